From an optimization exercise on the open Yosys and OpenROAD flow, aimed at small area; shortcuts taken in it are not production practice. In this exercise RTL edits were held to simulation tests only and were not proved equivalent to the original. Order is by start time. A run may have started before the one above it ended, and the first run may already hold edits. The series may have gaps, and a smaller design here may also do less where the tests do not look. Power is estimated from default activity; no workload was simulated.

==> flow/design.v <==
module tsld_raster #(
    parameter W          = 32,
    parameter H          = 16,
    parameter FONT_COUNT = 95
) (
    input             clk,
    input             rst,
    input             cmd_valid,
    output            cmd_ready,
    input      [31:0] cmd_w0,
    input      [31:0] cmd_w1,
    input      [31:0] cmd_w2,
    input      [31:0] cmd_w3,
    output            pix_we,
    output      [4:0] pix_x,
    output      [3:0] pix_y,
    output     [23:0] pix_color,
    output            busy,
    output reg        halted,
    output reg  [3:0] fault_cause,
    output reg  [7:0] fault_op
);
    reg [47:0] font [0:FONT_COUNT-1];
    initial $readmemh("tsld_font.hex", font);
    localparam S_IDLE   = 4'd0;
    localparam S_HALT   = 4'd1;
    localparam S_RUN    = 4'd2;    
    localparam S_LINE0  = 4'd3;    
    localparam S_LINE   = 4'd4;    
    localparam S_RSET   = 4'd5;    
    localparam S_RECT   = 4'd6;    
    localparam S_RFILL  = 4'd7;    
    localparam S_CCHK   = 4'd8;    
    localparam S_CSPAN  = 4'd9;    
    localparam S_CPLOT  = 4'd10;   
    localparam S_CSTEP  = 4'd11;   
    localparam S_FILL   = 4'd12;
    localparam S_GCHK   = 4'd13;   
    localparam S_GLYPH  = 4'd14;
    localparam OP_NOP   = 8'h00;
    localparam OP_PIXEL = 8'h01;
    localparam OP_LINE  = 8'h02;
    localparam OP_RECT  = 8'h03;
    localparam OP_RECTF = 8'h04;
    localparam OP_CIRC  = 8'h05;
    localparam OP_CIRCF = 8'h06;
    localparam OP_FILL  = 8'h07;
    localparam OP_GLYPH = 8'h08;
    reg [3:0] state;
    reg         is_filled;           
    reg  [23:0] col_o;               
    reg  [23:0] col_f;               
    reg  signed [31:0] ax, ay;       
    reg  signed [31:0] bx, by;       
    reg   [7:0] chr;
    reg  signed [31:0] px, py;
    reg  [31:0] cnt;
    reg         vert;
    reg  [23:0] pcol;
    reg   [3:0] ret;
    reg         steep;
    reg  signed [31:0] lx, ly, lend, ldx, ldy, lerr;
    reg         ystep_up;
    reg  signed [31:0] xm, ym, rw, rh;
    reg   [1:0] phase;
    reg  [31:0] outer;
    reg  signed [31:0] rx, ry, cerr;
    reg   [2:0] k;
    reg   [1:0] span;
    reg         done_f;
    reg  [47:0] gbits;
    reg   [2:0] gcx, gcy;
    wire  [7:0] op = cmd_w0[31:24];
    wire        op_legal = (op <= OP_GLYPH);
    reg         rsv_bad;
    always @(*) begin
        case (op)
            OP_NOP:   rsv_bad = (cmd_w0[23:0] != 24'd0);
            OP_RECTF: rsv_bad = (cmd_w3[31:24] != 8'd0);
            OP_CIRC:  rsv_bad = (cmd_w2[31:16] != 16'd0);
            OP_CIRCF: rsv_bad = (cmd_w2[31:16] != 16'd0) || (cmd_w3[31:24] != 8'd0);
            OP_GLYPH: rsv_bad = (cmd_w2[31:8] != 24'd0);
            default:  rsv_bad = 1'b0;
        endcase
    end
    wire signed [31:0] w1x = {{16{cmd_w1[31]}}, cmd_w1[31:16]};
    wire signed [31:0] w1y = {{16{cmd_w1[15]}}, cmd_w1[15:0]};
    wire signed [31:0] w2x = {{16{cmd_w2[31]}}, cmd_w2[31:16]};
    wire signed [31:0] w2y = {{16{cmd_w2[15]}}, cmd_w2[15:0]};
    wire signed [31:0] w2r = {{16{cmd_w2[15]}}, cmd_w2[15:0]};
    assign cmd_ready = (state == S_IDLE) || (state == S_HALT);
    assign busy      = (state != S_IDLE) && (state != S_HALT);
    wire   accept    = cmd_valid && (state == S_IDLE);
    wire signed [31:0] l_adx = (bx > ax) ? (bx - ax) : (ax - bx);
    wire signed [31:0] l_ady = (by > ay) ? (by - ay) : (ay - by);
    wire               l_steep = (l_ady > l_adx);
    wire signed [31:0] s_x0 = l_steep ? ay : ax;
    wire signed [31:0] s_y0 = l_steep ? ax : ay;
    wire signed [31:0] s_x1 = l_steep ? by : bx;
    wire signed [31:0] s_y1 = l_steep ? bx : by;
    wire               l_swap = (s_x0 > s_x1);
    wire signed [31:0] t_x0 = l_swap ? s_x1 : s_x0;
    wire signed [31:0] t_y0 = l_swap ? s_y1 : s_y0;
    wire signed [31:0] t_x1 = l_swap ? s_x0 : s_x1;
    wire signed [31:0] t_y1 = l_swap ? s_y0 : s_y1;
    wire signed [31:0] t_dx = t_x1 - t_x0;
    wire signed [31:0] t_dy = (t_y1 > t_y0) ? (t_y1 - t_y0) : (t_y0 - t_y1);
    wire signed [31:0] l_err_n  = lerr - ldy;
    wire signed [31:0] c_ry_n = ry + 32'sd1;
    wire signed [31:0] c_rx_n = rx - 32'sd1;
    reg               plot_en;
    reg signed [31:0] plot_x, plot_y;
    reg        [23:0] plot_c;
    always @(*) begin
        plot_en = 1'b0;
        plot_x  = px;
        plot_y  = py;
        plot_c  = pcol;
        case (state)
            S_RUN, S_FILL: begin
                plot_en = 1'b1;
            end
            S_LINE: begin
                plot_en = 1'b1;
                plot_x  = steep ? ly : lx;
                plot_y  = steep ? lx : ly;
                plot_c  = col_o;
            end
            S_CPLOT: begin
                plot_en = 1'b1;
                plot_c  = col_o;
                case (k)
                    3'd0: begin plot_x = ax + rx; plot_y = ay + ry; end
                    3'd1: begin plot_x = ax + ry; plot_y = ay + rx; end
                    3'd2: begin plot_x = ax - rx; plot_y = ay + ry; end
                    3'd3: begin plot_x = ax - ry; plot_y = ay + rx; end
                    3'd4: begin plot_x = ax - rx; plot_y = ay - ry; end
                    3'd5: begin plot_x = ax - ry; plot_y = ay - rx; end
                    3'd6: begin plot_x = ax + rx; plot_y = ay - ry; end
                    default: begin plot_x = ax + ry; plot_y = ay - rx; end
                endcase
            end
            S_GLYPH: begin
                plot_en = gbits[{gcx, gcy}];
                plot_x  = ax + {29'd0, gcx};
                plot_y  = ay + {29'd0, gcy};
                plot_c  = col_o;
            end
            default: ;
        endcase
    end
    wire in_bounds = (plot_x >= 0) && (plot_x < W) && (plot_y >= 0) && (plot_y < H);
    assign pix_we    = plot_en && in_bounds;
    assign pix_x     = plot_x[4:0];
    assign pix_y     = plot_y[3:0];
    assign pix_color = plot_c;
    always @(posedge clk) begin
        if (rst) begin
            state       <= S_IDLE;
            halted      <= 1'b0;
            fault_cause <= 4'd0;
            fault_op    <= 8'd0;
        end else begin
            case (state)
                S_IDLE: if (accept) begin
                    col_o     <= cmd_w0[23:0];
                    col_f     <= cmd_w3[23:0];
                    ax        <= w1x;
                    ay        <= w1y;
                    bx        <= w2x;
                    by        <= w2y;
                    chr       <= cmd_w2[7:0];
                    is_filled <= (op == OP_RECTF) || (op == OP_CIRCF);
                    if (!op_legal) begin
                        halted      <= 1'b1;
                        fault_cause <= 4'd1;
                        fault_op    <= op;
                        state       <= S_HALT;
                    end else if (rsv_bad) begin
                        halted      <= 1'b1;
                        fault_cause <= 4'd2;
                        fault_op    <= op;
                        state       <= S_HALT;
                    end else begin
                        case (op)
                            OP_PIXEL: begin
                                px    <= w1x;
                                py    <= w1y;
                                cnt   <= 32'd0;
                                vert  <= 1'b0;
                                pcol  <= cmd_w0[23:0];
                                ret   <= S_IDLE;
                                state <= S_RUN;
                            end
                            OP_LINE:  state <= S_LINE0;
                            OP_RECT,
                            OP_RECTF: state <= S_RSET;
                            OP_CIRC,
                            OP_CIRCF: begin
                                rx     <= w2r;
                                ry     <= 32'sd0;
                                cerr   <= 32'sd1 - w2r;
                                done_f <= 1'b0;
                                state  <= S_CCHK;
                            end
                            OP_FILL: begin
                                px    <= 32'sd0;
                                py    <= 32'sd0;
                                pcol  <= cmd_w0[23:0];
                                state <= S_FILL;
                            end
                            OP_GLYPH: state <= S_GCHK;
                            default:  state <= S_IDLE;    
                        endcase
                    end
                end
                S_HALT: ;    
                S_RUN: begin
                    if (cnt == 32'd0) begin
                        state <= ret;
                    end else begin
                        if (vert) py <= py + 32'sd1;
                        else      px <= px + 32'sd1;
                        cnt <= cnt - 32'd1;
                    end
                end
                S_LINE0: begin
                    pcol <= col_o;
                    ret  <= S_IDLE;
                    vert <= (ax == bx);
                    if (ax == bx) begin
                        px    <= ax;
                        py    <= (ay < by) ? ay : by;
                        cnt   <= l_ady;
                        state <= S_RUN;
                    end else if (ay == by) begin
                        px    <= (ax < bx) ? ax : bx;
                        py    <= ay;
                        cnt   <= l_adx;
                        state <= S_RUN;
                    end else begin
                        steep    <= l_steep;
                        lx       <= t_x0;
                        ly       <= t_y0;
                        lend     <= t_x1;
                        ldx      <= t_dx;
                        ldy      <= t_dy;
                        lerr     <= t_dx >>> 1;
                        ystep_up <= (t_y0 < t_y1);
                        state    <= S_LINE;
                    end
                end
                S_LINE: begin
                    if (lx == lend) begin
                        state <= S_IDLE;
                    end else begin
                        lx <= lx + 32'sd1;
                        if (l_err_n < 0) begin
                            ly   <= ystep_up ? (ly + 32'sd1) : (ly - 32'sd1);
                            lerr <= l_err_n + ldx;
                        end else begin
                            lerr <= l_err_n;
                        end
                    end
                end
                S_RSET: begin
                    xm    <= (ax < bx) ? ax : bx;
                    ym    <= (ay < by) ? ay : by;
                    rw    <= l_adx;
                    rh    <= l_ady;
                    phase <= 2'd0;
                    outer <= 32'd0;
                    state <= is_filled ? S_RFILL : S_RECT;
                end
                S_RECT: begin
                    pcol  <= col_o;
                    phase <= phase + 2'd1;
                    ret   <= (phase == 2'd3) ? S_IDLE : S_RECT;
                    state <= S_RUN;
                    case (phase)
                        2'd0: begin px <= xm;      py <= ym;      cnt <= rw; vert <= 1'b0; end
                        2'd1: begin px <= xm;      py <= ym + rh; cnt <= rw; vert <= 1'b0; end
                        2'd2: begin px <= xm;      py <= ym;      cnt <= rh; vert <= 1'b1; end
                        default: begin px <= xm + rw; py <= ym;   cnt <= rh; vert <= 1'b1; end
                    endcase
                end
                S_RFILL: begin
                    pcol  <= col_f;
                    outer <= outer + 32'd1;
                    state <= S_RUN;
                    if (rh > rw) begin
                        px   <= xm + outer;
                        py   <= ym;
                        cnt  <= rh;
                        vert <= 1'b1;
                        if (outer == rw) ret <= (col_o != col_f) ? S_RECT : S_IDLE;
                        else             ret <= S_RFILL;
                    end else begin
                        px   <= xm;
                        py   <= ym + outer;
                        cnt  <= rw;
                        vert <= 1'b0;
                        if (outer == rh) ret <= (col_o != col_f) ? S_RECT : S_IDLE;
                        else             ret <= S_RFILL;
                    end
                end
                S_CCHK: begin
                    k    <= 3'd0;
                    span <= 2'd0;
                    if (rx >= ry) state <= is_filled ? S_CSPAN : S_CPLOT;
                    else          state <= S_IDLE;
                end
                S_CSPAN: begin
                    pcol <= col_f;
                    vert <= 1'b0;
                    case (span)
                        2'd0: begin
                            px <= ax - rx; py <= ay + ry; cnt <= rx <<< 1;
                            span <= 2'd1; ret <= S_CSPAN; state <= S_RUN;
                        end
                        2'd1: begin
                            px <= ax - rx; py <= ay - ry; cnt <= rx <<< 1;
                            span <= 2'd2; ret <= S_CSPAN; state <= S_RUN;
                        end
                        2'd2: begin
                            if (!done_f) begin
                                px <= ax - ry; py <= ay + rx; cnt <= ry <<< 1;
                                span <= 2'd3; ret <= S_CSPAN; state <= S_RUN;
                            end else begin
                                state <= S_CPLOT;
                            end
                        end
                        default: begin
                            px <= ax - ry; py <= ay - rx; cnt <= ry <<< 1;
                            done_f <= 1'b1; ret <= S_CPLOT; state <= S_RUN;
                        end
                    endcase
                end
                S_CPLOT: begin
                    k <= k + 3'd1;
                    if (k == 3'd7) state <= S_CSTEP;
                end
                S_CSTEP: begin
                    ry <= c_ry_n;
                    if (cerr < 0) begin
                        cerr <= cerr + (c_ry_n <<< 1) + 32'sd1;
                    end else begin
                        rx     <= c_rx_n;
                        cerr   <= cerr + ((c_ry_n - c_rx_n + 32'sd1) <<< 1);
                        done_f <= 1'b0;
                    end
                    state <= S_CCHK;
                end
                S_FILL: begin
                    if (px == W - 1) begin
                        px <= 32'sd0;
                        if (py == H - 1) state <= S_IDLE;
                        else             py <= py + 32'sd1;
                    end else begin
                        px <= px + 32'sd1;
                    end
                end
                S_GCHK: begin
                    gcx <= 3'd0;
                    gcy <= 3'd0;
                    if (chr < 8'd32 || chr >= 8'd32 + FONT_COUNT) begin
                        halted      <= 1'b1;
                        fault_cause <= 4'd3;
                        fault_op    <= OP_GLYPH;
                        state       <= S_HALT;
                    end else begin
                        gbits <= font[chr - 8'd32];
                        state <= S_GLYPH;
                    end
                end
                S_GLYPH: begin
                    gcy <= gcy + 3'd1;
                    if (gcy == 3'd7) begin
                        gcx <= gcx + 3'd1;
                        if (gcx == 3'd5) state <= S_IDLE;
                    end
                end
                default: state <= S_IDLE;
            endcase
        end
    end
endmodule
==> flow/tsld_font.hex <==
000000000000
0000005f0000
00d3d102bb6a
00ee5eda4ccd
00296f904531
00426edf1f5f
008d9c2ca08f
00bbf5bc5a2f
0069bcfa8717
0034252a8195
0057d63013b8
000656750652
00beb0fa82f7
00a9f001006a
002d94c529de
001b6aa71949
00bc2e93aee2
009886f53b60
00ce54d3e9b5
007fdf1e3b0a
008ec1cdbc37
006f96412fab
000a21f5ea84
00ddfb4d2afa
003af72602d5
006228578a59
00b60f0c0352
00ccfe631471
00c502c92deb
0083ad375eb6
000f9f7b1fc2
00c5537da003
00f3ec6bf79c
007e1111117e
00a9c45d338c
0014268e1eb2
0055f7e42a7e
00492929343b
00b285178926
007ea8002500
00ef9bd52fe2
00814318d9cc
00c0ca1067c0
003e2e6a75f4
005f062fe0eb
002d2d652d54
00e484d2ae92
00b18369f53f
00a4111e536a
009fa031be75
008722bf3392
004a91543be4
00c5b1828920
00420fcce4ab
00cc5d0b6dc6
00a11b928984
00e15f2711c2
00bf4609a2b5
004e665eaf71
00bc4f439c72
0072430c7a7e
00eb22583807
00cda0f8ad00
009a1c0715ef
007d65dc30df
00e63559452e
0063d850b94c
00c85e4d9d13
0029306b0add
003b4ed12414
002603336c55
00ca0883f31d
00dd516457ff
00267c193d0a
008891423494
0048bdfa285b
001817dfdb09
00a8818c3587
000386fb68f6
0088962685c7
00e6c8c39653
0006706a7529
0063de07a95f
00a88ad0ac5a
007078510498
00cc6350510b
009f9061204c
00f37c1c910e
00082c9d181e
0037d54f0df0
00787f751886
0038e7386c0f
006229c8be54
00feff3d8b96
002eec78fdaf
==> flow/run.sh <==
#!/bin/bash
# synth_recipe.tcl (not shown) runs the flow's synth.tcl, then flattens the netlist and writes it again
# the make line also repeats each setting of config.mk as NAME=value (left out here)
make -C /OpenROAD-flow-scripts/flow DESIGN_CONFIG=/design/flow/config.mk WORK_HOME=/design/flow/orfs CLKGATE_MAP_FILE= SYNTH_SCRIPT=/design/flow/synth_recipe.tcl finish
==> flow/config.mk <==
export PLATFORM = sky130hd
export DESIGN_NAME = tsld_raster
export DESIGN_NICKNAME = tsld_raster
export VERILOG_FILES = /design/flow/design.v
export SDC_FILE = /design/flow/constraint.sdc
export NUM_CORES = 4
export LEC_CHECK = 0
export ABC_CLOCK_PERIOD_IN_PS = 12000
export CAP_MARGIN = 20
export CORE_MARGIN = 2
export CORE_UTILIZATION = 30
export PLACE_DENSITY = 0.5
export SETUP_SLACK_MARGIN = 0.3
export SLEW_MARGIN = 20
==> flow/constraint.sdc <==
create_clock -name core_clock -period 16.0 [get_ports {clk}]
set_input_delay 3.2000 -clock core_clock [delete_from_list [all_inputs] [get_ports {clk}]]
set_output_delay 3.2000 -clock core_clock [all_outputs]
set_load 0.01 [all_outputs]
==> flow_summary_export.csv, run 1 <==
group,metric,value,unit
global_route,grt_usage,27.62,%
logic_synthesis,synth-edff-count,664,
setup_path,crit_slowest_cell,"ha_1",
power,vdd_ir_drop_max,0.6350,mV
clock_tree,h-tree-depth,3,
logic_synthesis,async_reset_ff_share,0,%
setup_path,cp.arrival,15.66,ns
logic_synthesis,ys_seq_area_share,27.14,%
finish,fill_cells,25940,
sta,setup_slack,0.9472,ns
clock_tree,cts_buffers,93,
logic_synthesis,synth_comb_area_leader,"compound AO/OA/AOI/OAI gates",
detailed_routing,drt-met1-wl,164.6,mm
detailed_routing,maxUsedRoutingLayer,"met5",
placement,io_buffers,177,
finish,layout-drive-gt1-share,6.076,%
clock_tree,clk_latency,0.80,ns
setup_path,critPathMostFrequentCell,"nand2_1",
setup_path,r2r_setup_slack,0.95,ns
detailed_routing,drt_iter0_drc,8586,
logic_synthesis,synth_cells,9082,
detailed_routing,first_pass_iters,7,
clock_tree,holdBufCountCts,0,
finish,register_area,0.02024,mm2
placement,post-dp-hpwl,283.7,mm
detailed_routing,vias,73760,
detailed_routing,wl_per_cell,28.84,um
floorplan,ios,180,
logic_synthesis,synth_seq_cells,679,
logic_synthesis,synth-xor-area-share,9.253,%
sta,whs,0.5088,ns
sta,fin_crit,15.05,ns
sta,slew_viol_final,0,
global_route,grt_pass1_vias,69190,
placement,dp_slack,0.005437,ns
finish,area_growth,12.62,%
setup_path,slowest_delay,0.55,ns
finish,multiInputGateArea,0.05115,mm2
clock_tree,root_buffer,"clkbuf_16",
placement,dp.cells,12350,
global_route,grt_max_degree,123,
logic_synthesis,synth.distinct_cells,105,
sta,rsz0062_at_grt,"no",
sta,fmax,0.06643,GHz
logic_synthesis,synth-simple-area-share,17.77,%
logic_synthesis,synth_warnings,1,
global_route,grt_antenna_before_repair,18,
placement,gp_congestion,0.9979,
clock_tree,cts_tree,"built",
sta,post-route-period-util,94.08,%
detailed_routing,drt-total-wl,361.6,mm
floorplan,die_x,502.6,um
sta,clock_skew,0.08572,ns
sta,setup_viol,0,
clock_tree,path_clk_slew,0.06,ns
detailed_routing,met2_wirelength,150.6,mm
logic_synthesis,avgSynthCellArea,8.212,um2
power,total_power,22.79,mW
finish,layout.cells.non_filler,12540,
setup_path,end_kind,"register",
global_route,grt_pass1_wl,509.1,mm
logic_synthesis,muxShareOfSynthArea,3.457,%
logic_synthesis,synth_area,0.07458,mm2
floorplan,core_area,0.2480,mm2
status,status,"no timing/DRC/antenna violations",
sta,worst_pin_slew,1.303,ns
detailed_routing,via_per_inst,5.883,
clock_tree,cts_buffer_depth,3,
logic_synthesis,synth_fa_ha_area_share,13.54,%
finish,finalNetCount,10040,
clock_tree,clock_sinks,679,
sta,final.setup.tns,0,ns
setup_path,worstSetupPathType,"reg2reg",
setup_path,crit_fanout,27,
power,p_per_area,271.3,mW/mm2
global_route,grt_overflow,0,
sta,finalHoldViolations,0,
power,power.leakage,32.63,nW
setup_path,worstPathRequired,16.61,ns
floorplan,start_util,30.08,%
detailed_routing,wl_met3,28.65,mm
setup_path,cp-start-kind,"register",
detailed_routing,remaining_drc_errors,0,
logic_synthesis,synth-compound-area-share,24.00,%
floorplan,rows,183,
floorplan,die_area,0.2526,mm2
floorplan,die_h,502.6,um
job,drv_cap,0,
sta,max-slew-margin-rel,10.68,%
hold_path,hp-class,"reg2reg",
detailed_routing,ant_nets,0,
logic_synthesis,ys.flop_type,"edfxtp_1",
## per-layer routing
metal / global-route usage (%) / vias up
met4: 12.24 / 8
met5: 0 / -
li1: - / 33570
met2: 40.63 / 3327
met3: 4.553 / 586
met1: 39.36 / 36270
## cells in the mapped netlist, types with 104 or more instances
cell | n | area (um2)
inv_1 | 491 | 1843
mux2i_1 | 176 | 1762
o211ai_1 | 119 | 893.4
edfxtp_1 | 664 | 19940
xor2_1 | 275 | 2409
nand3_1 | 232 | 1161
o21ai_0 | 664 | 3323
o21bai_1 | 135 | 1013
nor2_1 | 763 | 2864
xnor2_1 | 513 | 4493
nor3_1 | 223 | 1116
ha_1 | 755 | 9447
a21oi_1 | 859 | 4299
nor4_1 | 104 | 650.6
nand2_1 | 883 | 3314
a21o_1 | 171 | 1284
clkbuf_1 | 349 | 1310
## cells in the final DEF (no fill, tap or decap), types with 56 or more instances in the layout
cell / Yosys / final
o221ai_1: 59 / 59
xor2_1: 275 / 275
buf_4: 6 / 203
mux2i_1: 176 / 172
o21bai_1: 135 / 134
nor2_1: 763 / 752
clkdlybuf4s50_1: 0 / 176
nor3_1: 223 / 214
clkbuf_16: 0 / 93
nand2b_1: 87 / 87
inv_1: 491 / 485
or3_1: 69 / 69
a22oi_1: 57 / 56
nand3_1: 232 / 228
a21o_1: 171 / 169
nand4_1: 100 / 100
nor2b_1: 103 / 102
edfxtp_1: 664 / 664
nand2_1: 883 / 881
and2_1: 74 / 74
a21oi_1: 859 / 853
and3_1: 86 / 86
a31oi_1: 87 / 86
ha_1: 755 / 751
a211oi_1: 80 / 80
o21ai_0: 664 / 658
o21a_1: 67 / 67
o211ai_1: 119 / 119
xnor2_1: 513 / 510
nor4_1: 104 / 99
## layout make-up
cell class                 instances  share of cell area [%]
sequential                       679                   24.10
antenna                            8                 0.02383
clock buffer                     116                   2.874
inverter                         500                   2.243
clock inverter                    55                  0.8327
multi-input combinational       7463                   60.90
tap                             3330                   4.961
timing repair buffer             387                   4.073
## power by group
| part | switching, mW | internal (mW) |
|---|---|---|
| Sequential | 0.225 | 3.21 |
| Combinational | 11.3 | 5.83 |
| Clock | 0.935 | 1.25 |
| Total | 12.5 | 10.3 |
## metrics by stage
step / utilization (%) / cell area, um2
floorplan: - / 74590
global placement: 32.52 / 80640
detailed placement: 32.54 / 80700
CTS: 33.81 / 83830
global route: 33.86 / 83980
finish: 33.87 / 83990
## path summary, 6_finish.rpt
check | start | end | cells past startpoint
hold / removal | fault_op[3] | fault_op[3] | 2
hold reg to reg | fault_op[3] | fault_op[3] | 2
setup reg to reg | ax[8] | ldy[26] | 62
setup / recovery | ax[8] | ldy[26] | 62
## repair_timing
item | CTS | global route
endpoints found under the setup margin | 14 | 19
pin swaps | 0 | 2
resized for setup | 2 | 22
setup buffers | 1 | 4
cloned | 0 | 1
## registers in the layout, summed over array words and instances (netlist names), 17 cells and up
name and cells:
ry 32, rx 32, rh 17, py 32, pcol 24, rw 17, cerr 32, col_o 24
ly 32, cnt 32, col_f 24, ldx 32, ldy 32, px 32, gbits 40, lx 32
lerr 32, outer 32
## kinds of logic after synthesis
group,count (synthesis)
compound gates,2815
mux,229
fa+ha+maj,789
simple gates,2839
xor+xnor,788
buf+inv,942
flops,679
other cells,1
## critical path: cells and delay by family (launching register included)
kind / cells / cell delay (ns)
AOI/OAI and AO/OA: 23 / 5.42
and+or+nand+nor: 25 / 4.35
adders and majority gates: 5 / 2.11
buffers and inverters: 5 / 1.18
muxes: 3 / 0.99
DFF: 1 / 0.52
xor gates and xnor gates: 1 / 0.23
==> run 2: changes to the inputs <==
==> flow/design.v (replaced) <==
module tsld_raster #(
    parameter W          = 32,
    parameter H          = 16,
    parameter FONT_COUNT = 95
) (
    input             clk,
    input             rst,
    input             cmd_valid,
    output            cmd_ready,
    input      [31:0] cmd_w0,
    input      [31:0] cmd_w1,
    input      [31:0] cmd_w2,
    input      [31:0] cmd_w3,
    output            pix_we,
    output      [4:0] pix_x,
    output      [3:0] pix_y,
    output     [23:0] pix_color,
    output            busy,
    output reg        halted,
    output      [3:0] fault_cause,
    output reg  [7:0] fault_op
);
    reg [47:0] font [0:FONT_COUNT-1];
    initial $readmemh("tsld_font.hex", font);
    localparam S_IDLE = 5'd0;
    localparam S_HALT = 5'd1;
    localparam S_PXY  = 5'd2;    
    localparam S_PIX  = 5'd3;    
    localparam S_D0   = 5'd4;    
    localparam S_D1   = 5'd5;    
    localparam S_L2   = 5'd6;    
    localparam S_L3   = 5'd7;    
    localparam S_L4   = 5'd8;    
    localparam S_L5   = 5'd9;    
    localparam S_LA   = 5'd10;   
    localparam S_LB   = 5'd11;   
    localparam S_G0   = 5'd12;   
    localparam S_RF   = 5'd13;   
    localparam S_O1   = 5'd14;   
    localparam S_O2   = 5'd15;   
    localparam S_O3   = 5'd16;   
    localparam S_O4   = 5'd17;   
    localparam S_C0   = 5'd18;   
    localparam S_C1   = 5'd19;   
    localparam S_CK   = 5'd20;   
    localparam S_SX   = 5'd21;   
    localparam S_SY   = 5'd22;   
    localparam S_SW   = 5'd23;   
    localparam S_PX   = 5'd24;   
    localparam S_PY   = 5'd25;   
    localparam S_PP   = 5'd26;   
    localparam S_U1   = 5'd27;   
    localparam S_U2   = 5'd28;   
    localparam S_U3   = 5'd29;   
    localparam S_U4   = 5'd30;   
    localparam OP_NOP   = 8'h00;
    localparam OP_PIXEL = 8'h01;
    localparam OP_LINE  = 8'h02;
    localparam OP_RECT  = 8'h03;
    localparam OP_RECTF = 8'h04;
    localparam OP_CIRC  = 8'h05;
    localparam OP_CIRCF = 8'h06;
    localparam OP_FILL  = 8'h07;
    localparam OP_GLYPH = 8'h08;
    reg  [4:0] state;
    reg  [1:0] cause;
    assign fault_cause = {2'b00, cause};
    reg  [23:0] col_o, col_f;
    reg  signed [16:0] A, B;
    reg  signed [15:0] C, D;
    reg  signed [17:0] E;
    reg  signed [16:0] X, Y;
    reg        sx, sy;         
    reg        steep;
    reg        is_rf;          
    reg        is_gl;          
    reg        is_cf;          
    reg        is_ln;          
    reg        done_f;
    reg  [2:0] k;              
    wire  [7:0] op = cmd_w0[31:24];
    wire        op_legal = (op <= OP_GLYPH);
    reg         rsv_bad;
    always @(*) begin
        case (op)
            OP_NOP:   rsv_bad = (cmd_w0[23:0] != 24'd0);
            OP_RECTF: rsv_bad = (cmd_w3[31:24] != 8'd0);
            OP_CIRC:  rsv_bad = (cmd_w2[31:16] != 16'd0);
            OP_CIRCF: rsv_bad = (cmd_w2[31:16] != 16'd0) || (cmd_w3[31:24] != 8'd0);
            OP_GLYPH: rsv_bad = (cmd_w2[31:8] != 24'd0);
            default:  rsv_bad = 1'b0;
        endcase
    end
    wire gl_bad = (cmd_w2[7:0] < 8'd32) || (cmd_w2[7:0] > 8'd126);
    assign cmd_ready = (state == S_IDLE) || (state == S_HALT);
    assign busy      = !cmd_ready;
    wire   accept    = cmd_valid && (state == S_IDLE);
    reg  [2:0] psel;      
    reg  [2:0] qsel;      
    reg        qinv, cin;
    reg  signed [17:0] P, Q;
    always @(*) begin
        case (psel)
            3'd1: P = {A[16], A};
            3'd2: P = {B[16], B};
            3'd3: P = {{2{C[15]}}, C};
            3'd4: P = {{2{D[15]}}, D};
            3'd5: P = E;
            default: P = 18'sd0;
        endcase
        case (qsel)
            3'd1: Q = {A[16], A};
            3'd2: Q = {B[16], B};
            3'd3: Q = {{2{C[15]}}, C};
            3'd4: Q = {{2{D[15]}}, D};
            3'd5: Q = {C[15], C, 1'b1};
            3'd6: Q = {D[15], D, 1'b0};
            default: Q = 18'sd0;
        endcase
    end
    wire signed [17:0] S = P + (Q ^ {18{qinv}}) + {17'd0, cin};
    wire               Sneg = S[17];
    wire maj_neg = steep ? sy : sx;
    always @(*) begin
        psel = 3'd0; qsel = 3'd0; qinv = 1'b0; cin = 1'b0;
        case (state)
            S_D0: begin psel = 3'd1; qsel = 3'd3; qinv = 1'b1; cin = 1'b1; end    
            S_D1: begin psel = 3'd2; qsel = 3'd4; qinv = 1'b1; cin = 1'b1; end    
            S_L2: begin psel = sx ? 3'd1 : 3'd3; qsel = sx ? 3'd3 : 3'd1;
                        qinv = 1'b1; cin = 1'b1; end                              
            S_L3: begin psel = sy ? 3'd2 : 3'd4; qsel = sy ? 3'd4 : 3'd2;
                        qinv = 1'b1; cin = 1'b1; end                              
            S_L4: begin psel = 3'd1; qsel = 3'd2; qinv = 1'b1; cin = 1'b1; end    
            S_L5: begin psel = steep ? 3'd2 : 3'd1; qinv = maj_neg; end           
            S_LA: begin psel = 3'd5; qsel = steep ? 3'd1 : 3'd2; qinv = 1'b1; cin = 1'b1; end
            S_LB: begin psel = 3'd5; qsel = steep ? 3'd2 : 3'd1; end
            S_C0: begin qsel = 3'd4; qinv = 1'b1; cin = 1'b1; end                 
            S_C1: begin psel = 3'd5; cin = 1'b1; end                              
            S_CK: begin psel = 3'd4; qsel = 3'd3; qinv = 1'b1; cin = 1'b1; end    
            S_SX: begin psel = 3'd1; qsel = k[1] ? 3'd3 : 3'd4; qinv = 1'b1; cin = 1'b1; end
            S_SY: begin psel = 3'd2; qsel = k[1] ? 3'd4 : 3'd3; qinv = k[0]; cin = k[0]; end
            S_SW: begin psel = 3'd1; qsel = k[1] ? 3'd3 : 3'd4; end               
            S_PX: begin psel = 3'd1; qsel = k[0] ? 3'd3 : 3'd4;
                        qinv = k[2] ^ k[1]; cin = k[2] ^ k[1]; end
            S_PY: begin psel = 3'd2; qsel = k[0] ? 3'd4 : 3'd3;
                        qinv = k[2]; cin = k[2]; end
            S_U1: begin psel = 3'd3; cin = 1'b1; end                              
            S_U2: begin psel = 3'd4; qinv = 1'b1; end                             
            S_U3: begin psel = 3'd5; qsel = 3'd5; cin = !done_f; end              
            S_U4: begin psel = 3'd5; qsel = 3'd6; qinv = 1'b1; cin = 1'b1; end    
            default: ;
        endcase
    end
    wire signed [16:0] X_step = sx ? X - 17'sd1 : X + 17'sd1;
    wire signed [16:0] Y_step = sy ? Y - 17'sd1 : Y + 17'sd1;
    wire x_at_c = (X == {C[15], C});
    wire y_at_d = (Y == {D[15], D});
    wire [2:0] g_cx = X[2:0] - A[2:0];
    wire [2:0] g_cy = Y[2:0] - B[2:0];
    wire [6:0] g_idx = D[6:0] - 7'd32;
    wire [47:0] g_word = font[g_idx];
    wire g_bit = g_word[{g_cx, g_cy}];
    wire row_end = is_gl ? (g_cx == 3'd5) : x_at_c;
    wire col_end = is_gl ? (g_cy == 3'd7) : y_at_d;
    reg plot_en;
    reg use_f;
    always @(*) begin
        plot_en = 1'b0;
        use_f   = 1'b0;
        case (state)
            S_PIX, S_LA, S_O1, S_O2, S_O3, S_O4, S_PP: plot_en = 1'b1;
            S_RF: begin plot_en = is_gl ? g_bit : 1'b1; use_f = is_rf; end
            S_SW: begin plot_en = 1'b1; use_f = 1'b1; end
            default: ;
        endcase
    end
    wire in_bounds = (X[16:5] == 12'd0) && (Y[16:4] == 13'd0);
    assign pix_we    = plot_en && in_bounds;
    assign pix_x     = X[4:0];
    assign pix_y     = Y[3:0];
    assign pix_color = use_f ? col_f : col_o;
    always @(posedge clk) begin
        if (rst) begin
            state  <= S_IDLE;
            halted <= 1'b0;
        end else begin
            case (state)
                S_IDLE: if (cmd_valid) begin
                    col_o  <= cmd_w0[23:0];
                    col_f  <= cmd_w3[23:0];
                    A      <= (op == OP_FILL) ? 17'sd0 : {cmd_w1[31], cmd_w1[31:16]};
                    B      <= (op == OP_FILL) ? 17'sd0 : {cmd_w1[15], cmd_w1[15:0]};
                    C      <= (op == OP_FILL) ? 16'sd31 : cmd_w2[31:16];
                    D      <= (op == OP_FILL) ? 16'sd15 : cmd_w2[15:0];
                    is_rf  <= (op == OP_RECTF);
                    is_gl  <= (op == OP_GLYPH);
                    is_cf  <= (op == OP_CIRCF);
                    is_ln  <= (op == OP_LINE);
                    sx     <= 1'b0;
                    sy     <= 1'b0;
                    done_f <= 1'b0;
                    k      <= 3'd0;
                    if (!op_legal) begin
                        halted      <= 1'b1;
                        cause <= 2'd1;
                        fault_op    <= op;
                        state       <= S_HALT;
                    end else if (rsv_bad) begin
                        halted      <= 1'b1;
                        cause <= 2'd2;
                        fault_op    <= op;
                        state       <= S_HALT;
                    end else if (op == OP_GLYPH && gl_bad) begin
                        halted      <= 1'b1;
                        cause <= 2'd3;
                        fault_op    <= op;
                        state       <= S_HALT;
                    end else begin
                        case (op)
                            OP_PIXEL: state <= S_PXY;
                            OP_LINE, OP_RECT, OP_RECTF: state <= S_D0;
                            OP_CIRC, OP_CIRCF: state <= S_C0;
                            OP_FILL, OP_GLYPH: state <= S_G0;
                            default: state <= S_IDLE;
                        endcase
                    end
                end
                S_HALT: ;
                S_PXY: begin X <= A; Y <= B; state <= S_PIX; end
                S_PIX: state <= S_IDLE;
                S_D0: begin
                    sx <= !Sneg;
                    X  <= A;
                    Y  <= B;
                    state <= S_D1;
                end
                S_D1: begin
                    sy <= !Sneg;
                    state <= is_rf ? S_RF : (is_ln ? S_L2 : S_O1);
                end
                S_L2: begin A <= S[16:0]; state <= S_L3; end
                S_L3: begin B <= S[16:0]; state <= S_L4; end
                S_L4: begin steep <= Sneg; state <= S_L5; end
                S_L5: begin E <= S >>> 1; state <= S_LA; end
                S_LA: begin
                    if (x_at_c && y_at_d) begin
                        state <= S_IDLE;
                    end else begin
                        if (steep) Y <= Y_step; else X <= X_step;
                        E <= S;
                        state <= S_LB;
                    end
                end
                S_LB: begin
                    if (E[17]) begin
                        if (steep) X <= X_step; else Y <= Y_step;
                        E <= S;
                    end
                    state <= S_LA;
                end
                S_G0: begin X <= A; Y <= B; state <= S_RF; end
                S_RF: begin
                    if (row_end) begin
                        X <= A;
                        if (col_end) begin
                            Y <= B;
                            state <= (is_rf && col_o != col_f) ? S_O1 : S_IDLE;
                        end else begin
                            Y <= Y_step;
                        end
                    end else begin
                        X <= X_step;
                    end
                end
                S_O1: if (x_at_c) state <= S_O2; else X <= X_step;
                S_O2: if (y_at_d) begin X <= A; Y <= B; state <= S_O3; end else Y <= Y_step;
                S_O3: if (y_at_d) state <= S_O4; else Y <= Y_step;
                S_O4: if (x_at_c) state <= S_IDLE; else X <= X_step;
                S_C0: begin E <= S; state <= S_C1; end
                S_C1: begin E <= S; state <= S_CK; end
                S_CK: begin
                    k <= 3'd0;
                    if (Sneg) state <= S_IDLE;
                    else      state <= is_cf ? S_SX : S_PX;
                end
                S_SX: begin X <= S[16:0]; state <= S_SY; end
                S_SY: begin Y <= S[16:0]; state <= S_SW; end
                S_SW: begin
                    if (X == S[16:0]) begin
                        k <= k + 3'd1;
                        if (k[1:0] == 2'd3) begin
                            done_f <= 1'b1;
                            k      <= 3'd0;
                            state  <= S_PX;
                        end else if (k[1:0] == 2'd1 && done_f) begin
                            k      <= 3'd0;
                            state  <= S_PX;
                        end else begin
                            state  <= S_SX;
                        end
                    end else begin
                        X <= X + 17'sd1;
                    end
                end
                S_PX: begin X <= S[16:0]; state <= S_PY; end
                S_PY: begin Y <= S[16:0]; state <= S_PP; end
                S_PP: begin
                    k <= k + 3'd1;
                    state <= (k == 3'd7) ? S_U1 : S_PX;
                end
                S_U1: begin C <= S[15:0]; done_f <= 1'b1; state <= S_U2; end
                S_U2: begin
                    if (!E[17]) begin D <= S[15:0]; done_f <= 1'b0; end
                    state <= S_U3;
                end
                S_U3: begin E <= S; state <= done_f ? S_CK : S_U4; end
                S_U4: begin E <= S; state <= S_CK; end
                default: state <= S_IDLE;
            endcase
        end
    end
endmodule
==> run 2 against run 1 <==
Against the previous run: still clean; worst hold slack got worse by 0.045 ns; final cell count fell by 73%; sequential power shrank 74%; clock-buffer cell count is 99 lower; final area down 73%; routed wire length is 71% lower; sequential cell count decreased by 486; synthesized cell count fell by 73%; core utilization grew 1.2 points; die area shrank 73%; maximum frequency rose by 58%; register-to-register slack better by 6.3 ns; critical endpoint is now pix_we; highest routed layer unchanged.
==> flow_summary_export.csv, run 2 <==
group,metric,value,unit
status,status,"no timing/DRC/antenna violations",
setup_path,cp.arrival,6.31,ns
detailed_routing,remaining_drc_errors,0,
sta,finalHoldViolations,0,
floorplan,core_area,0.06586,mm2
logic_synthesis,yosys-top-cells-count,"258 x o21ai_0, 187 x edfxtp_1, 176 x nor2_1",
clock_tree,cts_tree,"built",
job,drv_cap,0,
logic_synthesis,async_reset_ff_share,0,%
clock_tree,ctsResizeCount,0,
global_route,grt_pass1_wl,149.1,mm
clock_tree,h-tree-depth,4,
hold_path,hp-class,"reg2reg",
clock_tree,holdBufCountCts,0,
global_route,grt_pass1_vias,20980,
floorplan,start_util,30.39,%
setup_path,end_kind,"output port",
power,p_per_area,172.4,mW/mm2
finish,final_cell_mix,"257 x o21ai_0, 187 x edfxtp_1, 177 x clkdlybuf4s50_1",
placement,io_buffers,177,
logic_synthesis,synth-simple-area-share,19.94,%
finish,final_util,35.03,%
global_route,grt_antenna_before_repair,3,
clock_tree,path_clk_slew,0.07,ns
sta,rsz0062_at_grt,"no",
power,vdd_ir_drop_max,0.08739,mV
sta,fmax,0.1051,GHz
sta,final.setup.tns,0,ns
setup_path,crit_slowest_cell,"nor2b_1",
logic_synthesis,synth_comb_area_leader,"compound AO/OA/AOI/OAI gates",
logic_synthesis,synth_top_area_share,28.06,%
global_route,grt_overflow,0,
placement,dp_slack,7.313,ns
logic_synthesis,ys_seq_area_share,28.66,%
finish,layout-drive-gt1-share,7.824,%
setup_path,worstSetupPathType,"reg2out",
setup_path,worstPathRequired,12.80,ns
logic_synthesis,synth_warnings,1,
finish,fill_cells,6957,
clock_tree,post_cts_buffers,0,
detailed_routing,vias,22130,
logic_synthesis,synth-xor-area-share,7.333,%
setup_path,cp-start-kind,"register",
logic_synthesis,synth-edff-count,187,
finish,area_growth,15.29,%
clock_tree,root_buffer,"clkbuf_16",
floorplan,ios,180,
detailed_routing,via_per_inst,6.563,
detailed_routing,drt_iter0_drc,3488,
finish,finalNetCount,2703,
global_route,grt_max_degree,95,
sta,post-route-period-util,59.44,%
logic_synthesis,muxShareOfSynthArea,3.051,%
logic_synthesis,synth_fa_ha_area_share,5.301,%
sta,worst_pin_slew,1.148,ns
global_route,grt_usage,28.93,%
floorplan,die_area,0.06880,mm2
clock_tree,clock_sinks,193,
sta,setup_viol,0,
setup_path,cp_cell_sequence,"buf_4 > inv_1 > ha_1 > nor2b_1 > nor3_1 > o311ai_0 > o311ai_0 > a2111oi_0 > a211o_1 > nand3_1 > o41ai_1 > clkdlybuf4s50_1",
detailed_routing,wl_per_cell,30.73,um
detailed_routing,first_pass_iters,10,
power,power.leakage,7.893,nW
sta,max-slew-margin-rel,22.91,%
logic_synthesis,yosys.cell_count.top_type,"o21ai_0",
sta,clock_skew,0.02760,ns
detailed_routing,ant_nets,0,
logic_synthesis,avgSynthCellArea,8.106,um2
floorplan,die_x,262.3,um
logic_synthesis,synth.distinct_cells,105,
sta,fin_crit,9.511,ns
setup_path,critPathMostFrequentCell,"o311ai_0",
sta,setup_slack,6.489,ns
logic_synthesis,synth_cells,2469,
placement,post-dp-hpwl,75.38,mm
floorplan,die_h,262.3,um
finish,layout_commonest_cell,"o21ai_0",
logic_synthesis,synthTopCellsByArea,"edfxtp_1 28%, o21ai_0 6.5%, xnor2_1 4.6%",
finish,finalInstanceArea,0.02307,mm2
setup_path,crit_fanout,24,
clock_tree,cts_buffer_depth,2,
sta,slew_viol_final,0,
detailed_routing,drt-total-wl,103.6,mm
sta,whs,0.4634,ns
logic_synthesis,synth-compound-area-share,29.70,%
setup_path,slowest_delay,0.88,ns
logic_synthesis,synth_seq_cells,193,
placement,dpl_cell_area,0.02244,mm2
placement,gp_congestion,1.038,
logic_synthesis,synth_area,0.02001,mm2
clock_tree,cts_buffers,17,
clock_tree,clk_latency,0.51,ns
finish,top_regs,"col_f (24), col_o (24), E (18)",
logic_synthesis,ys.flop_type,"edfxtp_1",
logic_synthesis,synth_top_area_cell,"edfxtp_1",
floorplan,rows,94,
## run 2: power breakdown
part	switching, mW	internal [mW]	total, mW
Combinational	1.73	0.911	2.64
Clock	0.238	0.213	0.450
Sequential	0.153	0.731	0.883
Total	2.12	1.85	3.98
## run 2: cells by family after synthesis
logic type | count (synthesis)
flops | 193
simple gates | 799
mux | 53
buf+inv | 295
xor+xnor | 157
other cells | 1
fa+ha+maj | 80
compound gates | 891
## run 2: cell type report
type / instances / area [um2] / share of cell area [%]
antenna: 3 / 7.507 / 0.03254
multi-input combinational: 1982 / 13160 / 57.01
tap: 864 / 1081 / 4.685
inverter: 51 / 191.4 / 0.8297
sequential: 193 / 5736 / 24.86
clock buffer: 17 / 425.4 / 1.844
clock inverter: 15 / 180.2 / 0.7809
timing repair buffer: 247 / 2297 / 9.956
## run 2: critical path: cells and delay by family, from the launching register on
kind	cells	cell delay, ns
compound gates	5	2.15
flops	1	0.36
simple gates	3	1.06
buf+inv	3	1.39
fa+ha+maj	1	0.82
## run 2: layer usage
layer / vias up / GRT usage [%] / wire [um]
met5: - / 0 / 26
met4: 4 / 11.41 / 4362
met3: 243 / 7.506 / 11540
met2: 1455 / 42.81 / 44220
met1: 10890 / 39.99 / 43450
li1: 9543 / - / -
## run 2: final timing paths
kind | depth (start not counted) | end | slack [ns] | start
worst min register to register | 1 | halted | 0.46 | halted
worst max-delay path | 12 | pix_we | 6.49 | D[0]
worst max register to register | 23 | k[2] | 7.24 | state[4]
worst min-delay path | 1 | halted | 0.46 | halted
## run 2: through the flow
stage / total power, mW / std cells
after floorplan: 2.446 / 2470
after global placement: 3.438 / 3337
after detailed placement: 3.422 / 3337
after CTS: 3.883 / 3369
after global routing: 4.160 / 3369
final: 3.978 / 3372
==> run 3: changes to the inputs <==
--- a/flow/design.v
+++ b/flow/design.v
@@ -20,3 +20,3 @@
     output      [3:0] fault_cause,
-    output reg  [7:0] fault_op
+    output      [7:0] fault_op
 );
@@ -24,33 +24,36 @@
     initial $readmemh("tsld_font.hex", font);
-    localparam S_IDLE = 5'd0;
-    localparam S_HALT = 5'd1;
-    localparam S_PXY  = 5'd2;    
-    localparam S_PIX  = 5'd3;    
-    localparam S_D0   = 5'd4;    
-    localparam S_D1   = 5'd5;    
-    localparam S_L2   = 5'd6;    
-    localparam S_L3   = 5'd7;    
-    localparam S_L4   = 5'd8;    
-    localparam S_L5   = 5'd9;    
-    localparam S_LA   = 5'd10;   
-    localparam S_LB   = 5'd11;   
-    localparam S_G0   = 5'd12;   
-    localparam S_RF   = 5'd13;   
-    localparam S_O1   = 5'd14;   
-    localparam S_O2   = 5'd15;   
-    localparam S_O3   = 5'd16;   
-    localparam S_O4   = 5'd17;   
-    localparam S_C0   = 5'd18;   
-    localparam S_C1   = 5'd19;   
-    localparam S_CK   = 5'd20;   
-    localparam S_SX   = 5'd21;   
-    localparam S_SY   = 5'd22;   
-    localparam S_SW   = 5'd23;   
-    localparam S_PX   = 5'd24;   
-    localparam S_PY   = 5'd25;   
-    localparam S_PP   = 5'd26;   
-    localparam S_U1   = 5'd27;   
-    localparam S_U2   = 5'd28;   
-    localparam S_U3   = 5'd29;   
-    localparam S_U4   = 5'd30;   
+    localparam S_IDLE = 6'd0;
+    localparam S_HALT = 6'd1;
+    localparam S_PXY  = 6'd2;    
+    localparam S_PIX  = 6'd3;    
+    localparam S_D0   = 6'd4;    
+    localparam S_D1   = 6'd5;    
+    localparam S_L2   = 6'd6;    
+    localparam S_L3   = 6'd7;    
+    localparam S_L4   = 6'd8;    
+    localparam S_L5   = 6'd9;    
+    localparam S_LA   = 6'd10;   
+    localparam S_LB   = 6'd11;   
+    localparam S_LC   = 6'd12;   
+    localparam S_LD   = 6'd13;   
+    localparam S_G0   = 6'd14;   
+    localparam S_RF   = 6'd15;   
+    localparam S_O1   = 6'd16;   
+    localparam S_O2   = 6'd17;   
+    localparam S_O3   = 6'd18;   
+    localparam S_O4   = 6'd19;   
+    localparam S_C0   = 6'd20;   
+    localparam S_C1   = 6'd21;   
+    localparam S_CK   = 6'd22;   
+    localparam S_SX   = 6'd23;   
+    localparam S_SY   = 6'd24;   
+    localparam S_SW   = 6'd25;   
+    localparam S_SI   = 6'd26;   
+    localparam S_PX   = 6'd27;   
+    localparam S_PY   = 6'd28;   
+    localparam S_PP   = 6'd29;   
+    localparam S_U1   = 6'd30;   
+    localparam S_U2   = 6'd31;   
+    localparam S_U3   = 6'd32;   
+    localparam S_U4   = 6'd33;   
     localparam OP_NOP   = 8'h00;
@@ -64,5 +67,3 @@
     localparam OP_GLYPH = 8'h08;
-    reg  [4:0] state;
-    reg  [1:0] cause;
-    assign fault_cause = {2'b00, cause};
+    reg  [5:0] state;
     reg  [23:0] col_o, col_f;
@@ -70,4 +71,4 @@
     reg  signed [15:0] C, D;
-    reg  signed [17:0] E;
-    reg  signed [16:0] X, Y;
+    reg  signed [17:0] E;        
+    reg  signed [16:0] X, Y;     
     reg        sx, sy;         
@@ -80,2 +81,4 @@
     reg  [2:0] k;              
+    assign fault_op    = E[7:0];
+    assign fault_cause = {2'b00, E[9:8]};
     wire  [7:0] op = cmd_w0[31:24];
@@ -94,5 +97,15 @@
     wire gl_bad = (cmd_w2[7:0] < 8'd32) || (cmd_w2[7:0] > 8'd126);
+    wire [1:0] f_cause = !op_legal ? 2'd1 : rsv_bad ? 2'd2 : 2'd3;
+    wire       fault   = !op_legal || rsv_bad || (op == OP_GLYPH && gl_bad);
     assign cmd_ready = (state == S_IDLE) || (state == S_HALT);
     assign busy      = !cmd_ready;
-    wire   accept    = cmd_valid && (state == S_IDLE);
+    wire x_at_c = (X == {C[15], C});
+    wire y_at_d = (Y == {D[15], D});
+    wire [2:0] g_cx = X[2:0] - A[2:0];
+    wire [2:0] g_cy = Y[2:0] - B[2:0];
+    wire [6:0] g_idx = D[6:0] - 7'd32;
+    wire [47:0] g_word = font[g_idx];
+    wire g_bit = g_word[{g_cx, g_cy}];
+    wire row_end = is_gl ? (g_cx == 3'd5) : x_at_c;
+    wire col_end = is_gl ? (g_cy == 3'd7) : y_at_d;
     reg  [2:0] psel;      
@@ -108,2 +121,4 @@
             3'd5: P = E;
+            3'd6: P = {X[16], X};
+            3'd7: P = {Y[16], Y};
             default: P = 18'sd0;
@@ -123,2 +138,3 @@
     wire maj_neg = steep ? sy : sx;
+    wire min_neg = steep ? sx : sy;
     always @(*) begin
@@ -135,3 +151,11 @@
             S_LA: begin psel = 3'd5; qsel = steep ? 3'd1 : 3'd2; qinv = 1'b1; cin = 1'b1; end
-            S_LB: begin psel = 3'd5; qsel = steep ? 3'd2 : 3'd1; end
+            S_LB: begin psel = steep ? 3'd7 : 3'd6; qinv = maj_neg; cin = !maj_neg; end
+            S_LC: begin psel = 3'd5; qsel = steep ? 3'd2 : 3'd1; end
+            S_LD: begin psel = steep ? 3'd6 : 3'd7; qinv = min_neg; cin = !min_neg; end
+            S_RF: begin
+                if (row_end) begin psel = 3'd7; qinv = sy; cin = !sy; end
+                else         begin psel = 3'd6; qinv = sx; cin = !sx; end
+            end
+            S_O1, S_O4: begin psel = 3'd6; qinv = sx; cin = !sx; end
+            S_O2, S_O3: begin psel = 3'd7; qinv = sy; cin = !sy; end
             S_C0: begin qsel = 3'd4; qinv = 1'b1; cin = 1'b1; end                 
@@ -142,2 +166,3 @@
             S_SW: begin psel = 3'd1; qsel = k[1] ? 3'd3 : 3'd4; end               
+            S_SI: begin psel = 3'd6; cin = 1'b1; end                              
             S_PX: begin psel = 3'd1; qsel = k[0] ? 3'd3 : 3'd4;
@@ -153,13 +178,2 @@
     end
-    wire signed [16:0] X_step = sx ? X - 17'sd1 : X + 17'sd1;
-    wire signed [16:0] Y_step = sy ? Y - 17'sd1 : Y + 17'sd1;
-    wire x_at_c = (X == {C[15], C});
-    wire y_at_d = (Y == {D[15], D});
-    wire [2:0] g_cx = X[2:0] - A[2:0];
-    wire [2:0] g_cy = Y[2:0] - B[2:0];
-    wire [6:0] g_idx = D[6:0] - 7'd32;
-    wire [47:0] g_word = font[g_idx];
-    wire g_bit = g_word[{g_cx, g_cy}];
-    wire row_end = is_gl ? (g_cx == 3'd5) : x_at_c;
-    wire col_end = is_gl ? (g_cy == 3'd7) : y_at_d;
     reg plot_en;
@@ -194,2 +208,3 @@
                     D      <= (op == OP_FILL) ? 16'sd15 : cmd_w2[15:0];
+                    E      <= {8'd0, f_cause, op};
                     is_rf  <= (op == OP_RECTF);
@@ -201,18 +216,5 @@
                     done_f <= 1'b0;
-                    k      <= 3'd0;
-                    if (!op_legal) begin
-                        halted      <= 1'b1;
-                        cause <= 2'd1;
-                        fault_op    <= op;
-                        state       <= S_HALT;
-                    end else if (rsv_bad) begin
-                        halted      <= 1'b1;
-                        cause <= 2'd2;
-                        fault_op    <= op;
-                        state       <= S_HALT;
-                    end else if (op == OP_GLYPH && gl_bad) begin
-                        halted      <= 1'b1;
-                        cause <= 2'd3;
-                        fault_op    <= op;
-                        state       <= S_HALT;
+                    if (fault) begin
+                        halted <= 1'b1;
+                        state  <= S_HALT;
                     end else begin
@@ -248,3 +250,2 @@
                     end else begin
-                        if (steep) Y <= Y_step; else X <= X_step;
                         E <= S;
@@ -254,6 +255,8 @@
                 S_LB: begin
-                    if (E[17]) begin
-                        if (steep) X <= X_step; else Y <= Y_step;
-                        E <= S;
-                    end
+                    if (steep) Y <= S[16:0]; else X <= S[16:0];
+                    state <= E[17] ? S_LC : S_LA;
+                end
+                S_LC: begin E <= S; state <= S_LD; end
+                S_LD: begin
+                    if (steep) X <= S[16:0]; else Y <= S[16:0];
                     state <= S_LA;
@@ -266,14 +269,14 @@
                             Y <= B;
-                            state <= (is_rf && col_o != col_f) ? S_O1 : S_IDLE;
+                            state <= is_rf ? S_O1 : S_IDLE;
                         end else begin
-                            Y <= Y_step;
+                            Y <= S[16:0];
                         end
                     end else begin
-                        X <= X_step;
+                        X <= S[16:0];
                     end
                 end
-                S_O1: if (x_at_c) state <= S_O2; else X <= X_step;
-                S_O2: if (y_at_d) begin X <= A; Y <= B; state <= S_O3; end else Y <= Y_step;
-                S_O3: if (y_at_d) state <= S_O4; else Y <= Y_step;
-                S_O4: if (x_at_c) state <= S_IDLE; else X <= X_step;
+                S_O1: if (x_at_c) state <= S_O2; else X <= S[16:0];
+                S_O2: if (y_at_d) begin X <= A; Y <= B; state <= S_O3; end else Y <= S[16:0];
+                S_O3: if (y_at_d) state <= S_O4; else Y <= S[16:0];
+                S_O4: if (x_at_c) state <= S_IDLE; else X <= S[16:0];
                 S_C0: begin E <= S; state <= S_C1; end
@@ -301,5 +304,6 @@
                     end else begin
-                        X <= X + 17'sd1;
+                        state <= S_SI;
                     end
                 end
+                S_SI: begin X <= S[16:0]; state <= S_SW; end
                 S_PX: begin X <= S[16:0]; state <= S_PY; end
--- a/flow/config.mk
+++ b/flow/config.mk
@@ -7,2 +7,3 @@
 export LEC_CHECK = 0
+export ABC_AREA = 1
 export ABC_CLOCK_PERIOD_IN_PS = 12000
==> run 3 against run 2 <==
Against the previous run: still clean on timing, DRC and antenna; sequential share of layout area rose by 1.6 points; setup slack improved by 0.059 ns; global-route usage rose by 9.2 points; final cell count fell by 0.42%; die area fell by 13%; largest cell class unchanged; largest power group unchanged.
==> flow_summary_export.csv, run 3 <==
group,metric,value,unit
status,status,"no timing/DRC/antenna violations",
clock_tree,cts_tree,"built",
sta,rsz0062_at_grt,"no",
sta,worst_pin_slew,1.352,ns
logic_synthesis,synth_warnings,1,
setup_path,r2r_cells,25,
placement,post-dp-hpwl,86.39,mm
floorplan,die_area,0.05987,mm2
job,drv_cap,0,
floorplan,ios,180,
power,total_power,2.012,mW
clock_tree,post_cts_buffers,0,
setup_path,slowest_delay,0.92,ns
hold_path,hold_path_depth,2,
detailed_routing,ant_nets,0,
setup_path,crit_fanout,17,
sta,finalHoldViolations,0,
finish,layout-drive-gt1-share,7.490,%
logic_synthesis,synth_seq_cells,184,
detailed_routing,drt_iter0_drc,2540,
clock_tree,holdBufCountCts,0,
sta,fmax,0.1058,GHz
detailed_routing,first_pass_iters,6,
setup_path,end_kind,"output port",
floorplan,rows,88,
global_route,grt_overflow,0,
logic_synthesis,synth_top_area_share,30.58,%
logic_synthesis,ys.flop_type,"edfxtp_1",
sta,final.setup.tns,0,ns
logic_synthesis,ys_seq_area_share,31.39,%
floorplan,die_x,244.7,um
placement,dp.cells,3319,
setup_path,cp.arrival,6.25,ns
sta,clock_skew,0.02159,ns
floorplan,start_util,30.24,%
setup_path,critPathMostFrequentCell,"nand3_1",
clock_tree,cts_buffers,17,
logic_synthesis,avgSynthCellArea,7.070,um2
detailed_routing,drt-total-wl,115.3,mm
finish,layout_commonest_cell,"nand2_1",
finish,finalNetCount,2770,
placement,gp_congestion,1.132,
global_route,grt_usage,38.10,%
clock_tree,clock_sinks,184,
logic_synthesis,yosys-top-cells-count,"507 x nand2_1, 257 x inv_1, 226 x o21ai_0",
floorplan,die_h,244.7,um
finish,final_cell_mix,"507 x nand2_1, 256 x inv_1, 222 x o21ai_0",
clock_tree,h-tree-depth,4,
setup_path,critical-path-top-delay-family,"simple AND/OR/NAND/NOR gates",
clock_tree,ctsResizeCount,0,
logic_synthesis,synth.distinct_cells,62,
detailed_routing,remaining_drc_errors,0,
power,vdd_ir_drop_max,0.07818,mV
setup_path,crit_slowest_cell,"edfxtp_1",
finish,area_growth,18.75,%
hold_path,min_to,"halted",
setup_path,r2r_end,"k[2]",
setup_path,worstSetupPathType,"reg2out",
setup_path,cp_cell_sequence,"clkinv_1 > buf_4 > ha_1 > inv_1 > nand2_1 > nor2_1 > inv_1 > nand3_1 > a21oi_1 > o21ai_0 > o2111ai_1 > nand3_1 > nand3_1 > nand3_1 > nand3_1 > nand3_1 > nand2_1 > nand2_1 > a21oi_1 > clkdlybuf4s50_1",
clock_tree,cts_buffer_depth,2,
hold_path,hp-class,"reg2reg",
detailed_routing,via_per_inst,6.186,
logic_synthesis,synth-edff-count,177,
global_route,grt_pass1_wl,160.0,mm
floorplan,core_area,0.05748,mm2
setup_path,crit_buf_inv,5,
finish,top_regs,"col_f (24), col_o (24), E (18)",
global_route,grt_antenna_before_repair,11,
sta,max-slew-margin-rel,9.162,%
logic_synthesis,async_reset_ff_share,0,%
clock_tree,root_buffer,"clkbuf_16",
sta,post-route-period-util,59.07,%
power,p_per_area,97.47,mW/mm2
clock_tree,path_clk_slew,0.08,ns
sta,slew_viol_final,0,
hold_path,min_from,"halted",
global_route,grt_max_degree,106,
detailed_routing,wl_per_cell,34.33,um
setup_path,cp-start-kind,"register",
global_route,grt_pass1_vias,20400,
placement,io_buffers,177,
logic_synthesis,synth_top_area_cell,"edfxtp_1",
logic_synthesis,synth_cells,2458,
setup_path,r2r_setup_slack,8.14,ns
clock_tree,clk_latency,0.47,ns
logic_synthesis,yosys.cell_count.top_type,"nand2_1",
logic_synthesis,synth_area,0.01738,mm2
detailed_routing,vias,20770,
setup_path,worstPathRequired,12.80,ns
logic_synthesis,synthTopCellsByArea,"edfxtp_1 31%, nand2_1 11%, o21ai_0 6.5%",
power,power.leakage,8.630,nW
finish,layout.cells.non_filler,3358,
sta,setup_viol,0,
setup_path,reg2reg_from,"state[1]",
sta,fin_crit,9.452,ns
[run 3: routing by layer]
layer  track usage [%]  vias up  wire [um]
met2             60.91     1465      51480
met4             30.92       16      11590
met1             42.17     9912      40610
li1                  -     8904          -
met5                 0        -        115
met3             11.12      474      11490
[run 3: logic make-up (layout without fill, tap and decap cells)]
group                    count (synthesis)  after routing  share of synthesized area, %
AND/OR/NAND/NOR                       1090           1090                         27.83
AO/OA/AOI/OAI                          634            634                         22.30
buffers and inverters                  414            545                         9.669
flip-flops                             184            184                         31.39
adder cells (fa/ha/maj)                 62             62                         4.766
XOR/XNOR                                49             49                         2.469
multiplexers                            24             24                         1.555
other                                    1              5                       0.02158
[run 3: where the power goes]
group | leakage [nW] | switching (mW) | internal (mW)
registers | 1.71 | 0.0475 | 0.590
logic | 6.61 | 0.682 | 0.229
clock network | 0.303 | 0.243 | 0.219
[run 3: layout make-up]
cell class	count	area (um2)
tap	765	957.2
antenna	3	7.507
inverter	283	1065
fill	6262	36840
multi-input combinational	1861	10310
timing repair buffer	230	2213
clock inverter	15	206.4
clock buffer	17	425.4
sequential	184	5455
[run 3: worst max path at each step]
stage	start	end	slack, ns	cells after the start
final	D[0]	pix_we	6.55	20
after global routing	D[0]	pix_we	6.42	20
after CTS	D[1]	pix_we	6.85	16
after detailed placement	D[1]	pix_we	7.39	16
after global placement	D[0]	pix_we	7.28	20
after floorplan	rst	X[0]	9.50	1
[run 3: worst register-to-register path: stages (launching register included)]
cell and delay (ns):
dfxtp_1 0.66, nor2_4 0.15, nand3_2 0.52, nand3_2 0.20
nor2_4 0.20, nand4_1 0.16, inv_2 0.10, nand2_2 0.10
nand2_1 0.10, nor2_1 0.13, inv_1 0.45, o22ai_1 0.14
a221oi_1 0.23, o2111ai_1 0.21, fa_1 0.46, fa_1 0.51
nand2_1 0.11, nand2_1 0.05, o21ai_0 0.16, xor2_1 0.90
buf_4 0.31, xor2_1 0.15, nand3_1 0.10, nor3_1 0.41
nand4_1 0.41, a211oi_1 0.57
[run 3: through the flow]
stage / util (%) / setup WS [ns] / hold slack (ns) / cell area [um2]
2_1_floorplan: - / 9.498 / 0.4740 / 17380
3_3_place_gp: 34.67 / 7.285 / 0.4444 / 19930
3_5_place_dp: 34.70 / 7.391 / 0.4541 / 19940
4_1_cts: 35.80 / 6.852 / 0.4652 / 20570
5_1_grt: 35.90 / 6.420 / 0.4933 / 20630
6_report: 35.91 / 6.548 / 0.4643 / 20640
==> run 4: changes to the inputs <==
--- a/flow/design.v
+++ b/flow/design.v
@@ -18,3 +18,3 @@
     output            busy,
-    output reg        halted,
+    output            halted,
     output      [3:0] fault_cause,
@@ -22,4 +22,2 @@
 );
-    reg [47:0] font [0:FONT_COUNT-1];
-    initial $readmemh("tsld_font.hex", font);
     localparam S_IDLE = 6'd0;
@@ -53,7 +51,12 @@
     localparam S_PY   = 6'd28;   
-    localparam S_PP   = 6'd29;   
-    localparam S_U1   = 6'd30;   
-    localparam S_U2   = 6'd31;   
-    localparam S_U3   = 6'd32;   
-    localparam S_U4   = 6'd33;   
+    localparam S_U1   = 6'd29;   
+    localparam S_U2   = 6'd30;   
+    localparam S_U3   = 6'd31;   
+    localparam S_U4   = 6'd32;   
+    localparam S_U5   = 6'd33;   
+    localparam S_U6   = 6'd34;   
+    localparam S_L2B  = 6'd35;   
+    localparam S_L3B  = 6'd36;   
+    localparam S_CK0  = 6'd37;   
+    localparam S_U2B  = 6'd38;   
     localparam OP_NOP   = 8'h00;
@@ -69,14 +72,12 @@
     reg  [23:0] col_o, col_f;
-    reg  signed [16:0] A, B;
+    reg  signed [15:0] A, B;     
     reg  signed [15:0] C, D;
-    reg  signed [17:0] E;        
+    reg  signed [16:0] E;        
     reg  signed [16:0] X, Y;     
-    reg        sx, sy;         
-    reg        steep;
-    reg        is_rf;          
-    reg        is_gl;          
     reg        is_cf;          
-    reg        is_ln;          
     reg        done_f;
     reg  [2:0] k;              
+    wire       sx    = k[0];   
+    wire       sy    = k[1];
+    wire       steep = k[2];
     assign fault_op    = E[7:0];
@@ -99,3 +100,4 @@
     wire       fault   = !op_legal || rsv_bad || (op == OP_GLYPH && gl_bad);
-    assign cmd_ready = (state == S_IDLE) || (state == S_HALT);
+    assign halted    = (state == S_HALT);
+    assign cmd_ready = (state == S_IDLE) || halted;
     assign busy      = !cmd_ready;
@@ -105,7 +107,9 @@
     wire [2:0] g_cy = Y[2:0] - B[2:0];
-    wire [6:0] g_idx = D[6:0] - 7'd32;
-    wire [47:0] g_word = font[g_idx];
-    wire g_bit = g_word[{g_cx, g_cy}];
-    wire row_end = is_gl ? (g_cx == 3'd5) : x_at_c;
-    wire col_end = is_gl ? (g_cy == 3'd7) : y_at_d;
+    wire g_bit;
+    tsld_font_rom u_font (.ch(D[6:0]), .cx(g_cx), .cy(g_cy), .o(g_bit));
+    wire is_gl = E[3];
+    wire is_fl = E[0];
+    wire is_rf = E[2] & !E[0];
+    wire row_end = is_gl ? (g_cx == 3'd5) : is_fl ? (X[4:0] == 5'd31) : x_at_c;
+    wire col_end = is_gl ? (g_cy == 3'd7) : is_fl ? (Y[3:0] == 4'd15) : y_at_d;
     reg  [2:0] psel;      
@@ -113,26 +117,23 @@
     reg        qinv, cin;
-    reg  signed [17:0] P, Q;
+    reg  signed [16:0] P, Q;
+    wire zx = (state == S_L4) || (state == S_L5) || (state == S_LA) || (state == S_LC);
     always @(*) begin
         case (psel)
-            3'd1: P = {A[16], A};
-            3'd2: P = {B[16], B};
-            3'd3: P = {{2{C[15]}}, C};
-            3'd4: P = {{2{D[15]}}, D};
+            3'd1: P = {A[15] & !zx, A};
+            3'd2: P = {B[15] & !zx, B};
             3'd5: P = E;
-            3'd6: P = {X[16], X};
-            3'd7: P = {Y[16], Y};
-            default: P = 18'sd0;
+            3'd6: P = X;
+            3'd7: P = Y;
+            default: P = 17'sd0;
         endcase
         case (qsel)
-            3'd1: Q = {A[16], A};
-            3'd2: Q = {B[16], B};
-            3'd3: Q = {{2{C[15]}}, C};
-            3'd4: Q = {{2{D[15]}}, D};
-            3'd5: Q = {C[15], C, 1'b1};
-            3'd6: Q = {D[15], D, 1'b0};
-            default: Q = 18'sd0;
+            3'd1: Q = {A[15] & !zx, A};
+            3'd2: Q = {B[15] & !zx, B};
+            3'd3: Q = {C[15], C};
+            3'd4: Q = {D[15], D};
+            default: Q = 17'sd0;
         endcase
     end
-    wire signed [17:0] S = P + (Q ^ {18{qinv}}) + {17'd0, cin};
-    wire               Sneg = S[17];
+    wire signed [16:0] S = P + (Q ^ {17{qinv}}) + {16'd0, cin};
+    wire               Sneg = S[16];
     wire maj_neg = steep ? sy : sx;
@@ -144,6 +145,6 @@
             S_D1: begin psel = 3'd2; qsel = 3'd4; qinv = 1'b1; cin = 1'b1; end    
-            S_L2: begin psel = sx ? 3'd1 : 3'd3; qsel = sx ? 3'd3 : 3'd1;
-                        qinv = 1'b1; cin = 1'b1; end                              
-            S_L3: begin psel = sy ? 3'd2 : 3'd4; qsel = sy ? 3'd4 : 3'd2;
-                        qinv = 1'b1; cin = 1'b1; end                              
+            S_L2: begin psel = 3'd1; qsel = 3'd3; qinv = 1'b1; cin = 1'b1; end    
+            S_L2B: begin qsel = 3'd1; qinv = 1'b1; cin = 1'b1; end                
+            S_L3: begin psel = 3'd2; qsel = 3'd4; qinv = 1'b1; cin = 1'b1; end    
+            S_L3B: begin qsel = 3'd2; qinv = 1'b1; cin = 1'b1; end                
             S_L4: begin psel = 3'd1; qsel = 3'd2; qinv = 1'b1; cin = 1'b1; end    
@@ -162,3 +163,4 @@
             S_C1: begin psel = 3'd5; cin = 1'b1; end                              
-            S_CK: begin psel = 3'd4; qsel = 3'd3; qinv = 1'b1; cin = 1'b1; end    
+            S_CK0: begin qsel = 3'd4; end                                         
+            S_CK: begin psel = 3'd6; qsel = 3'd3; qinv = 1'b1; cin = 1'b1; end    
             S_SX: begin psel = 3'd1; qsel = k[1] ? 3'd3 : 3'd4; qinv = 1'b1; cin = 1'b1; end
@@ -171,6 +173,8 @@
                         qinv = k[2]; cin = k[2]; end
-            S_U1: begin psel = 3'd3; cin = 1'b1; end                              
-            S_U2: begin psel = 3'd4; qinv = 1'b1; end                             
-            S_U3: begin psel = 3'd5; qsel = 3'd5; cin = !done_f; end              
-            S_U4: begin psel = 3'd5; qsel = 3'd6; qinv = 1'b1; cin = 1'b1; end    
+            S_U1: begin qsel = 3'd3; cin = 1'b1; end                              
+            S_U2: begin qsel = 3'd4; end                                          
+            S_U2B: begin psel = 3'd6; qinv = 1'b1; end                            
+            S_U3: begin psel = 3'd5; qsel = 3'd3; cin = 1'b1; end                 
+            S_U4: begin psel = 3'd5; qsel = 3'd3; cin = !done_f; end              
+            S_U5, S_U6: begin psel = 3'd5; qsel = 3'd4; qinv = 1'b1; cin = 1'b1; end  
             default: ;
@@ -184,3 +188,4 @@
         case (state)
-            S_PIX, S_LA, S_O1, S_O2, S_O3, S_O4, S_PP: plot_en = 1'b1;
+            S_PIX, S_LA, S_O1, S_O2, S_O3, S_O4, S_U1: plot_en = 1'b1;
+            S_PX: plot_en = (k != 3'd0);
             S_RF: begin plot_en = is_gl ? g_bit : 1'b1; use_f = is_rf; end
@@ -198,3 +203,2 @@
             state  <= S_IDLE;
-            halted <= 1'b0;
         end else begin
@@ -204,16 +208,11 @@
                     col_f  <= cmd_w3[23:0];
-                    A      <= (op == OP_FILL) ? 17'sd0 : {cmd_w1[31], cmd_w1[31:16]};
-                    B      <= (op == OP_FILL) ? 17'sd0 : {cmd_w1[15], cmd_w1[15:0]};
-                    C      <= (op == OP_FILL) ? 16'sd31 : cmd_w2[31:16];
-                    D      <= (op == OP_FILL) ? 16'sd15 : cmd_w2[15:0];
-                    E      <= {8'd0, f_cause, op};
-                    is_rf  <= (op == OP_RECTF);
-                    is_gl  <= (op == OP_GLYPH);
+                    A      <= (op == OP_FILL) ? 16'sd0 : cmd_w1[31:16];
+                    B      <= (op == OP_FILL) ? 16'sd0 : cmd_w1[15:0];
+                    C      <= cmd_w2[31:16];
+                    D      <= cmd_w2[15:0];
+                    E      <= {7'd0, f_cause, op};
                     is_cf  <= (op == OP_CIRCF);
-                    is_ln  <= (op == OP_LINE);
-                    sx     <= 1'b0;
-                    sy     <= 1'b0;
+                    k      <= 3'd0;
                     done_f <= 1'b0;
                     if (fault) begin
-                        halted <= 1'b1;
                         state  <= S_HALT;
@@ -230,8 +229,8 @@
                 S_HALT: ;
-                S_PXY: begin X <= A; Y <= B; state <= S_PIX; end
+                S_PXY: begin X <= {A[15], A}; Y <= {B[15], B}; state <= S_PIX; end
                 S_PIX: state <= S_IDLE;
                 S_D0: begin
-                    sx <= !Sneg;
-                    X  <= A;
-                    Y  <= B;
+                    k[0] <= !Sneg;
+                    X  <= {A[15], A};
+                    Y  <= {B[15], B};
                     state <= S_D1;
@@ -239,8 +238,10 @@
                 S_D1: begin
-                    sy <= !Sneg;
-                    state <= is_rf ? S_RF : (is_ln ? S_L2 : S_O1);
+                    k[1] <= !Sneg;
+                    state <= E[2] ? S_RF : (E[0] ? S_O1 : S_L2);    
                 end
-                S_L2: begin A <= S[16:0]; state <= S_L3; end
-                S_L3: begin B <= S[16:0]; state <= S_L4; end
-                S_L4: begin steep <= Sneg; state <= S_L5; end
+                S_L2: begin A <= S[15:0]; state <= S_L2B; end
+                S_L2B: begin if (!sx) A <= S[15:0]; state <= S_L3; end
+                S_L3: begin B <= S[15:0]; state <= S_L3B; end
+                S_L3B: begin if (!sy) B <= S[15:0]; state <= S_L4; end
+                S_L4: begin k[2] <= Sneg; state <= S_L5; end
                 S_L5: begin E <= S >>> 1; state <= S_LA; end
@@ -256,3 +257,3 @@
                     if (steep) Y <= S[16:0]; else X <= S[16:0];
-                    state <= E[17] ? S_LC : S_LA;
+                    state <= E[16] ? S_LC : S_LA;
                 end
@@ -263,8 +264,8 @@
                 end
-                S_G0: begin X <= A; Y <= B; state <= S_RF; end
+                S_G0: begin X <= {A[15], A}; Y <= {B[15], B}; state <= S_RF; end
                 S_RF: begin
                     if (row_end) begin
-                        X <= A;
+                        X <= {A[15], A};
                         if (col_end) begin
-                            Y <= B;
+                            Y <= {B[15], B};
                             state <= is_rf ? S_O1 : S_IDLE;
@@ -278,3 +279,3 @@
                 S_O1: if (x_at_c) state <= S_O2; else X <= S[16:0];
-                S_O2: if (y_at_d) begin X <= A; Y <= B; state <= S_O3; end else Y <= S[16:0];
+                S_O2: if (y_at_d) begin X <= {A[15], A}; Y <= {B[15], B}; state <= S_O3; end else Y <= S[16:0];
                 S_O3: if (y_at_d) state <= S_O4; else Y <= S[16:0];
@@ -282,3 +283,4 @@
                 S_C0: begin E <= S; state <= S_C1; end
-                S_C1: begin E <= S; state <= S_CK; end
+                S_C1: begin E <= S; state <= S_CK0; end
+                S_CK0: begin X <= S[16:0]; state <= S_CK; end
                 S_CK: begin
@@ -309,4 +311,4 @@
                 S_PX: begin X <= S[16:0]; state <= S_PY; end
-                S_PY: begin Y <= S[16:0]; state <= S_PP; end
-                S_PP: begin
+                S_PY: begin
+                    Y <= S[16:0];
                     k <= k + 3'd1;
@@ -316,7 +318,10 @@
                 S_U2: begin
-                    if (!E[17]) begin D <= S[15:0]; done_f <= 1'b0; end
-                    state <= S_U3;
+                    if (!E[16]) begin X <= S[16:0]; done_f <= 1'b0; end
+                    state <= E[16] ? S_U3 : S_U2B;
                 end
-                S_U3: begin E <= S; state <= done_f ? S_CK : S_U4; end
-                S_U4: begin E <= S; state <= S_CK; end
+                S_U2B: begin D <= S[15:0]; state <= S_U5; end
+                S_U3: begin E <= S; state <= S_U4; end
+                S_U4: begin E <= S; state <= S_CK0; end
+                S_U5: begin E <= S; state <= S_U6; end
+                S_U6: begin E <= S; state <= S_U3; end
                 default: state <= S_IDLE;
@@ -326 +331,1239 @@
 endmodule
+module tsld_font_rom (
+    input  [6:0] ch,
+    input  [2:0] cx,
+    input  [2:0] cy,
+    output       o
+);
+    wire n15, n16, n17, n18, n19, n20, n21, n22, n23, n24;
+    wire n25, n26, n27, n28, n29, n30, n31, n32, n33, n34;
+    wire n35, n36, n37, n38, n39, n40, n41, n42, n43, n44;
+    wire n45, n46, n47, n48, n49, n50, n51, n52, n53, n54;
+    wire n55, n56, n57, n58, n59, n60, n61, n62, n63, n64;
+    wire n65, n66, n67, n68, n69, n70, n71, n72, n73, n74;
+    wire n75, n76, n77, n78, n79, n80, n81, n82, n83, n84;
+    wire n85, n86, n87, n88, n89, n90, n91, n92, n93, n94;
+    wire n95, n96, n97, n98, n99, n100, n101, n102, n103, n104;
+    wire n105, n106, n107, n108, n109, n110, n111, n112, n113, n114;
+    wire n115, n116, n117, n118, n119, n120, n121, n122, n123, n124;
+    wire n125, n126, n127, n128, n129, n130, n131, n132, n133, n134;
+    wire n135, n136, n137, n138, n139, n140, n141, n142, n143, n144;
+    wire n145, n146, n147, n148, n149, n150, n151, n152, n153, n154;
+    wire n155, n156, n157, n158, n159, n160, n161, n162, n163, n164;
+    wire n165, n166, n167, n168, n169, n170, n171, n172, n173, n174;
+    wire n175, n176, n177, n178, n179, n180, n181, n182, n183, n184;
+    wire n185, n186, n187, n188, n189, n190, n191, n192, n193, n194;
+    wire n195, n196, n197, n198, n199, n200, n201, n202, n203, n204;
+    wire n205, n206, n207, n208, n209, n210, n211, n212, n213, n214;
+    wire n215, n216, n217, n218, n219, n220, n221, n222, n223, n224;
+    wire n225, n226, n227, n228, n229, n230, n231, n232, n233, n234;
+    wire n235, n236, n237, n238, n239, n240, n241, n242, n243, n244;
+    wire n245, n246, n247, n248, n249, n250, n251, n252, n253, n254;
+    wire n255, n256, n257, n258, n259, n260, n261, n262, n263, n264;
+    wire n265, n266, n267, n268, n269, n270, n271, n272, n273, n274;
+    wire n275, n276, n277, n278, n279, n280, n281, n282, n283, n284;
+    wire n285, n286, n287, n288, n289, n290, n291, n292, n293, n294;
+    wire n295, n296, n297, n298, n299, n300, n301, n302, n303, n304;
+    wire n305, n306, n307, n308, n309, n310, n311, n312, n313, n314;
+    wire n315, n316, n317, n318, n319, n320, n321, n322, n323, n324;
+    wire n325, n326, n327, n328, n329, n330, n331, n332, n333, n334;
+    wire n335, n336, n337, n338, n339, n340, n341, n342, n343, n344;
+    wire n345, n346, n347, n348, n349, n350, n351, n352, n353, n354;
+    wire n355, n356, n357, n358, n359, n360, n361, n362, n363, n364;
+    wire n365, n366, n367, n368, n369, n370, n371, n372, n373, n374;
+    wire n375, n376, n377, n378, n379, n380, n381, n382, n383, n384;
+    wire n385, n386, n387, n388, n389, n390, n391, n392, n393, n394;
+    wire n395, n396, n397, n398, n399, n400, n401, n402, n403, n404;
+    wire n405, n406, n407, n408, n409, n410, n411, n412, n413, n414;
+    wire n415, n416, n417, n418, n419, n420, n421, n422, n423, n424;
+    wire n425, n426, n427, n428, n429, n430, n431, n432, n433, n434;
+    wire n435, n436, n437, n438, n439, n440, n441, n442, n443, n444;
+    wire n445, n446, n447, n448, n449, n450, n451, n452, n453, n454;
+    wire n455, n456, n457, n458, n459, n460, n461, n462, n463, n464;
+    wire n465, n466, n467, n468, n469, n470, n471, n472, n473, n474;
+    wire n475, n476, n477, n478, n479, n480, n481, n482, n483, n484;
+    wire n485, n486, n487, n488, n489, n490, n491, n492, n493, n494;
+    wire n495, n496, n497, n498, n499, n500, n501, n502, n503, n504;
+    wire n505, n506, n507, n508, n509, n510, n511, n512, n513, n514;
+    wire n515, n516, n517, n518, n519, n520, n521, n522, n523, n524;
+    wire n525, n526, n527, n528, n529, n530, n531, n532, n533, n534;
+    wire n535, n536, n537, n538, n539, n540, n541, n542, n543, n544;
+    wire n545, n546, n547, n548, n549, n550, n551, n552, n553, n554;
+    wire n555, n556, n557, n558, n559, n560, n561, n562, n563, n564;
+    wire n565, n566, n567, n568, n569, n570, n571, n572, n573, n574;
+    wire n575, n576, n577, n578, n579, n580, n581, n582, n583, n584;
+    wire n585, n586, n587, n588, n589, n590, n591, n592, n593, n594;
+    wire n595, n596, n597, n598, n599, n600, n601, n602, n603, n604;
+    wire n605, n606, n607, n608, n609, n610, n611, n612, n613, n614;
+    wire n615, n616, n617, n618, n619, n620, n621, n622, n623, n624;
+    wire n625, n626, n627, n628, n629, n630, n631, n632, n633, n634;
+    wire n635, n636, n637, n638, n639, n640, n641, n642, n643, n644;
+    wire n645, n646, n647, n648, n649, n650, n651, n652, n653, n654;
+    wire n655, n656, n657, n658, n659, n660, n661, n662, n663, n664;
+    wire n665, n666, n667, n668, n669, n670, n671, n672, n673, n674;
+    wire n675, n676, n677, n678, n679, n680, n681, n682, n683, n684;
+    wire n685, n686, n687, n688, n689, n690, n691, n692, n693, n694;
+    wire n695, n696, n697, n698, n699, n700, n701, n702, n703, n704;
+    wire n705, n706, n707, n708, n709, n710, n711, n712, n713, n714;
+    wire n715, n716, n717, n718, n719, n720, n721, n722, n723, n724;
+    wire n725, n726, n727, n728, n729, n730, n731, n732, n733, n734;
+    wire n735, n736, n737, n738, n739, n740, n741, n742, n743, n744;
+    wire n745, n746, n747, n748, n749, n750, n751, n752, n753, n754;
+    wire n755, n756, n757, n758, n759, n760, n761, n762, n763, n764;
+    wire n765, n766, n767, n768, n769, n770, n771, n772, n773, n774;
+    wire n775, n776, n777, n778, n779, n780, n781, n782, n783, n784;
+    wire n785, n786, n787, n788, n789, n790, n791, n792, n793, n794;
+    wire n795, n796, n797, n798, n799, n800, n801, n802, n803, n804;
+    wire n805, n806, n807, n808, n809, n810, n811, n812, n813, n814;
+    wire n815, n816, n817, n818, n819, n820, n821, n822, n823, n824;
+    wire n825, n826, n827, n828, n829, n830, n831, n832, n833, n834;
+    wire n835, n836, n837, n838, n839, n840, n841, n842, n843, n844;
+    wire n845, n846, n847, n848, n849, n850, n851, n852, n853, n854;
+    wire n855, n856, n857, n858, n859, n860, n861, n862, n863, n864;
+    wire n865, n866, n867, n868, n869, n870, n871, n872, n873, n874;
+    wire n875, n876, n877, n878, n879, n880, n881, n882, n883, n884;
+    wire n885, n886, n887, n888, n889, n890, n891, n892, n893, n894;
+    wire n895, n896, n897, n898, n899, n900, n901, n902, n903, n904;
+    wire n905, n906, n907, n908, n909, n910, n911, n912, n913, n914;
+    wire n915, n916, n917, n918, n919, n920, n921, n922, n923, n924;
+    wire n925, n926, n927, n928, n929, n930, n931, n932, n933, n934;
+    wire n935, n936, n937, n938, n939, n940, n941, n942, n943, n944;
+    wire n945, n946, n947, n948, n949, n950, n951, n952, n953, n954;
+    wire n955, n956, n957, n958, n959, n960, n961, n962, n963, n964;
+    wire n965, n966, n967, n968, n969, n970, n971, n972, n973, n974;
+    wire n975, n976, n977, n978, n979, n980, n981, n982, n983, n984;
+    wire n985, n986, n987, n988, n989, n990, n991, n992, n993, n994;
+    wire n995, n996, n997, n998, n999, n1000, n1001, n1002, n1003, n1004;
+    wire n1005, n1006, n1007, n1008, n1009, n1010, n1011, n1012, n1013, n1014;
+    wire n1015, n1016, n1017, n1018, n1019, n1020, n1021, n1022, n1023, n1024;
+    wire n1025, n1026, n1027, n1028, n1029, n1030, n1031, n1032, n1033, n1034;
+    wire n1035, n1036, n1037, n1038, n1039, n1040, n1041, n1042, n1043, n1044;
+    wire n1045, n1046, n1047, n1048, n1049, n1050, n1051, n1052, n1053, n1054;
+    wire n1055, n1056, n1057, n1058, n1059, n1060, n1061, n1062, n1063, n1064;
+    wire n1065, n1066, n1067, n1068, n1069, n1070, n1071, n1072, n1073, n1074;
+    wire n1075, n1076, n1077, n1078, n1079, n1080, n1081, n1082, n1083, n1084;
+    wire n1085, n1086, n1087, n1088, n1089, n1090, n1091, n1092, n1093, n1094;
+    wire n1095, n1096, n1097, n1098, n1099, n1100, n1101, n1102, n1103, n1104;
+    wire n1105, n1106, n1107, n1108, n1109, n1110, n1111, n1112, n1113, n1114;
+    wire n1115, n1116, n1117, n1118, n1119, n1120, n1121, n1122, n1123, n1124;
+    wire n1125, n1126, n1127, n1128, n1129, n1130, n1131, n1132;
+    assign n15 = ~ch[0]& ~cy[1];
+    assign n16 = ch[1]& ~n15;
+    assign n17 = ~cy[1]& ~cy[2];
+    assign n18 = ch[0]& n17;
+    assign n19 = cy[0]& cy[1];
+    assign n20 = ch[0]& cy[2];
+    assign n21 = n19 & n20;
+    assign n22 = ~n18 & ~n21;
+    assign n23 = n16 & n22;
+    assign n24 = ~cy[0]& ~cy[2];
+    assign n25 = cy[0]& cy[2];
+    assign n26 = ~n24 & ~n25;
+    assign n27 = ~ch[0]& cy[1];
+    assign n28 = ~n26 & n27;
+    assign n29 = ~cy[1]& cy[2];
+    assign n30 = ~cy[0]& n29;
+    assign n31 = ~ch[0]& ~n30;
+    assign n32 = ~n28 & n31;
+    assign n33 = cy[1]& ~cy[2];
+    assign n34 = cy[0]& ~cy[1];
+    assign n35 = ch[0]& ~n34;
+    assign n36 = ~n33 & n35;
+    assign n37 = ~ch[1]& ~n36;
+    assign n38 = ~n32 & n37;
+    assign n39 = ~n23 & ~n38;
+    assign n40 = ch[2]& ~n39;
+    assign n41 = ~cy[0]& cy[1];
+    assign n42 = ~n34 & ~n41;
+    assign n43 = cy[2]& n42;
+    assign n44 = ~n34 & ~n43;
+    assign n45 = ch[0]& ch[1];
+    assign n46 = n44 & n45;
+    assign n47 = ~ch[0]& cy[2];
+    assign n48 = ~cy[0]& n47;
+    assign n49 = ~ch[2]& ~n48;
+    assign n50 = ~n46 & n49;
+    assign n51 = ~n40 & ~n50;
+    assign n52 = ~ch[0]& ~cy[0];
+    assign n53 = ~cy[2]& ~n42;
+    assign n54 = ~n52 & ~n53;
+    assign n55 = ~ch[0]& n41;
+    assign n56 = ~n54 & ~n55;
+    assign n57 = ch[0]& n25;
+    assign n58 = ~ch[1]& ~ch[2];
+    assign n59 = ~n34 & n58;
+    assign n60 = ~n57 & n59;
+    assign n61 = ~n56 & n60;
+    assign n62 = ~ch[3]& ~n61;
+    assign n63 = ~n51 & n62;
+    assign n64 = ch[0]& ~cy[2];
+    assign n65 = n41 & n64;
+    assign n66 = ch[0]& n34;
+    assign n67 = ~n65 & ~n66;
+    assign n68 = ch[1]& n67;
+    assign n69 = ~cy[0]& n33;
+    assign n70 = ~ch[0]& ~n69;
+    assign n71 = n68 & ~n70;
+    assign n72 = ch[0]& ~n33;
+    assign n73 = ~n25 & n72;
+    assign n74 = cy[2]& n34;
+    assign n75 = ~n73 & ~n74;
+    assign n76 = ~ch[1]& ~n75;
+    assign n77 = ch[2]& ~n76;
+    assign n78 = ~n71 & n77;
+    assign n79 = cy[2]& ~n42;
+    assign n80 = ~ch[0]& ~n79;
+    assign n81 = ~n69 & n80;
+    assign n82 = ~cy[2]& n19;
+    assign n83 = ~cy[0]& ~cy[1];
+    assign n84 = ~n82 & ~n83;
+    assign n85 = ch[0]& n84;
+    assign n86 = n58 & ~n85;
+    assign n87 = ~n81 & n86;
+    assign n88 = cy[2]& n41;
+    assign n89 = ~ch[0]& ~n88;
+    assign n90 = ~n17 & n89;
+    assign n91 = ch[1]& ~ch[2];
+    assign n92 = ~n24 & n91;
+    assign n93 = ~n90 & n92;
+    assign n94 = ch[3]& ~n93;
+    assign n95 = ~n87 & n94;
+    assign n96 = ~n78 & n95;
+    assign n97 = ~n63 & ~n96;
+    assign n98 = ~ch[4]& ~n97;
+    assign n99 = ~ch[3]& ch[4];
+    assign n100 = cy[1]& cy[2];
+    assign n101 = ~n17 & ~n100;
+    assign n102 = ~ch[0]& ~n101;
+    assign n103 = cy[0]& n100;
+    assign n104 = ~cy[0]& ~n100;
+    assign n105 = ~n103 & ~n104;
+    assign n106 = ch[0]& n105;
+    assign n107 = ~n102 & ~n106;
+    assign n108 = ~ch[1]& ~n107;
+    assign n109 = ~n47 & ~n64;
+    assign n110 = ch[1]& ~n82;
+    assign n111 = n109 & n110;
+    assign n112 = ~n66 & n111;
+    assign n113 = ~ch[2]& ~n112;
+    assign n114 = ~n108 & n113;
+    assign n115 = cy[0]& ~cy[2];
+    assign n116 = ~ch[0]& ~cy[2];
+    assign n117 = cy[1]& n116;
+    assign n118 = ~n30 & ~n117;
+    assign n119 = ~ch[0]& ~n103;
+    assign n120 = n118 & n119;
+    assign n121 = ~n115 & n120;
+    assign n122 = n35 & ~n100;
+    assign n123 = ~n17 & n122;
+    assign n124 = ~n121 & ~n123;
+    assign n125 = ch[1]& ~n124;
+    assign n126 = ~cy[0]& cy[2];
+    assign n127 = ~cy[1]& n52;
+    assign n128 = ~n126 & ~n127;
+    assign n129 = ~ch[1]& ~n128;
+    assign n130 = ch[2]& ~n129;
+    assign n131 = ~n125 & n130;
+    assign n132 = ~n114 & ~n131;
+    assign n133 = n99 & ~n132;
+    assign n134 = ch[3]& ch[4];
+    assign n135 = ch[0]& cy[0];
+    assign n136 = ~n20 & ~n135;
+    assign n137 = n101 & ~n136;
+    assign n138 = n91 & ~n137;
+    assign n139 = cy[0]& ~n29;
+    assign n140 = ~ch[0]& ~n139;
+    assign n141 = n138 & ~n140;
+    assign n142 = ch[1]& ch[2];
+    assign n143 = n19 & n116;
+    assign n144 = ~n19 & n47;
+    assign n145 = ~n143 & ~n144;
+    assign n146 = n142 & n145;
+    assign n147 = ~n141 & ~n146;
+    assign n148 = ch[0]& ~n100;
+    assign n149 = ~cy[2]& n34;
+    assign n150 = n148 & ~n149;
+    assign n151 = ~ch[1]& ch[2];
+    assign n152 = ~ch[0]& ~n24;
+    assign n153 = cy[1]& n152;
+    assign n154 = n151 & ~n153;
+    assign n155 = ~n150 & n154;
+    assign n156 = ~ch[0]& ~n149;
+    assign n157 = ~n79 & n156;
+    assign n158 = ch[0]& n41;
+    assign n159 = ~n64 & ~n158;
+    assign n160 = n58 & n159;
+    assign n161 = ~n157 & n160;
+    assign n162 = ~n155 & ~n161;
+    assign n163 = n147 & n162;
+    assign n164 = n134 & ~n163;
+    assign n165 = ~cx[0]& ~n164;
+    assign n166 = ~n133 & n165;
+    assign n167 = ~n98 & n166;
+    assign n168 = n34 & n116;
+    assign n169 = ~n28 & ~n168;
+    assign n170 = n20 & n42;
+    assign n171 = ~n42 & n64;
+    assign n172 = ~n170 & ~n171;
+    assign n173 = ch[1]& n172;
+    assign n174 = n169 & n173;
+    assign n175 = ch[0]& ~n115;
+    assign n176 = ~n41 & n175;
+    assign n177 = ~n29 & n176;
+    assign n178 = ~ch[1]& ~n177;
+    assign n179 = ~n19 & n116;
+    assign n180 = ~n127 & ~n179;
+    assign n181 = n178 & n180;
+    assign n182 = ch[2]& ~n181;
+    assign n183 = ~n174 & n182;
+    assign n184 = n73 & ~n83;
+    assign n185 = ~n55 & n91;
+    assign n186 = ~ch[0]& ~n100;
+    assign n187 = cy[0]& n186;
+    assign n188 = n185 & ~n187;
+    assign n189 = ~n184 & n188;
+    assign n190 = ~ch[0]& ~n126;
+    assign n191 = ~n83 & n190;
+    assign n192 = n58 & ~n191;
+    assign n193 = n22 & n192;
+    assign n194 = ch[3]& ~n193;
+    assign n195 = ~n189 & n194;
+    assign n196 = ~n183 & n195;
+    assign n197 = ~ch[0]& ~n29;
+    assign n198 = ~ch[1]& ~n197;
+    assign n199 = ~n176 & n198;
+    assign n200 = ~n139 & ~n197;
+    assign n201 = cy[1]& n64;
+    assign n202 = ~n15 & ~n201;
+    assign n203 = ch[1]& ~n202;
+    assign n204 = ~n200 & n203;
+    assign n205 = ~n199 & ~n204;
+    assign n206 = ch[2]& ~n205;
+    assign n207 = ~n29 & ~n136;
+    assign n208 = n42 & n47;
+    assign n209 = n58 & ~n115;
+    assign n210 = ~n208 & n209;
+    assign n211 = ~n207 & n210;
+    assign n212 = ch[0]& ~n25;
+    assign n213 = ~cy[2]& n83;
+    assign n214 = n212 & ~n213;
+    assign n215 = ~n34 & n152;
+    assign n216 = ~n214 & ~n215;
+    assign n217 = n91 & ~n216;
+    assign n218 = ~ch[3]& ~n217;
+    assign n219 = ~n211 & n218;
+    assign n220 = ~n206 & n219;
+    assign n221 = ~n196 & ~n220;
+    assign n222 = ~ch[4]& ~n221;
+    assign n223 = ~cy[1]& ~n26;
+    assign n224 = ~n82 & ~n223;
+    assign n225 = ~ch[0]& ~ch[1];
+    assign n226 = n224 & n225;
+    assign n227 = ~ch[0]& n25;
+    assign n228 = ~n27 & ~n227;
+    assign n229 = ch[1]& n228;
+    assign n230 = ch[2]& ~n229;
+    assign n231 = ~n226 & n230;
+    assign n232 = ~n24 & n122;
+    assign n233 = n19 & n47;
+    assign n234 = n91 & ~n233;
+    assign n235 = ~n232 & n234;
+    assign n236 = n101 & n190;
+    assign n237 = n58 & n236;
+    assign n238 = n35 & n209;
+    assign n239 = ch[3]& ~n238;
+    assign n240 = ~n237 & n239;
+    assign n241 = ~n235 & n240;
+    assign n242 = ~n231 & n241;
+    assign n243 = ch[1]& ~n208;
+    assign n244 = ch[0]& ~n103;
+    assign n245 = ~n17 & n244;
+    assign n246 = n243 & ~n245;
+    assign n247 = ch[0]& cy[1];
+    assign n248 = n126 & n247;
+    assign n249 = ~n18 & ~n248;
+    assign n250 = ~n66 & n249;
+    assign n251 = ~ch[1]& n145;
+    assign n252 = n250 & n251;
+    assign n253 = ch[2]& ~n252;
+    assign n254 = ~n246 & n253;
+    assign n255 = ~n24 & n58;
+    assign n256 = ch[0]& ~n139;
+    assign n257 = ~n27 & ~n256;
+    assign n258 = n255 & ~n257;
+    assign n259 = n15 & ~n26;
+    assign n260 = n91 & ~n256;
+    assign n261 = ~n259 & n260;
+    assign n262 = ~ch[3]& ~n261;
+    assign n263 = ~n258 & n262;
+    assign n264 = ~n254 & n263;
+    assign n265 = ~n242 & ~n264;
+    assign n266 = ch[4]& ~n265;
+    assign n267 = cx[0]& ~n266;
+    assign n268 = ~n222 & n267;
+    assign n269 = ~n167 & ~n268;
+    assign n270 = ch[5]& ~n269;
+    assign n271 = ~ch[1]& n249;
+    assign n272 = ~n81 & n271;
+    assign n273 = ~n115 & n186;
+    assign n274 = ~n36 & ~n273;
+    assign n275 = ch[1]& ~n274;
+    assign n276 = ~ch[2]& ~n275;
+    assign n277 = ~n272 & n276;
+    assign n278 = ~n28 & n142;
+    assign n279 = n22 & n278;
+    assign n280 = ~n34 & n64;
+    assign n281 = n29 & n135;
+    assign n282 = ~ch[1]& ~n281;
+    assign n283 = ~n280 & n282;
+    assign n284 = ~n42 & n116;
+    assign n285 = n283 & ~n284;
+    assign n286 = ch[2]& ~n285;
+    assign n287 = ~n279 & n286;
+    assign n288 = ch[3]& ~n287;
+    assign n289 = ~n277 & n288;
+    assign n290 = ~ch[0]& n115;
+    assign n291 = ch[2]& ~n290;
+    assign n292 = ~n144 & n291;
+    assign n293 = ~n19 & n212;
+    assign n294 = n292 & ~n293;
+    assign n295 = ~n151 & ~n294;
+    assign n296 = ~ch[0]& ~n82;
+    assign n297 = ~ch[1]& ~n296;
+    assign n298 = ch[0]& ~n224;
+    assign n299 = n297 & ~n298;
+    assign n300 = ~n295 & ~n299;
+    assign n301 = n27 & ~n115;
+    assign n302 = n68 & ~n301;
+    assign n303 = ch[0]& ~cy[0];
+    assign n304 = ~cy[1]& n303;
+    assign n305 = ~ch[1]& ~n304;
+    assign n306 = n228 & n305;
+    assign n307 = ~ch[2]& ~n306;
+    assign n308 = ~n302 & n307;
+    assign n309 = ~ch[3]& ~n308;
+    assign n310 = ~n300 & n309;
+    assign n311 = ~ch[4]& ~n310;
+    assign n312 = ~n289 & n311;
+    assign n313 = ~n35 & ~n90;
+    assign n314 = ~ch[1]& ~n313;
+    assign n315 = ch[1]& ~n227;
+    assign n316 = ~n123 & n315;
+    assign n317 = ch[2]& ~n316;
+    assign n318 = ~n314 & n317;
+    assign n319 = ~ch[0]& n34;
+    assign n320 = ~n41 & ~n64;
+    assign n321 = ~n319 & n320;
+    assign n322 = n91 & ~n321;
+    assign n323 = ch[0]& n42;
+    assign n324 = ~n25 & n58;
+    assign n325 = ~n323 & n324;
+    assign n326 = ch[3]& ~n325;
+    assign n327 = ~n322 & n326;
+    assign n328 = ~n318 & n327;
+    assign n329 = n42 & n72;
+    assign n330 = ch[1]& ~n329;
+    assign n331 = ~n319 & n330;
+    assign n332 = ~ch[1]& ~n57;
+    assign n333 = ~n127 & n332;
+    assign n334 = ~ch[2]& ~n333;
+    assign n335 = ~n331 & n334;
+    assign n336 = ch[1]& ~n52;
+    assign n337 = ~n117 & n336;
+    assign n338 = cy[0]& n64;
+    assign n339 = ch[1]& ~n338;
+    assign n340 = ~n304 & n339;
+    assign n341 = n337 & n340;
+    assign n342 = ~n20 & n151;
+    assign n343 = ~ch[0]& ~n25;
+    assign n344 = ~n83 & n343;
+    assign n345 = n342 & ~n344;
+    assign n346 = ~n142 & ~n345;
+    assign n347 = ~n341 & ~n346;
+    assign n348 = ~ch[3]& ~n347;
+    assign n349 = ~n335 & n348;
+    assign n350 = ch[4]& ~n349;
+    assign n351 = ~n328 & n350;
+    assign n352 = cx[0]& ~n351;
+    assign n353 = ~n312 & n352;
+    assign n354 = ch[1]& ~n18;
+    assign n355 = ~n89 & ~n303;
+    assign n356 = n354 & ~n355;
+    assign n357 = n47 & ~n83;
+    assign n358 = n83 & n116;
+    assign n359 = ~n357 & ~n358;
+    assign n360 = ~ch[1]& ~n247;
+    assign n361 = ~n338 & n360;
+    assign n362 = n359 & n361;
+    assign n363 = ~n356 & ~n362;
+    assign n364 = ~ch[2]& ~n363;
+    assign n365 = cy[0]& n102;
+    assign n366 = n360 & ~n365;
+    assign n367 = n42 & n109;
+    assign n368 = ch[1]& ~n149;
+    assign n369 = ~n367 & n368;
+    assign n370 = ch[2]& ~n369;
+    assign n371 = ~n366 & n370;
+    assign n372 = ~ch[3]& ~n371;
+    assign n373 = ~n364 & n372;
+    assign n374 = ch[0]& ~n126;
+    assign n375 = ~n82 & n374;
+    assign n376 = ~ch[1]& n375;
+    assign n377 = ~n33 & n225;
+    assign n378 = n19 & n45;
+    assign n379 = ch[2]& ~n378;
+    assign n380 = ~n377 & n379;
+    assign n381 = ~n111 & n380;
+    assign n382 = ~n376 & n381;
+    assign n383 = ch[3]& ~n382;
+    assign n384 = ~n25 & n91;
+    assign n385 = ~ch[0]& ~n223;
+    assign n386 = n249 & ~n385;
+    assign n387 = n384 & ~n386;
+    assign n388 = n20 & ~n42;
+    assign n389 = n58 & ~n388;
+    assign n390 = ~n215 & n389;
+    assign n391 = n172 & n390;
+    assign n392 = ~n387 & ~n391;
+    assign n393 = n383 & n392;
+    assign n394 = ch[4]& ~n393;
+    assign n395 = ~n373 & n394;
+    assign n396 = ~n126 & n156;
+    assign n397 = ~n100 & n396;
+    assign n398 = n173 & ~n397;
+    assign n399 = ~n29 & n303;
+    assign n400 = ~n281 & ~n399;
+    assign n401 = ~n126 & n186;
+    assign n402 = n400 & ~n401;
+    assign n403 = ~ch[1]& ~n402;
+    assign n404 = ~n398 & ~n403;
+    assign n405 = ch[2]& ~n404;
+    assign n406 = ~n52 & ~n301;
+    assign n407 = ~n232 & n406;
+    assign n408 = n58 & ~n407;
+    assign n409 = ch[0]& ~n105;
+    assign n410 = ~n31 & n91;
+    assign n411 = ~n409 & n410;
+    assign n412 = ch[3]& ~n411;
+    assign n413 = ~n408 & n412;
+    assign n414 = ~n405 & n413;
+    assign n415 = ~ch[0]& ~n83;
+    assign n416 = ~n115 & n415;
+    assign n417 = ~n298 & ~n416;
+    assign n418 = n151 & ~n417;
+    assign n419 = ~n32 & n305;
+    assign n420 = ~n29 & n135;
+    assign n421 = ~n201 & ~n420;
+    assign n422 = n337 & n421;
+    assign n423 = ~ch[2]& ~n422;
+    assign n424 = ~n419 & n423;
+    assign n425 = n142 & ~n180;
+    assign n426 = ~ch[3]& ~n425;
+    assign n427 = ~n424 & n426;
+    assign n428 = ~n418 & n427;
+    assign n429 = ~ch[4]& ~n428;
+    assign n430 = ~n414 & n429;
+    assign n431 = ~cx[0]& ~n430;
+    assign n432 = ~n395 & n431;
+    assign n433 = ~ch[5]& ~n432;
+    assign n434 = ~n353 & n433;
+    assign n435 = ~n270 & ~n434;
+    assign n436 = ch[6]& ~n435;
+    assign n437 = ~n43 & n305;
+    assign n438 = ~n120 & n339;
+    assign n439 = ~n437 & ~n438;
+    assign n440 = ch[2]& ~n439;
+    assign n441 = cy[1]& n47;
+    assign n442 = ch[1]& ~n441;
+    assign n443 = n415 & n442;
+    assign n444 = n64 & n83;
+    assign n445 = n91 & ~n444;
+    assign n446 = ~n57 & n445;
+    assign n447 = ~n443 & n446;
+    assign n448 = ~ch[3]& ~n447;
+    assign n449 = ~n440 & n448;
+    assign n450 = ~n32 & ~n409;
+    assign n451 = ch[1]& ~n450;
+    assign n452 = cy[2]& ~n55;
+    assign n453 = ~ch[1]& ~n452;
+    assign n454 = ch[2]& ~n453;
+    assign n455 = ~n451 & n454;
+    assign n456 = ~n126 & n256;
+    assign n457 = ~n90 & ~n456;
+    assign n458 = n58 & ~n457;
+    assign n459 = ~cy[0]& ~n17;
+    assign n460 = ~n149 & ~n459;
+    assign n461 = ~n441 & n460;
+    assign n462 = n91 & ~n461;
+    assign n463 = ch[3]& ~n462;
+    assign n464 = ~n458 & n463;
+    assign n465 = ~n455 & n464;
+    assign n466 = ~ch[4]& ~n465;
+    assign n467 = ~n449 & n466;
+    assign n468 = ~n34 & n102;
+    assign n469 = n172 & ~n468;
+    assign n470 = ~ch[1]& ~n469;
+    assign n471 = ch[1]& ~n69;
+    assign n472 = ~n385 & n471;
+    assign n473 = ch[2]& ~n472;
+    assign n474 = ~n470 & n473;
+    assign n475 = ~n126 & ~n441;
+    assign n476 = ~n29 & n84;
+    assign n477 = ~n415 & ~n476;
+    assign n478 = n475 & ~n477;
+    assign n479 = n58 & ~n478;
+    assign n480 = ch[0]& ~n74;
+    assign n481 = ~n17 & n52;
+    assign n482 = n91 & ~n481;
+    assign n483 = ~n480 & n482;
+    assign n484 = n99 & ~n483;
+    assign n485 = ~n479 & n484;
+    assign n486 = ~n474 & n485;
+    assign n487 = ch[1]& ~n73;
+    assign n488 = ~n80 & n487;
+    assign n489 = ~n149 & n374;
+    assign n490 = ~ch[1]& ~n168;
+    assign n491 = ~n489 & n490;
+    assign n492 = ch[2]& ~n491;
+    assign n493 = ~n488 & n492;
+    assign n494 = ~n47 & n445;
+    assign n495 = n101 & n135;
+    assign n496 = ~n296 & ~n495;
+    assign n497 = n58 & ~n496;
+    assign n498 = ~n494 & ~n497;
+    assign n499 = ~n493 & n498;
+    assign n500 = n134 & ~n499;
+    assign n501 = cx[0]& ~n500;
+    assign n502 = ~n486 & n501;
+    assign n503 = ~n467 & n502;
+    assign n504 = ch[5]& ~ch[6];
+    assign n505 = ~n44 & n45;
+    assign n506 = ~n151 & ~n291;
+    assign n507 = ~cy[0]& ~n101;
+    assign n508 = ~ch[1]& ~n27;
+    assign n509 = ~n507 & n508;
+    assign n510 = ~n506 & ~n509;
+    assign n511 = ~n505 & n510;
+    assign n512 = cy[1]& n109;
+    assign n513 = ~n74 & ~n512;
+    assign n514 = n445 & n513;
+    assign n515 = cy[1]& n343;
+    assign n516 = n34 & n47;
+    assign n517 = n58 & ~n516;
+    assign n518 = ~n338 & n517;
+    assign n519 = ~n515 & n518;
+    assign n520 = ~ch[3]& ~n519;
+    assign n521 = ~n514 & n520;
+    assign n522 = ~n511 & n521;
+    assign n523 = ~n117 & n250;
+    assign n524 = n91 & ~n523;
+    assign n525 = ~n101 & n135;
+    assign n526 = n278 & ~n525;
+    assign n527 = ~n42 & n190;
+    assign n528 = ~n293 & ~n527;
+    assign n529 = n58 & ~n528;
+    assign n530 = n41 & n116;
+    assign n531 = n151 & ~n530;
+    assign n532 = n15 & ~n24;
+    assign n533 = ~n24 & n247;
+    assign n534 = ~n532 & ~n533;
+    assign n535 = n531 & n534;
+    assign n536 = ch[3]& ~n535;
+    assign n537 = ~n529 & n536;
+    assign n538 = ~n526 & n537;
+    assign n539 = ~n524 & n538;
+    assign n540 = ch[4]& ~n539;
+    assign n541 = ~n522 & n540;
+    assign n542 = ch[1]& ~n156;
+    assign n543 = ~n456 & n542;
+    assign n544 = ~ch[1]& n212;
+    assign n545 = ~ch[2]& ~n544;
+    assign n546 = ~n543 & n545;
+    assign n547 = ch[0]& ~n88;
+    assign n548 = ~n17 & n547;
+    assign n549 = n142 & ~n236;
+    assign n550 = ~n548 & n549;
+    assign n551 = ~ch[1]& ~n208;
+    assign n552 = ch[2]& ~n480;
+    assign n553 = n551 & n552;
+    assign n554 = ~n550 & ~n553;
+    assign n555 = ~n546 & n554;
+    assign n556 = ~ch[3]& ~n555;
+    assign n557 = ~n115 & n197;
+    assign n558 = ch[1]& ~n375;
+    assign n559 = ~n557 & n558;
+    assign n560 = ~ch[1]& ~n444;
+    assign n561 = ~n152 & n560;
+    assign n562 = ch[2]& ~n561;
+    assign n563 = ~n559 & n562;
+    assign n564 = n91 & n200;
+    assign n565 = n20 & ~n34;
+    assign n566 = n255 & ~n565;
+    assign n567 = ch[3]& ~n566;
+    assign n568 = ~n564 & n567;
+    assign n569 = ~n563 & n568;
+    assign n570 = ~ch[4]& ~n569;
+    assign n571 = ~n556 & n570;
+    assign n572 = ~cx[0]& ~n571;
+    assign n573 = ~n541 & n572;
+    assign n574 = n504 & ~n573;
+    assign n575 = ~n503 & n574;
+    assign n576 = cx[1]& ~n575;
+    assign n577 = ~n436 & n576;
+    assign n578 = ~cy[1]& n116;
+    assign n579 = ~ch[1]& ~n578;
+    assign n580 = ~n48 & n579;
+    assign n581 = ~n298 & n580;
+    assign n582 = ~n26 & n336;
+    assign n583 = ~ch[2]& ~n582;
+    assign n584 = ~n581 & n583;
+    assign n585 = n19 & ~n20;
+    assign n586 = ~n18 & ~n585;
+    assign n587 = n551 & n586;
+    assign n588 = ~n33 & ~n55;
+    assign n589 = n339 & n588;
+    assign n590 = ch[2]& ~n589;
+    assign n591 = ~n587 & n590;
+    assign n592 = ~ch[3]& ~n591;
+    assign n593 = ~n584 & n592;
+    assign n594 = ~n64 & n169;
+    assign n595 = n91 & ~n594;
+    assign n596 = n172 & ~n481;
+    assign n597 = n151 & ~n596;
+    assign n598 = n109 & ~n213;
+    assign n599 = ~n30 & ~n598;
+    assign n600 = n58 & ~n599;
+    assign n601 = n142 & n190;
+    assign n602 = ch[3]& ~n601;
+    assign n603 = ~n600 & n602;
+    assign n604 = ~n597 & n603;
+    assign n605 = ~n595 & n604;
+    assign n606 = ch[4]& ~n605;
+    assign n607 = ~n593 & n606;
+    assign n608 = n151 & n475;
+    assign n609 = ~n495 & ~n527;
+    assign n610 = n608 & n609;
+    assign n611 = n58 & ~n175;
+    assign n612 = ch[3]& ~n611;
+    assign n613 = ~n610 & n612;
+    assign n614 = ~n57 & n91;
+    assign n615 = ~n65 & n614;
+    assign n616 = ~n32 & n615;
+    assign n617 = n42 & n116;
+    assign n618 = ch[1]& ~n617;
+    assign n619 = ch[2]& ~n137;
+    assign n620 = n618 & n619;
+    assign n621 = ~n616 & ~n620;
+    assign n622 = n613 & n621;
+    assign n623 = ~n122 & n336;
+    assign n624 = ~cy[0]& n101;
+    assign n625 = ~ch[1]& ~n52;
+    assign n626 = ~n27 & n625;
+    assign n627 = ~n624 & n626;
+    assign n628 = ch[2]& ~n627;
+    assign n629 = ~n623 & n628;
+    assign n630 = ~n36 & n517;
+    assign n631 = ~n15 & ~n247;
+    assign n632 = n384 & n631;
+    assign n633 = ~ch[3]& ~n632;
+    assign n634 = ~n630 & n633;
+    assign n635 = ~n629 & n634;
+    assign n636 = ~ch[4]& ~n635;
+    assign n637 = ~n622 & n636;
+    assign n638 = ch[5]& ~n637;
+    assign n639 = ~n607 & n638;
+    assign n640 = ~n41 & n148;
+    assign n641 = ~ch[1]& ~n640;
+    assign n642 = ~n187 & ~n481;
+    assign n643 = n641 & n642;
+    assign n644 = ch[1]& ~n527;
+    assign n645 = ch[2]& ~n644;
+    assign n646 = ~n643 & n645;
+    assign n647 = n16 & ~n46;
+    assign n648 = ~n178 & ~n647;
+    assign n649 = ~ch[2]& ~n120;
+    assign n650 = ~n648 & n649;
+    assign n651 = ~n646 & ~n650;
+    assign n652 = ~ch[4]& ~n651;
+    assign n653 = n476 & n487;
+    assign n654 = n198 & ~n459;
+    assign n655 = ch[2]& ~n654;
+    assign n656 = ~n653 & n655;
+    assign n657 = ~n168 & n243;
+    assign n658 = ~n83 & n175;
+    assign n659 = ~ch[2]& ~n658;
+    assign n660 = n657 & n659;
+    assign n661 = ~ch[0]& n105;
+    assign n662 = n58 & ~n256;
+    assign n663 = ~n661 & n662;
+    assign n664 = ch[4]& ~n663;
+    assign n665 = ~n660 & n664;
+    assign n666 = ~n656 & n665;
+    assign n667 = ~n652 & ~n666;
+    assign n668 = ~ch[3]& ~n667;
+    assign n669 = ~n148 & n657;
+    assign n670 = ~n17 & n303;
+    assign n671 = ~ch[1]& ~n670;
+    assign n672 = ~ch[0]& ~n624;
+    assign n673 = n671 & ~n672;
+    assign n674 = ~n669 & ~n673;
+    assign n675 = ch[2]& ~n674;
+    assign n676 = ~n33 & n415;
+    assign n677 = ~ch[2]& n360;
+    assign n678 = ~n676 & n677;
+    assign n679 = n91 & ~n100;
+    assign n680 = ~n20 & n679;
+    assign n681 = ~n158 & n680;
+    assign n682 = ~n678 & ~n681;
+    assign n683 = ~n675 & n682;
+    assign n684 = ~ch[4]& ~n683;
+    assign n685 = ~n27 & ~n290;
+    assign n686 = ~n33 & ~n685;
+    assign n687 = ~n115 & n547;
+    assign n688 = ~n686 & ~n687;
+    assign n689 = n58 & ~n688;
+    assign n690 = n34 & ~n116;
+    assign n691 = n128 & ~n690;
+    assign n692 = n91 & ~n691;
+    assign n693 = n19 & ~n116;
+    assign n694 = ~n358 & ~n693;
+    assign n695 = n342 & n694;
+    assign n696 = ch[0]& n142;
+    assign n697 = ~n30 & n696;
+    assign n698 = ch[4]& ~n697;
+    assign n699 = ~n695 & n698;
+    assign n700 = ~n692 & n699;
+    assign n701 = ~n689 & n700;
+    assign n702 = ch[3]& ~n701;
+    assign n703 = ~n684 & n702;
+    assign n704 = ~ch[5]& ~n703;
+    assign n705 = ~n668 & n704;
+    assign n706 = ~n639 & ~n705;
+    assign n707 = ~cx[0]& ~n706;
+    assign n708 = n283 & ~n357;
+    assign n709 = ch[1]& ~n175;
+    assign n710 = ~n191 & n709;
+    assign n711 = ~n708 & ~n710;
+    assign n712 = ch[2]& ~n711;
+    assign n713 = ~n34 & n47;
+    assign n714 = n67 & ~n713;
+    assign n715 = n58 & ~n714;
+    assign n716 = ~n43 & n296;
+    assign n717 = n260 & ~n716;
+    assign n718 = ~n715 & ~n717;
+    assign n719 = ~n712 & n718;
+    assign n720 = ~ch[4]& ~n719;
+    assign n721 = ~n48 & n250;
+    assign n722 = n91 & ~n721;
+    assign n723 = ~ch[2]& ~n66;
+    assign n724 = n333 & n723;
+    assign n725 = ch[0]& n104;
+    assign n726 = n142 & ~n725;
+    assign n727 = ~n396 & n726;
+    assign n728 = ~ch[1]& ~n137;
+    assign n729 = n292 & n728;
+    assign n730 = ~n727 & ~n729;
+    assign n731 = ~n724 & n730;
+    assign n732 = ~n722 & n731;
+    assign n733 = ch[4]& ~n732;
+    assign n734 = ch[3]& ~n733;
+    assign n735 = ~n720 & n734;
+    assign n736 = n42 & n197;
+    assign n737 = ch[1]& ~n736;
+    assign n738 = ~n456 & n737;
+    assign n739 = n101 & n175;
+    assign n740 = ~ch[1]& ~n187;
+    assign n741 = ~n739 & n740;
+    assign n742 = ch[2]& ~n741;
+    assign n743 = ~n738 & n742;
+    assign n744 = ~n83 & ~n296;
+    assign n745 = n58 & ~n744;
+    assign n746 = ~cy[1]& n26;
+    assign n747 = n202 & ~n746;
+    assign n748 = n91 & ~n747;
+    assign n749 = ~ch[4]& ~n748;
+    assign n750 = ~n745 & n749;
+    assign n751 = ~n743 & n750;
+    assign n752 = ~n29 & n323;
+    assign n753 = n119 & ~n746;
+    assign n754 = ch[1]& ~n753;
+    assign n755 = ~n752 & n754;
+    assign n756 = ~ch[1]& ~n658;
+    assign n757 = ~n736 & n756;
+    assign n758 = ch[2]& ~n757;
+    assign n759 = ~n755 & n758;
+    assign n760 = ch[0]& ~n507;
+    assign n761 = n580 & ~n760;
+    assign n762 = cy[1]& n339;
+    assign n763 = ~ch[2]& ~n762;
+    assign n764 = ~n761 & n763;
+    assign n765 = ch[4]& ~n764;
+    assign n766 = ~n759 & n765;
+    assign n767 = ~ch[3]& ~n766;
+    assign n768 = ~n751 & n767;
+    assign n769 = ~ch[5]& ~n768;
+    assign n770 = ~n735 & n769;
+    assign n771 = n330 & ~n516;
+    assign n772 = ~n248 & ~n530;
+    assign n773 = n305 & n772;
+    assign n774 = ~ch[3]& ~n773;
+    assign n775 = ~n771 & n774;
+    assign n776 = ~ch[1]& ~n191;
+    assign n777 = ~ch[0]& n29;
+    assign n778 = n776 & ~n777;
+    assign n779 = ch[0]& n19;
+    assign n780 = ~n18 & ~n779;
+    assign n781 = n778 & n780;
+    assign n782 = ch[3]& ~n542;
+    assign n783 = ~n781 & n782;
+    assign n784 = ~n775 & ~n783;
+    assign n785 = ch[2]& ~n784;
+    assign n786 = n45 & n79;
+    assign n787 = ~n280 & ~n786;
+    assign n788 = ch[1]& n18;
+    assign n789 = ~n787 & ~n788;
+    assign n790 = ~n84 & n152;
+    assign n791 = ch[3]& ~n790;
+    assign n792 = ~n789 & n791;
+    assign n793 = ~n25 & n153;
+    assign n794 = ~n259 & ~n793;
+    assign n795 = ~ch[1]& ~n420;
+    assign n796 = n794 & n795;
+    assign n797 = ~ch[0]& ~n460;
+    assign n798 = n487 & ~n797;
+    assign n799 = ~ch[3]& ~n798;
+    assign n800 = ~n796 & n799;
+    assign n801 = ~ch[2]& ~n800;
+    assign n802 = ~n792 & n801;
+    assign n803 = ~n785 & ~n802;
+    assign n804 = ch[4]& ~n803;
+    assign n805 = ~n34 & n547;
+    assign n806 = ~n41 & n47;
+    assign n807 = n618 & ~n806;
+    assign n808 = ~n805 & n807;
+    assign n809 = ~ch[1]& ~n399;
+    assign n810 = ~n777 & n809;
+    assign n811 = ~ch[2]& ~n810;
+    assign n812 = ~n808 & n811;
+    assign n813 = n101 & n658;
+    assign n814 = ~n290 & ~n813;
+    assign n815 = n151 & ~n814;
+    assign n816 = ch[2]& ~n578;
+    assign n817 = ~n201 & n816;
+    assign n818 = n243 & n817;
+    assign n819 = ~ch[3]& ~n818;
+    assign n820 = ~n815 & n819;
+    assign n821 = ~n812 & n820;
+    assign n822 = ~n79 & n296;
+    assign n823 = ~n24 & n244;
+    assign n824 = n142 & ~n823;
+    assign n825 = ~n822 & n824;
+    assign n826 = ~n100 & n416;
+    assign n827 = n151 & ~n207;
+    assign n828 = ~n826 & n827;
+    assign n829 = ~n52 & ~n578;
+    assign n830 = ~n150 & n829;
+    assign n831 = n58 & ~n830;
+    assign n832 = n91 & ~n303;
+    assign n833 = n101 & n832;
+    assign n834 = ~n290 & n833;
+    assign n835 = ch[3]& ~n834;
+    assign n836 = ~n831 & n835;
+    assign n837 = ~n828 & n836;
+    assign n838 = ~n825 & n837;
+    assign n839 = ~ch[4]& ~n838;
+    assign n840 = ~n821 & n839;
+    assign n841 = ch[5]& ~n840;
+    assign n842 = ~n804 & n841;
+    assign n843 = ~n770 & ~n842;
+    assign n844 = cx[0]& ~n843;
+    assign n845 = ch[6]& ~n844;
+    assign n846 = ~n707 & n845;
+    assign n847 = ~n53 & ~n159;
+    assign n848 = ~n52 & ~n847;
+    assign n849 = ~ch[1]& ~n848;
+    assign n850 = ~n102 & n849;
+    assign n851 = n354 & ~n686;
+    assign n852 = ch[2]& ~n851;
+    assign n853 = ~n850 & n852;
+    assign n854 = n91 & n421;
+    assign n855 = ~n396 & n854;
+    assign n856 = ~n65 & ~n290;
+    assign n857 = n60 & n856;
+    assign n858 = ch[3]& ~n857;
+    assign n859 = ~n855 & n858;
+    assign n860 = ~n853 & n859;
+    assign n861 = ~n28 & n136;
+    assign n862 = ch[1]& ~n861;
+    assign n863 = ~n153 & n671;
+    assign n864 = ch[2]& ~n863;
+    assign n865 = ~n862 & n864;
+    assign n866 = n389 & ~n676;
+    assign n867 = n89 & ~n115;
+    assign n868 = ~ch[2]& n339;
+    assign n869 = ~n867 & n868;
+    assign n870 = ~n866 & ~n869;
+    assign n871 = ~n865 & n870;
+    assign n872 = ~ch[3]& ~n871;
+    assign n873 = ~cx[0]& ~n872;
+    assign n874 = ~n860 & n873;
+    assign n875 = n151 & ~n214;
+    assign n876 = ~n397 & n875;
+    assign n877 = ch[0]& n624;
+    assign n878 = n91 & ~n578;
+    assign n879 = ~n877 & n878;
+    assign n880 = ~n212 & ~n357;
+    assign n881 = n142 & ~n880;
+    assign n882 = ~n27 & n139;
+    assign n883 = n58 & ~n882;
+    assign n884 = ch[3]& ~n883;
+    assign n885 = ~n881 & n884;
+    assign n886 = ~n879 & n885;
+    assign n887 = ~n876 & n886;
+    assign n888 = ~n357 & n618;
+    assign n889 = ~n776 & ~n888;
+    assign n890 = ~ch[2]& ~n640;
+    assign n891 = ~n889 & n890;
+    assign n892 = ~n88 & ~n578;
+    assign n893 = ~ch[1]& ~n892;
+    assign n894 = ch[1]& n104;
+    assign n895 = ~n565 & ~n894;
+    assign n896 = ~n893 & n895;
+    assign n897 = ch[2]& ~n896;
+    assign n898 = ~ch[3]& ~n897;
+    assign n899 = ~n891 & n898;
+    assign n900 = ~n887 & ~n899;
+    assign n901 = cx[0]& ~n900;
+    assign n902 = ch[4]& ~n901;
+    assign n903 = ~n874 & n902;
+    assign n904 = ch[1]& ~n56;
+    assign n905 = ~n179 & ~n233;
+    assign n906 = n178 & n905;
+    assign n907 = ~n904 & ~n906;
+    assign n908 = ~ch[2]& ~n907;
+    assign n909 = ~n143 & ~n259;
+    assign n910 = n42 & n148;
+    assign n911 = n909 & ~n910;
+    assign n912 = ch[1]& ~n911;
+    assign n913 = ~ch[1]& n365;
+    assign n914 = ch[2]& ~n913;
+    assign n915 = ~n912 & n914;
+    assign n916 = ~n908 & ~n915;
+    assign n917 = ch[3]& ~n916;
+    assign n918 = ~n290 & ~n452;
+    assign n919 = n305 & ~n918;
+    assign n920 = ch[0]& n26;
+    assign n921 = n315 & ~n920;
+    assign n922 = ch[2]& ~n921;
+    assign n923 = ~n919 & n922;
+    assign n924 = ~n41 & n72;
+    assign n925 = n185 & ~n924;
+    assign n926 = ~ch[3]& ~n925;
+    assign n927 = ~n923 & n926;
+    assign n928 = cx[0]& ~n927;
+    assign n929 = ~n917 & n928;
+    assign n930 = n142 & ~n847;
+    assign n931 = ~n385 & n930;
+    assign n932 = ch[2]& n297;
+    assign n933 = ~n106 & n932;
+    assign n934 = ~n19 & n197;
+    assign n935 = ~n489 & ~n934;
+    assign n936 = n91 & ~n935;
+    assign n937 = n58 & n180;
+    assign n938 = ~n409 & n937;
+    assign n939 = ~n936 & ~n938;
+    assign n940 = ~n933 & n939;
+    assign n941 = ~n931 & n940;
+    assign n942 = ch[3]& ~n941;
+    assign n943 = n332 & n685;
+    assign n944 = ch[1]& ~n144;
+    assign n945 = ~n565 & n944;
+    assign n946 = ~n943 & ~n945;
+    assign n947 = ch[2]& ~n946;
+    assign n948 = ~n19 & n152;
+    assign n949 = ~n35 & ~n290;
+    assign n950 = ~n948 & n949;
+    assign n951 = ~n30 & n91;
+    assign n952 = ~n950 & n951;
+    assign n953 = ~ch[3]& ~n952;
+    assign n954 = ~n947 & n953;
+    assign n955 = ~cx[0]& ~n954;
+    assign n956 = ~n942 & n955;
+    assign n957 = ~ch[4]& ~n956;
+    assign n958 = ~n929 & n957;
+    assign n959 = n504 & ~n958;
+    assign n960 = ~n903 & n959;
+    assign n961 = ~cx[1]& ~n960;
+    assign n962 = ~n846 & n961;
+    assign n963 = ~cx[2]& ~n962;
+    assign n964 = ~n577 & n963;
+    assign n965 = ~n31 & n178;
+    assign n966 = n148 & ~n213;
+    assign n967 = n442 & ~n966;
+    assign n968 = ~n965 & ~n967;
+    assign n969 = ch[3]& ~n968;
+    assign n970 = ~n117 & n178;
+    assign n971 = ch[0]& ~n624;
+    assign n972 = ch[1]& ~n797;
+    assign n973 = ~n971 & n972;
+    assign n974 = ~ch[3]& ~n973;
+    assign n975 = ~n970 & n974;
+    assign n976 = ~n969 & ~n975;
+    assign n977 = ~ch[2]& ~n976;
+    assign n978 = ~ch[0]& n44;
+    assign n979 = ch[1]& ~n177;
+    assign n980 = ~n978 & n979;
+    assign n981 = ~n849 & ~n980;
+    assign n982 = ~ch[3]& ~n981;
+    assign n983 = ch[1]& ~n176;
+    assign n984 = ~n416 & n983;
+    assign n985 = n283 & ~n343;
+    assign n986 = ch[3]& ~n985;
+    assign n987 = ~n984 & n986;
+    assign n988 = ch[2]& ~n987;
+    assign n989 = ~n982 & n988;
+    assign n990 = ~ch[4]& ~n989;
+    assign n991 = ~n977 & n990;
+    assign n992 = ~n15 & ~n214;
+    assign n993 = ch[1]& ~n992;
+    assign n994 = ~ch[1]& ~n557;
+    assign n995 = ~n184 & n994;
+    assign n996 = ch[2]& ~n995;
+    assign n997 = ~n993 & n996;
+    assign n998 = n91 & n145;
+    assign n999 = ~n687 & n998;
+    assign n1000 = ~n69 & n343;
+    assign n1001 = n389 & ~n1000;
+    assign n1002 = ~ch[3]& ~n1001;
+    assign n1003 = ~n999 & n1002;
+    assign n1004 = ~n997 & n1003;
+    assign n1005 = ~n948 & ~n971;
+    assign n1006 = n151 & ~n1005;
+    assign n1007 = ~n344 & ~n548;
+    assign n1008 = n91 & ~n1007;
+    assign n1009 = n359 & ~n547;
+    assign n1010 = n58 & ~n1009;
+    assign n1011 = n142 & ~n532;
+    assign n1012 = n400 & n1011;
+    assign n1013 = ch[3]& ~n1012;
+    assign n1014 = ~n1010 & n1013;
+    assign n1015 = ~n1008 & n1014;
+    assign n1016 = ~n1006 & n1015;
+    assign n1017 = ch[4]& ~n1016;
+    assign n1018 = ~n1004 & n1017;
+    assign n1019 = ~ch[5]& ~n1018;
+    assign n1020 = ~n991 & n1019;
+    assign n1021 = ~n207 & n644;
+    assign n1022 = n641 & n909;
+    assign n1023 = ch[2]& ~n1022;
+    assign n1024 = ~n1021 & n1023;
+    assign n1025 = n58 & ~n910;
+    assign n1026 = ~n365 & n1025;
+    assign n1027 = ~n459 & ~n631;
+    assign n1028 = ~n88 & ~n1027;
+    assign n1029 = n91 & ~n1028;
+    assign n1030 = ~ch[3]& ~n1029;
+    assign n1031 = ~n1026 & n1030;
+    assign n1032 = ~n1024 & n1031;
+    assign n1033 = ch[1]& ~n585;
+    assign n1034 = ~n248 & n1033;
+    assign n1035 = n67 & n626;
+    assign n1036 = ~ch[2]& ~n1035;
+    assign n1037 = ~n1034 & n1036;
+    assign n1038 = ~n17 & n135;
+    assign n1039 = ~n790 & ~n1038;
+    assign n1040 = n151 & ~n1039;
+    assign n1041 = ~n578 & ~n779;
+    assign n1042 = n142 & ~n1041;
+    assign n1043 = ch[3]& ~n1042;
+    assign n1044 = ~n1040 & n1043;
+    assign n1045 = ~n1037 & n1044;
+    assign n1046 = ~n1032 & ~n1045;
+    assign n1047 = ~ch[4]& ~n1046;
+    assign n1048 = ~n157 & n560;
+    assign n1049 = ch[2]& ~n443;
+    assign n1050 = ~n1048 & n1049;
+    assign n1051 = n138 & n145;
+    assign n1052 = ~n296 & ~n533;
+    assign n1053 = n58 & ~n1052;
+    assign n1054 = ~n1051 & ~n1053;
+    assign n1055 = ~n1050 & n1054;
+    assign n1056 = n134 & ~n1055;
+    assign n1057 = ch[1]& ~n72;
+    assign n1058 = ~n80 & n1057;
+    assign n1059 = ~n144 & n360;
+    assign n1060 = ch[2]& ~n1059;
+    assign n1061 = ~n1058 & n1060;
+    assign n1062 = ~n120 & ~n1038;
+    assign n1063 = n91 & ~n1062;
+    assign n1064 = ~n20 & n58;
+    assign n1065 = n84 & n1064;
+    assign n1066 = n99 & ~n1065;
+    assign n1067 = ~n1063 & n1066;
+    assign n1068 = ~n1061 & n1067;
+    assign n1069 = ~n1056 & ~n1068;
+    assign n1070 = ~n1047 & n1069;
+    assign n1071 = ch[5]& ~n1070;
+    assign n1072 = ch[6]& ~n1071;
+    assign n1073 = ~n1020 & n1072;
+    assign n1074 = n340 & ~n397;
+    assign n1075 = ch[0]& n460;
+    assign n1076 = n778 & ~n1075;
+    assign n1077 = ch[2]& ~n1076;
+    assign n1078 = ~n1074 & n1077;
+    assign n1079 = ~n739 & n794;
+    assign n1080 = n58 & ~n1079;
+    assign n1081 = ~n54 & n91;
+    assign n1082 = ch[3]& ~n1081;
+    assign n1083 = ~n1080 & n1082;
+    assign n1084 = ~n1078 & n1083;
+    assign n1085 = ~n184 & n909;
+    assign n1086 = n151 & ~n1085;
+    assign n1087 = n142 & ~n158;
+    assign n1088 = ~n948 & n1087;
+    assign n1089 = n91 & ~n304;
+    assign n1090 = ~n236 & n1089;
+    assign n1091 = ~ch[3]& ~n1090;
+    assign n1092 = ~n1088 & n1091;
+    assign n1093 = ~n1086 & n1092;
+    assign n1094 = ~n1084 & ~n1093;
+    assign n1095 = ~ch[4]& ~n1094;
+    assign n1096 = ~cy[1]& ~n152;
+    assign n1097 = ch[1]& ~n1096;
+    assign n1098 = ~n793 & n1097;
+    assign n1099 = ~n805 & n994;
+    assign n1100 = ~ch[2]& ~n1099;
+    assign n1101 = ~n1098 & n1100;
+    assign n1102 = n22 & ~n557;
+    assign n1103 = ~ch[1]& ~n1102;
+    assign n1104 = cy[2]& ~n247;
+    assign n1105 = n339 & ~n1104;
+    assign n1106 = ch[2]& ~n1105;
+    assign n1107 = ~n1103 & n1106;
+    assign n1108 = ch[3]& ~n1107;
+    assign n1109 = ~n1101 & n1108;
+    assign n1110 = ch[1]& n949;
+    assign n1111 = ~ch[1]& n170;
+    assign n1112 = ~n139 & n377;
+    assign n1113 = ch[2]& ~n1112;
+    assign n1114 = ~n1111 & n1113;
+    assign n1115 = ~n1110 & n1114;
+    assign n1116 = ~n19 & ~n777;
+    assign n1117 = n118 & n1116;
+    assign n1118 = n58 & ~n1117;
+    assign n1119 = n15 & ~n115;
+    assign n1120 = ~n21 & n91;
+    assign n1121 = ~n1119 & n1120;
+    assign n1122 = ~n1118 & ~n1121;
+    assign n1123 = ~n1115 & n1122;
+    assign n1124 = ~ch[3]& ~n1123;
+    assign n1125 = ch[4]& ~n1124;
+    assign n1126 = ~n1109 & n1125;
+    assign n1127 = n504 & ~n1126;
+    assign n1128 = ~n1095 & n1127;
+    assign n1129 = ~n1073 & ~n1128;
+    assign n1130 = ~cx[0]& ~cx[1];
+    assign n1131 = cx[2]& n1130;
+    assign n1132 = ~n1129 & n1131;
+    assign o = n964 | n1132;
+endmodule
==> flow/flow/run.sh (new file) <==
#!/bin/bash
# The standard layout (standard.sh, unchanged synthesis), with the port buffers that
# buffer_ports inserts on every input and output made sky130_fd_sc_hd__buf_1.
set -euo pipefail
bash standard.sh "BUFFER_PORTS_ARGS=-buffer_cell sky130_fd_sc_hd__buf_1" finish > standard_flow.log 2>&1
==> flow/standard.sh (new file) <==
#!/bin/bash
# synth_recipe.tcl (not shown) runs the flow's synth.tcl, then flattens the netlist and writes it again
# the make line also repeats each setting of config.mk as NAME=value (left out here)
make -C /OpenROAD-flow-scripts/flow DESIGN_CONFIG=/design/flow/config.mk WORK_HOME=/design/flow/orfs CLKGATE_MAP_FILE= SYNTH_SCRIPT=/design/flow/synth_recipe.tcl "${@:-finish}"
--- a/flow/config.mk
+++ b/flow/config.mk
@@ -11,3 +11,3 @@
 export CORE_MARGIN = 2
-export CORE_UTILIZATION = 30
+export CORE_UTILIZATION = 40
 export PLACE_DENSITY = 0.5
removed: flow/tsld_font.hex
removed: flow/run.sh
==> run 4 against run 3 <==
Against the previous run: sequential share of layout area rose by 3.2 points; setup slack better by 0.15 ns; combinational power down 3.4%; clock power fell by 3%; critical path depth rose by 5; final cell count fell by 15%; sequential power fell by 4.1%; sequential cell count fell by 10; routed wire length is 23% lower; die area fell by 32%; final area shrank 16%.
==> flow_summary_export.csv, run 4 <==
group,metric,value,unit
finish,top_regs,"col_f (24), col_o (24)",
sta,fin_crit,9.297,ns
sta,slew_viol_final,0,
floorplan,die_h,202.3,um
clock_tree,cts_buffer_depth,2,
placement,io_buffers,177,
placement,dp.cells,2821,
global_route,grt_use_met2,60.49,%
logic_synthesis,synth-edff-count,168,
logic_synthesis,synth_top_area_cell,"edfxtp_1",
clock_tree,ctsResizeCount,0,
floorplan,ios,180,
detailed_routing,via_per_inst,6.611,
sta,clock_skew,0.01853,ns
sta,rsz0062_at_grt,"no",
power,p_per_area,111.4,mW/mm2
logic_synthesis,yosys-top-cells-count,"537 x nand2_1, 214 x inv_1, 206 x o21ai_0",
power,power.leakage,7.413,nW
clock_tree,cts_tree,"built",
sta,post-route-period-util,58.11,%
floorplan,core_area,0.03874,mm2
finish,area_growth,10.79,%
placement,dpl_cell_area,0.01681,mm2
floorplan,rows,72,
sta,fmax,0.1076,GHz
setup_path,end_kind,"output port",
clock_tree,clk_latency,0.51,ns
detailed_routing,vias,18870,
clock_tree,path_clk_slew,0.08,ns
setup_path,worstPathRequired,12.80,ns
logic_synthesis,avgSynthCellArea,7.138,um2
detailed_routing,ant_nets,0,
sta,setup_slack,6.703,ns
sta,final.setup.tns,0,ns
placement,post-dp-hpwl,67.15,mm
finish,finalNetCount,2503,
detailed_routing,drt-total-wl,89.19,mm
logic_synthesis,synth_top_area_share,32.08,%
global_route,grt_antenna_before_repair,1,
finish,finalInstanceArea,0.01742,mm2
detailed_routing,first_pass_iters,6,
clock_tree,clock_sinks,174,
sta,setup_viol,0,
global_route,busiest_layer,"met2",
power,vdd_ir_drop_max,0.1065,mV
global_route,grt_pass1_vias,17760,
detailed_routing,wl_per_cell,31.25,um
sta,worst_pin_slew,1.175,ns
logic_synthesis,async_reset_ff_share,0,%
global_route,grt_overflow,0,
global_route,global_route.usage.met1,56.90,%
sta,max-slew-margin-rel,21.41,%
logic_synthesis,synth_seq_cells,174,
sta,finalHoldViolations,0,
setup_path,cp.arrival,6.10,ns
floorplan,start_util,40.59,%
logic_synthesis,synth_warnings,1,
logic_synthesis,ys_seq_area_share,32.85,%
placement,dp_slack,7.627,ns
global_route,grt_usage,43.14,%
setup_path,worstSetupPathType,"reg2out",
clock_tree,cts_buffers,17,
clock_tree,post_cts_buffers,0,
logic_synthesis,synth.distinct_cells,62,
clock_tree,holdBufCountCts,0,
global_route,grt_pass1_wl,126.6,mm
setup_path,crit_fanout,15,
status,status,"no timing/DRC/antenna violations",
hold_path,hp-class,"reg2reg",
global_route,grt_util_met3,17.06,%
logic_synthesis,yosys.cell_count.top_type,"nand2_1",
finish,layout_commonest_cell,"nand2_1",
logic_synthesis,synth_cells,2203,
detailed_routing,drt_iter0_drc,3217,
finish,layout.cells.non_filler,2854,
global_route,grt_max_degree,50,
placement,gp_congestion,1.133,
logic_synthesis,synth_area,0.01573,mm2
clock_tree,root_buffer,"clkbuf_16",
detailed_routing,remaining_drc_errors,0,
floorplan,die_area,0.04092,mm2
setup_path,cp-start-kind,"register",
logic_synthesis,synthTopCellsByArea,"edfxtp_1 32%, nand2_1 13%, o21ai_0 6.6%",
floorplan,die_x,202.3,um
finish,layout-drive-gt1-share,6.467,%
sta,whs,0.5449,ns
clock_tree,h-tree-depth,4,
logic_synthesis,ys.flop_type,"edfxtp_1",
job,drv_cap,0,
finish,final_cell_mix,"535 x nand2_1, 214 x inv_1, 206 x o21ai_0",
[run 4: cell types whose count changed after synthesis, sizes merged, moves of 22 or more]
cell,previous run,this run
nor2,242,174
o22ai,73,13
inv,275,225
buf,69,36
nand2,522,552
a21oi,134,111
nand3,212,190
[run 4: cells by family after synthesis]
logic type	Yosys count	share of synthesized area, %
flip-flops	174	32.85
adder cells (fa/ha/maj)	50	4.169
multiplexers	24	1.719
AO/OA/AOI/OAI	510	19.80
AND/OR/NAND/NOR	1037	29.08
buffers and inverters	345	8.912
other	1	0.02385
XOR/XNOR	62	3.453
[run 4: area by class of cell]
class                      count  area (um2)
timing repair buffer         213       934.6
sequential                   174        5165
multi-input combinational   1685        9200
clock buffer                  19       432.9
clock inverter                13       166.4
antenna                        1       2.502
inverter                     231       872.1
fill                        4110       21320
tap                          518       648.1
[run 4: final timing paths]
path	startpoint	end	slack, ns	depth (start not counted)
setup / recovery	Y[0]	pix_we	6.70	25
setup reg to reg	X[0]	k[1]	7.70	32
hold reg to reg	state[0]	state[0]	0.54	2
hold / removal	state[0]	state[0]	0.54	2
[run 4: power by group]
part | internal [mW] | switching (mW)
clock network | 0.223 | 0.223
logic | 0.208 | 0.673
registers | 0.564 | 0.0488
total | 0.995 | 0.945
[run 4: stage by stage]
stage | total power [mW] | util [%]
floorplan | 1.056 | -
global placement | 1.445 | 43.40
detailed placement | 1.425 | 43.40
CTS | 1.868 | 44.95
global route | 1.978 | 44.97
finish | 1.940 | 44.97
[run 4: worst max-delay path, stage by stage, from the launching register on]
cell and delay, ns:
edfxtp_1 0.45, inv_1 0.11, ha_1 0.14, inv_1 0.06
fa_1 0.51, buf_4 0.26, clkinv_1 0.42, ha_1 0.50
inv_1 0.24, nand2_1 0.41, nor2_1 0.31, inv_1 0.18
nand3_1 0.21, a21oi_1 0.16, o21ai_0 0.23, a21oi_1 0.14
a21oi_1 0.18, nand2_1 0.08, nand2_1 0.08, nand2_1 0.06
nand2_1 0.14, nand3_1 0.09, nand2_1 0.13, nand2_1 0.09
a21oi_1 0.23, buf_1 0.18
[run 4: routing by layer]
metal / up-vias / wire, um
met5: - / 0
met4: 0 / 5503
met3: 345 / 13490
met2: 1651 / 35770
met1: 8918 / 34430
li1: 7954 / -
==> run 5: changes to the inputs <==
--- a/flow/config.mk
+++ b/flow/config.mk
@@ -12,2 +12,5 @@
 export CORE_UTILIZATION = 40
+export CTS_BUF_LIST = sky130_fd_sc_hd__clkbuf_8
+export CTS_CLUSTER_DIAMETER = 25
+export CTS_CLUSTER_SIZE = 10
 export PLACE_DENSITY = 0.5
==> run 5 against run 4 <==
Against the previous run: still clean on timing, DRC and antenna; via count is 0.89% higher; clock-buffer cell count is 2 lower; sequential cell count stayed put; sequential power hardly changed; sequential share of layout area is 0.32 points higher; setup slack worse by 0.029 ns; power is 5.7% lower; area after synthesis stayed put; critical path type unchanged; critical endpoint unchanged; highest routed layer is now met5.
==> flow_summary_export.csv, run 5 <==
group,metric,value,unit
logic_synthesis,synth-compound-area-share,19.80,%
setup_path,crit_buf_inv,7,
global_route,grt_pass1_wl,126.5,mm
job,drv_cap,0,
logic_synthesis,ys_seq_area_share,32.85,%
clock_tree,clock_sinks,174,
detailed_routing,drt_iter0_drc,3362,
sta,slew_viol_final,0,
logic_synthesis,synth-simple-area-share,29.08,%
clock_tree,cts_tree,"built",
logic_synthesis,synth_comb_area_leader,"simple AND/OR/NAND/NOR gates",
floorplan,die_x,202.3,um
clock_tree,cts_buffers,17,
clock_tree,holdBufCountCts,0,
global_route,grt_usage,42.98,%
floorplan,ios,180,
status,status,"no timing/DRC/antenna violations",
power,power.leakage,7.334,nW
finish,register_area,0.005165,mm2
clock_tree,h-tree-depth,4,
clock_tree,post_cts_buffers,0,
power,p_per_area,106.1,mW/mm2
setup_path,r2r_end,"k[1]",
hold_path,min_to,"state[0]",
setup_path,critical-path-top-delay-family,"simple AND/OR/NAND/NOR gates",
hold_path,min_from,"state[0]",
setup_path,worstSetupPathType,"reg2out",
detailed_routing,vias,19040,
sta,max-slew-margin-rel,19.56,%
placement,gp_congestion,1.133,
hold_path,hp-class,"reg2reg",
power,total_power,1.829,mW
logic_synthesis,synth_top_area_cell,"edfxtp_1",
setup_path,slowest_delay,0.51,ns
global_route,grt_overflow,0,
logic_synthesis,synth_warnings,1,
finish,top_regs,"col_f (24), col_o (24)",
sta,finalHoldViolations,0,
logic_synthesis,synth.distinct_cells,62,
detailed_routing,via_per_inst,6.668,
logic_synthesis,synth-xor-area-share,3.453,%
floorplan,rows,72,
setup_path,worstPathRequired,12.80,ns
logic_synthesis,synth_area,0.01573,mm2
global_route,grt_max_degree,50,
global_route,grt_pass1_vias,17750,
sta,setup_viol,0,
logic_synthesis,synth_cells,2203,
finish,multiInputGateArea,0.009200,mm2
logic_synthesis,synthTopCellsByArea,"edfxtp_1 32%, nand2_1 13%, o21ai_0 6.6%",
finish,layout-drive-gt1-share,6.467,%
logic_synthesis,yosys.cell_count.top_type,"nand2_1",
hold_path,hold_path_depth,2,
clock_tree,cts_buffer_depth,2,
detailed_routing,drt-total-wl,88.87,mm
placement,post-dp-hpwl,67.15,mm
detailed_routing,ant_nets,0,
logic_synthesis,avgSynthCellArea,7.138,um2
finish,final_cell_mix,"535 x nand2_1, 216 x inv_1, 206 x o21ai_0",
logic_synthesis,async_reset_ff_share,0,%
setup_path,r2r_setup_slack,7.68,ns
setup_path,crit_fanout,15,
finish,layout_commonest_cell,"nand2_1",
setup_path,r2r_cells,32,
logic_synthesis,synth_fa_ha_area_share,4.169,%
power,vdd_ir_drop_max,0.08155,mV
setup_path,cp-start-kind,"register",
logic_synthesis,ys.flop_type,"edfxtp_1",
finish,layout.cells.non_filler,2855,
sta,fin_crit,9.326,ns
finish,area_growth,9.588,%
logic_synthesis,synth-edff-count,168,
floorplan,die_area,0.04092,mm2
placement,dp.cells,2821,
detailed_routing,wl_per_cell,31.13,um
sta,clock_skew,0.02882,ns
setup_path,critPathMostFrequentCell,"nand2_1",
logic_synthesis,muxShareOfSynthArea,1.719,%
logic_synthesis,synth_seq_cells,174,
logic_synthesis,synth_top_area_share,32.08,%
detailed_routing,first_pass_iters,6,
clock_tree,root_buffer,"clkbuf_8",
setup_path,cp.arrival,6.13,ns
sta,post-route-period-util,58.29,%
setup_path,reg2reg_from,"X[0]",
logic_synthesis,yosys-top-cells-count,"537 x nand2_1, 214 x inv_1, 206 x o21ai_0",
setup_path,crit_slowest_cell,"fa_1",
placement,io_buffers,177,
floorplan,core_area,0.03874,mm2
sta,rsz0062_at_grt,"no",
clock_tree,ctsResizeCount,0,
global_route,grt_antenna_before_repair,3,
sta,final.setup.tns,0,ns
floorplan,die_h,202.3,um
detailed_routing,remaining_drc_errors,0,
sta,fmax,0.1072,GHz
finish,finalNetCount,2503,
finish,fill_cells,4120,
clock_tree,clk_latency,0.57,ns
floorplan,start_util,40.59,%
sta,worst_pin_slew,1.203,ns
clock_tree,path_clk_slew,0.11,ns
setup_path,end_kind,"output port",
==> run 5: worst register-to-register path: cells and delay by family (launching register included) <==
family	cells	cell delay, ns
and+or+nand+nor	19	3.69
adders and majority gates	3	1.32
AOI/OAI and AO/OA	6	1.31
buffers and inverters	4	1.20
DFF	1	0.53
==> run 5: how the worst max path moves through the flow <==
stage	to	startpoint	cells past startpoint	slack [ns]
after floorplan	pix_we	Y[0]	25	9.02
after global routing	pix_we	Y[0]	27	6.58
after global placement	pix_we	Y[0]	21	7.46
after detailed placement	pix_we	Y[0]	21	7.63
after CTS	pix_we	Y[0]	21	7.01
final	pix_we	Y[0]	25	6.67
==> run 5: routing by layer <==
layer	wire (um)	track usage, %	up-vias
li1	-	-	7944
met1	34200	57.88	9007
met2	35800	60.48	1722
met3	13430	14.95	359
met4	5411	22.21	4
met5	27	0	-
==> run 5: power by group <==
| part | switching [mW] | internal, mW |
|---|---|---|
| logic | 0.671 | 0.208 |
| clock network | 0.207 | 0.131 |
| registers | 0.0489 | 0.563 |
==> run 5: through the flow <==
| step | hold WS, ns | instance area [um2] | worst slack, ns | util [%] |
|---|---|---|---|---|
| 6_report | 0.5495 | 17230 | 6.674 | 44.49 |
| 4_1_cts | 0.5441 | 17220 | 7.006 | 44.45 |
| 2_1_floorplan | 0.4828 | 15730 | 9.025 | - |
| 5_1_grt | 0.5922 | 17230 | 6.584 | 44.47 |
| 3_3_place_gp | 0.5060 | 16810 | 7.464 | 43.40 |
| 3_5_place_dp | 0.5268 | 16810 | 7.627 | 43.40 |
==> run 5: layout make-up <==
type | instances | area share [%]
multi-input combinational | 1685 | 53.39
sequential | 174 | 29.97
timing repair buffer | 213 | 5.424
inverter | 231 | 5.061
tap | 518 | 3.761
clock buffer | 17 | 1.358
clock inverter | 15 | 1.009
antenna | 2 | 0.02904
==> run 5: cells by family after synthesis <==
family | after synthesis
buffers and inverters | 345
xor gates and xnor gates | 62
and+or+nand+nor | 1037
other | 1
DFF | 174
AOI/OAI and AO/OA | 510
muxes | 24
adders and majority gates | 50
==> run 6: changes to the inputs <==
--- a/flow/design.v
+++ b/flow/design.v
@@ -136,3 +136,13 @@
     end
-    wire signed [16:0] S = P + (Q ^ {17{qinv}}) + {16'd0, cin};
+    wire        [16:0] Qx = Q ^ {17{qinv}};
+    wire        [17:0] Sc;
+    wire signed [16:0] S;
+    assign Sc[0] = cin;
+    genvar gi;
+    generate
+        for (gi = 0; gi < 17; gi = gi + 1) begin : g_add
+            assign S[gi]    = P[gi] ^ Qx[gi] ^ Sc[gi];
+            assign Sc[gi+1] = (P[gi] & Qx[gi]) | (Sc[gi] & (P[gi] ^ Qx[gi]));
+        end
+    endgenerate
     wire               Sneg = S[16];
--- a/flow/config.mk
+++ b/flow/config.mk
@@ -12,5 +12,2 @@
 export CORE_UTILIZATION = 40
-export CTS_BUF_LIST = sky130_fd_sc_hd__clkbuf_8
-export CTS_CLUSTER_DIAMETER = 25
-export CTS_CLUSTER_SIZE = 10
 export PLACE_DENSITY = 0.5
==> run 6 against run 5 <==
Against the previous run: sequential power down 2%; still clean; setup slack lost 2.1 ns; final area shrank 0.65%; synthesized cell count down 2.7%; final cell count fell by 2.5%; global-route usage fell by 1.4 points; highest routed layer unchanged; register-to-register slack lost 3.1 ns; worst hold slack worse by 0.034 ns; largest power group unchanged; non-clock buffer count down 13; clock power up 34%.
==> flow_summary_export.csv, run 6 <==
group,metric,value,unit
status,status,"no timing/DRC/antenna violations",
logic_synthesis,synth.distinct_cells,69,
power,p_sw,0.8302,mW
sta,fin_crit,11.44,ns
power,total_power,1.784,mW
clock_tree,ctsResizeCount,0,
hold_path,hp-class,"reg2reg",
floorplan,die_area,0.04028,mm2
setup_path,worstSetupPathType,"reg2reg",
power,p_per_area,104.2,mW/mm2
clock_tree,clk_latency,0.51,ns
sta,fmax,0.08742,GHz
sta,rsz0062_at_grt,"no",
power,internal-power,0.9539,mW
finish,layout_commonest_cell,"nand2_1",
finish,top_regs,"col_f (24), col_o (24)",
logic_synthesis,synthTopCellsByArea,"edfxtp_1 33%, nand2_1 11%, o21ai_0 7.3%",
logic_synthesis,synth_area,0.01548,mm2
setup_path,r2r_cells,35,
logic_synthesis,avgSynthCellArea,7.219,um2
logic_synthesis,synth_top_area_share,32.59,%
finish,diodes,0,
detailed_routing,vias,18440,
sta,clock_skew,0.01568,ns
floorplan,rows,72,
hold_path,hold_path_depth,2,
detailed_routing,first_pass_iters,7,
global_route,grt_usage,41.61,%
detailed_routing,ant_nets,0,
clock_tree,clock_sinks,174,
detailed_routing,drt_iter0_drc,3547,
clock_tree,holdBufCountCts,0,
global_route,grt_overflow,0,
floorplan,start_util,40.33,%
clock_tree,post_cts_buffers,0,
floorplan,die_h,200.7,um
power,swShare,46.53,%
sta,whs,0.5151,ns
global_route,grt_pass1_wl,120.8,mm
clock_tree,root_buffer,"clkbuf_16",
setup_path,worstPathRequired,16.21,ns
detailed_routing,remaining_drc_errors,0,
logic_synthesis,synth_top_area_cell,"edfxtp_1",
setup_path,crit_fanout,16,
sta,slew_viol_final,0,
logic_synthesis,synth_comb_area_leader,"simple AND/OR/NAND/NOR gates",
logic_synthesis,synth_warnings,1,
clock_tree,h-tree-depth,4,
sta,post-route-period-util,71.49,%
job,drv_cap,0,
logic_synthesis,yosys-top-cells-count,"463 x nand2_1, 225 x o21ai_0, 221 x inv_1",
finish,layout.cells.non_filler,2784,
finish,layout-drive-gt1-share,6.708,%
sta,setup_viol,0,
setup_path,cp.arrival,11.65,ns
sta,max-slew-margin-rel,30.07,%
finish,final_cell_mix,"463 x nand2_1, 225 x o21ai_0, 221 x inv_1",
setup_path,critPathMostFrequentCell,"fa_1",
global_route,grt_max_degree,50,
placement,post-dp-hpwl,65.40,mm
logic_synthesis,ys.flop_type,"edfxtp_1",
logic_synthesis,async_reset_ff_share,0,%
power,power.leakage,7.334,nW
setup_path,end_kind,"register",
finish,finalNetCount,2433,
logic_synthesis,synth_fa_ha_area_share,4.834,%
power,pwr-share-seq,33.6,%
logic_synthesis,muxShareOfSynthArea,1.884,%
logic_synthesis,yosys.cell_count.top_type,"nand2_1",
logic_synthesis,synth-xor-area-share,2.716,%
power,pwr-share-comb,41.0,%
floorplan,core_area,0.03838,mm2
sta,finalHoldViolations,0,
floorplan,die_x,200.7,um
sta,worst_pin_slew,1.038,ns
logic_synthesis,synth-edff-count,168,
power,pwr-share-clk,25.4,%
placement,gp_congestion,1.100,
detailed_routing,wl_per_cell,30.77,um
logic_synthesis,synth_seq_cells,174,
logic_synthesis,ys_seq_area_share,33.37,%
placement,dp.cells,2752,
clock_tree,path_clk_slew,0.07,ns
logic_synthesis,synth_cells,2144,
clock_tree,cts_tree,"built",
setup_path,cp-start-kind,"register",
finish,area_growth,10.62,%
detailed_routing,drt-total-wl,85.66,mm
clock_tree,cts_buffers,17,
setup_path,slowest_delay,0.62,ns
global_route,grt_pass1_vias,17240,
logic_synthesis,synth-compound-area-share,19.48,%
detailed_routing,via_per_inst,6.623,
global_route,grt_antenna_before_repair,2,
sta,final.setup.tns,0,ns
setup_path,crit_slowest_cell,"nor2_2",
floorplan,ios,180,
logic_synthesis,synth-simple-area-share,28.25,%
placement,io_buffers,177,
power,vdd_ir_drop_max,0.09930,mV
clock_tree,cts_buffer_depth,2,
run 6: cell count changes after synthesis, sizes merged, moves of 12 or more:
cell and change:
nand2 -77, nand3 +22, o21ai +21, inv +20, ha -15, a21oi -14, fa +14, a221oi -13
nand4 -12
run 6: final timing paths:
kind,startpoint,endpoint,slack [ns]
setup / recovery,state[4],k[2],4.56
hold / removal,state[1],state[1],0.52
setup reg to reg,state[4],k[2],4.56
hold reg to reg,state[1],state[1],0.52
run 6: critical path: cells and delay by family, from the launching register on:
kind,cells,cell delay [ns]
compound gates,3,0.65
fa+ha+maj,16,6.48
buf+inv,3,0.58
flops,1,0.37
simple gates,13,3.05
run 6: area by class of cell:
cell class                      instances  area, um2
Inverter                              249      934.6
Clock buffer                           17      425.4
Multi-Input combinational cell       1611       8897
Tap cell                              518      648.1
Fill cell                            4043      21260
Sequential cell                       174       5165
Timing Repair Buffer                  200      837.1
Clock inverter                         15      214.0
run 6: power by group through the flow:
stage	logic (mW)	clock network [mW]	registers, mW
floorplan	0.391	0	0.583
global placement	0.692	0	0.605
detailed placement	0.672	0	0.606
CTS	0.674	0.458	0.596
global route	0.750	0.472	0.601
finish	0.731	0.453	0.600
run 6: cell families (layout without fill, tap and decap cells):
family                   after synthesis  in the layout
multiplexers                          26             26
XOR/XNOR                              48             48
buffers and inverters                360            481
adder cells (fa/ha/maj)               49             49
AO/OA/AOI/OAI                        504            504
other                                  1              2
AND/OR/NAND/NOR                      982            982
flip-flops                           174            174
run 6: layer usage:
layer | part of all wire, % | vias up | track usage (%)
met5 | 0.060 | - | 0
met4 | 5.3 | 4 | 20.16
met3 | 16 | 284 | 17.69
met2 | 40 | 1624 | 56.56
met1 | 39 | 8828 | 56.32
li1 | - | 7698 | -
run 6: metrics by stage:
stage / cell area (um2) / utilization [%] / setup slack (ns)
2_1_floorplan: 15480 / - / 6.500
3_3_place_gp: 16470 / 42.91 / 5.165
3_5_place_dp: 16470 / 42.93 / 4.964
4_1_cts: 17110 / 44.59 / 4.924
5_1_grt: 17120 / 44.61 / 4.157
6_report: 17120 / 44.61 / 4.561
==> run 7: changes to the inputs <==
--- a/flow/config.mk
+++ b/flow/config.mk
@@ -12,2 +12,5 @@
 export CORE_UTILIZATION = 40
+export CTS_BUF_LIST = sky130_fd_sc_hd__clkbuf_8
+export CTS_CLUSTER_DIAMETER = 25
+export CTS_CLUSTER_SIZE = 10
 export PLACE_DENSITY = 0.5
==> run 7 against run 6 <==
Against the previous run: via count is 0.62% lower; non-clock buffer count stayed put; maximum frequency is 0.87% lower; sequential power hardly changed; highest routed layer unchanged; setup slack worse by 0.10 ns.
==> flow_summary_export.csv, run 7 <==
group,metric,value,unit
placement,post-dp-hpwl,65.40,mm
floorplan,die_x,200.7,um
clock_tree,ctsResizeCount,0,
sta,final.setup.tns,0,ns
logic_synthesis,synth.distinct_cells,69,
finish,layout-drive-gt1-share,6.708,%
finish,final_cell_mix,"463 x nand2_1, 225 x o21ai_0, 221 x inv_1",
setup_path,crit_slowest_cell,"nor2_2",
logic_synthesis,synth_seq_cells,174,
global_route,grt_pass1_wl,120.6,mm
floorplan,start_util,40.33,%
global_route,grt_pass1_vias,17160,
placement,dp_slack,4.964,ns
placement,io_buffers,177,
status,status,"no timing/DRC/antenna violations",
logic_synthesis,synth-simple-area-share,28.25,%
sta,post-route-period-util,72.12,%
clock_tree,root_buffer,"clkbuf_8",
logic_synthesis,synth-edff-count,168,
sta,slew_viol_final,0,
global_route,grt_max_degree,50,
sta,fmax,0.08666,GHz
logic_synthesis,synth_area,0.01548,mm2
logic_synthesis,synth_comb_area_leader,"simple AND/OR/NAND/NOR gates",
finish,fill_cells,4068,
detailed_routing,first_pass_iters,9,
detailed_routing,drt-total-wl,85.40,mm
clock_tree,path_clk_slew,0.10,ns
sta,worst_pin_slew,1.064,ns
global_route,grt_usage,41.61,%
logic_synthesis,synth-xor-area-share,2.716,%
floorplan,rows,72,
setup_path,crit_fanout,16,
clock_tree,cts_tree,"built",
floorplan,core_area,0.03838,mm2
finish,top_regs,"col_f (24), col_o (24)",
placement,gp_congestion,1.100,
clock_tree,post_cts_buffers,0,
setup_path,cp.arrival,11.83,ns
logic_synthesis,muxShareOfSynthArea,1.884,%
logic_synthesis,async_reset_ff_share,0,%
logic_synthesis,ys.flop_type,"edfxtp_1",
global_route,grt_overflow,0,
power,vdd_ir_drop_max,0.07911,mV
floorplan,die_h,200.7,um
finish,finalNetCount,2433,
setup_path,cp-start-kind,"register",
sta,clock_skew,0.02591,ns
floorplan,ios,180,
logic_synthesis,synth_top_area_share,32.59,%
sta,max-slew-margin-rel,29.07,%
clock_tree,cts_buffers,17,
detailed_routing,vias,18320,
clock_tree,h-tree-depth,4,
logic_synthesis,synth_warnings,1,
logic_synthesis,synthTopCellsByArea,"edfxtp_1 33%, nand2_1 11%, o21ai_0 7.3%",
logic_synthesis,yosys.cell_count.top_type,"nand2_1",
power,power.leakage,7.247,nW
logic_synthesis,ys_seq_area_share,33.37,%
detailed_routing,ant_nets,0,
job,drv_cap,0,
detailed_routing,remaining_drc_errors,0,
sta,fin_crit,11.54,ns
logic_synthesis,synth_top_area_cell,"edfxtp_1",
clock_tree,holdBufCountCts,0,
sta,finalHoldViolations,0,
finish,layout_commonest_cell,"nand2_1",
setup_path,critPathMostFrequentCell,"fa_1",
detailed_routing,via_per_inst,6.582,
sta,rsz0062_at_grt,"no",
logic_synthesis,yosys-top-cells-count,"463 x nand2_1, 225 x o21ai_0, 221 x inv_1",
power,p_per_area,99.30,mW/mm2
hold_path,hp-class,"reg2reg",
clock_tree,cts_buffer_depth,2,
clock_tree,clk_latency,0.59,ns
detailed_routing,drt_iter0_drc,3454,
clock_tree,clock_sinks,174,
sta,setup_slack,4.461,ns
floorplan,die_area,0.04028,mm2
finish,diodes,0,
logic_synthesis,synth_cells,2144,
setup_path,worstPathRequired,16.29,ns
setup_path,end_kind,"register",
setup_path,worstSetupPathType,"reg2reg",
global_route,grt_antenna_before_repair,1,
setup_path,slowest_delay,0.61,ns
logic_synthesis,synth-compound-area-share,19.48,%
logic_synthesis,synth_fa_ha_area_share,4.834,%
finish,area_growth,9.386,%
logic_synthesis,avgSynthCellArea,7.219,um2
detailed_routing,wl_per_cell,30.68,um
sta,setup_viol,0,
[run 7: worst paths after layout]
path | to | cells past startpoint | startpoint | slack, ns
min | state[1] | 2 | state[1] | 0.52
max reg2reg | k[2] | 35 | state[4] | 4.46
max | k[2] | 35 | state[4] | 4.46
min reg2reg | state[1] | 2 | state[1] | 0.52
[run 7: per-stage QoR]
stage	util (%)	power (mW)	instance area (um2)	hold slack (ns)	cells
2_1_floorplan	-	0.9734	15480	0.4837	2145
3_3_place_gp	42.91	1.297	16470	0.5019	2752
3_5_place_dp	42.93	1.278	16470	0.5012	2752
4_1_cts	44.10	1.625	16920	0.5172	2784
5_1_grt	44.12	1.719	16930	0.5453	2784
6_report	44.12	1.681	16930	0.5169	2784
[run 7: power by group]
group	switching, mW	leakage [nW]	internal (mW)
sequential	0.0434	1.61	0.556
combinational	0.563	5.41	0.169
clock	0.213	0.218	0.137
total	0.819	7.25	0.862
[run 7: layout make-up]
class / instances / area, um2 / area share (%)
clock buffer: 17 / 234.0 / 1.382
inverter: 249 / 934.6 / 5.521
sequential: 174 / 5165 / 30.51
tap: 518 / 648.1 / 3.828
multi-input combinational: 1611 / 8897 / 52.55
clock inverter: 15 / 214.0 / 1.264
timing repair buffer: 200 / 837.1 / 4.944
[run 7: logic make-up after synthesis]
kind of cell,Yosys count
AOI/OAI and AO/OA,504
xor gates and xnor gates,48
adders and majority gates,49
buffers and inverters,360
DFF,174
muxes,26
other,1
and+or+nand+nor,982
[run 7: worst max-delay path, delay by kind of cell, from the launching register on]
family	cells	cell delay, ns
AO/OA/AOI/OAI	3	0.69
adder cells (fa/ha/maj)	16	6.53
buffers and inverters	3	0.60
flip-flops	1	0.38
AND/OR/NAND/NOR	13	3.02
[run 7: per-layer routing]
layer / vias to the layer above / GRT usage (%) / wire (um)
met2: 1660 / 56.99 / 34010
met4: 2 / 19.37 / 4328
met3: 263 / 17.68 / 14110
met5: - / 0 / 36
li1: 7694 / - / -
met1: 8705 / 56.28 / 32920

re-timing with driven ports:
The results above use ideal ports. As a check the final layouts listed here were re-extracted and re-timed, cells and wires unchanged. Step 1 assumes that a clkbuf_16 drives the clock port and a buf_2 every other input. Step 2, shift: input delay + t, output delay - t, t = (earliest + latest rising clock arrival at the registers) / 2. This alone moves slack from input paths to output paths. a / b / c = ideal ports / drivers / drivers and shift; a / b = the first two.
run | t (ns) | slack for setup (ns) | hold WS [ns] | cell pins on the clock port's net
run 1 | 0.845 | 0.947 / 0.947 / 0.947 | 0.509 / 0.509 / 0.509 | 1
run 2 | 0.560 | 6.489 / 6.423 / 6.983 | 0.463 / 0.463 / 0.463 | 1
run 3 | 0.513 | 6.548 / 6.493 / 7.006 | 0.464 / 0.464 / 0.464 | 1
run 4 | 0.555 | 6.703 / 6.644 / 7.199 | 0.545 / 0.545 / 0.545 | 1
run 5 | 0.609 | 6.674 / 6.618 / 7.227 | 0.550 / 0.550 / 0.550 | 1
run 6 | 0.556 | 4.561 / 4.561 / 4.561 | 0.515 / 0.515 / 0.515 | 1
run 7 | 0.629 | 4.461 / 4.461 / 4.461 | 0.517 / 0.517 / 0.517 | 1
After both steps setup and hold are still met in every run listed.
